Source: an optimization exercise on an open RTL-to-GDS flow (aim: small area). Production flows keep margins and buffers that such runs may drop. Where RTL was checked, it was by simulation tests only, not by an equivalence proof against the original. Order is by start time. A run may have started before the one above it ended, and the first run may already hold edits. Not every run is shown, and edits may drop behaviour that the tests do not exercise. No functional check of the RTL was part of runs 3 to 5. Power is estimated from default activity; no workload was simulated.

<file path="run.sh">
#!/bin/bash
# synth_recipe.tcl (not shown) runs the flow's synth.tcl, then flattens the netlist and writes it again
# the make line also repeats each setting of config.mk as NAME=value (left out here)
make -C /OpenROAD-flow-scripts/flow DESIGN_CONFIG=/design/flow/config.mk WORK_HOME=/design/flow/orfs CLKGATE_MAP_FILE= SYNTH_SCRIPT=/design/flow/synth_recipe.tcl finish
</file>
<file path="config.mk">
export PLATFORM = sky130hd
export DESIGN_NAME = adb_device
export DESIGN_NICKNAME = adb_device
export VERILOG_FILES = /design/flow/design.v
export SDC_FILE = /design/flow/constraint.sdc
export NUM_CORES = 4
export LEC_CHECK = 0
export CAP_MARGIN = 20
export CORE_MARGIN = 2
export CORE_UTILIZATION = 40
export SLEW_MARGIN = 20
</file>
<file path="constraint.sdc">
create_clock -name core_clock -period 20.0 [get_ports {clk}]
set_input_delay 4.0000 -clock core_clock [delete_from_list [all_inputs] [get_ports {clk}]]
set_output_delay 4.0000 -clock core_clock [all_outputs]
set_load 0.01 [all_outputs]
</file>
<file path="design.v">
module adb_device (
    input  wire        clk,
    input  wire        rst_n,           
    input  wire        adb_in,          
    output wire        adb_drive_low,   
    input  wire        key_valid,       
    input  wire [7:0]  key_data,
    input  wire        mouse_valid,     
    input  wire [15:0] mouse_dx,
    input  wire [15:0] mouse_dy,
    input  wire        mouse_button,
    output reg  [7:0]  ctr_poll,
    output reg  [7:0]  ctr_talk_resp,
    output reg  [7:0]  ctr_bus_err,
    output reg  [7:0]  ctr_key_drop,
    output reg  [3:0]  last_bus_error
);
    localparam BIT_CELL     = 100;
    localparam BIT0_LOW     = 65;
    localparam BIT1_LOW     = 35;
    localparam BIT_THRESH   = 50;
    localparam BIT_LOW_MAX  = 80;
    localparam BIT_HIGH_MAX = 80;
    localparam ATTN_MIN     = 560;
    localparam ATTN_MAX     = 1040;
    localparam RESET_MIN    = 2800;
    localparam SYNC_MAX     = 95;
    localparam SRQ_LOW      = 300;
    localparam STOP_LOW_MAX = 315;
    localparam TLT          = 200;
    localparam LISTEN_TO    = 300;
    localparam TX_LAST      = 17 * BIT_CELL + BIT0_LOW;    
    localparam P_IDLE      = 4'd0;
    localparam P_WAIT_FALL = 4'd1;
    localparam P_ATTN      = 4'd2;
    localparam P_SYNC      = 4'd3;
    localparam P_CMD_LOW   = 4'd4;
    localparam P_CMD_HIGH  = 4'd5;
    localparam P_STOP      = 4'd6;
    localparam P_TLT       = 4'd7;
    localparam P_TX        = 4'd8;
    localparam P_LWAIT     = 4'd9;
    localparam P_LRX_LOW   = 4'd10;
    localparam P_LRX_HIGH  = 4'd11;
    localparam P_LSTOP     = 4'd12;
    localparam T_NONE  = 2'd0;
    localparam T_KBD   = 2'd1;
    localparam T_MOUSE = 2'd2;
    reg [3:0]  phase;
    reg [11:0] cnt;
    reg [4:0]  nbits;
    reg [15:0] shreg;
    reg [7:0]  cmd;
    reg [1:0]  target;
    reg        srq;
    reg [15:0] txword;
    reg [11:0] lowrun;
    reg [3:0]  kb_address;
    reg [7:0]  kb_handler;
    reg [15:0] kb_register2;
    reg [7:0]  ring [0:31];
    reg [5:0]  ring_wr;
    reg [5:0]  ring_rd;
    reg [3:0]  ms_address;
    reg [7:0]  ms_handler;
    reg [31:0] ms_accum_dx;
    reg [31:0] ms_accum_dy;
    reg        ms_button_pressed;
    reg        ms_button_changed;
    wire [11:0] tx_cell   = cnt / BIT_CELL;
    wire [11:0] tx_offset = cnt % BIT_CELL;
    wire        tx_bit    = (tx_cell == 12'd0) ? 1'b1 :
                            (tx_cell <= 12'd16) ? txword[16 - tx_cell] : 1'b0;
    wire        tx_drive  = (tx_cell <= 12'd17) &&
                            (tx_offset < (tx_bit ? BIT1_LOW : BIT0_LOW));
    assign adb_drive_low = rst_n &&
                           (((phase == P_STOP) && srq && (cnt < SRQ_LOW)) ||
                            ((phase == P_TX) && tx_drive));
    wire        v          = adb_in;
    wire [5:0]  ring_count = ring_wr - ring_rd;
    wire        ring_empty = (ring_count == 6'd0);
    wire        pending_kb = !ring_empty;
    wire        pending_ms = (ms_accum_dx != 32'd0) || (ms_accum_dy != 32'd0) ||
                             ms_button_changed;
    wire [3:0]  latch_addr = shreg[7:4];
    wire [1:0]  latch_target = (latch_addr == kb_address) ? T_KBD :
                               (latch_addr == ms_address) ? T_MOUSE : T_NONE;
    wire        latch_srq  = (latch_target == T_NONE)  ? (pending_kb || pending_ms) :
                             (latch_target == T_KBD)   ? pending_ms : pending_kb;
    wire        bitval     = (cnt < BIT_THRESH);
    function [6:0] clamp7;
        input [31:0] a;
        begin
            if ($signed(a) < -64)     clamp7 = 7'h40;
            else if ($signed(a) > 63) clamp7 = 7'h3F;
            else                      clamp7 = a[6:0];
        end
    endfunction
    wire [6:0]  dx7 = clamp7(ms_accum_dx);
    wire [6:0]  dy7 = clamp7(ms_accum_dy);
    wire [7:0]  ring_hi = ring[ring_rd[4:0]];
    wire [7:0]  ring_lo = (ring_count >= 6'd2) ? ring[ring_rd[4:0] + 5'd1] : 8'hFF;
    reg [3:0]  n_phase;
    reg [11:0] n_cnt;
    reg [4:0]  n_nbits;
    reg [15:0] n_shreg;
    reg [7:0]  n_cmd;
    reg [1:0]  n_target;
    reg        n_srq;
    reg [15:0] n_txword;
    reg [11:0] n_lowrun;
    reg [3:0]  n_kb_address;
    reg [7:0]  n_kb_handler;
    reg [15:0] n_kb_register2;
    reg [5:0]  n_ring_wr;
    reg [5:0]  n_ring_rd;
    reg [3:0]  n_ms_address;
    reg [7:0]  n_ms_handler;
    reg [31:0] n_ms_accum_dx;
    reg [31:0] n_ms_accum_dy;
    reg        n_ms_button_pressed;
    reg        n_ms_button_changed;
    reg [7:0]  n_ctr_poll;
    reg [7:0]  n_ctr_talk_resp;
    reg [7:0]  n_ctr_bus_err;
    reg [7:0]  n_ctr_key_drop;
    reg [3:0]  n_last_bus_error;
    reg        ring_push;
    task bus_error;
        input [3:0] code;
        begin
            n_last_bus_error = code;
            n_ctr_bus_err    = n_ctr_bus_err + 8'd1;
            n_cnt            = 12'd0;
            n_nbits          = 5'd0;
            n_shreg          = 16'd0;
            n_srq            = 1'b0;
            n_target         = T_NONE;
            n_phase          = v ? P_WAIT_FALL : P_IDLE;
        end
    endtask
    task kbd_reset;
        begin
            n_kb_address   = 4'd2;
            n_kb_handler   = 8'h02;
            n_kb_register2 = 16'hFFFF;
            n_ring_wr      = 6'd0;
            n_ring_rd      = 6'd0;
        end
    endtask
    task mouse_reset;
        begin
            n_ms_address        = 4'd3;
            n_ms_handler        = 8'h02;
            n_ms_accum_dx       = 32'd0;
            n_ms_accum_dy       = 32'd0;
            n_ms_button_pressed = 1'b0;
            n_ms_button_changed = 1'b0;
        end
    endtask
    task talk_data;
        input [15:0] w;
        begin
            n_txword = w;
            n_phase  = P_TLT;
            n_cnt    = 12'd1;
        end
    endtask
    always @(*) begin
        n_phase             = phase;
        n_cnt               = cnt;
        n_nbits             = nbits;
        n_shreg             = shreg;
        n_cmd               = cmd;
        n_target            = target;
        n_srq               = srq;
        n_txword            = txword;
        n_kb_address        = kb_address;
        n_kb_handler        = kb_handler;
        n_kb_register2      = kb_register2;
        n_ring_wr           = ring_wr;
        n_ring_rd           = ring_rd;
        n_ms_address        = ms_address;
        n_ms_handler        = ms_handler;
        n_ms_accum_dx       = ms_accum_dx;
        n_ms_accum_dy       = ms_accum_dy;
        n_ms_button_pressed = ms_button_pressed;
        n_ms_button_changed = ms_button_changed;
        n_ctr_poll          = ctr_poll;
        n_ctr_talk_resp     = ctr_talk_resp;
        n_ctr_bus_err       = ctr_bus_err;
        n_ctr_key_drop      = ctr_key_drop;
        n_last_bus_error    = last_bus_error;
        ring_push           = 1'b0;
        if (!v) n_lowrun = (lowrun < RESET_MIN) ? lowrun + 12'd1 : lowrun;
        else    n_lowrun = 12'd0;
        if (!v && lowrun == RESET_MIN - 1) begin
            kbd_reset;
            mouse_reset;
            n_cnt    = 12'd0;
            n_nbits  = 5'd0;
            n_shreg  = 16'd0;
            n_cmd    = 8'd0;
            n_target = T_NONE;
            n_srq    = 1'b0;
            n_txword = 16'd0;
            n_phase  = P_IDLE;
        end else begin
            case (phase)
                P_IDLE: begin
                    if (v) n_phase = P_WAIT_FALL;
                end
                P_WAIT_FALL: begin
                    if (!v) begin
                        n_phase = P_ATTN;
                        n_cnt   = 12'd1;
                    end
                end
                P_ATTN: begin
                    if (!v) begin
                        n_cnt = cnt + 12'd1;
                    end else if (cnt >= ATTN_MIN && cnt <= ATTN_MAX) begin
                        n_phase = P_SYNC;
                        n_cnt   = 12'd1;
                    end else begin
                        n_phase = P_WAIT_FALL;
                    end
                end
                P_SYNC: begin
                    if (v) begin
                        if (cnt + 12'd1 > SYNC_MAX) bus_error(4'd1);
                        else n_cnt = cnt + 12'd1;
                    end else begin
                        n_phase = P_CMD_LOW;
                        n_cnt   = 12'd1;
                        n_nbits = 5'd0;
                        n_shreg = 16'd0;
                    end
                end
                P_CMD_LOW: begin
                    if (!v) begin
                        if (cnt + 12'd1 > BIT_LOW_MAX) bus_error(4'd2);
                        else n_cnt = cnt + 12'd1;
                    end else begin
                        n_shreg = {shreg[14:0], bitval};
                        n_nbits = nbits + 5'd1;
                        n_phase = P_CMD_HIGH;
                        n_cnt   = 12'd1;
                    end
                end
                P_CMD_HIGH: begin
                    if (v) begin
                        if (cnt + 12'd1 > BIT_HIGH_MAX) bus_error(4'd3);
                        else n_cnt = cnt + 12'd1;
                    end else if (nbits < 5'd8) begin
                        n_phase = P_CMD_LOW;
                        n_cnt   = 12'd1;
                    end else begin
                        n_cmd    = shreg[7:0];
                        n_target = latch_target;
                        n_srq    = latch_srq;
                        n_phase  = P_STOP;
                        n_cnt    = 12'd1;
                    end
                end
                P_STOP: begin
                    if (!v) begin
                        if (cnt + 12'd1 > STOP_LOW_MAX) bus_error(4'd4);
                        else n_cnt = cnt + 12'd1;
                    end else begin
                        n_ctr_poll = ctr_poll + 8'd1;
                        n_srq      = 1'b0;
                        n_phase    = P_WAIT_FALL;
                        if (target != T_NONE) begin
                            case (cmd[3:2])
                                2'b00: begin
                                    if (target == T_KBD) kbd_reset;
                                    else                 mouse_reset;
                                end
                                2'b01: begin
                                    if (target == T_KBD) begin
                                        n_ring_wr = 6'd0;
                                        n_ring_rd = 6'd0;
                                    end else begin
                                        n_ms_accum_dx       = 32'd0;
                                        n_ms_accum_dy       = 32'd0;
                                        n_ms_button_changed = 1'b0;
                                    end
                                end
                                2'b10: begin
                                    n_phase = P_LWAIT;
                                    n_cnt   = 12'd1;
                                end
                                default: begin
                                    if (target == T_KBD) begin
                                        case (cmd[1:0])
                                            2'd0: begin
                                                if (!ring_empty) begin
                                                    talk_data({ring_hi, ring_lo});
                                                    n_ring_rd = ring_rd +
                                                        ((ring_count >= 6'd2) ? 6'd2 : 6'd1);
                                                end
                                            end
                                            2'd1: ;
                                            2'd2: talk_data(kb_register2);
                                            default: talk_data({4'h6, kb_address, kb_handler});
                                        endcase
                                    end else begin
                                        case (cmd[1:0])
                                            2'd0: begin
                                                if (pending_ms) begin
                                                    talk_data({~ms_button_pressed, dy7, 1'b1, dx7});
                                                    n_ms_accum_dx = ms_accum_dx - {{25{dx7[6]}}, dx7};
                                                    n_ms_accum_dy = ms_accum_dy - {{25{dy7[6]}}, dy7};
                                                    n_ms_button_changed = 1'b0;
                                                end
                                            end
                                            2'd3: talk_data({4'h6, ms_address, ms_handler});
                                            default: ;
                                        endcase
                                    end
                                end
                            endcase
                        end
                    end
                end
                P_TLT: begin
                    if (cnt + 12'd1 == TLT) begin
                        n_phase = P_TX;
                        n_cnt   = 12'd0;
                    end else begin
                        n_cnt = cnt + 12'd1;
                    end
                end
                P_TX: begin
                    if (cnt + 12'd1 == TX_LAST) begin
                        n_phase         = P_IDLE;
                        n_cnt           = 12'd0;
                        n_ctr_talk_resp = ctr_talk_resp + 8'd1;
                    end else begin
                        n_cnt = cnt + 12'd1;
                    end
                end
                P_LWAIT: begin
                    if (v) begin
                        if (cnt + 12'd1 > LISTEN_TO) bus_error(4'd5);
                        else n_cnt = cnt + 12'd1;
                    end else begin
                        n_phase = P_LRX_LOW;
                        n_cnt   = 12'd1;
                        n_nbits = 5'd0;
                        n_shreg = 16'd0;
                    end
                end
                P_LRX_LOW: begin
                    if (!v) begin
                        if (cnt + 12'd1 > BIT_LOW_MAX)
                            bus_error((nbits == 5'd0) ? 4'd6 : 4'd7);
                        else
                            n_cnt = cnt + 12'd1;
                    end else if (nbits == 5'd0) begin
                        if (!bitval) begin
                            bus_error(4'd6);
                        end else begin
                            n_nbits = 5'd1;
                            n_phase = P_LRX_HIGH;
                            n_cnt   = 12'd1;
                        end
                    end else begin
                        n_shreg = {shreg[14:0], bitval};
                        n_nbits = nbits + 5'd1;
                        n_phase = P_LRX_HIGH;
                        n_cnt   = 12'd1;
                    end
                end
                P_LRX_HIGH: begin
                    if (v) begin
                        if (cnt + 12'd1 > BIT_HIGH_MAX) bus_error(4'd8);
                        else n_cnt = cnt + 12'd1;
                    end else if (nbits < 5'd17) begin
                        n_phase = P_LRX_LOW;
                        n_cnt   = 12'd1;
                    end else begin
                        n_phase = P_LSTOP;
                        n_cnt   = 12'd1;
                    end
                end
                P_LSTOP: begin
                    if (!v) begin
                        if (cnt + 12'd1 > BIT_LOW_MAX) bus_error(4'd9);
                        else n_cnt = cnt + 12'd1;
                    end else begin
                        if (target == T_KBD && cmd[1:0] == 2'd2)
                            n_kb_register2 = shreg;
                        if (target == T_KBD && cmd[1:0] == 2'd3) begin
                            if (shreg[15:8] != 8'h00 && shreg[15:8] != 8'hFE && shreg[11:8] != 4'h0)
                                n_kb_address = shreg[11:8];
                            if (shreg[7:0] != 8'h00 && shreg[7:0] != 8'hFE)
                                n_kb_handler = shreg[7:0];
                        end
                        if (target == T_MOUSE && cmd[1:0] == 2'd3) begin
                            if (shreg[15:8] != 8'h00 && shreg[15:8] != 8'hFE && shreg[11:8] != 4'h0)
                                n_ms_address = shreg[11:8];
                            if (shreg[7:0] != 8'h00 && shreg[7:0] != 8'hFE)
                                n_ms_handler = shreg[7:0];
                        end
                        n_phase = P_WAIT_FALL;
                    end
                end
                default: n_phase = P_IDLE;
            endcase
        end
        if (key_valid) begin
            if (n_ring_wr - n_ring_rd == 6'd32)
                n_ctr_key_drop = n_ctr_key_drop + 8'd1;
            else
                ring_push = 1'b1;
        end
        if (mouse_valid) begin
            n_ms_accum_dx = n_ms_accum_dx + {{16{mouse_dx[15]}}, mouse_dx};
            n_ms_accum_dy = n_ms_accum_dy + {{16{mouse_dy[15]}}, mouse_dy};
            if (mouse_button != n_ms_button_pressed) begin
                n_ms_button_changed = 1'b1;
                n_ms_button_pressed = mouse_button;
            end
        end
    end
    always @(posedge clk) begin
        if (ring_push && rst_n)
            ring[n_ring_wr[4:0]] <= key_data;
    end
    always @(posedge clk) begin
        if (!rst_n) begin
            phase             <= P_IDLE;
            cnt               <= 12'd0;
            nbits             <= 5'd0;
            shreg             <= 16'd0;
            cmd               <= 8'd0;
            target            <= T_NONE;
            srq               <= 1'b0;
            txword            <= 16'd0;
            lowrun            <= 12'd0;
            kb_address        <= 4'd2;
            kb_handler        <= 8'h02;
            kb_register2      <= 16'hFFFF;
            ring_wr           <= 6'd0;
            ring_rd           <= 6'd0;
            ms_address        <= 4'd3;
            ms_handler        <= 8'h02;
            ms_accum_dx       <= 32'd0;
            ms_accum_dy       <= 32'd0;
            ms_button_pressed <= 1'b0;
            ms_button_changed <= 1'b0;
            ctr_poll          <= 8'd0;
            ctr_talk_resp     <= 8'd0;
            ctr_bus_err       <= 8'd0;
            ctr_key_drop      <= 8'd0;
            last_bus_error    <= 4'd0;
        end else begin
            phase             <= n_phase;
            cnt               <= n_cnt;
            nbits             <= n_nbits;
            shreg             <= n_shreg;
            cmd               <= n_cmd;
            target            <= n_target;
            srq               <= n_srq;
            txword            <= n_txword;
            lowrun            <= n_lowrun;
            kb_address        <= n_kb_address;
            kb_handler        <= n_kb_handler;
            kb_register2      <= n_kb_register2;
            ring_wr           <= n_ring_wr + (ring_push ? 6'd1 : 6'd0);
            ring_rd           <= n_ring_rd;
            ms_address        <= n_ms_address;
            ms_handler        <= n_ms_handler;
            ms_accum_dx       <= n_ms_accum_dx;
            ms_accum_dy       <= n_ms_accum_dy;
            ms_button_pressed <= n_ms_button_pressed;
            ms_button_changed <= n_ms_button_changed;
            ctr_poll          <= n_ctr_poll;
            ctr_talk_resp     <= n_ctr_talk_resp;
            ctr_bus_err       <= n_ctr_bus_err;
            ctr_key_drop      <= n_ctr_key_drop;
            last_bus_error    <= n_last_bus_error;
        end
    end
endmodule
</file>
==> impl_metrics.csv, run 1 <==
group,metric,value,unit
status,status,"complete, no violations",
worst_setup_path,cp.required,16000,ps
worst_setup_path,crit_path_end,"adb_drive_low",
worst_setup_path,reg2regPathDepth,34,
floorplanning,row_count,102,
worst_setup_path,worstSetupPathType,"reg -> out",
cts,clockRootBuffer,"clkbuf_16",
worst_setup_path,critical_path.max_fanout,25,
worst_setup_path,crit_path_frequent_cell,"ha_1",
cts,numCtsBuffers,54,
synthesis,syn-num-nets,3426,
cells_and_area,final_cells,4301,
floorplanning,start_util,40.5,%
cts,path_clk_slew,60,ps
placement,gp_congestion,0.895,
detailed_routing,wl,84.5,mm
floorplanning,core_area,77700,um^2
cts,cts_resized,0,
worst_setup_path,cp_num_cells,28,
detailed_routing,antenna_left,0,
worst_setup_path,crit_start,"cnt[8]",
sta,period_minus_slack,13280,ps
worst_setup_path,critPathSlowestCell,"dfxtp_1",
worst_setup_path,r2r_start,"ms_accum_dy[30]",
sta,grt_setup_unrepaired,"false",
worst_setup_path,rrSetupSlack,11750,ps
cts,cts_tree,"done",
synthesis,yosysWarnings,1,
worst_setup_path,cp-end-kind,"output pin",
cells_and_area,n_antenna_cell,0,
placement,dp.cells,4199,
synthesis,postSynthAreaPerCell,9.78,um^2
worst_setup_path,cp-start-kind,"flop",
floorplanning,num_io_pins,83,
global_route,grt_max_degree,80,
sta,tns,0,ps
cts,cts.sinks,482,
power,power,0.00313,W
power,ir_drop,0.0000864,V
cells_and_area,final_cell_mix,"nor2_1 (452), edfxtp_1 (256), nand2_1 (244), a21oi_1 (233), dfxtp_1 (224)",
sta,slew_viol_final,0,
floorplanning,fp.dieW,285,um
cells_and_area,mostFrequentLayoutCell,"nor2_1",
synthesis,syn_inst,3223,
detailed_routing,drtIter0Drc,1971,
detailed_routing,wl_per_cell,19.6,um
cts,cts_buffer_depth,3,
global_route,grt_pass1_wl,135,mm
synthesis,ys_async_sr_fraction,0,%
worst_setup_path,crit_path_max_incr_delay,860,ps
placement,post-dp-hpwl,59.8,mm
global_route,grt_usage,20.5,%
placement,portBuffers,82,
power,p_leak,12.7,nW
sta,finalHoldViolations,0,
worst_setup_path,path_buf_inv,2,
sta,relSlewSlack,22.8,%
sta,finalSetupViolations,0,
worst_setup_path,path_delay_family,"compound AO/OA/AOI/OAI gates",
synthesis,netlist_area,31500,um^2
floorplanning,dieArea,81000,um^2
cells_and_area,final_util,45.3,%
detailed_routing,dr.pass1.iters,6,
cts,cts-hold-fix-buffers,0,
synthesis,synth_enable_flop_cells,256,
placement,place_area,33200,um^2
detailed_routing,drt-vias-per-instance,5.83,
power,cellPowerDensity,89.0,nW/um^2
synthesis,synthDistinctLibCells,106,
sta,fmax,0.0753,GHz
detailed_routing,vias,25100,
cells_and_area,drive_above_1_share,11.1,%
worst_setup_path,arrival,9280,ps
min_path,holdCritPathClass,"reg -> reg",
flow_run,cap_violations,0,
synthesis,yosys_register_bits,482,
global_route,grt_pass1_vias,24000,
global_route,overflow,0,
cts,cts-htree-levels,2,
cts,post-cts-setup-buffers,0,
cts,clk_latency,650,ps
global_route,antenna_found_initial,1,
floorplanning,chipHeight,285,um
sta,skew,50.4,ps
cells_and_area,fin_area,35200,um^2
sta,worst_slew_pin_slew,1150,ps
cells_and_area,syn2layout_area_growth,11.7,%
sta,fin_crit_sh,66.4,%
synthesis,ys_seq_area_share,38.7,%
cells_and_area,final_nets,3418,
synthesis,synth_flop_cell,"edfxtp_1",
detailed_routing,drc,0,
worst_setup_path,r2r_end,"ms_accum_dy[31]",
==> through the flow <==
stage          setup WS, ps  hold WS (ps)
3_5_place_dp           7340           462
6_report               6720           470
5_1_grt                5980           501
3_3_place_gp           7520           454
2_1_floorplan          8840           441
4_1_cts                6680           473
==> registers in the layout (all words and copies together) (netlist names), 12 cells and up <==
name          cells
txword           16
cnt              12
ring            256
shreg            16
ms_accum_dx      32
ms_accum_dy      32
kb_register2     16
lowrun           12
==> cell type report <==
| type | instances | area [um^2] |
|---|---|---|
| Clock buffer | 63 | 1420 |
| Tap cell | 1040 | 1300 |
| Multi-Input combinational cell | 2476 | 18300 |
| Fill cell | 7367 | 42500 |
| Clock inverter | 39 | 566 |
| Inverter | 84 | 318 |
| Timing Repair Buffer | 117 | 1050 |
| Sequential cell | 482 | 12200 |
==> logic make-up after synthesis <==
logic type	after synthesis	synth area share (%)
AO/OA/AOI/OAI	769	16.2
XOR/XNOR	173	4.81
adder cells (fa/ha/maj)	158	6.36
buffers and inverters	265	3.22
flip-flops	482	38.7
multiplexers	237	14.0
AND/OR/NAND/NOR	1139	16.7
==> cells in the mapped netlist, types with 13 or more instances <==
master    instances  share of area (%)
nand4_1          38               0.75
clkbuf_1        154                1.8
nand2b_1         31               0.62
o21ai_1          14               0.22
edfxtp_1        256                 24
o21a_1           21               0.50
a21oi_1         233                3.7
a211oi_1         36               0.86
a22o_1           19               0.53
mux4_2          163                 12
o211ai_1         16               0.38
nor2b_1          22               0.44
or3_1            29               0.58
nor4_1           36               0.71
xnor2_1         103                2.9
o31ai_1          13               0.31
nand3_1          65                1.0
a22oi_1          60                1.4
ha_1            153                6.1
a21o_1           40               0.95
mux2i_1          68                2.2
and2_1           31               0.62
and3_1           25               0.50
nand2_1         245                2.9
nor2_1          452                5.4
nor3_1          112                1.8
dfxtp_1         226                 14
buf_1            20               0.24
xor2_1           70                1.9
o21ai_0         142                2.3
inv_1            79               0.94
a31oi_1          24               0.48
==> tightest hold or removal path, delay by kind of cell (launching register included) <==
kind	cells	cell delay, ps
and+or+nand+nor	2	110
DFF	1	310
==> worst min path at each step <==
stage,from,endpoint,slack [ps],depth (start not counted)
after floorplan,kb_register2[1],kb_register2[1],440,2
after global placement,kb_register2[9],kb_register2[9],450,2
after detailed placement,kb_register2[9],kb_register2[9],460,2
after CTS,kb_register2[9],kb_register2[9],470,2
after global routing,kb_register2[9],kb_register2[9],500,2
final,kb_register2[9],kb_register2[9],470,2
==> routing by layer <==
layer | vias up | track usage, % | routed length [um]
li1 | 12100 | - | -
met1 | 12100 | 28.2 | 38400
met2 | 699 | 34.1 | 39600
met3 | 123 | 2.71 | 4530
met4 | 2 | 5.42 | 1930
met5 | - | 0 | 13
==> power by group <==
group          internal, W  total (W)  switching [W]
registers          0.00107    0.00112      0.0000504
logic             0.000378   0.000907       0.000529
clock network     0.000666    0.00110       0.000438
total              0.00212    0.00313        0.00102
==> run 2: changes to the inputs <==
==> design.v (replaced) <==
module adb_device (
    input  wire        clk,
    input  wire        rst_n,           
    input  wire        adb_in,          
    output wire        adb_drive_low,   
    input  wire        key_valid,       
    input  wire [7:0]  key_data,
    input  wire        mouse_valid,     
    input  wire [15:0] mouse_dx,
    input  wire [15:0] mouse_dy,
    input  wire        mouse_button,
    output reg  [7:0]  ctr_poll,
    output reg  [7:0]  ctr_talk_resp,
    output reg  [7:0]  ctr_bus_err,
    output reg  [7:0]  ctr_key_drop,
    output reg  [3:0]  last_bus_error
);
    localparam P_IDLE      = 4'd0;
    localparam P_WAIT_FALL = 4'd1;
    localparam P_ATTN      = 4'd2;
    localparam P_SYNC      = 4'd3;
    localparam P_CMD_LOW   = 4'd4;
    localparam P_CMD_HIGH  = 4'd5;
    localparam P_STOP      = 4'd6;
    localparam P_TALK      = 4'd7;
    localparam P_LWAIT     = 4'd9;
    localparam P_LRX_LOW   = 4'd10;
    localparam P_LRX_HIGH  = 4'd11;
    localparam P_LSTOP     = 4'd12;
    localparam D_NONE  = 2'd0;
    localparam D_KB_R2 = 2'd1;
    localparam D_KB_R3 = 2'd2;
    localparam D_MS_R3 = 2'd3;
    reg [3:0]  phase;
    reg        lastv;       
    reg [11:0] run;         
    reg [6:0]  offs;        
    reg [4:0]  nbits;       
    reg [15:0] shreg;       
    reg        srq;
    reg [1:0]  dest;
    reg [3:0]  kb_address;
    reg [7:0]  kb_handler;
    reg [15:0] kb_register2;
    reg [7:0]  fifo [0:31];
    reg [5:0]  count;
    reg [3:0]  ms_address;
    reg [7:0]  ms_handler;
    reg [31:0] ms_accum_dx;
    reg [31:0] ms_accum_dy;
    reg        ms_button_pressed;
    reg        ms_button_changed;
    wire v = adb_in;
    function [31:0] add32;
        input [31:0] a;
        input [31:0] b;
        input        cin;
        reg          c;
        integer      k;
        begin
            c = cin;
            for (k = 0; k < 32; k = k + 1) begin
                add32[k] = a[k] ^ b[k] ^ c;
                c        = (a[k] & b[k]) | (c & (a[k] ^ b[k]));
            end
        end
    endfunction
    function [31:0] inc32;
        input [31:0] a;
        input        cin;
        reg          c;
        integer      k;
        begin
            c = cin;
            for (k = 0; k < 32; k = k + 1) begin
                inc32[k] = a[k] ^ c;
                c        = a[k] & c;
            end
        end
    endfunction
    function [31:0] incdec32;
        input [31:0] a;
        input        en;
        input        dec;
        reg          c;
        integer      k;
        begin
            c = en;
            for (k = 0; k < 32; k = k + 1) begin
                incdec32[k] = a[k] ^ c;
                c           = (a[k] ^ dec) & c;
            end
        end
    endfunction
    wire tx_on   = (nbits[4:1] != 4'd0);                  
    wire tx_bit  = (nbits == 5'd2) | shreg[15];
    wire tx_low  = tx_bit ? (offs < 7'd35) : (offs < 7'd65);
    assign adb_drive_low = rst_n &&
                           (((phase == P_STOP) && srq && (run < 12'd300)) ||
                            ((phase == P_TALK) && tx_on && tx_low));
    wire        lowrun_2799 = !v && !lastv && (run == 12'd2799);
    wire        pending_kb = (count != 6'd0);
    wire        pending_ms = (ms_accum_dx != 32'd0) || (ms_accum_dy != 32'd0) ||
                             ms_button_changed;
    wire [3:0]  addr   = shreg[7:4];
    wire        hit_kb = (addr == kb_address);
    wire        hit_ms = !hit_kb && (addr == ms_address);
    wire        latch_srq = hit_kb ? pending_ms :
                            hit_ms ? pending_kb : (pending_kb || pending_ms);
    wire        bitval = (run < 12'd50);
    wire dx_pos = !ms_accum_dx[31] && (ms_accum_dx[30:6] != 25'd0);
    wire dx_neg =  ms_accum_dx[31] && (ms_accum_dx[30:6] != {25{1'b1}});
    wire dy_pos = !ms_accum_dy[31] && (ms_accum_dy[30:6] != 25'd0);
    wire dy_neg =  ms_accum_dy[31] && (ms_accum_dy[30:6] != {25{1'b1}});
    wire [6:0] dx7 = dx_pos ? 7'h3F : dx_neg ? 7'h40 : ms_accum_dx[6:0];
    wire [6:0] dy7 = dy_pos ? 7'h3F : dy_neg ? 7'h40 : ms_accum_dy[6:0];
    wire [3:0]  idx_odd  = incdec32({28'd0, count[4:1]}, 1'b1, 1'b1);
    wire [3:0]  idx_even = count[0] ? count[4:1] : idx_odd;
    wire [7:0]  rd_even  = fifo[{idx_even, 1'b0}];
    wire [7:0]  rd_odd   = fifo[{idx_odd, 1'b1}];
    wire [7:0]  fifo_hi  = count[0] ? rd_even : rd_odd;
    wire [7:0]  fifo_lo  = (count[5:1] == 5'd0) ? 8'hFF : (count[0] ? rd_odd : rd_even);
    reg [3:0]  n_phase;
    reg [6:0]  n_offs;
    reg [4:0]  n_nbits;
    reg [15:0] n_shreg;
    reg        n_srq;
    reg [1:0]  n_dest;
    reg        kb_rst, ms_rst, kb_flush, ms_flush;
    reg        kb_pop, ms_pop;
    reg        wr_r2, wr_kb_r3, wr_ms_r3;
    reg        err;
    reg [3:0]  err_code;
    reg        poll, talk_done;
    always @(*) begin
        n_phase   = phase;
        n_offs    = offs;
        n_nbits   = nbits;
        n_shreg   = shreg;
        n_srq     = srq;
        n_dest    = dest;
        kb_rst    = 1'b0;
        ms_rst    = 1'b0;
        kb_flush  = 1'b0;
        ms_flush  = 1'b0;
        kb_pop    = 1'b0;
        ms_pop    = 1'b0;
        wr_r2     = 1'b0;
        wr_kb_r3  = 1'b0;
        wr_ms_r3  = 1'b0;
        err       = 1'b0;
        err_code  = 4'd0;
        poll      = 1'b0;
        talk_done = 1'b0;
        if (lowrun_2799) begin
            kb_rst  = 1'b1;
            ms_rst  = 1'b1;
            n_phase = P_IDLE;
        end else begin
            case (phase)
                P_IDLE: begin
                    if (v) n_phase = P_WAIT_FALL;
                end
                P_WAIT_FALL: begin
                    if (!v) n_phase = P_ATTN;
                end
                P_ATTN: begin
                    if (v) begin
                        if (run >= 12'd560 && run <= 12'd1040) n_phase = P_SYNC;
                        else n_phase = P_WAIT_FALL;
                    end
                end
                P_SYNC: begin
                    if (v) begin
                        if (run >= 12'd95) begin err = 1'b1; err_code = 4'd1; end
                    end else begin
                        n_phase = P_CMD_LOW;
                        n_nbits = 5'd0;
                    end
                end
                P_CMD_LOW: begin
                    if (!v) begin
                        if (run >= 12'd80) begin err = 1'b1; err_code = 4'd2; end
                    end else begin
                        n_shreg = {shreg[14:0], bitval};
                        n_nbits = inc32({27'd0, nbits}, 1'b1);
                        n_phase = P_CMD_HIGH;
                    end
                end
                P_CMD_HIGH: begin
                    if (v) begin
                        if (run >= 12'd80) begin err = 1'b1; err_code = 4'd3; end
                    end else if (nbits[3] == 1'b0) begin
                        n_phase = P_CMD_LOW;
                    end else begin
                        n_srq   = latch_srq;
                        n_phase = P_STOP;
                    end
                end
                P_STOP: begin
                    if (!v) begin
                        if (run >= 12'd315) begin err = 1'b1; err_code = 4'd4; end
                    end else begin
                        poll    = 1'b1;
                        n_phase = P_WAIT_FALL;
                        n_offs  = 7'd1;
                        n_nbits = 5'd0;
                        if (hit_kb || hit_ms) begin
                            case (shreg[3:2])
                                2'b00: begin
                                    kb_rst = hit_kb;
                                    ms_rst = hit_ms;
                                end
                                2'b01: begin
                                    kb_flush = hit_kb;
                                    ms_flush = hit_ms;
                                end
                                2'b10: begin
                                    n_phase = P_LWAIT;
                                    n_dest  = hit_ms ? ((shreg[1:0] == 2'd3) ? D_MS_R3 : D_NONE) :
                                              (shreg[1:0] == 2'd2) ? D_KB_R2 :
                                              (shreg[1:0] == 2'd3) ? D_KB_R3 : D_NONE;
                                end
                                default: begin
                                    if (hit_kb) begin
                                        case (shreg[1:0])
                                            2'd0: begin
                                                if (pending_kb) begin
                                                    n_phase = P_TALK;
                                                    n_shreg = {fifo_hi, fifo_lo};
                                                    kb_pop  = 1'b1;
                                                end
                                            end
                                            2'd1: ;
                                            2'd2: begin
                                                n_phase = P_TALK;
                                                n_shreg = kb_register2;
                                            end
                                            default: begin
                                                n_phase = P_TALK;
                                                n_shreg = {4'h6, kb_address, kb_handler};
                                            end
                                        endcase
                                    end else begin
                                        case (shreg[1:0])
                                            2'd0: begin
                                                if (pending_ms) begin
                                                    n_phase = P_TALK;
                                                    n_shreg = {~ms_button_pressed, dy7, 1'b1, dx7};
                                                    ms_pop  = 1'b1;
                                                end
                                            end
                                            2'd3: begin
                                                n_phase = P_TALK;
                                                n_shreg = {4'h6, ms_address, ms_handler};
                                            end
                                            default: ;
                                        endcase
                                    end
                                end
                            endcase
                        end
                    end
                end
                P_TALK: begin
                    if (nbits == 5'd19 && offs == 7'd64) begin
                        n_phase   = P_IDLE;
                        talk_done = 1'b1;
                    end
                    if (offs == 7'd99) begin
                        n_offs  = 7'd0;
                        n_nbits = inc32({27'd0, nbits}, 1'b1);
                        if (nbits >= 5'd3)                     
                            n_shreg = {shreg[14:0], 1'b0};
                    end else begin
                        n_offs = inc32({25'd0, offs}, 1'b1);
                    end
                end
                P_LWAIT: begin
                    if (v) begin
                        if (run >= 12'd300) begin err = 1'b1; err_code = 4'd5; end
                    end else begin
                        n_phase = P_LRX_LOW;
                        n_nbits = 5'd0;
                    end
                end
                P_LRX_LOW: begin
                    if (!v) begin
                        if (run >= 12'd80) begin
                            err = 1'b1;
                            err_code = (nbits == 5'd0) ? 4'd6 : 4'd7;
                        end
                    end else if (nbits == 5'd0) begin
                        if (!bitval) begin
                            err = 1'b1; err_code = 4'd6;
                        end else begin
                            n_nbits = 5'd1;
                            n_phase = P_LRX_HIGH;
                        end
                    end else begin
                        n_shreg = {shreg[14:0], bitval};
                        n_nbits = inc32({27'd0, nbits}, 1'b1);
                        n_phase = P_LRX_HIGH;
                    end
                end
                P_LRX_HIGH: begin
                    if (v) begin
                        if (run >= 12'd80) begin err = 1'b1; err_code = 4'd8; end
                    end else if (nbits != 5'd17) begin
                        n_phase = P_LRX_LOW;
                    end else begin
                        n_phase = P_LSTOP;
                    end
                end
                P_LSTOP: begin
                    if (!v) begin
                        if (run >= 12'd80) begin err = 1'b1; err_code = 4'd9; end
                    end else begin
                        wr_r2    = (dest == D_KB_R2);
                        wr_kb_r3 = (dest == D_KB_R3);
                        wr_ms_r3 = (dest == D_MS_R3);
                        n_phase  = P_WAIT_FALL;
                    end
                end
                default: n_phase = P_IDLE;
            endcase
            if (err) n_phase = v ? P_WAIT_FALL : P_IDLE;
        end
    end
    wire addr_ok = (shreg[11:8] != 4'h0) && (shreg[15:8] != 8'hFE);
    wire hndl_ok = (shreg[7:0] != 8'h00) && (shreg[7:0] != 8'hFE);
    wire       kb_clr   = kb_rst || kb_flush;
    wire       pop2     = kb_pop && (count[5:1] != 5'd0);
    wire       full     = count[5] && !kb_pop && !kb_clr;
    wire       push     = key_valid && !full;
    wire [5:0] cnt_delta = !kb_pop ? {5'd0, push} :
                           !pop2   ? (push ? 6'h00 : 6'h3F) :
                                     (push ? 6'h3F : 6'h3E);
    wire ms_clr = ms_rst || ms_flush;
    function [31:0] acc_next;
        input [31:0] acc;
        input        pos, neg, pop, clr, valid;
        input [15:0] d;
        reg   [31:0] base;
        reg   [15:0] dv;
        reg   [31:0] hi;
        reg   [31:0] op;
        begin
            base = (clr || (pop && !pos && !neg)) ? 32'd0 : acc;
            dv   = valid ? d : 16'd0;
            hi   = incdec32({21'd0, dv[15], dv[15:6]}, pop && (pos || neg), pos);
            op   = {{15{hi[10]}}, hi[10:0], dv[5:0]};
            acc_next = add32(base, op, pop && pos);
        end
    endfunction
    wire [31:0] n_acc_dx = acc_next(ms_accum_dx, dx_pos, dx_neg, ms_pop, ms_clr, mouse_valid, mouse_dx);
    wire [31:0] n_acc_dy = acc_next(ms_accum_dy, dy_pos, dy_neg, ms_pop, ms_clr, mouse_valid, mouse_dy);
    wire btn_step = ms_rst ? 1'b0 : ms_button_pressed;
    wire chg_step = (ms_clr || ms_pop) ? 1'b0 : ms_button_changed;
    wire btn_evt  = mouse_valid && (mouse_button != btn_step);
    integer i;
    always @(posedge clk) begin
        if (push) begin
            fifo[0] <= key_data;
            for (i = 1; i < 32; i = i + 1)
                fifo[i] <= fifo[i - 1];
        end
    end
    always @(posedge clk) begin
        lastv  <= v;
        run    <= (v != lastv) ? 12'd1 : inc32({20'd0, run}, !(run[11] && run[10])) ;
        offs   <= n_offs;
        nbits  <= n_nbits;
        shreg  <= n_shreg;
        srq    <= n_srq;
        dest   <= n_dest;
        if (!rst_n) begin
            lastv             <= 1'b1;
            phase             <= P_IDLE;
            kb_address        <= 4'd2;
            kb_handler        <= 8'h02;
            kb_register2      <= 16'hFFFF;
            count             <= 6'd0;
            ms_address        <= 4'd3;
            ms_handler        <= 8'h02;
            ms_accum_dx       <= 32'd0;
            ms_accum_dy       <= 32'd0;
            ms_button_pressed <= 1'b0;
            ms_button_changed <= 1'b0;
            ctr_poll          <= 8'd0;
            ctr_talk_resp     <= 8'd0;
            ctr_bus_err       <= 8'd0;
            ctr_key_drop      <= 8'd0;
            last_bus_error    <= 4'd0;
        end else begin
            phase <= n_phase;
            if (kb_rst) begin
                kb_address   <= 4'd2;
                kb_handler   <= 8'h02;
                kb_register2 <= 16'hFFFF;
            end else begin
                if (wr_r2) kb_register2 <= shreg;
                if (wr_kb_r3 && addr_ok) kb_address <= shreg[11:8];
                if (wr_kb_r3 && hndl_ok) kb_handler <= shreg[7:0];
            end
            if (ms_rst) begin
                ms_address <= 4'd3;
                ms_handler <= 8'h02;
            end else begin
                if (wr_ms_r3 && addr_ok) ms_address <= shreg[11:8];
                if (wr_ms_r3 && hndl_ok) ms_handler <= shreg[7:0];
            end
            count             <= kb_clr ? {5'd0, push} :
                                 add32({26'd0, count}, {26'd0, cnt_delta}, 1'b0);
            ms_accum_dx       <= n_acc_dx;
            ms_accum_dy       <= n_acc_dy;
            ms_button_pressed <= btn_evt ? mouse_button : btn_step;
            ms_button_changed <= btn_evt | chg_step;
            ctr_poll      <= inc32({24'd0, ctr_poll}, poll);
            ctr_talk_resp <= inc32({24'd0, ctr_talk_resp}, talk_done);
            if (err) begin
                ctr_bus_err    <= inc32({24'd0, ctr_bus_err}, 1'b1);
                last_bus_error <= err_code;
            end
            ctr_key_drop <= inc32({24'd0, ctr_key_drop}, key_valid && full);
        end
    end
endmodule
==> run 2 against run 1 <==
Net effect: worst hold slack got worse by 43 ps; critical path depth increased by 16; highest routed layer is now met4; sequential power about the same; power decreased by 24%; via count decreased by 35%; synthesized cell count decreased by 37%; global-route usage decreased by 0.44 points; cell count decreased by 33%; worst setup slack got worse by 4400 ps; first-iteration DRC count decreased by 14%; largest cell class is now flip-flops and latches.
==> impl_metrics.csv, run 2 <==
group,metric,value,unit
synthesis,synth_flop_cell,"edfxtp_1",
detailed_routing,drt-vias-per-instance,5.73,
sta,fin_crit_sh,88.4,%
cts,cts_buffer_depth,3,
synthesis,yosys_register_bits,452,
detailed_routing,vias,16400,
power,p_sw_share,27.2,%
cts,cts_resized,0,
detailed_routing,dr.pass1.iters,6,
power,sequentialPowerShare,46.4,%
cts,cts.sinks,452,
sta,grt_setup_unrepaired,"false",
floorplanning,dieArea,58100,um^2
worst_setup_path,critical_path.max_fanout,17,
sta,finalSetupViolations,0,
synthesis,synth_top_area_share,38.3,%
synthesis,synth_enable_flop_cells,287,
synthesis,synthTopCellsByCount,"edfxtp_1 (287), nand2_1 (211), dfxtp_1 (165)",
synthesis,yosysWarnings,2,
cells_and_area,drive_above_1_share,7.43,%
synthesis,yosysMostFrequentCell,"edfxtp_1",
floorplanning,start_util,40.7,%
worst_setup_path,worstSetupPathType,"in -> reg",
detailed_routing,dr_wl_met3,4.35,mm
cts,cts-hold-fix-buffers,0,
worst_setup_path,path_buf_inv,4,
sta,relSlewSlack,23.4,%
detailed_routing,drtIter0Drc,1697,
power,cellPowerDensity,92.8,nW/um^2
synthesis,ys_async_sr_fraction,0,%
sta,finalHoldViolations,0,
cells_and_area,final_cell_mix,"edfxtp_1 (287), nand2_1 (211), dfxtp_1 (165), nor2_1 (110)",
cells_and_area,mostFrequentLayoutCell,"edfxtp_1",
detailed_routing,wl_per_cell,20.4,um
global_route,grt_pass1_wl,91.2,mm
placement,post-dp-hpwl,38.7,mm
detailed_routing,wl_met1,25.8,mm
worst_setup_path,critPathSlowestCell,"clkdlybuf4s50_1",
synthesis,synth_top_cell_by_area,"edfxtp_1",
global_route,overflow,0,
power,p_sw,0.000649,W
synthesis,synthTopCellsByArea,"edfxtp_1 (38%), dfxtp_1 (15%), fa_1 (5.9%)",
cells_and_area,n_antenna_cell,0,
synthesis,netlist_area,22500,um^2
cells_and_area,syn2layout_area_growth,14.6,%
cells_and_area,largest_reg_flops,256,
sta,worst_slew_pin_slew,1130,ps
global_route,antenna_found_initial,0,
cts,clockRootBuffer,"clkbuf_16",
placement,portBuffers,82,
power,ir_drop,0.0000656,V
cts,numCtsBuffers,50,
synthesis,postSynthAreaPerCell,11.1,um^2
status,status,"complete, no violations",
sta,fmax,0.0566,GHz
worst_setup_path,arrival,18160,ps
power,power,0.00239,W
cts,path_clk_slew,60,ps
detailed_routing,wl_met2,26.4,mm
detailed_routing,drc,0,
detailed_routing,antenna_left,0,
cts,cts_tree,"done",
worst_setup_path,cp.required,20480,ps
cts,clk_latency,630,ps
floorplanning,fp.dieW,241,um
floorplanning,chipHeight,241,um
placement,gp_congestion,0.890,
power,clock_power_share,39.8,%
cts,cts-htree-levels,2,
global_route,grt_pass1_vias,16200,
sta,tns,0,ps
worst_setup_path,crit_path_frequent_cell,"fa_1",
cells_and_area,final_nets,2252,
detailed_routing,wl,58.3,mm
sta,period_minus_slack,17680,ps
detailed_routing,maxUsedRoutingLayer,"met4",
power,p_leak,9.24,nW
synthesis,synthDistinctLibCells,88,
sta,skew,47.1,ps
min_path,holdCritPathClass,"reg -> reg",
floorplanning,row_count,86,
synthesis,syn-num-nets,2207,
synthesis,ys_seq_area_share,53.0,%
sta,slew_viol_final,0,
worst_setup_path,cp-end-kind,"flop",
worst_setup_path,crit_path_max_incr_delay,820,ps
cells_and_area,final_util,46.6,%
global_route,grt_max_degree,187,
floorplanning,core_area,55300,um^2
synthesis,syn_inst,2031,
flow_run,cap_violations,0,
cts,post-cts-setup-buffers,0,
power,combPwrFrac,13.8,%
floorplanning,num_io_pins,83,
power,p_int,0.00174,W
worst_setup_path,cp-start-kind,"input pin",
global_route,grt_usage,20.1,%
worst_setup_path,path_delay_family,"adder cells",
## run 2: area by class of cell
class | count | area (um^2)
clock buffer | 67 | 1400
clock inverter | 23 | 315
fill | 5132 | 29500
inverter | 42 | 158
multi-input combinational | 1414 | 9960
sequential | 452 | 11900
tap | 748 | 936
timing repair buffer | 116 | 1080
## run 2: stage by stage
stage	setup slack [ps]	instance area (um^2)	std cells	hold WS [ps]
floorplan	3540	22500	2031	417
global route	1670	25800	2862	451
finish	2320	25800	2862	427
CTS	2410	25800	2862	436
global placement	2080	24100	2772	425
detailed placement	1840	24100	2772	433
## run 2: logic make-up (layout without fill, tap and decap cells)
logic type | Yosys count | after routing | synth area share, %
compound gates | 428 | 428 | 12.9
mux | 54 | 54 | 2.64
fa+ha+maj | 131 | 131 | 9.48
simple gates | 768 | 768 | 17.7
xor+xnor | 33 | 33 | 1.32
flops | 452 | 452 | 53.0
buf+inv | 165 | 248 | 2.93
## run 2: worst paths after layout
| path | start | end | slack (ps) | cells past startpoint |
|---|---|---|---|---|
| worst min register to register | fifo[25][4] | fifo[26][4] | 430 | 0 |
| worst max register to register | phase[1] | ms_accum_dy[31] | 5840 | 41 |
| worst max-delay path | adb_in | ms_accum_dy[31] | 2320 | 44 |
| worst min-delay path | fifo[25][4] | fifo[26][4] | 430 | 0 |
## run 2: power by group through the flow
stage / combinational, W / clock (W) / sequential (W)
final: 0.000330 / 0.000952 / 0.00111
after global routing: 0.000368 / 0.00101 / 0.00112
after CTS: 0.000329 / 0.000978 / 0.00111
after detailed placement: 0.000328 / 0 / 0.00113
after global placement: 0.000322 / 0 / 0.00113
after floorplan: 0.000231 / 0 / 0.00111
## run 2: layer usage
layer	global-route usage, %	vias up
met5	0	-
met4	7.56	0
met3	3.53	94
met2	30.9	652
met1	28.3	8035
li1	-	7627
==> run 3: changes to the inputs <==
--- a/design.v
+++ b/design.v
@@ -31,6 +31,7 @@
     localparam D_KB_R2 = 2'd1;
     localparam D_KB_R3 = 2'd2;
     localparam D_MS_R3 = 2'd3;
+    localparam D_KEY2  = 2'd3;
     reg [3:0]  phase;
     reg        lastv;       
     reg [11:0] run;         
@@ -43,14 +44,15 @@
     reg [7:0]  kb_handler;
     reg [15:0] kb_register2;
     reg [7:0]  fifo [0:31];
-    reg [5:0]  count;
+    reg [5:0]  last;        
     reg [3:0]  ms_address;
     reg [7:0]  ms_handler;
     reg [31:0] ms_accum_dx;
     reg [31:0] ms_accum_dy;
     reg        ms_button_pressed;
     reg        ms_button_changed;
-    wire v = adb_in;
+    wire v  = adb_in;
+    wire rs = !rst_n;
     function [31:0] add32;
         input [31:0] a;
         input [31:0] b;
@@ -99,7 +101,7 @@
                            (((phase == P_STOP) && srq && (run < 12'd300)) ||
                             ((phase == P_TALK) && tx_on && tx_low));
     wire        lowrun_2799 = !v && !lastv && (run == 12'd2799);
-    wire        pending_kb = (count != 6'd0);
+    wire        pending_kb = !last[5];
     wire        pending_ms = (ms_accum_dx != 32'd0) || (ms_accum_dy != 32'd0) ||
                              ms_button_changed;
     wire [3:0]  addr   = shreg[7:4];
@@ -114,12 +116,7 @@
     wire dy_neg =  ms_accum_dy[31] && (ms_accum_dy[30:6] != {25{1'b1}});
     wire [6:0] dx7 = dx_pos ? 7'h3F : dx_neg ? 7'h40 : ms_accum_dx[6:0];
     wire [6:0] dy7 = dy_pos ? 7'h3F : dy_neg ? 7'h40 : ms_accum_dy[6:0];
-    wire [3:0]  idx_odd  = incdec32({28'd0, count[4:1]}, 1'b1, 1'b1);
-    wire [3:0]  idx_even = count[0] ? count[4:1] : idx_odd;
-    wire [7:0]  rd_even  = fifo[{idx_even, 1'b0}];
-    wire [7:0]  rd_odd   = fifo[{idx_odd, 1'b1}];
-    wire [7:0]  fifo_hi  = count[0] ? rd_even : rd_odd;
-    wire [7:0]  fifo_lo  = (count[5:1] == 5'd0) ? 8'hFF : (count[0] ? rd_odd : rd_even);
+    wire [7:0]  rd     = fifo[last[4:0]];
     reg [3:0]  n_phase;
     reg [6:0]  n_offs;
     reg [4:0]  n_nbits;
@@ -205,6 +202,7 @@
                         n_phase = P_WAIT_FALL;
                         n_offs  = 7'd1;
                         n_nbits = 5'd0;
+                        n_dest  = D_NONE;
                         if (hit_kb || hit_ms) begin
                             case (shreg[3:2])
                                 2'b00: begin
@@ -227,8 +225,9 @@
                                             2'd0: begin
                                                 if (pending_kb) begin
                                                     n_phase = P_TALK;
-                                                    n_shreg = {fifo_hi, fifo_lo};
+                                                    n_shreg = {rd, 8'hFF};
                                                     kb_pop  = 1'b1;
+                                                    if (last[4:0] != 5'd0) n_dest = D_KEY2;
                                                 end
                                             end
                                             2'd1: ;
@@ -263,6 +262,11 @@
                     end
                 end
                 P_TALK: begin
+                    if (dest == D_KEY2) begin
+                        n_shreg[7:0] = rd;
+                        n_dest       = D_NONE;
+                        kb_pop       = 1'b1;
+                    end
                     if (nbits == 5'd19 && offs == 7'd64) begin
                         n_phase   = P_IDLE;
                         talk_done = 1'b1;
@@ -329,14 +333,15 @@
     end
     wire addr_ok = (shreg[11:8] != 4'h0) && (shreg[15:8] != 8'hFE);
     wire hndl_ok = (shreg[7:0] != 8'h00) && (shreg[7:0] != 8'hFE);
-    wire       kb_clr   = kb_rst || kb_flush;
-    wire       pop2     = kb_pop && (count[5:1] != 5'd0);
-    wire       full     = count[5] && !kb_pop && !kb_clr;
-    wire       push     = key_valid && !full;
-    wire [5:0] cnt_delta = !kb_pop ? {5'd0, push} :
-                           !pop2   ? (push ? 6'h00 : 6'h3F) :
-                                     (push ? 6'h3F : 6'h3E);
-    wire ms_clr = ms_rst || ms_flush;
+    wire kb_init = kb_rst || rs;
+    wire ms_init = ms_rst || rs;
+    wire       kb_clr   = kb_init || kb_flush;
+    wire       full     = (last == 6'd31) && !kb_pop && !kb_clr;
+    wire       push     = key_valid && !full && rst_n;
+    wire [5:0] n_last   = kb_clr ? {6{!push}} :
+                          incdec32({26'd0, last}, push ^ kb_pop, kb_pop);
+    wire ms_clr   = ms_init || ms_flush;
+    wire ms_valid = mouse_valid && rst_n;
     function [31:0] acc_next;
         input [31:0] acc;
         input        pos, neg, pop, clr, valid;
@@ -353,11 +358,11 @@
             acc_next = add32(base, op, pop && pos);
         end
     endfunction
-    wire [31:0] n_acc_dx = acc_next(ms_accum_dx, dx_pos, dx_neg, ms_pop, ms_clr, mouse_valid, mouse_dx);
-    wire [31:0] n_acc_dy = acc_next(ms_accum_dy, dy_pos, dy_neg, ms_pop, ms_clr, mouse_valid, mouse_dy);
-    wire btn_step = ms_rst ? 1'b0 : ms_button_pressed;
+    wire [31:0] n_acc_dx = acc_next(ms_accum_dx, dx_pos, dx_neg, ms_pop && rst_n, ms_clr, ms_valid, mouse_dx);
+    wire [31:0] n_acc_dy = acc_next(ms_accum_dy, dy_pos, dy_neg, ms_pop && rst_n, ms_clr, ms_valid, mouse_dy);
+    wire btn_step = ms_init ? 1'b0 : ms_button_pressed;
     wire chg_step = (ms_clr || ms_pop) ? 1'b0 : ms_button_changed;
-    wire btn_evt  = mouse_valid && (mouse_button != btn_step);
+    wire btn_evt  = ms_valid && (mouse_button != btn_step);
     integer i;
     always @(posedge clk) begin
         if (push) begin
@@ -367,62 +372,47 @@
         end
     end
     always @(posedge clk) begin
-        lastv  <= v;
-        run    <= (v != lastv) ? 12'd1 : inc32({20'd0, run}, !(run[11] && run[10])) ;
+        lastv  <= v || rs;
+        run    <= (v != lastv) ? 12'd1 : inc32({20'd0, run}, !(run[11] && run[10]));
         offs   <= n_offs;
         nbits  <= n_nbits;
         shreg  <= n_shreg;
         srq    <= n_srq;
         dest   <= n_dest;
-        if (!rst_n) begin
-            lastv             <= 1'b1;
-            phase             <= P_IDLE;
-            kb_address        <= 4'd2;
-            kb_handler        <= 8'h02;
-            kb_register2      <= 16'hFFFF;
-            count             <= 6'd0;
-            ms_address        <= 4'd3;
-            ms_handler        <= 8'h02;
-            ms_accum_dx       <= 32'd0;
-            ms_accum_dy       <= 32'd0;
-            ms_button_pressed <= 1'b0;
-            ms_button_changed <= 1'b0;
-            ctr_poll          <= 8'd0;
-            ctr_talk_resp     <= 8'd0;
-            ctr_bus_err       <= 8'd0;
-            ctr_key_drop      <= 8'd0;
-            last_bus_error    <= 4'd0;
+        phase  <= rs ? P_IDLE : n_phase;
+        if (kb_init) begin
+            kb_address   <= 4'd2;
+            kb_handler   <= 8'h02;
+            kb_register2 <= 16'hFFFF;
+        end else begin
+            if (wr_r2) kb_register2 <= shreg;
+            if (wr_kb_r3 && addr_ok) kb_address <= shreg[11:8];
+            if (wr_kb_r3 && hndl_ok) kb_handler <= shreg[7:0];
+        end
+        if (ms_init) begin
+            ms_address <= 4'd3;
+            ms_handler <= 8'h02;
+        end else begin
+            if (wr_ms_r3 && addr_ok) ms_address <= shreg[11:8];
+            if (wr_ms_r3 && hndl_ok) ms_handler <= shreg[7:0];
+        end
+        last              <= n_last;
+        ms_accum_dx       <= n_acc_dx;
+        ms_accum_dy       <= n_acc_dy;
+        ms_button_pressed <= btn_evt ? mouse_button : btn_step;
+        ms_button_changed <= btn_evt | chg_step;
+        if (rs) begin
+            ctr_poll       <= 8'd0;
+            ctr_talk_resp  <= 8'd0;
+            ctr_bus_err    <= 8'd0;
+            ctr_key_drop   <= 8'd0;
+            last_bus_error <= 4'd0;
         end else begin
-            phase <= n_phase;
-            if (kb_rst) begin
-                kb_address   <= 4'd2;
-                kb_handler   <= 8'h02;
-                kb_register2 <= 16'hFFFF;
-            end else begin
-                if (wr_r2) kb_register2 <= shreg;
-                if (wr_kb_r3 && addr_ok) kb_address <= shreg[11:8];
-                if (wr_kb_r3 && hndl_ok) kb_handler <= shreg[7:0];
-            end
-            if (ms_rst) begin
-                ms_address <= 4'd3;
-                ms_handler <= 8'h02;
-            end else begin
-                if (wr_ms_r3 && addr_ok) ms_address <= shreg[11:8];
-                if (wr_ms_r3 && hndl_ok) ms_handler <= shreg[7:0];
-            end
-            count             <= kb_clr ? {5'd0, push} :
-                                 add32({26'd0, count}, {26'd0, cnt_delta}, 1'b0);
-            ms_accum_dx       <= n_acc_dx;
-            ms_accum_dy       <= n_acc_dy;
-            ms_button_pressed <= btn_evt ? mouse_button : btn_step;
-            ms_button_changed <= btn_evt | chg_step;
             ctr_poll      <= inc32({24'd0, ctr_poll}, poll);
             ctr_talk_resp <= inc32({24'd0, ctr_talk_resp}, talk_done);
-            if (err) begin
-                ctr_bus_err    <= inc32({24'd0, ctr_bus_err}, 1'b1);
-                last_bus_error <= err_code;
-            end
-            ctr_key_drop <= inc32({24'd0, ctr_key_drop}, key_valid && full);
+            ctr_bus_err   <= inc32({24'd0, ctr_bus_err}, err);
+            ctr_key_drop  <= inc32({24'd0, ctr_key_drop}, key_valid && full);
+            if (err) last_bus_error <= err_code;
         end
     end
 endmodule
--- a/config.mk
+++ b/config.mk
@@ -7,5 +7,7 @@
 export LEC_CHECK = 0
 export CAP_MARGIN = 20
 export CORE_MARGIN = 2
-export CORE_UTILIZATION = 40
+export CORE_UTILIZATION = 60
+export CTS_BUF_LIST = sky130_fd_sc_hd__clkbuf_2 sky130_fd_sc_hd__clkbuf_4
+export CTS_CLUSTER_SIZE = 20
 export SLEW_MARGIN = 20
==> run 3 against run 2 <==
Net effect: non-clock buffer count is 9 lower; final area is 6.0% lower; critical endpoint is now ms_accum_dx[31]; clock skew is 27 ps higher; still clean; synthesized cell count is 8.7% lower; critical path type unchanged; combinational power is 32% lower; sequential power hardly changed; flip-flop and latch count stayed put; fmax is 2.8% higher; power is 10% lower; first-iteration DRC count is 2.9% higher.
==> impl_metrics.csv, run 3 <==
group,metric,value,unit
cells_and_area,mostFrequentLayoutCell,"edfxtp_1",
floorplanning,core_area,35300,um^2
global_route,grt_pass1_vias,15400,
synthesis,yosysMostFrequentCell,"edfxtp_1",
cts,cts-htree-levels,3,
global_route,grt_usage,30.4,%
detailed_routing,drtIter0Drc,1747,
synthesis,synthTopCellsByArea,"edfxtp_1 (40%), dfxtp_1 (15%), fa_1 (5.8%)",
placement,post-dp-hpwl,38.4,mm
sta,finalSetupViolations,0,
detailed_routing,vias,15900,
sta,period_minus_slack,17210,ps
detailed_routing,wl,55.8,mm
detailed_routing,drc,0,
synthesis,ys_async_sr_fraction,0,%
synthesis,yosys_register_bits,452,
synthesis,syn_inst,1855,
placement,dp_slack,1940,ps
power,cellPowerDensity,88.8,nW/um^2
cells_and_area,final_nets,2164,
min_path,holdCritPathClass,"reg -> reg",
floorplanning,start_util,60.4,%
worst_setup_path,crit_path_max_incr_delay,630,ps
worst_setup_path,cp-start-kind,"input pin",
sta,skew,74.3,ps
synthesis,syn-num-nets,2020,
cts,clockRootBuffer,"clkbuf_4",
cts,cts.sinks,452,
sta,slew_viol_final,0,
synthesis,yosysWarnings,2,
cts,post-cts-setup-buffers,0,
worst_setup_path,cp-end-kind,"flop",
placement,place_area,22600,um^2
placement,dp.cells,2342,
cells_and_area,final_cells,2560,
floorplanning,fp.dieW,193,um
synthesis,netlist_area,21300,um^2
synthesis,synthDistinctLibCells,84,
sta,finalHoldViolations,0,
synthesis,synth_flop_cell,"edfxtp_1",
power,ir_drop,0.0000747,V
cells_and_area,syn2layout_area_growth,13.5,%
cts,cts_resized,0,
global_route,grt_max_degree,95,
floorplanning,dieArea,37100,um^2
cts,cts-hold-fix-buffers,0,
sta,relSlewSlack,18.1,%
cells_and_area,drive_above_1_share,12.0,%
worst_setup_path,crit_path_frequent_cell,"fa_1",
sta,grt_setup_unrepaired,"false",
synthesis,synthTopCellsByCount,"edfxtp_1 (287), nand2_1 (186), dfxtp_1 (165)",
placement,portBuffers,82,
flow_run,cap_violations,0,
sta,fin_ws,2790,ps
sta,worst_slew_pin_slew,1220,ps
cells_and_area,fin_area,24200,um^2
floorplanning,chipHeight,193,um
worst_setup_path,arrival,17890,ps
global_route,overflow,0,
sta,fmax,0.0581,GHz
cts,numCtsBuffers,116,
cts,cts_buffer_depth,3,
worst_setup_path,worstSetupPathType,"in -> reg",
floorplanning,row_count,69,
cells_and_area,final_cell_mix,"edfxtp_1 (287), nand2_1 (186), clkbuf_4 (177), dfxtp_1 (165), nor2_1 (119)",
worst_setup_path,cp.required,20680,ps
cts,cts_tree,"done",
detailed_routing,drt-vias-per-instance,6.22,
worst_setup_path,critical_path.max_fanout,32,
synthesis,synth_top_area_share,40.4,%
power,p_leak,9.17,nW
detailed_routing,antenna_left,0,
detailed_routing,wl_per_cell,21.8,um
synthesis,synth_top_cell_by_area,"edfxtp_1",
cts,clk_latency,880,ps
worst_setup_path,critPathSlowestCell,"clkdlybuf4s50_1",
placement,gp_congestion,0.901,
synthesis,ys_seq_area_share,55.9,%
detailed_routing,dr.pass1.iters,6,
cells_and_area,largest_reg_flops,256,
sta,tns,0,ps
synthesis,postSynthAreaPerCell,11.5,um^2
status,status,"complete, no violations",
floorplanning,num_io_pins,83,
cts,path_clk_slew,70,ps
global_route,grt_pass1_wl,85.7,mm
global_route,antenna_found_initial,2,
sta,fin_crit_sh,86.0,%
synthesis,synth_enable_flop_cells,287,
[run 3: cell types whose count changed after synthesis, sizes merged, moves of 22 or more]
cell	change
a22oi	+64
nor2b	-43
inv	+37
nand3	-28
o21ai	-28
nand2	-25
a221oi	-24
a21oi	-22
and2	-22
[run 3: final cells by class]
class | instances | area (um^2)
diodes | 4 | 10.0
clock buffers | 177 | 1330
clock inverters | 37 | 246
fillers | 2702 | 11100
inverters | 75 | 282
multi-input cells | 1247 | 8850
flip-flops and latches | 452 | 11900
well taps | 461 | 577
repair buffers | 107 | 1010
[run 3: final timing paths]
kind                    start               to  cells after the start  slack, ps
hold reg to reg   fifo[28][2]      fifo[29][2]                      0        420
hold / removal    fifo[28][2]      fifo[29][2]                      0        420
setup reg to reg     shreg[7]  ms_accum_dx[31]                     42       6150
setup / recovery       adb_in  ms_accum_dx[31]                     45       2790
[run 3: cell families after synthesis]
logic type,after synthesis,synth area share (%)
AO/OA/AOI/OAI,394,13.0
XOR/XNOR,33,1.35
flip-flops,452,55.9
multiplexers,44,2.14
buffers and inverters,156,2.83
AND/OR/NAND/NOR,657,15.6
adder cells (fa/ha/maj),119,9.16
[run 3: where the power goes]
part	leakage (nW)	switching [W]	internal [W]
combinational	4.21	0.000146	0.0000779
sequential	4.02	0.0000480	0.00105
clock	0.933	0.000388	0.000444
[run 3: per-stage QoR]
step	power, W	util, %	hold WS (ps)
final	0.00215	68.6	418
after global routing	0.00224	68.6	450
after CTS	0.00216	68.5	443
after detailed placement	0.00133	64.1	433
after global placement	0.00133	64.0	424
after floorplan	0.00124	-	417
[run 3: metal layers]
metal,vias to the layer above,share of wire [%],GRT usage [%]
li1,7298,-,-
met1,7681,39,37.9
met2,751,48,50.1
met3,182,8.1,6.62
met4,0,5.0,16.0
met5,-,0,0
[run 3: critical path: cells and delay by family]
family	cells	cell delay (ps)
xor gates and xnor gates	2	310
buffers and inverters	5	1330
adders and majority gates	32	10730
and+or+nand+nor	4	1200
AOI/OAI and AO/OA	2	320
==> run 4: changes to the inputs <==
--- a/config.mk
+++ b/config.mk
@@ -7,7 +7,6 @@
 export LEC_CHECK = 0
 export CAP_MARGIN = 20
 export CORE_MARGIN = 2
-export CORE_UTILIZATION = 60
-export CTS_BUF_LIST = sky130_fd_sc_hd__clkbuf_2 sky130_fd_sc_hd__clkbuf_4
-export CTS_CLUSTER_SIZE = 20
+export CORE_UTILIZATION = 40
+export CTS_BUF_LIST = sky130_fd_sc_hd__clkbuf_4
 export SLEW_MARGIN = 20
==> run 4 against run 3 <==
Net effect: fmax up 0.24%; via count up 0.31%; critical endpoint is now ms_accum_dy[31]; sequential power about the same; critical path type unchanged; clock power grew 4.9%.
==> impl_metrics.csv, run 4 <==
group,metric,value,unit
cts,post-cts-setup-buffers,0,
sta,fin_ws,2830,ps
cts,cts_resized,0,
synthesis,synth_comb_area_leader,"simple AND/OR/NAND/NOR gates",
detailed_routing,antenna_left,0,
cells_and_area,syn2layout_area_growth,15.4,%
detailed_routing,drtIter0Drc,1695,
synthesis,synthAdderAreaFrac,9.16,%
floorplanning,dieArea,55200,um^2
cts,cts.sinks,452,
sta,period_minus_slack,17170,ps
worst_setup_path,critical_path.max_fanout,32,
synthesis,yosysWarnings,2,
synthesis,synth_flop_cell,"edfxtp_1",
synthesis,synthTopCellsByCount,"edfxtp_1 (287), nand2_1 (186), dfxtp_1 (165)",
cells_and_area,final_nets,2181,
worst_setup_path,rrSetupSlack,6040,ps
synthesis,synth_top_area_share,40.4,%
power,cellPowerDensity,89.1,nW/um^2
synthesis,syn-num-nets,2020,
min_path,worstHoldPathCells,0,
synthesis,synthDistinctLibCells,84,
detailed_routing,drt-vias-per-instance,5.69,
sta,relSlewSlack,21.4,%
min_path,min_to,"fifo[20][3]",
global_route,grt_pass1_wl,90.8,mm
synthesis,synth_top_cell_by_area,"edfxtp_1",
synthesis,postSynthAreaPerCell,11.5,um^2
cells_and_area,final_util,46.8,%
sta,finalHoldViolations,0,
cts,cts_tree,"done",
detailed_routing,drc,0,
cells_and_area,final_cell_mix,"edfxtp_1 (287), clkbuf_4 (189), nand2_1 (186), dfxtp_1 (165), nor2_1 (121)",
placement,gp_congestion,0.892,
worst_setup_path,worstSetupPathType,"in -> reg",
cts,cts-htree-levels,4,
placement,dp_slack,1900,ps
placement,post-dp-hpwl,39.9,mm
floorplanning,row_count,84,
sta,grt_setup_unrepaired,"false",
cells_and_area,fillerInstances,4816,
cells_and_area,fin_area,24600,um^2
global_route,overflow,0,
cells_and_area,drive_above_1_share,12.9,%
synthesis,muxShareOfSynthArea,2.14,%
worst_setup_path,r2r_end,"ms_accum_dy[31]",
sta,fmax,0.0582,GHz
detailed_routing,wl_per_cell,21.1,um
placement,portBuffers,82,
power,ir_drop,0.0000625,V
detailed_routing,dr.pass1.iters,5,
placement,place_area,22900,um^2
sta,fin_crit_sh,85.8,%
min_path,min_from,"fifo[19][3]",
global_route,grt_max_degree,198,
global_route,grt_pass1_vias,15900,
status,status,"complete, no violations",
worst_setup_path,r2r_start,"phase[1]",
min_path,holdCritPathClass,"reg -> reg",
sta,tns,0,ps
synthesis,yosysMostFrequentCell,"edfxtp_1",
cts,cts-hold-fix-buffers,0,
floorplanning,num_io_pins,83,
cts,numCtsBuffers,131,
cells_and_area,largest_reg_flops,256,
synthesis,yosys_register_bits,452,
synthesis,netlist_area,21300,um^2
power,p_leak,9.23,nW
synthesis,syn_inst,1855,
synthesis,synth_compound_area_share,13.0,%
worst_setup_path,reg2regPathDepth,40,
sta,worst_slew_pin_slew,1180,ps
worst_setup_path,arrival,17980,ps
detailed_routing,vias,16000,
worst_setup_path,crit_path_max_incr_delay,670,ps
flow_run,cap_violations,0,
synthesis,synth_xor_area_share,1.35,%
sta,slew_viol_final,0,
worst_setup_path,critPathSlowestCell,"clkdlybuf4s50_1",
detailed_routing,wl,59.1,mm
sta,finalSetupViolations,0,
floorplanning,fp.dieW,235,um
worst_setup_path,crit_path_frequent_cell,"fa_1",
synthesis,ys_async_sr_fraction,0,%
floorplanning,chipHeight,235,um
global_route,antenna_found_initial,2,
cts,clk_latency,960,ps
worst_setup_path,cp.required,20820,ps
synthesis,synth_enable_flop_cells,287,
synthesis,yosys.area_share.simple,15.6,%
global_route,grt_usage,21.3,%
worst_setup_path,cp-end-kind,"flop",
cts,cts_buffer_depth,3,
worst_setup_path,cp-start-kind,"input pin",
floorplanning,start_util,40.5,%
synthesis,ys_seq_area_share,55.9,%
floorplanning,core_area,52700,um^2
cts,path_clk_slew,70,ps
sta,skew,50.6,ps
synthesis,synthTopCellsByArea,"edfxtp_1 (40%), dfxtp_1 (15%), fa_1 (5.8%)",
cts,clockRootBuffer,"clkbuf_4",
cells_and_area,mostFrequentLayoutCell,"edfxtp_1",
run 4: cells by family after synthesis:
| logic type | count (synthesis) |
|---|---|
| adder cells (fa/ha/maj) | 119 |
| flip-flops | 452 |
| AO/OA/AOI/OAI | 394 |
| multiplexers | 44 |
| XOR/XNOR | 33 |
| buffers and inverters | 156 |
| AND/OR/NAND/NOR | 657 |
run 4: power by group:
part           internal, W  total, W  switching (W)  leakage (nW)
logic            0.0000791  0.000225       0.000146          4.23
registers          0.00105   0.00110      0.0000483          4.02
clock network     0.000462  0.000872       0.000411         0.981
run 4: cell type report:
class	instances	area (um^2)	share of cell area [%]
multi-input cells	1247	8850	36.0
inverters	75	282	1.14
flip-flops and latches	452	11900	48.4
clock buffers	189	1420	5.76
repair buffers	109	1030	4.19
clock inverters	39	238	0.966
well taps	688	861	3.50
diodes	6	15.0	0.0610
run 4: worst max path at each step:
stage,startpoint,to,slack [ps],depth (start not counted)
after CTS,adb_in,ms_accum_dy[31],2900,45
after detailed placement,adb_in,ms_accum_dy[31],1900,45
final,adb_in,ms_accum_dy[31],2830,45
after floorplan,adb_in,ms_accum_dy[31],3490,44
after global placement,adb_in,ms_accum_dy[31],2160,45
after global routing,adb_in,ms_accum_dx[31],2260,45
run 4: critical path: cells and delay by family:
kind,cells,cell delay [ps]
AO/OA/AOI/OAI,2,300
XOR/XNOR,2,300
adder cells (fa/ha/maj),32,10760
buffers and inverters,5,1420
AND/OR/NAND/NOR,4,1200
run 4: per-stage QoR:
stage,total power [W],instances,hold WS (ps)
final,0.00219,2805,433
after CTS,0.00222,2799,432
after floorplan,0.00124,1855,417
after global routing,0.00230,2804,447
after global placement,0.00133,2571,428
after detailed placement,0.00134,2571,433
run 4: layer usage:
layer / global-route usage (%) / wire, um / vias to the layer above
li1: - / - / 7320
met1: 27.0 / 24100 / 7739
met2: 34.3 / 28200 / 776
met3: 5.04 / 4890 / 126
met4: 9.99 / 1960 / 0
met5: 0 / 0 / -
==> run 5: changes to the inputs <==
==> flow/run.sh (new file) <==
#!/bin/bash
# The standard layout (standard.sh), with two changes to what it inserts:
#  - ports are buffered with the smallest buffer (buf_1);
#  - the clock tree uses clkbuf_4 cells and no dummy loads.
# Each run's full output goes to a log file in this folder.
set -e
export BUFFER_PORTS_ARGS="-buffer_cell sky130_fd_sc_hd__buf_1"
export CTS_ARGS="-sink_clustering_enable -repair_clock_nets -dont_use_dummy_load -buf_list sky130_fd_sc_hd__clkbuf_4"
bash standard.sh > standard.log 2>&1
==> standard.sh (new file) <==
#!/bin/bash
# synth_recipe.tcl (not shown) runs the flow's synth.tcl, then flattens the netlist and writes it again
# the make line also repeats each setting of config.mk as NAME=value (left out here)
make -C /OpenROAD-flow-scripts/flow DESIGN_CONFIG=/design/flow/config.mk WORK_HOME=/design/flow/orfs CLKGATE_MAP_FILE= SYNTH_SCRIPT=/design/flow/synth_recipe.tcl "${@:-finish}"
--- a/config.mk
+++ b/config.mk
@@ -7,6 +7,5 @@
 export LEC_CHECK = 0
 export CAP_MARGIN = 20
 export CORE_MARGIN = 2
-export CORE_UTILIZATION = 40
-export CTS_BUF_LIST = sky130_fd_sc_hd__clkbuf_4
+export CORE_UTILIZATION = 60
 export SLEW_MARGIN = 20
removed: run.sh
==> run 5 against run 4 <==
Net effect: die area decreased by 33%; critical path depth unchanged; flip-flop and latch count did not move; utilization rose by 18 points; synthesized cell count unchanged; largest cell class unchanged; still clean on timing, DRC and antenna; clock skew increased by 55 ps.
==> impl_metrics.csv, run 5 <==
group,metric,value,unit
status,status,"complete, no violations",
sta,finalSetupViolations,0,
detailed_routing,drt-vias-per-instance,6.36,
worst_setup_path,cp-end-kind,"flop",
worst_setup_path,worstSetupPathType,"in -> reg",
cells_and_area,syn2layout_area_growth,7.72,%
synthesis,postSynthAreaPerCell,11.5,um^2
cts,cts_resized,0,
placement,place_area,22100,um^2
sta,finalHoldViolations,0,
sta,grt_setup_unrepaired,"false",
sta,worst_slew_pin_slew,1190,ps
floorplanning,core_area,35300,um^2
floorplanning,start_util,60.4,%
placement,post-dp-hpwl,38.1,mm
power,cellPowerDensity,82.3,nW/um^2
cells_and_area,final_cell_mix,"edfxtp_1 (287), nand2_1 (186), dfxtp_1 (165), nor2_1 (117), clkbuf_4 (112)",
synthesis,yosysWarnings,2,
global_route,use_met1,38.9,%
synthesis,synthTopCellsByArea,"edfxtp_1 (40%), dfxtp_1 (15%), fa_1 (5.8%)",
synthesis,synth_top_cell_by_area,"edfxtp_1",
floorplanning,dieArea,37100,um^2
cells_and_area,largest_reg_flops,256,
cts,cts_tree,"done",
sta,skew,106,ps
synthesis,yosys_register_bits,452,
sta,slew_viol_final,0,
worst_setup_path,path_buf_inv,5,
global_route,overflow,0,
global_route,grt_usage,30.6,%
worst_setup_path,arrival,17490,ps
synthesis,syn_inst,1855,
synthesis,synthDistinctLibCells,84,
cts,numCtsBuffers,112,
global_route,grt_pass1_vias,15200,
power,power,0.00189,W
sta,whs,406,ps
sta,period_minus_slack,16860,ps
placement,gp_congestion,0.920,
sta,tns,0,ps
sta,relSlewSlack,20.2,%
worst_setup_path,cp_num_cells,45,
synthesis,synth_enable_flop_cells,287,
global_route,grt-busiest-layer,"met2",
detailed_routing,drc,0,
sta,fin_crit_sh,84.3,%
global_route,grtUsageMet3,6.24,%
cells_and_area,mostFrequentLayoutCell,"edfxtp_1",
cts,clk_latency,850,ps
floorplanning,fp.dieW,193,um
cts,cts-htree-levels,3,
global_route,antenna_found_initial,2,
worst_setup_path,rrSetupSlack,6160,ps
synthesis,ys_async_sr_fraction,0,%
cells_and_area,final_nets,2158,
synthesis,synth_top_area_share,40.4,%
sta,fmax,0.0593,GHz
power,p_leak,8.54,nW
synthesis,yosysMostFrequentCell,"edfxtp_1",
min_path,min_from,"fifo[8][2]",
synthesis,synthTopCellsByCount,"edfxtp_1 (287), nand2_1 (186), dfxtp_1 (165)",
detailed_routing,wl_per_cell,22.4,um
floorplanning,num_io_pins,83,
floorplanning,chipHeight,193,um
worst_setup_path,r2r_end,"ms_accum_dx[31]",
cells_and_area,fillerInstances,2808,
synthesis,ys_seq_area_share,55.9,%
min_path,holdCritPathClass,"reg -> reg",
worst_setup_path,r2r_start,"ms_accum_dy[11]",
detailed_routing,drtIter0Drc,1538,
worst_setup_path,critical_path.max_fanout,32,
detailed_routing,wl,55.1,mm
floorplanning,row_count,69,
worst_setup_path,reg2regPathDepth,42,
detailed_routing,vias,15600,
synthesis,synth_flop_cell,"edfxtp_1",
cts,cts.sinks,452,
worst_setup_path,crit_path_max_incr_delay,450,ps
cts,post-cts-setup-buffers,0,
worst_setup_path,cp.required,20630,ps
synthesis,syn-num-nets,2020,
global_route,grt_max_degree,215,
worst_setup_path,cp-start-kind,"input pin",
cts,clockRootBuffer,"clkbuf_4",
cells_and_area,final_util,65.1,%
power,ir_drop,0.0000586,V
detailed_routing,antenna_left,0,
global_route,grt_pass1_wl,85.6,mm
cts,cts-hold-fix-buffers,0,
min_path,min_to,"fifo[9][2]",
flow_run,cap_violations,0,
min_path,worstHoldPathCells,0,
placement,portBuffers,82,
worst_setup_path,crit_path_frequent_cell,"fa_1",
global_route,met2_usage,50.7,%
synthesis,netlist_area,21300,um^2
cells_and_area,fin_area,23000,um^2
cts,path_clk_slew,80,ps
cells_and_area,drive_above_1_share,8.89,%
detailed_routing,dr.pass1.iters,6,
worst_setup_path,critPathSlowestCell,"fa_1",
cts,cts_buffer_depth,3,
worst_setup_path,path_delay_family,"adder cells",
==> run 5: kinds of logic (layout without fill, tap and decap cells) <==
family | Yosys count | after routing | share of synthesized area, %
multiplexers | 44 | 44 | 2.14
flip-flops | 452 | 452 | 55.9
AO/OA/AOI/OAI | 394 | 394 | 13.0
AND/OR/NAND/NOR | 657 | 657 | 15.6
other | 0 | 3 | 0
XOR/XNOR | 33 | 33 | 1.35
adder cells (fa/ha/maj) | 119 | 119 | 9.16
buffers and inverters | 156 | 292 | 2.83
==> run 5: cell type report <==
type | instances | area (um^2) | share of cell area (%)
sequential | 452 | 11900 | 51.9
multi-input combinational | 1247 | 8860 | 38.5
clock buffer | 112 | 841 | 3.66
tap | 461 | 577 | 2.51
timing repair buffer | 105 | 494 | 2.15
inverter | 75 | 282 | 1.23
antenna | 3 | 7.51 | 0.0327
==> run 5: layer usage <==
metal / wire length (um) / up-vias / share of wire (%)
met5: 0 / - / 0
met4: 2340 / 0 / 4.2
met3: 4190 / 159 / 7.6
met2: 27000 / 745 / 49
li1: - / 7165 / -
met1: 21600 / 7541 / 39
==> run 5: power by group <==
part	switching [W]	internal (W)
sequential	0.0000491	0.00105
combinational	0.000143	0.0000717
clock	0.000327	0.000252
==> run 5: worst max-delay path by stage <==
stage                      start              end  slack, ps
after global routing      adb_in  ms_accum_dx[31]       2550
after detailed placement  adb_in  ms_accum_dx[31]       2360
final                     adb_in  ms_accum_dx[31]       3140
after CTS                 adb_in  ms_accum_dx[31]       3210
after floorplan           adb_in  ms_accum_dy[31]       3490
after global placement    adb_in  ms_accum_dx[31]       2690
==> run 5: through the flow <==
stage / setup WS (ps) / instances
2_1_floorplan: 3490 / 1855
3_3_place_gp: 2690 / 2340
3_5_place_dp: 2360 / 2340
4_1_cts: 3210 / 2452
5_1_grt: 2550 / 2455
6_report: 3140 / 2455
==> run 6: changes to the inputs <==
--- a/design.v
+++ b/design.v
@@ -31,7 +31,8 @@
     localparam D_KB_R2 = 2'd1;
     localparam D_KB_R3 = 2'd2;
     localparam D_MS_R3 = 2'd3;
-    localparam D_KEY2  = 2'd3;
+    localparam D_POP1  = 2'd1;      
+    localparam D_POP2  = 2'd2;      
     reg [3:0]  phase;
     reg        lastv;       
     reg [11:0] run;         
@@ -43,7 +44,9 @@
     reg [3:0]  kb_address;
     reg [7:0]  kb_handler;
     reg [15:0] kb_register2;
-    reg [7:0]  fifo [0:31];
+    reg [7:0]  slot [0:33];  
+    reg [5:0]  wp;          
+    reg [5:0]  rp;          
     reg [5:0]  last;        
     reg [3:0]  ms_address;
     reg [7:0]  ms_handler;
@@ -116,7 +119,16 @@
     wire dy_neg =  ms_accum_dy[31] && (ms_accum_dy[30:6] != {25{1'b1}});
     wire [6:0] dx7 = dx_pos ? 7'h3F : dx_neg ? 7'h40 : ms_accum_dx[6:0];
     wire [6:0] dy7 = dy_pos ? 7'h3F : dy_neg ? 7'h40 : ms_accum_dy[6:0];
-    wire [7:0]  rd     = fifo[last[4:0]];
+    wire [7:0]  tap    = slot[32];
+    function [5:0] mod34;
+        input [5:0] x;
+        input [1:0] k;
+        reg   [5:0] y;
+        begin
+            y = add32({26'd0, x}, {30'd0, k}, 1'b0);
+            mod34 = (y[5] && (y[1] || y[2])) ? {4'd0, y[2], y[0]} : y;
+        end
+    endfunction
     reg [3:0]  n_phase;
     reg [6:0]  n_offs;
     reg [4:0]  n_nbits;
@@ -225,9 +237,9 @@
                                             2'd0: begin
                                                 if (pending_kb) begin
                                                     n_phase = P_TALK;
-                                                    n_shreg = {rd, 8'hFF};
+                                                    n_shreg = 16'h00FF;
                                                     kb_pop  = 1'b1;
-                                                    if (last[4:0] != 5'd0) n_dest = D_KEY2;
+                                                    n_dest  = (last[4:0] != 5'd0) ? D_POP2 : D_POP1;
                                                 end
                                             end
                                             2'd1: ;
@@ -262,11 +274,10 @@
                     end
                 end
                 P_TALK: begin
-                    if (dest == D_KEY2) begin
-                        n_shreg[7:0] = rd;
-                        n_dest       = D_NONE;
-                        kb_pop       = 1'b1;
-                    end
+                    if (!tx_on && dest == D_POP2 && rp == 6'd33)
+                        n_shreg[7:0] = tap;
+                    if (!tx_on && ((dest == D_POP2 && rp == 6'd0) || (dest == D_POP1 && rp == 6'd33)))
+                        n_shreg[15:8] = tap;
                     if (nbits == 5'd19 && offs == 7'd64) begin
                         n_phase   = P_IDLE;
                         talk_done = 1'b1;
@@ -336,10 +347,17 @@
     wire kb_init = kb_rst || rs;
     wire ms_init = ms_rst || rs;
     wire       kb_clr   = kb_init || kb_flush;
+    wire       pop2     = kb_pop && (last[4:0] != 5'd0);
     wire       full     = (last == 6'd31) && !kb_pop && !kb_clr;
     wire       push     = key_valid && !full && rst_n;
+    wire [5:0] l_delta  = !kb_pop ? {5'd0, push} :
+                          !pop2   ? (push ? 6'h00 : 6'h3F) :
+                                    (push ? 6'h3F : 6'h3E);
     wire [5:0] n_last   = kb_clr ? {6{!push}} :
-                          incdec32({26'd0, last}, push ^ kb_pop, kb_pop);
+                          add32({26'd0, last}, {26'd0, l_delta}, 1'b0);
+    wire [5:0] n_wp     = rs ? 6'd1 : mod34(wp, {push, !push});
+    wire [5:0] n_rp     = rs ? 6'd0 : kb_clr ? wp :
+                          mod34(rp, {kb_pop, !kb_pop || pop2} + 2'd0);
     wire ms_clr   = ms_init || ms_flush;
     wire ms_valid = mouse_valid && rst_n;
     function [31:0] acc_next;
@@ -365,11 +383,9 @@
     wire btn_evt  = ms_valid && (mouse_button != btn_step);
     integer i;
     always @(posedge clk) begin
-        if (push) begin
-            fifo[0] <= key_data;
-            for (i = 1; i < 32; i = i + 1)
-                fifo[i] <= fifo[i - 1];
-        end
+        for (i = 0; i < 34; i = i + 1)
+            slot[i] <= ~((push && wp == i) ? (key_data ^ {8{!i[0]}}) :
+                                             slot[(i + 33) % 34]);
     end
     always @(posedge clk) begin
         lastv  <= v || rs;
@@ -397,6 +413,8 @@
             if (wr_ms_r3 && hndl_ok) ms_handler <= shreg[7:0];
         end
         last              <= n_last;
+        wp                <= n_wp;
+        rp                <= n_rp;
         ms_accum_dx       <= n_acc_dx;
         ms_accum_dy       <= n_acc_dy;
         ms_button_pressed <= btn_evt ? mouse_button : btn_step;
==> run 6 against run 5 <==
Net effect: still clean on timing, DRC and antenna; synthesized area fell by 0.87%; utilization rose by 0.15 points; routed wire length fell by 12%; combinational power rose by 36%; register-to-register slack improved by 70 ps; synthesized cell count rose by 18%; critical path depth rose by 1; final area fell by 1.7%; via count rose by 1.6%.
==> impl_metrics.csv, run 6 <==
group,metric,value,unit
cts,path_clk_slew,60,ps
sta,fin_crit_sh,84.8,%
cells_and_area,final_cell_mix,"dfxtp_1 (449), nor2_1 (270), a21oi_1 (202), nand2_1 (178), mux2i_1 (174)",
detailed_routing,antenna_left,0,
global_route,antenna_found_initial,2,
sta,relSlewSlack,21.6,%
detailed_routing,vias,15900,
sta,fmax,0.0589,GHz
synthesis,yosys.area_share.simple,17.5,%
worst_setup_path,cp-start-kind,"input pin",
global_route,grt_pass1_vias,15300,
synthesis,synth_enable_flop_cells,31,
cells_and_area,fillerInstances,2942,
sta,skew,55.8,ps
cells_and_area,seqCellArea,9920,um^2
floorplanning,core_area,34600,um^2
worst_setup_path,cp.required,20680,ps
cts,cts_resized,0,
synthesis,ys_seq_area_share,46.9,%
cells_and_area,drive_above_1_share,8.26,%
status,status,"complete, no violations",
power,cellPowerDensity,95.9,nW/um^2
placement,gp_congestion,0.878,
global_route,grt_usage,27.0,%
synthesis,synthAdderAreaFrac,10.4,%
floorplanning,row_count,68,
detailed_routing,drc,0,
cts,cts_tree,"done",
synthesis,synthDistinctLibCells,84,
floorplanning,fp.dieW,192,um
floorplanning,chipHeight,192,um
sta,whs,378,ps
synthesis,synth_comb_area_leader,"simple AND/OR/NAND/NOR gates",
synthesis,muxShareOfSynthArea,8.98,%
synthesis,yosys_register_bits,480,
cts,cts-htree-levels,3,
cts,numCtsBuffers,116,
synthesis,synth_xor_area_share,1.37,%
synthesis,syn-num-nets,2366,
sta,finalHoldViolations,0,
cells_and_area,final_util,65.2,%
cts,cts.sinks,480,
detailed_routing,wl_per_cell,17.8,um
sta,finalSetupViolations,0,
worst_setup_path,cp-end-kind,"flop",
worst_setup_path,critPathSlowestCell,"or4_1",
cells_and_area,syn2layout_area_growth,6.81,%
power,p_leak,9.52,nW
sta,grt_setup_unrepaired,"false",
sta,period_minus_slack,16970,ps
worst_setup_path,critical_path.max_fanout,32,
synthesis,synth_top_cell_by_area,"dfxtp_1",
global_route,grt_max_degree,48,
floorplanning,start_util,61.1,%
floorplanning,num_io_pins,83,
placement,portBuffers,82,
detailed_routing,dr.pass1.iters,5,
detailed_routing,drt-vias-per-instance,5.80,
flow_run,cap_violations,0,
cells_and_area,multi_input_area,10500,um^2
synthesis,netlist_area,21100,um^2
worst_setup_path,arrival,17650,ps
synthesis,yosysWarnings,2,
worst_setup_path,crit_path_max_incr_delay,600,ps
cells_and_area,largest_reg_flops,272,
cts,post-cts-setup-buffers,0,
worst_setup_path,worstSetupPathType,"in -> reg",
synthesis,synth_flop_cell,"dfxtp_1",
sta,tns,0,ps
cts,cts_buffer_depth,3,
global_route,grt_pass1_wl,79.0,mm
synthesis,synthTopCellsByCount,"dfxtp_1 (449), nor2_1 (271), a21oi_1 (205)",
min_path,holdCritPathClass,"reg -> reg",
detailed_routing,drtIter0Drc,897,
worst_setup_path,crit_path_frequent_cell,"fa_1",
synthesis,ys_async_sr_fraction,0,%
synthesis,synthTopCellsByArea,"dfxtp_1 (43%), mux2i_1 (8.2%), fa_1 (6.4%)",
cts,clk_latency,820,ps
synthesis,synth_compound_area_share,11.1,%
synthesis,syn_inst,2185,
synthesis,synth_top_area_share,42.5,%
cts,clockRootBuffer,"clkbuf_4",
placement,post-dp-hpwl,32.8,mm
synthesis,postSynthAreaPerCell,9.68,um^2
global_route,overflow,0,
cells_and_area,mostFrequentLayoutCell,"dfxtp_1",
cells_and_area,final_nets,2460,
sta,slew_viol_final,0,
cts,cts-hold-fix-buffers,0,
floorplanning,dieArea,36800,um^2
power,ir_drop,0.0000553,V
sta,worst_slew_pin_slew,1170,ps
detailed_routing,wl,48.7,mm
synthesis,yosysMostFrequentCell,"dfxtp_1",
[run 6: cell types whose count changed after synthesis, sizes merged, moves of 18 or more]
cell    delta
dfxtp    +284
edfxtp   -256
nor2     +149
a21oi    +139
mux2i    +134
a22oi     -80
clkbuf    +30
nand3     -23
o21ai     -18
[run 6: kinds of logic after synthesis]
kind of cell / count (synthesis)
AO/OA/AOI/OAI: 388
XOR/XNOR: 33
adder cells (fa/ha/maj): 135
buffers and inverters: 202
flip-flops: 480
multiplexers: 188
AND/OR/NAND/NOR: 759
[run 6: worst paths after layout]
kind	start	endpoint	slack, ps	cells past startpoint
min	slot[27][7]	slot[28][7]	380	1
max reg2reg	shreg[1]	ms_accum_dy[31]	6230	42
max	adb_in	ms_accum_dy[31]	3030	46
min reg2reg	slot[27][7]	slot[28][7]	380	1
[run 6: stage by stage]
stage,area (um^2),cells,power [W],setup slack (ps)
2_1_floorplan,21100,2185,0.00149,2940
3_3_place_gp,21700,2616,0.00158,2550
3_5_place_dp,21700,2616,0.00159,2300
4_1_cts,22600,2732,0.00219,3150
5_1_grt,22600,2734,0.00229,2610
6_report,22600,2735,0.00217,3030
[run 6: power by group]
| part | internal [W] | switching (W) | leakage, nW | total [W] |
|---|---|---|---|---|
| clock | 0.000261 | 0.000329 | 0.534 | 0.000590 |
| sequential | 0.00118 | 0.0000997 | 4.14 | 0.00128 |
| combinational | 0.000127 | 0.000166 | 4.85 | 0.000293 |
| total | 0.00157 | 0.000595 | 9.52 | 0.00217 |
[run 6: worst max-delay path, delay by kind of cell]
kind	cells	cell delay, ps
adder cells (fa/ha/maj)	32	10680
buffers and inverters	6	1260
AND/OR/NAND/NOR	4	1170
XOR/XNOR	2	300
AO/OA/AOI/OAI	2	220
[run 6: final cells by class]
| cell class | count | area share, % |
|---|---|---|
| Antenna cell | 3 | 0.0332 |
| Multi-Input combinational cell | 1503 | 46.4 |
| Sequential cell | 480 | 43.9 |
| Inverter | 78 | 1.30 |
| Tap cell | 455 | 2.52 |
| Clock buffer | 116 | 3.86 |
| Timing Repair Buffer | 100 | 1.97 |
[run 6: metal layers]
layer / track usage [%] / share of wire [%] / up-vias
met5: 0 / 0 / -
met4: 9.50 / 2.5 / 0
met3: 5.43 / 6.1 / 108
met2: 42.1 / 45 / 483
met1: 37.4 / 47 / 7531
li1: - / - / 7731
==> run 7: changes to the inputs <==
==> flow/run.sh (replaced) <==
#!/bin/bash
# The standard layout (standard.sh) with these changes:
#  - synthesis: synth_recipe.tcl unchanged, except that ABC maps the logic
#    with an area-oriented script (flow/abc_area.script) in place of the
#    speed script; registers are mapped before ABC and are not touched;
#  - ports are buffered with the smallest buffer (buf_1);
#  - the clock tree uses clkbuf_8 cells driving clusters of at most 12
#    flip-flops, and no dummy loads.
# The flow's full output goes to standard.log in this folder.
set -e
here=$PWD
{
  head -n 1 synth_recipe.tcl
  cat <<EOF
proc abc {args} {
  set i [lsearch \$args -script]
  if {\$i >= 0} { lset args [expr {\$i + 1}] $here/flow/abc_area.script }
  yosys abc {*}\$args
}
EOF
  tail -n +2 synth_recipe.tcl
} > synth_area.tcl
export BUFFER_PORTS_ARGS="-buffer_cell sky130_fd_sc_hd__buf_1"
export CTS_ARGS="-sink_clustering_enable -repair_clock_nets -dont_use_dummy_load -buf_list sky130_fd_sc_hd__clkbuf_8 -sink_clustering_size 12 -sink_clustering_max_diameter 50 -sink_buffer_max_cap_derate 1.0"
bash standard.sh SYNTH_SCRIPT=$here/synth_area.tcl finish > standard.log 2>&1
==> flow/abc_area.script (new file) <==
strash
dch -f
amap -F 4 -A 8
topo
dnsize -c
==> run 7 against run 6 <==
Net effect: sequential power about the same; largest power group unchanged; largest cell class is now flip-flops and latches; routed wire length shrank 2.5%; clock power fell by 13%; still clean; highest routed layer unchanged; power is 4.9% lower.
==> impl_metrics.csv, run 7 <==
group,metric,value,unit
status,status,"complete, no violations",
floorplanning,row_count,65,
sta,fin_crit_sh,88.1,%
detailed_routing,drt-vias-per-instance,6.15,
cts,cts_tree,"done",
sta,relSlewSlack,32.7,%
cells_and_area,final_util,66.1,%
synthesis,synthTopCellsByArea,"dfxtp_1 (47%), o22ai_1 (7.3%), fa_1 (7.1%)",
cells_and_area,fin_area,20800,um^2
cells_and_area,final_nets,2240,
sta,period_minus_slack,17620,ps
synthesis,yosysMostFrequentCell,"dfxtp_1",
worst_setup_path,critPathSlowestCell,"buf_1",
cts,clk_latency,620,ps
floorplanning,core_area,31500,um^2
global_route,grt_usage,28.7,%
worst_setup_path,cp-end-kind,"flop",
cts,cts-htree-levels,2,
cts,numCtsBuffers,48,
cts,cts.sinks,480,
floorplanning,dieArea,33300,um^2
detailed_routing,drtIter0Drc,1248,
worst_setup_path,crit_path_frequent_cell,"fa_1",
synthesis,yosys_register_bits,480,
synthesis,synthDistinctLibCells,49,
detailed_routing,drc,0,
cts,cts_buffer_depth,3,
synthesis,synthTopCellsByCount,"dfxtp_1 (449), clkinv_1 (245), o22ai_1 (222)",
sta,fmax,0.0568,GHz
global_route,met2_usage,46.0,%
cells_and_area,mostFrequentLayoutCell,"dfxtp_1",
global_route,antenna_found_initial,0,
global_route,overflow,0,
sta,slew_viol_final,0,
detailed_routing,vias,15100,
detailed_routing,wl_per_cell,19.3,um
cells_and_area,n_antenna_cell,0,
global_route,grt-busiest-layer,"met2",
synthesis,postSynthAreaPerCell,10.1,um^2
synthesis,syn-num-nets,2083,
worst_setup_path,cp-start-kind,"input pin",
power,ir_drop,0.0000914,V
min_path,holdCritPathClass,"reg -> reg",
synthesis,synth_flop_cell,"dfxtp_1",
global_route,grtUsageMet3,3.93,%
cells_and_area,drive_above_1_share,3.84,%
floorplanning,fp.dieW,183,um
cells_and_area,syn2layout_area_growth,8.83,%
floorplanning,num_io_pins,83,
global_route,grt_pass1_vias,14600,
cts,clockRootBuffer,"clkbuf_8",
worst_setup_path,cp.required,20510,ps
sta,finalHoldViolations,0,
placement,place_area,20100,um^2
placement,gp_congestion,0.946,
sta,worst_slew_pin_slew,1000,ps
synthesis,synth_top_cell_by_area,"dfxtp_1",
global_route,grt_max_degree,44,
detailed_routing,dr.pass1.iters,5,
cts,path_clk_slew,80,ps
synthesis,ys_async_sr_fraction,0,%
worst_setup_path,arrival,18130,ps
power,power,0.00206,W
synthesis,synth_top_area_share,47.0,%
detailed_routing,antenna_left,0,
cts,post-cts-setup-buffers,0,
global_route,grt_pass1_wl,76.6,mm
sta,finalSetupViolations,0,
placement,dp_slack,1830,ps
synthesis,synth_enable_flop_cells,31,
sta,tns,0,ps
worst_setup_path,critical_path.max_fanout,24,
sta,grt_setup_unrepaired,"false",
detailed_routing,wl,47.5,mm
cells_and_area,largest_reg_flops,272,
synthesis,syn_inst,1902,
placement,portBuffers,82,
cts,cts-hold-fix-buffers,0,
power,cellPowerDensity,99.0,nW/um^2
flow_run,cap_violations,0,
cells_and_area,final_cell_mix,"dfxtp_1 (449), clkinv_1 (245), o22ai_1 (222), nor2_1 (159), nand2_1 (120)",
power,p_leak,7.50,nW
global_route,use_met1,40.5,%
worst_setup_path,crit_path_max_incr_delay,490,ps
synthesis,netlist_area,19100,um^2
worst_setup_path,worstSetupPathType,"in -> reg",
floorplanning,chipHeight,183,um
placement,post-dp-hpwl,32.8,mm
synthesis,ys_seq_area_share,51.9,%
sta,fin_ws,2380,ps
floorplanning,start_util,60.7,%
sta,skew,82.0,ps
synthesis,yosysWarnings,2,
cts,cts_resized,0,
-- run 7: cell count changes in the layout (fill, tap and decap cells not counted), moves of 91 or more --
cell	previous run	this run
clkinv_1	9	245
clkbuf_4	116	0
nor2_1	270	159
o22ai_1	11	222
a22oi_1	5	96
mux2i_1	174	0
a21oi_1	202	43
-- run 7: area by class of cell --
class,count,area [um^2]
fillers,2607,10700
flip-flops and latches,480,9920
multi-input cells,1176,8300
inverters,245,920
clock buffers,48,661
repair buffers,108,503
well taps,402,503
-- run 7: cell families after synthesis --
logic type	share of synthesized area (%)
AND/OR/NAND/NOR	11.8
buffers and inverters	4.83
AO/OA/AOI/OAI	19.9
adder cells (fa/ha/maj)	11.5
flip-flops	51.9
XOR/XNOR	0.0458
-- run 7: path summary, 6_finish.rpt --
kind	from	end	cells past startpoint	slack, ps
setup / recovery	adb_in	ms_accum_dy[31]	48	2380
hold / removal	slot[30][3]	slot[31][3]	1	400
setup reg to reg	ms_accum_dy[24]	ms_accum_dy[31]	45	5080
hold reg to reg	slot[30][3]	slot[31][3]	1	400
-- run 7: worst max-delay path: cells and delay by family --
kind / cells / cell delay, ps
AO/OA/AOI/OAI: 5 / 1020
adder cells (fa/ha/maj): 32 / 10790
buffers and inverters: 7 / 1770
AND/OR/NAND/NOR: 4 / 520
-- run 7: per-stage QoR --
| stage | instances | hold slack, ps |
|---|---|---|
| 2_1_floorplan | 1902 | 390 |
| 3_3_place_gp | 2411 | 397 |
| 3_5_place_dp | 2411 | 398 |
| 4_1_cts | 2459 | 407 |
| 5_1_grt | 2459 | 421 |
| 6_report | 2459 | 402 |
-- run 7: layer usage --
layer / vias to the layer above / routed length (um)
met3: 113 / 2710
met4: 0 / 1410
met1: 7260 / 21700
met5: - / 0
li1: 7275 / -
met2: 487 / 21700
-- run 7: power breakdown --
part | switching (W) | leakage (nW) | internal [W]
clock network | 0.000303 | 0.345 | 0.000213
registers | 0.0000879 | 4.12 | 0.00118
logic | 0.000144 | 3.04 | 0.000133
==> run 8: changes to the inputs <==
==> flow/run.sh (replaced) <==
#!/bin/bash
# The standard layout (standard.sh) with these changes:
#  - synthesis: synth_recipe.tcl unchanged, except that ABC maps the logic
#    with an area-oriented script (flow/abc_area.script) in place of the
#    speed script; registers are mapped before ABC and are not touched;
#  - ports are buffered with the smallest buffer (buf_1);
#  - the clock tree uses clkbuf_4 cells driving clusters of at most 8
#    flip-flops, and no dummy loads.
# The flow's full output goes to standard.log in this folder.
set -e
here=$PWD
{
  head -n 1 synth_recipe.tcl
  cat <<EOF
proc abc {args} {
  set i [lsearch \$args -script]
  if {\$i >= 0} { lset args [expr {\$i + 1}] $here/flow/abc_area.script }
  yosys abc {*}\$args
}
EOF
  tail -n +2 synth_recipe.tcl
} > synth_area.tcl
export BUFFER_PORTS_ARGS="-buffer_cell sky130_fd_sc_hd__buf_1"
export CTS_ARGS="-sink_clustering_enable -repair_clock_nets -dont_use_dummy_load -buf_list sky130_fd_sc_hd__clkbuf_4 -sink_clustering_size 8 -sink_clustering_max_diameter 50 -sink_buffer_max_cap_derate 1.0"
bash standard.sh SYNTH_SCRIPT=$here/synth_area.tcl finish > standard.log 2>&1
==> run 8 against run 7 <==
Net effect: still clean; routed wire length grew 0.63%; fmax grew 0.81%; final area shrank 0.64%; flip-flop and latch count is the same; clock skew grew 33 ps; register-to-register slack gained 30 ps; worst hold slack lost 40 ps; first-iteration DRC count shrank 1.1%; sequential share of layout area grew 0.31 points; clock power shrank 9.5%; synthesized cell count is the same; cell count grew 0.94%; critical path type unchanged; largest cell class unchanged.
==> impl_metrics.csv, run 8 <==
group,metric,value,unit
synthesis,synthTopCellsByCount,"dfxtp_1 (449), clkinv_1 (245), o22ai_1 (222)",
worst_setup_path,rrSetupSlack,5110,ps
global_route,grt_pass1_wl,77.5,mm
cells_and_area,drive_above_1_share,4.86,%
sta,skew,115,ps
min_path,min_from,"slot[19][5]",
sta,finalSetupViolations,0,
worst_setup_path,critical_path.max_fanout,24,
worst_setup_path,path_buf_inv,7,
detailed_routing,antenna_left,0,
cts,cts_resized,0,
detailed_routing,drt-vias-per-instance,6.13,
power,clock_power_share,23.2,%
min_path,worstHoldPathCells,1,
synthesis,yosysWarnings,2,
cts,numCtsBuffers,70,
cts,clk_latency,750,ps
global_route,grt_max_degree,44,
worst_setup_path,reg2regPathDepth,45,
cts,cts_tree,"done",
cts,cts.sinks,480,
synthesis,netlist_area,19100,um^2
synthesis,ys_async_sr_fraction,0,%
worst_setup_path,path_delay_family,"adder cells",
worst_setup_path,cp.required,20640,ps
sta,worst_slew_pin_slew,1010,ps
synthesis,synthDistinctLibCells,49,
detailed_routing,drtIter0Drc,1234,
placement,portBuffers,82,
power,p_int,0.00147,W
floorplanning,start_util,60.7,%
power,p_leak,7.48,nW
power,ir_drop,0.0000786,V
cts,path_clk_slew,90,ps
worst_setup_path,critPathSlowestCell,"buf_1",
power,p_sw_share,26.8,%
sta,period_minus_slack,17480,ps
sta,slew_viol_final,0,
placement,place_area,20100,um^2
flow_run,cap_violations,0,
synthesis,yosys_register_bits,480,
cells_and_area,final_nets,2262,
global_route,grt_usage,29.2,%
synthesis,synth_flop_cell,"dfxtp_1",
status,status,"complete, no violations",
placement,post-dp-hpwl,32.8,mm
synthesis,syn-num-nets,2083,
cells_and_area,mostFrequentLayoutCell,"dfxtp_1",
global_route,grtUsageMet3,4.17,%
synthesis,synthTopCellsByArea,"dfxtp_1 (47%), o22ai_1 (7.3%), fa_1 (7.1%)",
floorplanning,row_count,65,
floorplanning,chipHeight,183,um
power,p_sw,0.000539,W
detailed_routing,dr.pass1.iters,6,
sta,relSlewSlack,32.5,%
synthesis,syn_inst,1902,
global_route,met2_usage,46.7,%
synthesis,postSynthAreaPerCell,10.1,um^2
cts,cts_buffer_depth,3,
synthesis,yosysMostFrequentCell,"dfxtp_1",
floorplanning,dieArea,33300,um^2
global_route,antenna_found_initial,1,
synthesis,ys_seq_area_share,51.9,%
cts,clockRootBuffer,"clkbuf_4",
min_path,holdCritPathClass,"reg -> reg",
power,sequentialPowerShare,63.0,%
floorplanning,core_area,31500,um^2
worst_setup_path,arrival,18110,ps
floorplanning,num_io_pins,83,
cells_and_area,largest_reg_flops,272,
floorplanning,fp.dieW,183,um
detailed_routing,wl,47.8,mm
sta,fin_crit_sh,87.4,%
cts,cts-hold-fix-buffers,0,
worst_setup_path,cp-end-kind,"flop",
min_path,min_to,"slot[20][5]",
power,combPwrFrac,13.8,%
cts,cts-htree-levels,3,
sta,finalHoldViolations,0,
worst_setup_path,cp-start-kind,"input pin",
sta,grt_setup_unrepaired,"false",
cells_and_area,fin_area,20700,um^2
sta,tns,0,ps
synthesis,synth_enable_flop_cells,31,
cells_and_area,final_cell_mix,"dfxtp_1 (449), clkinv_1 (245), o22ai_1 (222), nor2_1 (159), nand2_1 (120)",
synthesis,synth_top_area_share,47.0,%
global_route,use_met1,40.9,%
detailed_routing,drc,0,
global_route,overflow,0,
worst_setup_path,worstSetupPathType,"in -> reg",
power,cellPowerDensity,97.4,nW/um^2
worst_setup_path,r2r_start,"ms_accum_dy[24]",
worst_setup_path,crit_path_frequent_cell,"fa_1",
synthesis,synth_top_cell_by_area,"dfxtp_1",
sta,fmax,0.0572,GHz
placement,gp_congestion,0.946,
global_route,grt_pass1_vias,14800,
global_route,grt-busiest-layer,"met2",
cells_and_area,syn2layout_area_growth,8.14,%
cts,post-cts-setup-buffers,0,
detailed_routing,vias,15200,
worst_setup_path,crit_path_max_incr_delay,470,ps
worst_setup_path,r2r_end,"ms_accum_dy[31]",
detailed_routing,wl_per_cell,19.3,um
==> run 8: worst max path at each step <==
| stage | start | to | slack, ps | cells past startpoint |
|---|---|---|---|---|
| after global routing | adb_in | ms_accum_dy[31] | 1790 | 48 |
| after CTS | adb_in | ms_accum_dy[31] | 2590 | 48 |
| after floorplan | rst_n | ms_accum_dy[31] | 2480 | 43 |
| after global placement | adb_in | ms_accum_dy[31] | 2140 | 48 |
| final | adb_in | ms_accum_dy[31] | 2520 | 48 |
| after detailed placement | adb_in | ms_accum_dy[31] | 1830 | 48 |
==> run 8: cells by family (layout without fill, tap and decap cells) <==
group	count (synthesis)	after routing	synth area share, %
buffers and inverters	246	423	4.83
adders and majority gates	135	135	11.5
and+or+nand+nor	473	473	11.8
DFF	480	480	51.9
AOI/OAI and AO/OA	567	567	19.9
xor gates and xnor gates	1	1	0.0458
other	0	1	0
==> run 8: final cells by class <==
class	instances	area, um^2
Inverter	245	920
Clock buffer	70	526
Multi-Input combinational cell	1176	8300
Sequential cell	480	9920
Tap cell	402	503
Timing Repair Buffer	108	503
Fill cell	2644	10800
Antenna cell	1	2.50
==> run 8: per-layer routing <==
| layer | up-vias | share of wire, % |
|---|---|---|
| met2 | 497 | 46 |
| li1 | 7344 | - |
| met5 | - | 0 |
| met3 | 101 | 5.8 |
| met1 | 7268 | 46 |
| met4 | 0 | 2.6 |
==> run 8: power by group through the flow <==
stage | clock network, W | logic (W) | registers, W
floorplan | 0 | 0.000205 | 0.00125
global placement | 0 | 0.000270 | 0.00128
detailed placement | 0 | 0.000276 | 0.00128
CTS | 0.000476 | 0.000278 | 0.00126
global route | 0.000518 | 0.000313 | 0.00128
finish | 0.000467 | 0.000278 | 0.00127
==> run 8: metrics by stage <==
stage | total power, W | hold WS, ps | worst slack (ps) | std cells | util, %
after floorplan | 0.00146 | 390 | 2480 | 1902 | -
after global placement | 0.00155 | 397 | 2140 | 2411 | 64.0
after detailed placement | 0.00156 | 398 | 1830 | 2411 | 64.0
after CTS | 0.00202 | 363 | 2590 | 2481 | 65.7
after global routing | 0.00211 | 387 | 1790 | 2482 | 65.7
final | 0.00201 | 362 | 2520 | 2482 | 65.7
==> run 9: changes to the inputs <==
--- a/flow/run.sh
+++ b/flow/run.sh
@@ -1,7 +1,8 @@
 #!/bin/bash
 # The standard layout (standard.sh) with these changes:
 #  - synthesis: synth_recipe.tcl unchanged, except that ABC maps the logic
-#    with an area-oriented script (flow/abc_area.script) in place of the
+#    with an area-oriented script (flow/abc_area.script: AIG rewriting by
+#    deepsyn for 60 s, then area-only standard-cell mapping) in place of the
 #    speed script; registers are mapped before ABC and are not touched;
 #  - ports are buffered with the smallest buffer (buf_1);
 #  - the clock tree uses clkbuf_4 cells driving clusters of at most 8
==> flow/abc_area.script (replaced) <==
strash
&get -n
&deepsyn -T 60
&put
dch -f
amap -F 4 -A 8
topo
dnsize -c
--- a/config.mk
+++ b/config.mk
@@ -7,5 +7,5 @@
 export LEC_CHECK = 0
 export CAP_MARGIN = 20
 export CORE_MARGIN = 2
-export CORE_UTILIZATION = 60
+export CORE_UTILIZATION = 70
 export SLEW_MARGIN = 20
==> run 9 against run 8 <==
Net effect: critical endpoint unchanged; still clean on timing, DRC and antenna; synthesized cell count shrank 2.1%; cell count down 4.6%; sequential power hardly changed; first-iteration DRC count up 7.2%; clock power hardly changed.
==> impl_metrics.csv, run 9 <==
group,metric,value,unit
status,status,"complete, no violations",
sta,fin_crit_sh,86.3,%
power,clock_power_share,22.9,%
cts,cts-htree-levels,3,
detailed_routing,wl,45.4,mm
worst_setup_path,r2r_end,"ms_accum_dy[31]",
sta,worst_slew_pin_slew,1200,ps
synthesis,yosys_register_bits,480,
cells_and_area,final_cell_mix,"dfxtp_1 (449), o22ai_1 (315), clkinv_1 (242), nor2_1 (162), nand2_1 (114)",
floorplanning,row_count,59,
worst_setup_path,cp-start-kind,"input pin",
global_route,grt_usage,32.5,%
cts,cts-hold-fix-buffers,0,
sta,slew_viol_final,0,
synthesis,synthTopCellsByArea,"dfxtp_1 (48%), o22ai_1 (11%), fa_1 (7.3%)",
floorplanning,num_io_pins,83,
worst_setup_path,cp-end-kind,"flop",
cells_and_area,multi_input_area,7900,um^2
synthesis,synth_flop_cell,"dfxtp_1",
synthesis,ys_async_sr_fraction,0,%
synthesis,synth_top_area_share,48.1,%
power,p_int,0.00149,W
global_route,grt_max_degree,39,
worst_setup_path,critPathSlowestCell,"nor2_1",
worst_setup_path,worstSetupPathType,"in -> reg",
global_route,antenna_found_initial,1,
worst_setup_path,rrSetupSlack,5350,ps
placement,dp.cells,2297,
worst_setup_path,crit_path_max_incr_delay,620,ps
power,p_sw,0.000552,W
cts,post-cts-setup-buffers,0,
power,combPwrFrac,14.0,%
sta,finalHoldViolations,0,
synthesis,syn-num-nets,2043,
synthesis,yosysMostFrequentCell,"dfxtp_1",
cts,path_clk_slew,80,ps
sta,skew,112,ps
power,cellPowerDensity,102,nW/um^2
cells_and_area,final_cells,2369,
flow_run,cap_violations,0,
min_path,worstHoldPathCells,1,
synthesis,netlist_area,18700,um^2
cts,cts_tree,"done",
min_path,holdCritPathClass,"reg -> reg",
worst_setup_path,critical_path.max_fanout,9,
cts,numCtsBuffers,71,
detailed_routing,wl_per_cell,19.2,um
detailed_routing,dr.pass1.iters,19,
power,ir_drop,0.000105,V
worst_setup_path,arrival,17900,ps
global_route,overflow,0,
placement,post-dp-hpwl,31.4,mm
cells_and_area,drive_above_1_share,4.57,%
floorplanning,chipHeight,167,um
detailed_routing,drtIter0Drc,1323,
global_route,grt_pass1_wl,74.1,mm
cells_and_area,largest_reg_flops,272,
cells_and_area,mostFrequentLayoutCell,"dfxtp_1",
sta,relSlewSlack,19.9,%
placement,place_area,19600,um^2
min_path,min_to,"slot[16][2]",
synthesis,synth_top_cell_by_area,"dfxtp_1",
cells_and_area,syn2layout_area_growth,7.64,%
global_route,grt_pass1_vias,15000,
sta,fmax,0.0579,GHz
cts,clockRootBuffer,"clkbuf_4",
placement,portBuffers,82,
synthesis,syn_inst,1862,
cells_and_area,fillerInstances,1830,
cts,clk_latency,750,ps
min_path,min_from,"slot[15][2]",
synthesis,yosysWarnings,2,
sta,tns,0,ps
floorplanning,start_util,71.6,%
sta,period_minus_slack,17270,ps
worst_setup_path,reg2regPathDepth,49,
power,sequentialPowerShare,63.2,%
cells_and_area,fin_area,20100,um^2
cts,cts_buffer_depth,3,
worst_setup_path,cp.required,20630,ps
detailed_routing,antenna_left,0,
sta,grt_setup_unrepaired,"false",
worst_setup_path,r2r_start,"shreg[5]",
floorplanning,fp.dieW,167,um
power,p_leak,7.42,nW
detailed_routing,drt-vias-per-instance,6.32,
detailed_routing,vias,15000,
synthesis,synth_enable_flop_cells,31,
detailed_routing,drc,0,
sta,whs,358,ps
synthesis,synthTopCellsByCount,"dfxtp_1 (449), o22ai_1 (316), clkinv_1 (242)",
synthesis,synthDistinctLibCells,49,
worst_setup_path,crit_path_frequent_cell,"fa_1",
sta,finalSetupViolations,0,
power,p_sw_share,27.0,%
cells_and_area,final_nets,2216,
synthesis,postSynthAreaPerCell,10.0,um^2
synthesis,ys_seq_area_share,53.0,%
cells_and_area,seqCellArea,9920,um^2
cts,cts_resized,0,
cts,cts.sinks,480,
floorplanning,core_area,26100,um^2
floorplanning,dieArea,28000,um^2
placement,gp_congestion,0.964,
run 9: through the flow:
stage               total power [W]  setup WS, ps  util (%)
floorplan                   0.00148          2600         -
global placement            0.00157          2590      75.0
detailed placement          0.00159          2040      75.0
CTS                         0.00205          2760      77.0
global route                0.00214          1970      77.0
finish                      0.00205          2730      77.0
run 9: power groups by stage:
stage	logic [W]	clock network [W]	registers, W
finish	0.000286	0.000468	0.00129
global route	0.000319	0.000510	0.00131
CTS	0.000284	0.000473	0.00129
detailed placement	0.000282	0	0.00130
global placement	0.000269	0	0.00130
floorplan	0.000209	0	0.00127
run 9: layout make-up:
class                   instances  share of cell area, %
inverters                     242                   4.51
diodes                          1                 0.0124
multi-input cells            1139                   39.2
well taps                     335                   2.08
repair buffers                101                   2.24
flip-flops and latches        480                   49.3
clock buffers                  71                   2.65
run 9: critical path: cells and delay by family:
family | cells | cell delay (ps)
AOI/OAI and AO/OA | 3 | 500
adders and majority gates | 32 | 10840
buffers and inverters | 6 | 960
and+or+nand+nor | 7 | 1550
run 9: worst max path at each step:
| stage | from | endpoint | slack, ps | cells after the start |
|---|---|---|---|---|
| 2_1_floorplan | adb_in | ms_accum_dy[31] | 2600 | 47 |
| 3_3_place_gp | adb_in | ms_accum_dy[31] | 2590 | 48 |
| 3_5_place_dp | adb_in | ms_accum_dy[31] | 2040 | 48 |
| 4_1_cts | adb_in | ms_accum_dy[31] | 2760 | 48 |
| 5_1_grt | adb_in | ms_accum_dy[31] | 1970 | 48 |
| 6_report | adb_in | ms_accum_dy[31] | 2730 | 48 |
run 9: metal layers:
metal | share of wire, % | global-route usage, % | vias up
met5 | 0 | 0 | -
met4 | 3.7 | 12.9 | 0
met3 | 7.2 | 5.51 | 155
met2 | 46 | 53.1 | 611
met1 | 43 | 43.7 | 7099
li1 | - | - | 7100
run 9: logic make-up after synthesis:
kind of cell,Yosys count,synth area share [%]
AOI/OAI and AO/OA,525,18.3
adders and majority gates,135,11.8
buffers and inverters,243,4.88
DFF,480,53.0
and+or+nand+nor,479,12.0
==> run 10: changes to the inputs <==
--- a/flow/run.sh
+++ b/flow/run.sh
@@ -5,7 +5,7 @@
 #    deepsyn for 60 s, then area-only standard-cell mapping) in place of the
 #    speed script; registers are mapped before ABC and are not touched;
 #  - ports are buffered with the smallest buffer (buf_1);
-#  - the clock tree uses clkbuf_4 cells driving clusters of at most 8
+#  - the clock tree uses clkbuf_4 cells driving clusters of at most 10
 #    flip-flops, and no dummy loads.
 # The flow's full output goes to standard.log in this folder.
 set -e
@@ -22,5 +22,5 @@
   tail -n +2 synth_recipe.tcl
 } > synth_area.tcl
 export BUFFER_PORTS_ARGS="-buffer_cell sky130_fd_sc_hd__buf_1"
-export CTS_ARGS="-sink_clustering_enable -repair_clock_nets -dont_use_dummy_load -buf_list sky130_fd_sc_hd__clkbuf_4 -sink_clustering_size 8 -sink_clustering_max_diameter 50 -sink_buffer_max_cap_derate 1.0"
+export CTS_ARGS="-sink_clustering_enable -repair_clock_nets -dont_use_dummy_load -buf_list sky130_fd_sc_hd__clkbuf_4 -sink_clustering_size 10 -sink_clustering_max_diameter 50 -sink_buffer_max_cap_derate 1.0"
 bash standard.sh SYNTH_SCRIPT=$here/synth_area.tcl finish > standard.log 2>&1
--- a/config.mk
+++ b/config.mk
@@ -7,5 +7,5 @@
 export LEC_CHECK = 0
 export CAP_MARGIN = 20
 export CORE_MARGIN = 2
-export CORE_UTILIZATION = 70
+export CORE_UTILIZATION = 60
 export SLEW_MARGIN = 20
==> run 10 against run 9 <==
Net effect: highest routed layer unchanged; register-to-register slack better by 150 ps; worst hold slack lost 29 ps; clock power down about 10%; cell count grew 1.9%; critical endpoint unchanged; global-route usage decreased by 4.9 points; synthesized cell count is the same; clock-buffer cell count decreased by 15; largest cell class unchanged.
==> impl_metrics.csv, run 10 <==
group,metric,value,unit
status,status,"complete, no violations",
detailed_routing,wl_per_cell,18.7,um
synthesis,yosysMostFrequentCell,"dfxtp_1",
floorplanning,start_util,61.0,%
sta,period_minus_slack,17320,ps
placement,gp_congestion,0.939,
worst_setup_path,cp-end-kind,"flop",
min_path,worstHoldPathCells,1,
min_path,holdCritPathClass,"reg -> reg",
cells_and_area,final_nets,2201,
sta,skew,144,ps
synthesis,synth_flop_cell,"dfxtp_1",
power,clock_power_share,21.1,%
floorplanning,row_count,64,
placement,dp.cells,2358,
detailed_routing,drtIter0Drc,1152,
synthesis,syn_inst,1862,
worst_setup_path,critPathSlowestCell,"nor2_1",
synthesis,synth_enable_flop_cells,31,
detailed_routing,drt-vias-per-instance,5.97,
cells_and_area,syn2layout_area_growth,7.45,%
worst_setup_path,crit_path_max_incr_delay,600,ps
worst_setup_path,cp-start-kind,"input pin",
cts,cts-htree-levels,2,
cts,numCtsBuffers,56,
worst_setup_path,crit_path_frequent_cell,"fa_1",
power,p_int,0.00146,W
synthesis,syn-num-nets,2043,
detailed_routing,wl,45.1,mm
placement,place_area,19700,um^2
worst_setup_path,worstSetupPathType,"in -> reg",
floorplanning,fp.dieW,181,um
placement,portBuffers,82,
cells_and_area,mostFrequentLayoutCell,"dfxtp_1",
synthesis,yosysWarnings,2,
cts,post-cts-setup-buffers,0,
worst_setup_path,critical_path.max_fanout,9,
synthesis,yosys_register_bits,480,
power,sequentialPowerShare,64.7,%
floorplanning,chipHeight,181,um
worst_setup_path,arrival,17940,ps
global_route,grt_max_degree,39,
cts,clk_latency,780,ps
cts,cts.sinks,480,
synthesis,synth_top_cell_by_area,"dfxtp_1",
floorplanning,dieArea,32600,um^2
synthesis,ys_async_sr_fraction,0,%
sta,fmax,0.0577,GHz
sta,tns,0,ps
cts,path_clk_slew,100,ps
global_route,grt_pass1_wl,73.5,mm
power,combPwrFrac,14.1,%
synthesis,synth_top_area_share,48.1,%
sta,finalSetupViolations,0,
floorplanning,num_io_pins,83,
synthesis,netlist_area,18700,um^2
synthesis,ys_seq_area_share,53.0,%
detailed_routing,vias,14400,
synthesis,synthDistinctLibCells,49,
global_route,grt_pass1_vias,14000,
global_route,grt_usage,27.6,%
sta,slew_viol_final,0,
global_route,overflow,0,
sta,finalHoldViolations,0,
cells_and_area,final_cell_mix,"dfxtp_1 (449), o22ai_1 (315), clkinv_1 (242), nor2_1 (162), nand2_1 (114)",
flow_run,cap_violations,0,
power,ir_drop,0.0000801,V
worst_setup_path,reg2regPathDepth,48,
power,p_sw,0.000531,W
placement,post-dp-hpwl,31.3,mm
power,cellPowerDensity,98.9,nW/um^2
floorplanning,core_area,30700,um^2
worst_setup_path,cp.required,20620,ps
sta,whs,329,ps
cts,cts_tree,"done",
cells_and_area,final_cells,2415,
sta,grt_setup_unrepaired,"false",
sta,worst_slew_pin_slew,1140,ps
power,p_leak,7.35,nW
cells_and_area,fin_area,20100,um^2
synthesis,postSynthAreaPerCell,10.0,um^2
cts,cts_resized,0,
power,p_sw_share,26.7,%
synthesis,synthTopCellsByArea,"dfxtp_1 (48%), o22ai_1 (11%), fa_1 (7.3%)",
cells_and_area,drive_above_1_share,3.87,%
sta,relSlewSlack,23.3,%
sta,fin_crit_sh,86.6,%
synthesis,synthTopCellsByCount,"dfxtp_1 (449), o22ai_1 (316), clkinv_1 (242)",
global_route,antenna_found_initial,1,
detailed_routing,drc,0,
detailed_routing,antenna_left,0,
cells_and_area,largest_reg_flops,272,
cts,cts_buffer_depth,3,
cts,clockRootBuffer,"clkbuf_4",
cells_and_area,final_util,65.5,%
cts,cts-hold-fix-buffers,0,
detailed_routing,dr.pass1.iters,5,
-- run 10: cell counts after synthesis --
No cell type changed its count.
-- run 10: power groups by stage --
stage               registers [W]  clock network [W]  logic [W]
detailed placement        0.00130                  0   0.000279
CTS                       0.00128           0.000431   0.000281
global route              0.00131           0.000470   0.000318
global placement          0.00130                  0   0.000273
finish                    0.00129           0.000420   0.000281
floorplan                 0.00127                  0   0.000209
-- run 10: per-layer routing --
layer / track usage (%) / vias up / part of all wire (%)
met2: 43.6 / 428 / 45
met5: 0 / - / 0
met4: 8.52 / 0 / 2.7
met3: 3.72 / 101 / 5.4
met1: 39.7 / 6845 / 47
li1: - / 7048 / -
-- run 10: worst max-delay path, delay by kind of cell --
kind / cells / cell delay [ps]
AOI/OAI and AO/OA: 3 / 530
buffers and inverters: 6 / 960
adders and majority gates: 32 / 10850
and+or+nand+nor: 7 / 1590
-- run 10: kinds of logic after synthesis --
family	synth area share (%)
fa+ha+maj	11.8
buf+inv	4.88
simple gates	12.0
flops	53.0
compound gates	18.3
-- run 10: worst paths after layout --
| kind | start | to | slack (ps) |
|---|---|---|---|
| worst min-delay path | slot[23][7] | slot[24][7] | 330 |
| worst max register to register | run[5] | ms_accum_dy[31] | 5500 |
| worst min register to register | slot[23][7] | slot[24][7] | 330 |
| worst max-delay path | adb_in | ms_accum_dy[31] | 2680 |
-- run 10: stage by stage --
stage | total power, W | worst slack [ps]
after floorplan | 0.00148 | 2600
after global placement | 0.00158 | 2310
after detailed placement | 0.00158 | 1990
after CTS | 0.00200 | 2720
after global routing | 0.00209 | 1910
final | 0.00199 | 2680
-- run 10: area by class of cell --
type / count / area (um^2)
flip-flops and latches: 480 / 9920
well taps: 396 / 495
inverters: 242 / 908
fillers: 2554 / 10600
diodes: 1 / 2.50
multi-input cells: 1139 / 7900
repair buffers: 101 / 450
clock buffers: 56 / 420
==> run 11: changes to the inputs <==
--- a/flow/run.sh
+++ b/flow/run.sh
@@ -5,7 +5,7 @@
 #    deepsyn for 60 s, then area-only standard-cell mapping) in place of the
 #    speed script; registers are mapped before ABC and are not touched;
 #  - ports are buffered with the smallest buffer (buf_1);
-#  - the clock tree uses clkbuf_4 cells driving clusters of at most 10
+#  - the clock tree uses clkbuf_4 cells driving clusters of at most 9
 #    flip-flops, and no dummy loads.
 # The flow's full output goes to standard.log in this folder.
 set -e
@@ -22,5 +22,5 @@
   tail -n +2 synth_recipe.tcl
 } > synth_area.tcl
 export BUFFER_PORTS_ARGS="-buffer_cell sky130_fd_sc_hd__buf_1"
-export CTS_ARGS="-sink_clustering_enable -repair_clock_nets -dont_use_dummy_load -buf_list sky130_fd_sc_hd__clkbuf_4 -sink_clustering_size 10 -sink_clustering_max_diameter 50 -sink_buffer_max_cap_derate 1.0"
+export CTS_ARGS="-sink_clustering_enable -repair_clock_nets -dont_use_dummy_load -buf_list sky130_fd_sc_hd__clkbuf_4 -sink_clustering_size 9 -sink_clustering_max_diameter 50 -sink_buffer_max_cap_derate 1.0"
 bash standard.sh SYNTH_SCRIPT=$here/synth_area.tcl finish > standard.log 2>&1
==> run 11 against run 10 <==
Net effect: clock power is 3% higher; worst setup slack worse by 23 ps; synthesized cell count stayed put; clock skew is 22 ps higher; global-route usage is 0.060 points lower; non-clock buffer count stayed put; fmax is 0.13% lower; combinational power hardly changed; cell count is 0.17% higher; routed wire length is 0.21% lower; first-iteration DRC count is 4.3% lower; flip-flop and latch count stayed put; critical path type unchanged; largest cell class unchanged.
==> impl_metrics.csv, run 11 <==
group,metric,value,unit
sta,finalHoldViolations,0,
worst_setup_path,crit_path_frequent_cell,"fa_1",
global_route,grt_max_degree,39,
detailed_routing,maxUsedRoutingLayer,"met4",
power,cellPowerDensity,99.3,nW/um^2
synthesis,yosys_register_bits,480,
power,sequentialPowerShare,64.4,%
sta,skew,166,ps
global_route,grt_usage,27.5,%
power,p_sw,0.000532,W
worst_setup_path,cp-end-kind,"flop",
synthesis,synth_enable_flop_cells,31,
global_route,overflow,0,
cts,cts-htree-levels,2,
detailed_routing,wl,45.0,mm
cells_and_area,syn2layout_area_growth,7.61,%
detailed_routing,dr.pass1.iters,8,
floorplanning,num_io_pins,83,
sta,grt_setup_unrepaired,"false",
sta,fmax,0.0577,GHz
worst_setup_path,cp-start-kind,"input pin",
synthesis,syn_inst,1862,
global_route,grt_pass1_vias,14000,
cts,cts_buffer_depth,3,
sta,slew_viol_final,0,
min_path,holdCritPathClass,"reg -> reg",
placement,dp_slack,1990,ps
detailed_routing,dr_wl_met3,2.54,mm
power,p_sw_share,26.6,%
status,status,"complete, no violations",
floorplanning,dieArea,32600,um^2
cts,cts-hold-fix-buffers,0,
cells_and_area,final_cell_mix,"dfxtp_1 (449), o22ai_1 (315), clkinv_1 (242), nor2_1 (162), nand2_1 (114)",
global_route,grt_pass1_wl,73.4,mm
worst_setup_path,critPathSlowestCell,"nor2_1",
placement,post-dp-hpwl,31.3,mm
detailed_routing,wl_met1,21.0,mm
synthesis,ys_async_sr_fraction,0,%
synthesis,yosysMostFrequentCell,"dfxtp_1",
cells_and_area,largest_reg_flops,272,
cts,post-cts-setup-buffers,0,
synthesis,netlist_area,18700,um^2
floorplanning,start_util,61.0,%
synthesis,postSynthAreaPerCell,10.0,um^2
worst_setup_path,arrival,17970,ps
sta,finalSetupViolations,0,
synthesis,synthTopCellsByCount,"dfxtp_1 (449), o22ai_1 (316), clkinv_1 (242)",
synthesis,yosysWarnings,2,
synthesis,synthTopCellsByArea,"dfxtp_1 (48%), o22ai_1 (11%), fa_1 (7.3%)",
floorplanning,fp.dieW,181,um
detailed_routing,wl_per_cell,18.6,um
placement,portBuffers,82,
synthesis,synth_top_area_share,48.1,%
cells_and_area,drive_above_1_share,4.06,%
detailed_routing,wl_met2,20.3,mm
synthesis,synth_top_cell_by_area,"dfxtp_1",
power,p_int,0.00147,W
cts,path_clk_slew,90,ps
sta,fin_ws,2660,ps
power,p_leak,7.37,nW
worst_setup_path,crit_path_max_incr_delay,600,ps
power,ir_drop,0.0000805,V
floorplanning,core_area,30700,um^2
cts,cts.sinks,480,
power,combPwrFrac,14.0,%
cells_and_area,final_nets,2205,
detailed_routing,vias,14400,
floorplanning,chipHeight,181,um
sta,period_minus_slack,17340,ps
detailed_routing,drc,0,
detailed_routing,drt-vias-per-instance,5.96,
synthesis,synth_flop_cell,"dfxtp_1",
power,clock_power_share,21.6,%
floorplanning,row_count,64,
cts,cts_tree,"done",
cells_and_area,mostFrequentLayoutCell,"dfxtp_1",
cells_and_area,seqCellArea,9920,um^2
placement,gp_congestion,0.939,
worst_setup_path,critical_path.max_fanout,9,
synthesis,synthDistinctLibCells,49,
cts,cts_resized,0,
cells_and_area,fillerInstances,2549,
worst_setup_path,worstSetupPathType,"in -> reg",
global_route,antenna_found_initial,1,
sta,relSlewSlack,18.9,%
synthesis,ys_seq_area_share,53.0,%
cts,clk_latency,820,ps
sta,tns,0,ps
detailed_routing,drtIter0Drc,1102,
sta,worst_slew_pin_slew,1200,ps
cts,clockRootBuffer,"clkbuf_4",
flow_run,cap_violations,0,
worst_setup_path,cp.required,20630,ps
detailed_routing,antenna_left,0,
cells_and_area,multi_input_area,7900,um^2
sta,fin_crit_sh,86.7,%
cts,numCtsBuffers,60,
synthesis,syn-num-nets,2043,
## run 11: final timing paths
path / from / to / cells past startpoint / slack (ps)
hold reg to reg: slot[23][7] / slot[24][7] / 1 / 280
hold / removal: slot[23][7] / slot[24][7] / 1 / 280
setup reg to reg: run[5] / ms_accum_dy[31] / 48 / 5510
setup / recovery: adb_in / ms_accum_dy[31] / 48 / 2660
## run 11: per-stage QoR
step	instances	power [W]	cell area [um^2]	hold WS, ps	util (%)
detailed placement	2358	0.00158	19700	407	64.1
finish	2419	0.00200	20100	277	65.6
CTS	2418	0.00201	20100	285	65.6
floorplan	1862	0.00148	18700	401	-
global route	2419	0.00210	20100	307	65.6
global placement	2358	0.00158	19700	404	64.1
## run 11: cell families (layout without fill, tap and decap cells)
| group | Yosys count | after routing | synth area share (%) |
|---|---|---|---|
| adder cells (fa/ha/maj) | 135 | 135 | 11.8 |
| buffers and inverters | 243 | 403 | 4.88 |
| AO/OA/AOI/OAI | 525 | 525 | 18.3 |
| flip-flops | 480 | 480 | 53.0 |
| AND/OR/NAND/NOR | 479 | 479 | 12.0 |
| other | 0 | 1 | 0 |
## run 11: power by group through the flow
stage,clock [W],sequential [W],combinational (W)
2_1_floorplan,0,0.00127,0.000209
3_3_place_gp,0,0.00130,0.000273
3_5_place_dp,0,0.00130,0.000279
4_1_cts,0.000441,0.00128,0.000282
5_1_grt,0.000479,0.00131,0.000318
6_report,0.000431,0.00129,0.000281
## run 11: metal layers
metal | up-vias | global-route usage, %
met3 | 93 | 3.84
met5 | - | 0
met1 | 6814 | 39.5
met2 | 446 | 43.6
met4 | 0 | 8.32
li1 | 7059 | -
## run 11: area by class of cell
cell class	count	share of cell area, %
antenna	1	0.0124
multi-input combinational	1139	39.2
tap	396	2.46
timing repair buffer	101	2.24
inverter	242	4.51
sequential	480	49.3
clock buffer	60	2.24
## run 11: worst max-delay path: cells and delay by family
kind,cells,cell delay (ps)
AO/OA/AOI/OAI,3,520
adder cells (fa/ha/maj),32,10870
buffers and inverters,6,970
AND/OR/NAND/NOR,7,1610
==> run 12: changes to the inputs <==
--- a/flow/run.sh
+++ b/flow/run.sh
@@ -5,7 +5,7 @@
 #    deepsyn for 60 s, then area-only standard-cell mapping) in place of the
 #    speed script; registers are mapped before ABC and are not touched;
 #  - ports are buffered with the smallest buffer (buf_1);
-#  - the clock tree uses clkbuf_4 cells driving clusters of at most 9
+#  - the clock tree uses clkbuf_4 cells driving clusters of at most 8
 #    flip-flops, and no dummy loads.
 # The flow's full output goes to standard.log in this folder.
 set -e
@@ -22,5 +22,5 @@
   tail -n +2 synth_recipe.tcl
 } > synth_area.tcl
 export BUFFER_PORTS_ARGS="-buffer_cell sky130_fd_sc_hd__buf_1"
-export CTS_ARGS="-sink_clustering_enable -repair_clock_nets -dont_use_dummy_load -buf_list sky130_fd_sc_hd__clkbuf_4 -sink_clustering_size 9 -sink_clustering_max_diameter 50 -sink_buffer_max_cap_derate 1.0"
+export CTS_ARGS="-sink_clustering_enable -repair_clock_nets -dont_use_dummy_load -buf_list sky130_fd_sc_hd__clkbuf_4 -sink_clustering_size 8 -sink_clustering_max_diameter 50 -sink_buffer_max_cap_derate 1.0"
 bash standard.sh SYNTH_SCRIPT=$here/synth_area.tcl finish > standard.log 2>&1
==> run 12 against run 11 <==
Net effect: still clean on timing, DRC and antenna; sequential power hardly changed; combinational power hardly changed; die area stayed put; utilization is 0.24 points higher; fmax hardly changed; routed wire length is 0.54% higher; flip-flop and latch count stayed put.
==> impl_metrics.csv, run 12 <==
group,metric,value,unit
cts,clockRootBuffer,"clkbuf_4",
floorplanning,num_io_pins,83,
worst_setup_path,cp-end-kind,"flop",
cts,path_clk_slew,90,ps
synthesis,ys_seq_area_share,53.0,%
global_route,grt_pass1_wl,73.6,mm
synthesis,synthDistinctLibCells,49,
floorplanning,core_area,30700,um^2
detailed_routing,drtIter0Drc,1131,
synthesis,syn_inst,1862,
floorplanning,chipHeight,181,um
flow_run,cap_violations,0,
sta,fin_crit_sh,86.7,%
placement,post-dp-hpwl,31.3,mm
synthesis,synth_enable_flop_cells,31,
worst_setup_path,cp-start-kind,"input pin",
cells_and_area,seqCellArea,9920,um^2
worst_setup_path,critical_path.max_fanout,9,
detailed_routing,vias,14500,
synthesis,synth_top_cell_by_area,"dfxtp_1",
cells_and_area,mostFrequentLayoutCell,"dfxtp_1",
detailed_routing,drt-vias-per-instance,5.98,
floorplanning,start_util,61.0,%
worst_setup_path,cp.required,20650,ps
cells_and_area,largest_reg_flops,272,
detailed_routing,dr.pass1.iters,5,
sta,relSlewSlack,18.4,%
cells_and_area,fillerInstances,2535,
floorplanning,fp.dieW,181,um
cells_and_area,final_cells,2429,
cells_and_area,final_cell_mix,"dfxtp_1 (449), o22ai_1 (315), clkinv_1 (242), nor2_1 (162), nand2_1 (114)",
sta,skew,88.6,ps
detailed_routing,wl_per_cell,18.6,um
cts,cts.sinks,480,
cts,numCtsBuffers,70,
synthesis,postSynthAreaPerCell,10.0,um^2
worst_setup_path,path_buf_inv,6,
floorplanning,row_count,64,
worst_setup_path,path_delay_family,"adder cells",
detailed_routing,antenna_left,0,
cells_and_area,drive_above_1_share,4.53,%
synthesis,netlist_area,18700,um^2
global_route,antenna_found_initial,1,
cells_and_area,final_nets,2215,
cells_and_area,syn2layout_area_growth,8.01,%
synthesis,yosysMostFrequentCell,"dfxtp_1",
detailed_routing,wl,45.2,mm
synthesis,syn-num-nets,2043,
cts,cts_resized,0,
sta,finalSetupViolations,0,
status,status,"complete, no violations",
global_route,grt_max_degree,39,
sta,worst_slew_pin_slew,1210,ps
global_route,overflow,0,
sta,tns,0,ps
global_route,grt_usage,27.8,%
cts,cts-htree-levels,3,
cts,cts_tree,"done",
placement,dp.cells,2358,
synthesis,yosys_register_bits,480,
worst_setup_path,crit_path_max_incr_delay,600,ps
synthesis,synth_top_area_share,48.1,%
cts,post-cts-setup-buffers,0,
synthesis,synth_flop_cell,"dfxtp_1",
cts,cts_buffer_depth,3,
placement,gp_congestion,0.939,
cells_and_area,multi_input_area,7900,um^2
placement,dp_slack,1990,ps
sta,period_minus_slack,17350,ps
sta,grt_setup_unrepaired,"false",
sta,slew_viol_final,0,
detailed_routing,drc,0,
power,p_leak,7.42,nW
worst_setup_path,arrival,17990,ps
synthesis,synthTopCellsByArea,"dfxtp_1 (48%), o22ai_1 (11%), fa_1 (7.3%)",
synthesis,synthTopCellsByCount,"dfxtp_1 (449), o22ai_1 (316), clkinv_1 (242)",
placement,portBuffers,82,
power,ir_drop,0.0000794,V
synthesis,yosysWarnings,2,
sta,fin_ws,2650,ps
global_route,grt_pass1_vias,14100,
synthesis,ys_async_sr_fraction,0,%
worst_setup_path,worstSetupPathType,"in -> reg",
cts,clk_latency,730,ps
power,cellPowerDensity,101,nW/um^2
cts,cts-hold-fix-buffers,0,
worst_setup_path,crit_path_frequent_cell,"fa_1",
worst_setup_path,critPathSlowestCell,"nor2_1",
floorplanning,dieArea,32600,um^2
sta,fmax,0.0577,GHz
sta,finalHoldViolations,0,
min_path,holdCritPathClass,"reg -> reg",
run 12: cell counts after synthesis:
No cell type changed its count.
run 12: layer usage:
metal	GRT usage (%)	share of wire, %	vias to the layer above
met1	39.4	46	6856
met2	43.6	45	473
met4	9.39	3.0	0
met5	0	0	-
met3	4.71	6.2	113
li1	-	-	7083
run 12: logic make-up (layout without fill, tap and decap cells):
| family | Yosys count | after routing | share of synthesized area [%] |
|---|---|---|---|
| buffers and inverters | 243 | 413 | 4.88 |
| AOI/OAI and AO/OA | 525 | 525 | 18.3 |
| adders and majority gates | 135 | 135 | 11.8 |
| other | 0 | 1 | 0 |
| DFF | 480 | 480 | 53.0 |
| and+or+nand+nor | 479 | 479 | 12.0 |
run 12: path summary, 6_finish.rpt:
path / startpoint / to / slack (ps) / depth (start not counted)
min: slot[26][5] / slot[27][5] / 400 / 1
max reg2reg: run[5] / ms_accum_dy[31] / 5470 / 48
min reg2reg: slot[26][5] / slot[27][5] / 400 / 1
max: adb_in / ms_accum_dy[31] / 2650 / 48
run 12: per-stage QoR:
stage	total power, W	cell area [um^2]	util, %	hold WS [ps]
2_1_floorplan	0.00148	18700	-	401
3_3_place_gp	0.00158	19700	64.1	404
3_5_place_dp	0.00158	19700	64.1	407
4_1_cts	0.00204	20200	65.8	384
5_1_grt	0.00214	20200	65.9	413
6_report	0.00203	20200	65.9	397
run 12: worst register-to-register path, delay by kind of cell, from the launching register on:
family          cells  cell delay, ps
buf+inv             6             970
simple gates        7            1770
fa+ha+maj          31           10550
compound gates      4             750
flops               1             420
run 12: report_power, final:
| part | internal, W | switching, W | leakage [nW] |
|---|---|---|---|
| logic | 0.000134 | 0.000147 | 2.98 |
| registers | 0.00120 | 0.0000921 | 4.12 |
| clock network | 0.000162 | 0.000303 | 0.322 |
| total | 0.00149 | 0.000542 | 7.42 |
run 12: final cells by class:
| type | instances | share of cell area [%] |
|---|---|---|
| Multi-Input combinational cell | 1139 | 39.1 |
| Sequential cell | 480 | 49.1 |
| Timing Repair Buffer | 101 | 2.23 |
| Clock buffer | 70 | 2.60 |
| Tap cell | 396 | 2.45 |
| Antenna cell | 1 | 0.0124 |
| Inverter | 242 | 4.50 |
==> run 13: changes to the inputs <==
--- a/flow/run.sh
+++ b/flow/run.sh
@@ -5,7 +5,7 @@
 #    deepsyn for 60 s, then area-only standard-cell mapping) in place of the
 #    speed script; registers are mapped before ABC and are not touched;
 #  - ports are buffered with the smallest buffer (buf_1);
-#  - the clock tree uses clkbuf_4 cells driving clusters of at most 8
+#  - the clock tree uses clkbuf_4 cells driving clusters of at most 10
 #    flip-flops, and no dummy loads.
 # The flow's full output goes to standard.log in this folder.
 set -e
@@ -22,5 +22,5 @@
   tail -n +2 synth_recipe.tcl
 } > synth_area.tcl
 export BUFFER_PORTS_ARGS="-buffer_cell sky130_fd_sc_hd__buf_1"
-export CTS_ARGS="-sink_clustering_enable -repair_clock_nets -dont_use_dummy_load -buf_list sky130_fd_sc_hd__clkbuf_4 -sink_clustering_size 8 -sink_clustering_max_diameter 50 -sink_buffer_max_cap_derate 1.0"
+export CTS_ARGS="-sink_clustering_enable -repair_clock_nets -dont_use_dummy_load -buf_list sky130_fd_sc_hd__clkbuf_4 -sink_clustering_size 10 -sink_clustering_max_diameter 40 -sink_buffer_max_cap_derate 0.7"
 bash standard.sh SYNTH_SCRIPT=$here/synth_area.tcl finish > standard.log 2>&1
==> run 13 against run 12 <==
Net effect: sequential power is essentially flat; routed wire length shrank 0.21%; worst hold slack lost 76 ps; largest power group unchanged; via count shrank 0.34%; synthesized area is the same; worst setup slack gained 28 ps.
==> impl_metrics.csv, run 13 <==
group,metric,value,unit
cells_and_area,drive_above_1_share,3.96,%
synthesis,synth_top_cell_by_area,"dfxtp_1",
synthesis,syn-num-nets,2043,
cts,cts-htree-levels,2,
floorplanning,fp.dieW,181,um
floorplanning,chipHeight,181,um
worst_setup_path,r2r_start,"run[5]",
floorplanning,dieArea,32600,um^2
cells_and_area,multi_input_area,7900,um^2
cells_and_area,mostFrequentLayoutCell,"dfxtp_1",
min_path,holdCritPathClass,"reg -> reg",
cells_and_area,fillerInstances,2550,
cts,cts-hold-fix-buffers,0,
synthesis,ys_seq_area_share,53.0,%
worst_setup_path,critPathSlowestCell,"nor2_1",
power,p_int,0.00146,W
cts,post-cts-setup-buffers,0,
synthesis,yosysMostFrequentCell,"dfxtp_1",
sta,tns,0,ps
cells_and_area,syn2layout_area_growth,7.54,%
worst_setup_path,reg2regPathDepth,48,
cts,clk_latency,800,ps
power,clock_power_share,21.4,%
cts,clockRootBuffer,"clkbuf_4",
placement,post-dp-hpwl,31.3,mm
sta,fin_crit_sh,86.6,%
sta,fmax,0.0577,GHz
power,ir_drop,0.0000804,V
floorplanning,row_count,64,
worst_setup_path,crit_start,"adb_in",
power,sequentialPowerShare,64.5,%
placement,dp_slack,1990,ps
sta,worst_slew_pin_slew,1180,ps
synthesis,synth_flop_cell,"dfxtp_1",
worst_setup_path,cp-end-kind,"flop",
worst_setup_path,arrival,17950,ps
sta,fin_ws,2680,ps
detailed_routing,dr.pass1.iters,7,
worst_setup_path,r2r_end,"ms_accum_dy[31]",
synthesis,synth_top_area_share,48.1,%
flow_run,cap_violations,0,
detailed_routing,drtIter0Drc,1258,
detailed_routing,wl,45.1,mm
detailed_routing,drt-vias-per-instance,5.99,
worst_setup_path,critical_path.max_fanout,9,
sta,skew,163,ps
sta,slew_viol_final,0,
worst_setup_path,crit_path_frequent_cell,"fa_1",
worst_setup_path,worstSetupPathType,"in -> reg",
placement,dp.cells,2358,
cts,cts_tree,"done",
placement,portBuffers,82,
worst_setup_path,cp-start-kind,"input pin",
sta,period_minus_slack,17320,ps
placement,gp_congestion,0.939,
min_path,min_from,"slot[23][7]",
sta,finalSetupViolations,0,
synthesis,synth_enable_flop_cells,31,
power,cellPowerDensity,99.2,nW/um^2
cts,cts.sinks,480,
synthesis,ys_async_sr_fraction,0,%
cells_and_area,final_cells,2418,
sta,finalHoldViolations,0,
power,p_sw_share,26.8,%
detailed_routing,vias,14500,
cts,numCtsBuffers,58,
synthesis,synthTopCellsByArea,"dfxtp_1 (48%), o22ai_1 (11%), fa_1 (7.3%)",
cells_and_area,largest_reg_flops,272,
min_path,min_to,"slot[24][7]",
sta,grt_setup_unrepaired,"false",
detailed_routing,antenna_left,0,
global_route,grt_usage,27.6,%
status,status,"complete, no violations",
synthesis,yosysWarnings,2,
power,combPwrFrac,14.1,%
cts,path_clk_slew,110,ps
synthesis,synthTopCellsByCount,"dfxtp_1 (449), o22ai_1 (316), clkinv_1 (242)",
synthesis,synthDistinctLibCells,49,
synthesis,yosys_register_bits,480,
min_path,worstHoldPathCells,1,
detailed_routing,drc,0,
detailed_routing,wl_per_cell,18.7,um
sta,whs,322,ps
floorplanning,num_io_pins,83,
cells_and_area,final_nets,2203,
cells_and_area,seqCellArea,9920,um^2
worst_setup_path,cp.required,20630,ps
global_route,grt_pass1_vias,14000,
power,p_leak,7.36,nW
worst_setup_path,crit_path_max_incr_delay,600,ps
global_route,overflow,0,
sta,relSlewSlack,20.4,%
synthesis,netlist_area,18700,um^2
floorplanning,core_area,30700,um^2
worst_setup_path,rrSetupSlack,5510,ps
floorplanning,start_util,61.0,%
cts,cts_resized,0,
global_route,grt_pass1_wl,73.5,mm
cells_and_area,final_cell_mix,"dfxtp_1 (449), o22ai_1 (315), clkinv_1 (242), nor2_1 (162), nand2_1 (114)",
power,power,0.00200,W
cts,cts_buffer_depth,3,
global_route,antenna_found_initial,2,
global_route,grt_max_degree,39,
synthesis,syn_inst,1862,
synthesis,postSynthAreaPerCell,10.0,um^2
power,p_sw,0.000534,W
run 13: cell types whose count changed in the layout (fill, tap and decap cells not counted), sizes merged:
cell,change
clkbuf,-12
diode,+1
run 13: worst max-delay path by stage:
stage                      endpoint  slack, ps  cells past startpoint
finish              ms_accum_dy[31]       2680                     48
global route        ms_accum_dy[31]       1910                     48
CTS                 ms_accum_dy[31]       2730                     48
detailed placement  ms_accum_dy[31]       1990                     48
global placement    ms_accum_dy[31]       2310                     48
floorplan           ms_accum_dy[31]       2600                     47
run 13: critical path, delay by kind of cell:
family / cells / cell delay (ps)
AO/OA/AOI/OAI: 3 / 520
AND/OR/NAND/NOR: 7 / 1600
buffers and inverters: 6 / 960
adder cells (fa/ha/maj): 32 / 10850
run 13: power groups by stage:
stage | combinational [W] | clock, W | sequential, W
CTS | 0.000281 | 0.000437 | 0.00128
detailed placement | 0.000279 | 0 | 0.00130
floorplan | 0.000209 | 0 | 0.00127
global placement | 0.000273 | 0 | 0.00130
finish | 0.000281 | 0.000428 | 0.00129
global route | 0.000318 | 0.000477 | 0.00130
run 13: area by class of cell:
cell class	count	area share (%)
Clock buffer	58	2.17
Inverter	242	4.52
Multi-Input combinational cell	1139	39.3
Timing Repair Buffer	101	2.24
Sequential cell	480	49.3
Tap cell	396	2.46
Antenna cell	2	0.0249
run 13: kinds of logic after synthesis:
logic type,synth area share [%]
AO/OA/AOI/OAI,18.3
buffers and inverters,4.88
adder cells (fa/ha/maj),11.8
AND/OR/NAND/NOR,12.0
flip-flops,53.0
run 13: metal layers:
layer / up-vias / track usage, % / routed length [um]
met5: - / 0 / 0
met2: 471 / 43.5 / 20400
met1: 6856 / 39.6 / 21000
met3: 96 / 4.14 / 2620
li1: 7052 / - / -
met4: 0 / 8.35 / 1170
run 13: stage by stage:
step	util (%)	instance area (um^2)
3_3_place_gp	64.1	19700
2_1_floorplan	-	18700
6_report	65.6	20100
3_5_place_dp	64.1	19700
4_1_cts	65.6	20100
5_1_grt	65.6	20100
==> run 14: changes to the inputs <==
--- a/config.mk
+++ b/config.mk
@@ -5,7 +5,7 @@
 export SDC_FILE = /design/flow/constraint.sdc
 export NUM_CORES = 4
 export LEC_CHECK = 0
-export CAP_MARGIN = 20
+export CAP_MARGIN = 5
 export CORE_MARGIN = 2
 export CORE_UTILIZATION = 60
-export SLEW_MARGIN = 20
+export SLEW_MARGIN = 5
==> run 14 against run 13 <==
Net effect: worst hold slack got worse by 1.3 ps; worst setup slack got worse by 0.97 ps; power decreased by 0.11%; via count decreased by 0.29%; register-to-register slack got worse by 20 ps; critical path type unchanged; highest routed layer unchanged.
==> impl_metrics.csv, run 14 <==
group,metric,value,unit
status,status,"complete, no violations",
floorplanning,row_count,64,
worst_setup_path,worstSetupPathType,"in -> reg",
placement,portBuffers,82,
synthesis,synth_compound_area_share,18.3,%
worst_setup_path,cp-start-kind,"input pin",
synthesis,syn-num-nets,2043,
synthesis,syn_inst,1862,
sta,finalSetupViolations,0,
synthesis,synth_enable_flop_cells,31,
floorplanning,dieArea,32600,um^2
cts,cts-hold-fix-buffers,0,
detailed_routing,antenna_left,0,
sta,relSlewSlack,21.8,%
cells_and_area,drive_above_1_share,3.96,%
sta,finalHoldViolations,0,
floorplanning,chipHeight,181,um
power,ir_drop,0.0000804,V
synthesis,postSynthAreaPerCell,10.0,um^2
cells_and_area,syn2layout_area_growth,7.54,%
placement,gp_congestion,0.939,
cells_and_area,mostFrequentLayoutCell,"dfxtp_1",
power,p_sw_share,26.7,%
synthesis,ys_seq_area_share,53.0,%
worst_setup_path,crit_path_max_incr_delay,600,ps
detailed_routing,drtIter0Drc,1200,
cts,path_clk_slew,110,ps
cts,cts_buffer_depth,3,
detailed_routing,vias,14400,
power,clock_power_share,21.4,%
global_route,grt_max_degree,39,
global_route,grt_pass1_wl,73.5,mm
worst_setup_path,cp.required,20630,ps
sta,tns,0,ps
power,sequentialPowerShare,64.5,%
floorplanning,start_util,61.0,%
sta,fmax,0.0577,GHz
detailed_routing,drt-vias-per-instance,5.97,
sta,period_minus_slack,17320,ps
min_path,min_from,"slot[25][7]",
synthesis,yosys_register_bits,480,
synthesis,yosys.area_share.simple,12.0,%
worst_setup_path,path_buf_inv,6,
detailed_routing,drc,0,
cts,cts_resized,0,
detailed_routing,dr.pass1.iters,6,
worst_setup_path,critPathSlowestCell,"nor2_1",
min_path,holdCritPathClass,"reg -> reg",
detailed_routing,wl,45.0,mm
placement,place_area,19700,um^2
placement,post-dp-hpwl,31.3,mm
synthesis,muxShareOfSynthArea,0,%
cts,post-cts-setup-buffers,0,
detailed_routing,dr_wl_met3,2.50,mm
worst_setup_path,crit_path_frequent_cell,"fa_1",
synthesis,ys_async_sr_fraction,0,%
power,cellPowerDensity,99.1,nW/um^2
sta,grt_setup_unrepaired,"false",
synthesis,synth_flop_cell,"dfxtp_1",
placement,dp.cells,2358,
synthesis,yosysMostFrequentCell,"dfxtp_1",
synthesis,synth_xor_area_share,0,%
power,combPwrFrac,14.1,%
cells_and_area,largest_reg_flops,272,
cells_and_area,final_cell_mix,"dfxtp_1 (449), o22ai_1 (315), clkinv_1 (242), nor2_1 (162), nand2_1 (114)",
cells_and_area,fin_area,20100,um^2
synthesis,synth_top_area_share,48.1,%
power,p_leak,7.36,nW
synthesis,synthDistinctLibCells,49,
flow_run,cap_violations,0,
cells_and_area,final_nets,2203,
cts,cts.sinks,480,
power,p_int,0.00146,W
synthesis,synthAdderAreaFrac,11.8,%
global_route,grt_usage,27.6,%
cts,cts-htree-levels,2,
floorplanning,fp.dieW,181,um
sta,fin_crit_sh,86.6,%
cells_and_area,final_cells,2418,
worst_setup_path,path_delay_family,"adder cells",
synthesis,yosysWarnings,2,
global_route,grt_pass1_vias,14000,
detailed_routing,wl_met2,20.4,mm
synthesis,synth_top_cell_by_area,"dfxtp_1",
sta,skew,162,ps
cts,cts_tree,"done",
global_route,overflow,0,
worst_setup_path,r2r_start,"run[5]",
synthesis,netlist_area,18700,um^2
sta,slew_viol_final,0,
cts,numCtsBuffers,58,
sta,worst_slew_pin_slew,1170,ps
worst_setup_path,cp-end-kind,"flop",
detailed_routing,maxUsedRoutingLayer,"met4",
synthesis,synth_comb_area_leader,"compound AO/OA/AOI/OAI gates",
placement,dp_slack,1990,ps
floorplanning,num_io_pins,83,
synthesis,synthTopCellsByCount,"dfxtp_1 (449), o22ai_1 (316), clkinv_1 (242)",
worst_setup_path,crit_start,"adb_in",
worst_setup_path,critical_path.max_fanout,9,
detailed_routing,wl_met1,21.0,mm
synthesis,synthTopCellsByArea,"dfxtp_1 (48%), o22ai_1 (11%), fa_1 (7.3%)",
worst_setup_path,arrival,17950,ps
floorplanning,core_area,30700,um^2
power,p_sw,0.000532,W
cts,clockRootBuffer,"clkbuf_4",
sta,fin_ws,2680,ps
cts,clk_latency,800,ps
detailed_routing,wl_per_cell,18.6,um
global_route,antenna_found_initial,2,
## run 14: cell count changes in the layout (fill, tap and decap cells not counted)
| cell | delta |
|---|---|
| or2_0 | +1 |
| or2_1 | -1 |
## run 14: final cells by class
class                           instances  area, um^2
Inverter                              242         908
Fill cell                            2550       10600
Timing Repair Buffer                  101         450
Tap cell                              396         495
Multi-Input combinational cell       1139        7900
Antenna cell                            2        5.00
Sequential cell                       480        9920
Clock buffer                           58         435
## run 14: cells by family (layout without fill, tap and decap cells)
logic type / count (synthesis) / after routing
other cells: 0 / 2
fa+ha+maj: 135 / 135
simple gates: 479 / 479
flops: 480 / 480
buf+inv: 243 / 401
compound gates: 525 / 525
## run 14: final timing paths
path | end | slack [ps] | cells after the start
setup / recovery | ms_accum_dy[31] | 2680 | 48
hold reg to reg | slot[26][7] | 320 | 1
hold / removal | slot[26][7] | 320 | 1
setup reg to reg | ms_accum_dy[31] | 5490 | 48
## run 14: worst register-to-register path, delay by kind of cell (launching register included)
kind | cells | cell delay (ps)
compound gates | 4 | 750
fa+ha+maj | 31 | 10560
buf+inv | 6 | 950
flops | 1 | 420
simple gates | 7 | 1760
## run 14: power by group through the flow
stage / combinational, W / clock [W] / sequential, W
floorplan: 0.000209 / 0 / 0.00127
global placement: 0.000273 / 0 / 0.00130
detailed placement: 0.000279 / 0 / 0.00130
CTS: 0.000281 / 0.000437 / 0.00128
global route: 0.000318 / 0.000477 / 0.00130
finish: 0.000280 / 0.000427 / 0.00129
## run 14: metrics by stage
| stage | util, % | hold slack [ps] | total power, W |
|---|---|---|---|
| finish | 65.6 | 320 | 0.00199 |
| global route | 65.6 | 351 | 0.00210 |
| CTS | 65.6 | 326 | 0.00200 |
| detailed placement | 64.1 | 407 | 0.00158 |
| global placement | 64.1 | 404 | 0.00158 |
| floorplan | - | 401 | 0.00148 |
## run 14: routing by layer
metal | up-vias | track usage, %
met1 | 6868 | 39.6
met3 | 95 | 4.14
met2 | 429 | 43.5
li1 | 7041 | -
met5 | - | 0
met4 | 0 | 8.35

-- separate check: timing with driven ports --
The results above use ideal ports. As a check the final layouts listed here were re-extracted and re-timed, cells and wires unchanged. Step 1 sets driving cells, clkbuf_16 on the clock port and buf_2 on the other inputs (assumed; they add their load-dependent delay and slew). Step 2 times the ports against the registers' clock, not the clock port: input delays grow and output delays shrink by t, the midpoint of the rising clock arrivals with the driver on. Slacks: ideal / step 1 / step 2; pairs: ideal / step 1.
run | t (ns) | setup slack, ns | worst data-port slew with drivers (ns)
run 1 | 0.687 | 6.717 / 6.654 / 7.341 | 0.10
run 2 | 0.661 | 2.318 / 2.343 / 1.682 | 0.05
run 3 | 0.894 | 2.792 / 2.817 / 1.923 | 0.05
run 4 | 0.988 | 2.832 / 2.848 / 1.860 | 0.11
run 5 | 0.848 | 3.136 / 3.153 / 2.305 | 0.05
run 6 | 0.836 | 3.030 / 3.062 / 2.227 | 0.05
run 7 | 0.622 | 2.382 / 2.393 / 1.771 | 0.04
run 8 | 0.744 | 2.524 / 2.537 / 1.793 | 0.04
run 9 | 0.736 | 2.731 / 2.745 / 2.009 | 0.05
run 10 | 0.758 | 2.684 / 2.691 / 1.933 | 0.04
run 11 | 0.786 | 2.660 / 2.667 / 1.881 | 0.04
run 12 | 0.739 | 2.654 / 2.666 / 1.927 | 0.04
run 13 | 0.776 | 2.683 / 2.695 / 1.919 | 0.04
run 14 | 0.776 | 2.682 / 2.694 / 1.918 | 0.04
After both steps every run listed still meets setup and hold. The setup slack of run 4, which loses most, moves by +0.016 ns with the drivers and by -0.972 ns with both steps.
